What follows belongs to an exercise in optimizing a design on an open flow for a short achievable clock period and few clock cycles; a production flow would make more cautious choices.
Only simulation tests tie the RTL to the original design; equivalence was not proved.
Runs are listed by start time; runs that overlapped did not see each other's results, and the first one shown may already differ from the original design.
The series may have gaps, and a smaller design here may also do less where the tests do not look.
Power figures rest on the tool's default switching activity, not on a simulated workload.

==> design/flow/design.v <==
module gcif_mix (
    input  wire [31:0] h,
    input  wire [31:0] w,
    output wire [31:0] y
);
    wire [31:0] k1 = w * 32'hCC9E2D51;
    wire [31:0] k2 = {k1[16:0], k1[31:17]};      
    wire [31:0] k3 = k2 * 32'h1B873593;
    wire [31:0] h1 = h ^ k3;
    wire [31:0] h2 = {h1[18:0], h1[31:19]};      
    assign y = h2 * 32'd5 + 32'hE6546B64;
endmodule
module gcif_fin (
    input  wire [31:0] h,
    input  wire [31:0] c,
    output wire [31:0] y
);
    wire [31:0] x0 = h ^ c;
    wire [31:0] x1 = x0 ^ (x0 >> 16);
    wire [31:0] x2 = x1 * 32'h85EBCA6B;
    wire [31:0] x3 = x2 ^ (x2 >> 13);
    wire [31:0] x4 = x3 * 32'hC2B2AE35;
    assign y = x4 ^ (x4 >> 16);
endmodule
module gcif_br #(
    parameter [31:0] HEAD_MAGIC = 32'h11223344,
    parameter [31:0] HEAD_SEED  = 32'h00000001,
    parameter [31:0] DATA_SEED  = 32'h00000002
) (
    input  wire        clk,
    input  wire        rst,
    input  wire        cmd_valid,
    output wire        cmd_ready,
    input  wire [39:0] cmd_data,
    output reg         rsp_valid,
    output reg  [39:0] rsp_data,
    output wire        mem_req,
    output wire [29:0] mem_addr,
    input  wire        mem_ready,
    input  wire [31:0] mem_rdata,
    output wire [31:0] tbl_id,
    output wire [15:0] tbl_code,
    input  wire [15:0] tbl_sym,
    input  wire [4:0]  tbl_len
);
    localparam [7:0] OP_INIT       = 8'h01;
    localparam [7:0] OP_PEEK       = 8'h02;
    localparam [7:0] OP_EAT        = 8'h03;
    localparam [7:0] OP_NEXTSYM    = 8'h04;
    localparam [7:0] OP_BODY_FINAL = 8'h05;
    localparam [7:0] OP_GET_WIDTH  = 8'h10;
    localparam [7:0] OP_GET_HEIGHT = 8'h11;
    localparam [7:0] OP_GET_EOF    = 8'h12;
    localparam [7:0] OP_GET_DHASH  = 8'h13;
    localparam [7:0] OP_GET_HHASH  = 8'h14;
    localparam [7:0] OP_GET_WCOUNT = 8'h15;
    localparam [7:0] OP_GET_MODE   = 8'h16;
    localparam [7:0] OP_GET_ERROR  = 8'h17;
    localparam [1:0] MODE_UNINIT = 2'd0;
    localparam [1:0] MODE_READY  = 2'd1;
    localparam [1:0] MODE_FAILED = 2'd2;
    localparam [7:0] ERR_BAD_HEADER = 8'd2;
    localparam [2:0] S_IDLE = 3'd0;
    localparam [2:0] S_EXEC = 3'd1;
    localparam [2:0] S_HDR  = 3'd2;
    localparam [2:0] S_HCHK = 3'd3;
    localparam [2:0] S_MEM  = 3'd4;
    localparam [2:0] S_OUT  = 3'd5;
    reg [2:0]  state;
    reg [39:0] cmd_r;
    reg [1:0]  mode;
    reg [7:0]  last_err;
    reg [31:0] cur;           
    reg [5:0]  bl;            
    reg [31:0] la;            
    reg [5:0]  ll;            
    reg [29:0] words_left;
    reg [29:0] word_count;
    reg [29:0] cursor;
    reg        eof;
    reg [31:0] hh;            
    reg [31:0] bh;            
    reg [15:0] width;
    reg [15:0] height;
    reg [31:0] data_hash;
    reg [31:0] head_hash;
    reg [1:0]  hv_idx;        
    wire [7:0]  op  = cmd_r[39:32];
    wire [31:0] arg = cmd_r[31:0];
    wire [5:0] need = (op == OP_PEEK) ? {1'b0, cmd_r[4:0]} : 6'd16;
    wire [31:0] mix_h = (state == S_HDR) ? ((hv_idx == 2'd0) ? HEAD_SEED : hh) : bh;
    wire [31:0] mix_y;
    gcif_mix u_mix (.h(mix_h), .w(mem_rdata), .y(mix_y));
    wire [31:0] fin_h = (state == S_HCHK) ? hh : bh;
    wire [31:0] fin_c = (state == S_HCHK) ? 32'd4 : arg;
    wire [31:0] fin_y;
    gcif_fin u_fin (.h(fin_h), .c(fin_c), .y(fin_y));
    wire [5:0]  read_bits = 6'd32 - bl;
    wire [31:0] cur_top   = cur | (la >> bl);             
    wire [5:0]  b_new     = bl + ll;                      
    wire [31:0] cur_b     = cur_top | (mem_rdata >> b_new);
    wire [31:0] la_b      = mem_rdata << (6'd32 - b_new);
    wire [5:0]  sym_len   = {1'b0, tbl_len};
    wire [31:0] peek_data = cur >> (6'd32 - need);
    assign cmd_ready = (state == S_IDLE);
    assign mem_req   = (state == S_HDR) || (state == S_MEM);
    assign mem_addr  = (state == S_HDR) ? {28'd0, hv_idx} : cursor;
    assign tbl_id    = arg;
    assign tbl_code  = cur[31:16];
    task clear_all;
        begin
            mode       <= MODE_UNINIT;
            last_err   <= 8'd0;
            cur        <= 32'd0;
            bl         <= 6'd0;
            la         <= 32'd0;
            ll         <= 6'd0;
            words_left <= 30'd0;
            word_count <= 30'd0;
            cursor     <= 30'd0;
            eof        <= 1'b0;
            hh         <= 32'd0;
            bh         <= 32'd0;
            width      <= 16'd0;
            height     <= 16'd0;
            data_hash  <= 32'd0;
            head_hash  <= 32'd0;
        end
    endtask
    task fail_header;
        begin
            clear_all;
            mode      <= MODE_FAILED;
            last_err  <= ERR_BAD_HEADER;
            rsp_valid <= 1'b1;
            rsp_data  <= {ERR_BAD_HEADER, 32'd0};
            state     <= S_IDLE;
        end
    endtask
    always @(posedge clk) begin
        if (rst) begin
            state     <= S_IDLE;
            cmd_r     <= 40'd0;
            hv_idx    <= 2'd0;
            rsp_valid <= 1'b0;
            rsp_data  <= 40'd0;
            clear_all;
        end else begin
            rsp_valid <= 1'b0;
            case (state)
                S_IDLE: begin
                    if (cmd_valid) begin
                        cmd_r <= cmd_data;
                        state <= S_EXEC;
                    end
                end
                S_EXEC: begin
                    case (op)
                        OP_INIT: begin
                            clear_all;
                            if (arg[31:2] < 30'd4) begin
                                fail_header;
                            end else begin
                                words_left <= arg[31:2] - 30'd4;
                                word_count <= arg[31:2] - 30'd4;
                                cursor     <= 30'd4;
                                hv_idx     <= 2'd0;
                                state      <= S_HDR;
                            end
                        end
                        OP_PEEK, OP_NEXTSYM: begin
                            if (bl < need) begin
                                if (ll >= read_bits) begin
                                    cur   <= cur_top;
                                    la    <= la << read_bits;
                                    ll    <= ll - read_bits;
                                    bl    <= 6'd32;
                                    state <= S_OUT;
                                end else if (words_left != 30'd0) begin
                                    state <= S_MEM;
                                end else begin
                                    cur   <= cur_top;
                                    bl    <= b_new;
                                    la    <= 32'd0;
                                    ll    <= 6'd0;
                                    if (b_new == 6'd0)
                                        eof <= 1'b1;
                                    state <= S_OUT;
                                end
                            end else begin
                                state <= S_OUT;
                            end
                        end
                        OP_EAT: begin
                            cur       <= cur << cmd_r[4:0];
                            bl        <= (bl > {1'b0, cmd_r[4:0]}) ? bl - {1'b0, cmd_r[4:0]} : 6'd0;
                            rsp_valid <= 1'b1;
                            rsp_data  <= 40'd0;
                            state     <= S_IDLE;
                        end
                        default: begin
                            rsp_valid <= 1'b1;
                            state     <= S_IDLE;
                            case (op)
                                OP_BODY_FINAL: rsp_data <= {8'd0, fin_y};
                                OP_GET_WIDTH:  rsp_data <= {24'd0, width};
                                OP_GET_HEIGHT: rsp_data <= {24'd0, height};
                                OP_GET_EOF:    rsp_data <= {39'd0, eof};
                                OP_GET_DHASH:  rsp_data <= {8'd0, data_hash};
                                OP_GET_HHASH:  rsp_data <= {8'd0, head_hash};
                                OP_GET_WCOUNT: rsp_data <= {10'd0, word_count};
                                OP_GET_MODE:   rsp_data <= {38'd0, mode};
                                OP_GET_ERROR:  rsp_data <= {32'd0, last_err};
                                default:       rsp_data <= 40'd0;
                            endcase
                        end
                    endcase
                end
                S_HDR: begin
                    if (mem_ready) begin
                        case (hv_idx)
                            2'd0: begin
                                if (mem_rdata != HEAD_MAGIC)
                                    fail_header;
                                else
                                    hh <= mix_y;
                            end
                            2'd1: begin
                                hh     <= mix_y;
                                width  <= mem_rdata[31:16];
                                height <= mem_rdata[15:0];
                            end
                            2'd2: begin
                                hh        <= mix_y;
                                data_hash <= mem_rdata;
                            end
                            default: begin
                                head_hash <= mem_rdata;
                                state     <= S_HCHK;
                            end
                        endcase
                        hv_idx <= hv_idx + 2'd1;
                    end
                end
                S_HCHK: begin
                    if (fin_y == head_hash) begin
                        mode      <= MODE_READY;
                        last_err  <= 8'd0;
                        bh        <= DATA_SEED;
                        rsp_valid <= 1'b1;
                        rsp_data  <= 40'd0;
                        state     <= S_IDLE;
                    end else begin
                        fail_header;
                    end
                end
                S_MEM: begin
                    if (mem_ready) begin
                        cur        <= cur_b;
                        la         <= la_b;
                        ll         <= b_new;
                        bl         <= 6'd32;
                        words_left <= words_left - 30'd1;
                        cursor     <= cursor + 30'd1;
                        bh         <= mix_y;
                        state      <= S_OUT;
                    end
                end
                S_OUT: begin
                    rsp_valid <= 1'b1;
                    state     <= S_IDLE;
                    if (op == OP_NEXTSYM) begin
                        rsp_data <= {24'd0, tbl_sym};
                        cur      <= cur << sym_len;
                        bl       <= (bl > sym_len) ? bl - sym_len : 6'd0;
                    end else begin
                        rsp_data <= {8'd0, peek_data};
                    end
                end
                default: state <= S_IDLE;
            endcase
        end
    end
endmodule
==> design/flow/run.sh <==
#!/bin/bash
# synth_recipe.tcl (not shown) runs the flow's synth.tcl, then flattens the netlist and writes it again
# the make line also repeats each setting of config.mk as NAME=value (left out here)
make -C /OpenROAD-flow-scripts/flow DESIGN_CONFIG=/design/flow/config.mk WORK_HOME=/design/flow/orfs CLKGATE_MAP_FILE= SYNTH_SCRIPT=/design/flow/synth_recipe.tcl finish
==> design/flow/config.mk <==
export PLATFORM = sky130hd
export DESIGN_NAME = gcif_br
export DESIGN_NICKNAME = gcif_br
export VERILOG_FILES = /design/flow/design.v
export SDC_FILE = /design/flow/constraint.sdc
export NUM_CORES = 4
export LEC_CHECK = 0
export CAP_MARGIN = 20
export CORE_MARGIN = 2
export CORE_UTILIZATION = 40
export SLEW_MARGIN = 20
==> design/flow/constraint.sdc <==
create_clock -name core_clock -period 20.0 [get_ports {clk}]
set_input_delay 4.0000 -clock core_clock [delete_from_list [all_inputs] [get_ports {clk}]]
set_output_delay 4.0000 -clock core_clock [all_outputs]
set_load 0.01 [all_outputs]
==> results of run 1 <==
[area by class of cell]
cell class                 instances  area [sq um]
antenna                           13          32.5
multi-input combinational       5969         54300
inverter                        1273          4780
fill                           17000         94900
sequential                       408          8180
clock inverter                    27           292
tap                             2310          2890
clock buffer                      68          1450
timing repair buffer             527          4710
[flip-flops by register name (all words and copies together) (netlist names), 30 cells and up]
| signal | flops |
|---|---|
| rsp_data | 33 |
| word_count | 30 |
| cur | 32 |
| words_left | 30 |
| data_hash | 32 |
| la | 32 |
| head_hash | 32 |
| bh | 32 |
| cmd_r | 40 |
| cursor | 30 |
| hh | 32 |
[through the flow]
stage / hold slack, ns / utilization [%]
2_1_floorplan: 0.428 / -
3_3_place_gp: 0.437 / 43.6
3_5_place_dp: 0.443 / 43.6
4_1_cts: 0.451 / 44.6
5_1_grt: 0.465 / 44.7
6_report: 0.450 / 44.7
[per-layer routing]
layer,global-route usage (%),up-vias
li1,-,27600
met1,37.5,29600
met5,0,-
met3,3.07,470
met2,48.3,2328
met4,14.5,0
[path summary, 6_finish.rpt]
kind              startpoint    endpoint  slack (ns)
hold reg to reg    height[7]   height[7]        0.45
hold / removal     height[7]   height[7]        0.45
setup reg to reg    state[1]  cursor[28]        0.92
setup / recovery    state[1]  cursor[28]        0.92
[cells by family after synthesis]
kind of cell               count (synthesis)
DFF                                      408
and+or+nand+nor                         1937
AOI/OAI and AO/OA                       1557
buffers and inverters                   1779
muxes                                    376
xor gates and xnor gates                 504
adders and majority gates               1588
other                                      1
[Yosys cell counts, types with 32 or more instances]
library cell  instances  area [sq um]
inv_1              1265          4750
ha_1                867         10800
fa_1                721         14400
nand2_1             669          2510
a21oi_1             564          2820
nor2_1              554          2080
dfxtp_1             408          8170
clkbuf_1            369          1390
xnor2_1             351          3070
o21ai_0             254          1270
mux2i_1             227          2270
nand3_1             209          1050
nor3_1              147           736
a211oi_1            135          1010
xor2_1              135          1180
mux4_2              126          2840
a22oi_1              93           698
a21o_1               78           586
buf_1                64           240
and2_1               56           350
buf_4                56           420
nor2b_1              47           294
a31oi_1              46           288
and3_1               41           257
o22ai_1              41           257
nand2b_1             37           231
nor3b_1              36           270
o211ai_1             36           270
or3_1                34           213
o21bai_1             32           240
[worst min-delay path, delay by kind of cell, from the launching register on]
family / cells / cell delay [ns]
AOI/OAI and AO/OA: 1 / 0.05
and+or+nand+nor: 1 / 0.05
DFF: 1 / 0.31
==> impl_metrics.json, run 1 <==
{
  "end_kind": "flip-flop",
  "crit_path_top_delay_cell": "xnor2_1",
  "final_common_cell": "inv_1",
  "timing.final.crit_share_pct": 95.4,
  "highest_layer": "met4",
  "numCtsBuffers": 52,
  "cts_buffer_depth": 3,
  "ys_ff_latch": 408,
  "synth_xor_area_share_pct": 6.70,
  "synth.area.mux_share_pct": 7.78,
  "synthArstFlopShare_pct": 0,
  "drc": 0,
  "dpl-instance-area_sq_um": 74800,
  "status": "finished clean",
  "cp.arrival_ns": 19.67,
  "wl_met1_mm": 107,
  "setup_tns_ns": 0,
  "synth_edf_count": 0,
  "cp_num_buf_inv": 12,
  "path_class": "reg2reg",
  "drtIter0Drc": 5829,
  "maxSlewHeadroom_pct": 21.2,
  "pin_count": 218,
  "die_height_um": 420,
  "fin_nets": 9916,
  "h-tree-depth": 2,
  "grt_start_max_net_pins": 129,
  "cpPeakStageDelay_ns": 0.80,
  "cap_violations": 0,
  "grt_pass1_wl_mm": 386,
  "yosys.area_share.simple_pct": 12.7,
  "path_delay_family": "adder cells",
  "critPathLaunchType": "flip-flop",
  "path_max_fanout": 35,
  "gp_congestion": 0.994,
  "antenna_found_initial": 10,
  "synth_fa_ha_area_share_pct": 36.6,
  "ys_seq_area_share_pct": 11.8,
  "yosysUniqueCellTypes": 99,
  "synth_warnings": 1,
  "max_freq_ghz": 0.0524,
  "drive_above_1_share_pct": 8.31,
  "drv_slew": 0,
  "vias_per_cell": 5.66,
  "cts-resized-gates": 0,
  "insertion_delay_ns": 0.68,
  "num_vias": 60000,
  "wl_met2_mm": 122,
  "cts_hold_buffers": 0,
  "cts_tree": "done",
  "setup-violations-final": 0,
  "post_cts_buffers": 0,
  "clock-sinks": 408,
  "syn_inst": 8150,
  "core_sq_um": 172000,
  "fin_cells": 10600,
  "firstDrtPassIters": 8,
  "dieArea_sq_um": 176000,
  "post-route-cell-area_sq_um": 76700,
  "worstPathRequired_ns": 20.60,
  "hold_path_depth": 2,
  "placedCellCount": 10500,
  "initial_utilization_pct": 40.3,
  "wl_met3_mm": 15.5,
  "skew_ns": 0.0442,
  "cp.depth": 64,
  "die_w_um": 420,
  "synth-main-ff-cell": "dfxtp_1",
  "syn2layout_area_growth_pct": 10.9,
  "track_usage_pct": 29.1,
  "syn_area_sq_um": 69100,
  "worst_slack_ns": 0.923,
  "ant_nets": 0,
  "overflow": 0,
  "synth_compound_area_share_pct": 14.4,
  "synth_comb_area_leader": "adder cells",
  "wl_mm": 258,
  "hold_viol_final": 0,
  "final_cell_mix": "inv_1, ha_1, fa_1, nand2_1, a21oi_1",
  "cts-root-buf": "clkbuf_16",
  "worstMarginPinSlew_ns": 1.17,
  "hold_class": "reg2reg",
  "fin_crit_ns": 19.08,
  "place_ws_ns": -0.0631,
  "core.rowCount": 152,
  "worst-r2r-cell-count": 64,
  "dpl.hpwl_mm": 210,
  "grt_pass1_vias": 60500,
  "cpMostUsedCell": "fa_1",
  "path_clk_slew_ns": 0.06,
  "wl_per_cell_um": 24.4,
  "io_buffer_count": 210,
  "synth_area_per_cell_sq_um": 8.48
}
Testbench counts, summed over its fixed seeds: cycles 40,256.
Power of run 1 is left out: the tool's default activity adds up to more than one toggle a clock period on the data nets, which glitch-free logic cannot reach.
==> run 2, diff against run 1 <==
==> design/flow/design.v (replaced) <==
module gcif_mixh (
    input  wire [31:0] h,
    input  wire [31:0] k,
    output wire [31:0] y
);
    wire [31:0] x = h ^ k;
    wire [31:0] r = {x[18:0], x[31:19]};         
    assign y = {r[29:0], 2'b00} + r + 32'hE6546B64;
endmodule
module gcif_fin1 (
    input  wire [31:0] x0,
    output wire [31:0] x2
);
    wire [31:0] x1 = x0 ^ (x0 >> 16);
    assign x2 = x1 * 32'h85EBCA6B;
endmodule
module gcif_fin2 (
    input  wire [31:0] x2,
    output wire [31:0] y
);
    wire [31:0] x3 = x2 ^ (x2 >> 13);
    wire [31:0] x4 = x3 * 32'hC2B2AE35;
    assign y = x4 ^ (x4 >> 16);
endmodule
module gcif_br #(
    parameter [31:0] HEAD_MAGIC = 32'h11223344,
    parameter [31:0] HEAD_SEED  = 32'h00000001,
    parameter [31:0] DATA_SEED  = 32'h00000002
) (
    input  wire        clk,
    input  wire        rst,
    input  wire        cmd_valid,
    output wire        cmd_ready,
    input  wire [39:0] cmd_data,
    output reg         rsp_valid,
    output reg  [39:0] rsp_data,
    output reg         mem_req,
    output wire [29:0] mem_addr,
    input  wire        mem_ready,
    input  wire [31:0] mem_rdata,
    output wire [31:0] tbl_id,
    output wire [15:0] tbl_code,
    input  wire [15:0] tbl_sym,
    input  wire [4:0]  tbl_len
);
    localparam [7:0] OP_INIT       = 8'h01;
    localparam [7:0] OP_PEEK       = 8'h02;
    localparam [7:0] OP_EAT        = 8'h03;
    localparam [7:0] OP_NEXTSYM    = 8'h04;
    localparam [7:0] OP_BODY_FINAL = 8'h05;
    localparam [7:0] OP_GET_WIDTH  = 8'h10;
    localparam [7:0] OP_GET_HEIGHT = 8'h11;
    localparam [7:0] OP_GET_EOF    = 8'h12;
    localparam [7:0] OP_GET_DHASH  = 8'h13;
    localparam [7:0] OP_GET_HHASH  = 8'h14;
    localparam [7:0] OP_GET_WCOUNT = 8'h15;
    localparam [7:0] OP_GET_MODE   = 8'h16;
    localparam [7:0] OP_GET_ERROR  = 8'h17;
    localparam [1:0] MODE_UNINIT = 2'd0;
    localparam [1:0] MODE_READY  = 2'd1;
    localparam [1:0] MODE_FAILED = 2'd2;
    localparam [7:0] ERR_BAD_HEADER = 8'd2;
    localparam integer WFD = 4;      
    localparam integer KFD = 16;     
    localparam integer F_INIT = 0, F_PEEK = 1, F_EAT = 2, F_NSYM = 3, F_BF = 4;
    function [4:0] dec;
        input [7:0] op;
        begin
            dec = 5'd0;
            dec[F_INIT] = (op == OP_INIT);
            dec[F_PEEK] = (op == OP_PEEK);
            dec[F_EAT]  = (op == OP_EAT);
            dec[F_NSYM] = (op == OP_NEXTSYM);
            dec[F_BF]   = (op == OP_BODY_FINAL);
        end
    endfunction
    reg        e_v, s_v;
    reg [39:0] e_cmd, s_cmd;
    reg [4:0]  e_fl, s_fl;
    reg [1:0]  mode;
    reg [7:0]  last_err;
    reg [5:0]  bl;            
    reg [5:0]  ll;            
    reg [29:0] words_left;
    reg [29:0] word_count;
    reg        eof;
    reg [31:0] bh;            
    reg [15:0] width;
    reg [15:0] height;
    reg [31:0] data_hash;
    reg [31:0] head_hash;
    reg [63:0] sb;            
    reg [6:0]  sv;            
    reg [29:0] app_rem;       
    reg        all_app;       
    reg [31:0] wf [0:WFD-1];
    reg [1:0]  wf_wp, wf_rp;
    reg [2:0]  wf_cnt;
    reg        fetch_en;
    reg [29:0] fetch_addr;
    reg [29:0] fetch_rem;     
    reg [2:0]  hdr_cnt;       
    reg [4:0]  kcred;         
    reg        c_v, s1_v, s2_v;
    reg        c_hdr, s1_hdr, s2_hdr;
    reg [1:0]  c_idx, s1_idx, s2_idx;
    reg [31:0] c_w, s1_m, s2_k;
    reg [31:0] kf [0:KFD-1];
    reg [3:0]  kf_wp, kf_rp;
    reg [4:0]  kf_cnt;
    reg [5:0]  pend;          
    reg        magic_ok;
    reg [31:0] hw1, hw2, hw3;
    reg        hw3_v;
    reg [31:0] hh;
    reg        hh3_v;         
    reg        ist;           
    reg [29:0] init_wc;       
    reg        f1_v, f2_v;
    reg [31:0] f1, f2;
    reg        bst;           
    wire [7:0]  op  = e_cmd[39:32];
    wire [31:0] arg = e_cmd[31:0];
    wire [4:0]  n   = e_cmd[4:0];
    wire is_init = e_fl[F_INIT];
    wire is_peek = e_fl[F_PEEK];
    wire is_eat  = e_fl[F_EAT];
    wire is_nsym = e_fl[F_NSYM];
    wire is_bf   = e_fl[F_BF];
    wire is_strm = is_peek | is_eat | is_nsym;
    wire mode_rdy   = (mode == MODE_READY);
    wire data_short = (sv < 7'd16) & ~all_app;
    wire strm_wait  = is_strm & mode_rdy & data_short;
    wire [29:0] tw       = arg[31:2];
    wire        tw_short = (tw < 30'd4);
    wire        init_start = e_v & is_init & ~ist;
    wire        init_done  = e_v & is_init & ist & f2_v & hw3_v;
    wire        init_ok    = magic_ok & (f2 == hw3);
    wire        bf_launch = e_v & is_bf & ~bst & (pend == 6'd0);
    wire        bf_done   = e_v & is_bf & bst & f2_v;
    wire fire = e_v & (is_init ? ((init_start & tw_short) | init_done) :
                       is_bf   ? bf_done :
                                 ~strm_wait);
    assign cmd_ready = ~s_v & ~(e_v & (strm_wait | (is_init & (~ist | (hdr_cnt != 3'd4)))));
    wire hs = cmd_valid & cmd_ready;
    wire hs_init = hs & (cmd_data[39:32] == OP_INIT);
    wire [5:0] need   = is_nsym ? 6'd16 : {1'b0, n};
    wire       refill = (is_peek | is_nsym) & (bl < need);
    wire [6:0] tot    = {1'b0, bl} + {1'b0, ll};
    wire       br_a   = tot[6] | tot[5];
    wire       wl_nz  = (words_left != 30'd0);
    wire       pull   = fire & refill & ~br_a & wl_nz;
    wire [5:0] bl1    = refill ? ((br_a | wl_nz) ? 6'd32 : tot[5:0]) : bl;
    wire [5:0] ll1    = refill ? (br_a ? tot[5:0] - 6'd32 : (wl_nz ? tot[5:0] : 6'd0)) : ll;
    wire       eof1   = refill & ~br_a & ~wl_nz & (tot == 7'd0);
    wire [5:0] eat_amt = ({1'b0, n} < bl) ? {1'b0, n} : bl;
    wire [6:0] nsym_d  = {1'b0, bl1} - {2'b0, tbl_len};
    wire [5:0] bl_nsym = nsym_d[6] ? 6'd0 : nsym_d[5:0];
    wire        app    = (sv <= 7'd32) & (wf_cnt != 3'd0);
    wire [31:0] wf_hd  = wf[wf_rp];
    wire [63:0] sb_a   = app ? (sb | ({wf_hd, 32'd0} >> sv)) : sb;
    wire [6:0]  sv_a   = app ? sv + 7'd32 : sv;
    wire        sh_nsym = fire & is_nsym;
    wire [4:0]  sh_amt  = sh_nsym ? tbl_len : ((fire & is_eat) ? eat_amt[4:0] : 5'd0);
    wire [63:0] sb_n   = sb_a << sh_amt;
    wire [7:0]  sv_d   = {1'b0, sv_a} - {3'b0, sh_amt};
    wire [6:0]  sv_n   = sv_d[7] ? 7'd0 : sv_d[6:0];
    wire [15:0] peek_data = sb[63:48] >> (5'd16 - n);
    wire [31:0] k_m1, k_m2;
    assign k_m1 = c_w * 32'hCC9E2D51;
    assign k_m2 = {s1_m[16:0], s1_m[31:17]} * 32'h1B873593;
    wire [31:0] hh_in = (s2_idx == 2'd0) ? HEAD_SEED : hh;
    wire [31:0] hh_y;
    gcif_mixh u_hmix (.h(hh_in), .k(s2_k), .y(hh_y));
    wire        bh_step = (pend != 6'd0) & (kf_cnt != 5'd0);
    wire [31:0] bh_y;
    gcif_mixh u_bmix (.h(bh), .k(kf[kf_rp]), .y(bh_y));
    wire        fin_launch = bf_launch | hh3_v;
    wire [31:0] fin_x0 = bf_launch ? (bh ^ arg) : (hh ^ 32'd4);
    wire [31:0] fin_x2, fin_y;
    gcif_fin1 u_fin1 (.x0(fin_x0), .x2(fin_x2));
    gcif_fin2 u_fin2 (.x2(f1), .y(fin_y));
    wire acc      = mem_req & mem_ready;
    wire acc_body = acc & (hdr_cnt == 3'd4);
    assign mem_addr = fetch_addr;
    assign tbl_id   = arg;
    assign tbl_code = sb[63:48];
    wire       wf_pop   = app;
    wire [2:0] wf_cnt_n = wf_cnt + {2'd0, acc_body} - {2'd0, wf_pop};
    wire       kf_pop   = bh_step;
    wire [4:0] kcred_n  = kcred + {4'd0, acc_body} - {4'd0, kf_pop};
    wire       hdr_n    = (hdr_cnt != 3'd4) & ~(acc & (hdr_cnt == 3'd3));
    wire       rem_gt1  = (fetch_rem > 30'd1);
    wire       rem_nz   = (fetch_rem != 30'd0);
    wire       rem_n_nz = acc ? rem_gt1 : rem_nz;
    wire       req_n    = rem_n_nz & (hdr_n | ((wf_cnt_n < WFD) & (kcred_n < KFD)));
    integer i;
    always @(posedge clk) begin
        if (rst) begin
            e_v       <= 1'b0;
            s_v       <= 1'b0;
            rsp_valid <= 1'b0;
            mode      <= MODE_UNINIT;
            last_err  <= 8'd0;
            bl        <= 6'd0;
            ll        <= 6'd0;
            words_left <= 30'd0;
            word_count <= 30'd0;
            eof       <= 1'b0;
            bh        <= 32'd0;
            width     <= 16'd0;
            height    <= 16'd0;
            data_hash <= 32'd0;
            head_hash <= 32'd0;
            sb        <= 64'd0;
            sv        <= 7'd0;
            app_rem   <= 30'd0;
            all_app   <= 1'b1;
            wf_wp     <= 2'd0;
            wf_rp     <= 2'd0;
            wf_cnt    <= 3'd0;
            fetch_en  <= 1'b0;
            mem_req   <= 1'b0;
            fetch_addr <= 30'd0;
            fetch_rem <= 30'd0;
            hdr_cnt   <= 3'd4;
            kcred     <= 5'd0;
            c_v       <= 1'b0;
            s1_v      <= 1'b0;
            s2_v      <= 1'b0;
            kf_wp     <= 4'd0;
            kf_rp     <= 4'd0;
            kf_cnt    <= 5'd0;
            pend      <= 6'd0;
            magic_ok  <= 1'b0;
            hw3_v     <= 1'b0;
            hh3_v     <= 1'b0;
            ist       <= 1'b0;
            f1_v      <= 1'b0;
            f2_v      <= 1'b0;
            bst       <= 1'b0;
        end else begin
            if (~e_v | fire) begin
                if (s_v) begin
                    e_cmd <= s_cmd;
                    e_fl  <= s_fl;
                    e_v   <= 1'b1;
                    s_v   <= 1'b0;
                end else begin
                    e_v <= hs;
                    if (hs) begin
                        e_cmd <= cmd_data;
                        e_fl  <= dec(cmd_data[39:32]);
                    end
                end
            end else if (hs) begin
                s_cmd <= cmd_data;
                s_fl  <= dec(cmd_data[39:32]);
                s_v   <= 1'b1;
            end
            rsp_valid <= fire;
            if (fire) begin
                if (is_init)
                    rsp_data <= (init_start | ~init_ok) ? {ERR_BAD_HEADER, 32'd0} : 40'd0;
                else if (is_nsym)
                    rsp_data <= {24'd0, tbl_sym};
                else if (is_peek)
                    rsp_data <= {24'd0, peek_data};
                else if (is_bf)
                    rsp_data <= {8'd0, f2};
                else begin
                    case (op)
                        OP_GET_WIDTH:  rsp_data <= {24'd0, width};
                        OP_GET_HEIGHT: rsp_data <= {24'd0, height};
                        OP_GET_EOF:    rsp_data <= {39'd0, eof};
                        OP_GET_DHASH:  rsp_data <= {8'd0, data_hash};
                        OP_GET_HHASH:  rsp_data <= {8'd0, head_hash};
                        OP_GET_WCOUNT: rsp_data <= {10'd0, word_count};
                        OP_GET_MODE:   rsp_data <= {38'd0, mode};
                        OP_GET_ERROR:  rsp_data <= {32'd0, last_err};
                        default:       rsp_data <= 40'd0;
                    endcase
                end
            end
            if (fire & is_strm) begin
                if (is_eat) begin
                    bl <= bl - eat_amt;
                end else begin
                    bl <= is_nsym ? bl_nsym : bl1;
                    ll <= ll1;
                    if (eof1) eof <= 1'b1;
                end
            end
            if (pull) words_left <= words_left - 30'd1;
            sb <= sb_n;
            sv <= sv_n;
            if (app) begin
                wf_rp   <= wf_rp + 2'd1;
                app_rem <= app_rem - 30'd1;
                all_app <= (app_rem == 30'd1);
            end
            if (acc_body) begin
                wf[wf_wp] <= mem_rdata;
                wf_wp     <= wf_wp + 2'd1;
            end
            wf_cnt <= wf_cnt_n;
            kcred  <= kcred_n;
            if (acc) begin
                fetch_addr <= fetch_addr + 30'd1;
                fetch_rem  <= fetch_rem - 30'd1;
                if (hdr_cnt != 3'd4) hdr_cnt <= hdr_cnt + 3'd1;
            end
            mem_req <= fetch_en & req_n & ~hs_init;
            if (hs_init) fetch_en <= 1'b0;
            c_v   <= acc;
            c_w   <= mem_rdata;
            c_hdr <= (hdr_cnt != 3'd4);
            c_idx <= hdr_cnt[1:0];
            s1_v   <= c_v;
            s1_m   <= k_m1;
            s1_hdr <= c_hdr;
            s1_idx <= c_idx;
            s2_v   <= s1_v;
            s2_k   <= k_m2;
            s2_hdr <= s1_hdr;
            s2_idx <= s1_idx;
            if (c_v & c_hdr) begin
                case (c_idx)
                    2'd0: magic_ok <= (c_w == HEAD_MAGIC);
                    2'd1: hw1 <= c_w;
                    2'd2: hw2 <= c_w;
                    default: begin
                        hw3   <= c_w;
                        hw3_v <= 1'b1;
                    end
                endcase
            end
            hh3_v <= 1'b0;
            if (s2_v & s2_hdr & (s2_idx != 2'd3)) begin
                hh <= hh_y;
                if (s2_idx == 2'd2) hh3_v <= 1'b1;
            end
            if (s2_v & ~s2_hdr) begin
                kf[kf_wp] <= s2_k;
                kf_wp     <= kf_wp + 4'd1;
            end
            kf_cnt <= kf_cnt + {4'd0, s2_v & ~s2_hdr} - {4'd0, kf_pop};
            if (kf_pop) begin
                kf_rp <= kf_rp + 4'd1;
                bh    <= bh_y;
            end
            pend <= pend + {5'd0, pull} - {5'd0, kf_pop};
            f1_v <= fin_launch;
            if (fin_launch) f1 <= fin_x2;
            if (f1_v) begin
                f2   <= fin_y;
                f2_v <= 1'b1;
            end
            if (bf_launch) bst <= 1'b1;
            if (bf_done) begin
                bst  <= 1'b0;
                f2_v <= 1'b0;
            end
            if (init_start) begin
                mode       <= MODE_UNINIT;
                last_err   <= 8'd0;
                bl         <= 6'd0;
                ll         <= 6'd0;
                words_left <= 30'd0;
                word_count <= 30'd0;
                eof        <= 1'b0;
                bh         <= 32'd0;
                width      <= 16'd0;
                height     <= 16'd0;
                data_hash  <= 32'd0;
                head_hash  <= 32'd0;
                sb         <= 64'd0;
                sv         <= 7'd0;
                wf_wp      <= 2'd0;
                wf_rp      <= 2'd0;
                wf_cnt     <= 3'd0;
                kcred      <= 5'd0;
                c_v        <= 1'b0;
                s1_v       <= 1'b0;
                s2_v       <= 1'b0;
                kf_wp      <= 4'd0;
                kf_rp      <= 4'd0;
                kf_cnt     <= 5'd0;
                pend       <= 6'd0;
                hw3_v      <= 1'b0;
                hh3_v      <= 1'b0;
                f1_v       <= 1'b0;
                f2_v       <= 1'b0;
                fetch_addr <= 30'd0;
                init_wc    <= tw - 30'd4;
                if (tw_short) begin
                    mode     <= MODE_FAILED;
                    last_err <= ERR_BAD_HEADER;
                    fetch_en <= 1'b0;
                    mem_req  <= 1'b0;
                    hdr_cnt  <= 3'd4;
                    app_rem  <= 30'd0;
                    all_app  <= 1'b1;
                end else begin
                    ist       <= 1'b1;
                    fetch_en  <= 1'b1;
                    mem_req   <= 1'b1;
                    fetch_rem <= tw;
                    hdr_cnt   <= 3'd0;
                    app_rem   <= tw - 30'd4;
                    all_app   <= (tw == 30'd4);
                end
            end
            if (init_done) begin
                ist  <= 1'b0;
                f2_v <= 1'b0;
                if (init_ok) begin
                    mode       <= MODE_READY;
                    words_left <= init_wc;
                    word_count <= init_wc;
                    bh         <= DATA_SEED;
                    width      <= hw1[31:16];
                    height     <= hw1[15:0];
                    data_hash  <= hw2;
                    head_hash  <= hw3;
                end else begin
                    mode     <= MODE_FAILED;
                    last_err <= ERR_BAD_HEADER;
                    fetch_en <= 1'b0;
                    mem_req  <= 1'b0;
                end
            end
        end
    end
endmodule
==> run 2 against run 1 <==
Net effect: non-clock buffer count shrank 183; sequential share of layout area grew 25 points; design area grew 52%; die area grew 52%; register-to-register slack gained 9.2 ns; area after synthesis grew 52%; global-route usage shrank 4.5 points; cell count grew 22%; critical path type unchanged; critical path depth shrank 35; synthesized cell count grew 12%.
==> impl_metrics.json, run 2 <==
{
  "status": "finished clean",
  "setup-violations-final": 0,
  "synth_top_area_cell": "edfxtp_1",
  "crit_path_top_delay_cell": "xnor2_1",
  "end_kind": "flip-flop",
  "nFillCells": 24200,
  "synth.area.top_cells": "edfxtp_1, fa_1, ha_1",
  "yosysUniqueCellTypes": 114,
  "initial_utilization_pct": 40.1,
  "ys_ff_latch": 1518,
  "drive_above_1_share_pct": 8.62,
  "die_w_um": 517,
  "cts-root-buf": "clkbuf_16",
  "fin_crit_ns": 9.93,
  "cap_violations": 0,
  "wl_mm": 331,
  "dieArea_sq_um": 267000,
  "final_common_cell": "inv_1",
  "worst-r2r-cell-count": 29,
  "wl_per_cell_um": 25.6,
  "top_register": "kf",
  "insertion_delay_ns": 0.87,
  "path_clk_slew_ns": 0.06,
  "overflow": 0,
  "fin_nets": 11100,
  "cp.arrival_ns": 10.49,
  "drv_slew": 0,
  "rsz0062_at_grt": "false",
  "io_buffer_count": 210,
  "regToRegSetupSlack_ns": 10.07,
  "cts_buffer_depth": 3,
  "place_ws_ns": 10.23,
  "core_sq_um": 262000,
  "grt_pass1_wl_mm": 485,
  "synth_warnings": 1,
  "placedCellCount": 12600,
  "track_usage_pct": 24.6,
  "cpPeakStageDelay_ns": 0.81,
  "critPathLaunchType": "flip-flop",
  "skew_ns": 0.0716,
  "synth_top_area_share_pct": 31.1,
  "worstPathRequired_ns": 20.57,
  "dpl.hpwl_mm": 253,
  "hold_path_depth": 0,
  "grt_start_max_net_pins": 98,
  "drtIter0Drc": 7379,
  "path_class": "reg2reg",
  "grt_pass1_vias": 72200,
  "pin_count": 218,
  "h-tree-depth": 4,
  "max_freq_ghz": 0.101,
  "syn_inst": 9116,
  "path_max_fanout": 65,
  "hold_class": "reg2reg",
  "hold_viol_final": 0,
  "gp_congestion": 0.988,
  "ys_seq_area_share_pct": 39.3,
  "drc": 0,
  "clock-sinks": 1518,
  "cts_tree": "done",
  "antenna_found_initial": 9,
  "cpMostUsedCell": "fa_1",
  "syn_area_sq_um": 105000,
  "maxSlewHeadroom_pct": 18.2,
  "r2r_start": "e_fl[4]",
  "worstMarginPinSlew_ns": 1.22,
  "core.rowCount": 188,
  "r2r-end": "f1[31]",
  "cts_hold_buffers": 0,
  "numCtsBuffers": 161,
  "reg_top3": "kf x512, wf x128, sb x64",
  "synth_area_per_cell_sq_um": 11.5,
  "num_vias": 71700,
  "synthArstFlopShare_pct": 0,
  "die_height_um": 517,
  "hold_end": "s2_hdr",
  "min_from": "s1_hdr",
  "synth_common_cells": "inv_1, edfxtp_1, ha_1",
  "setup_tns_ns": 0,
  "post_cts_buffers": 0,
  "ant_nets": 0,
  "timing.final.crit_share_pct": 49.6,
  "vias_per_cell": 5.54,
  "largest_register_ffs": 512,
  "firstDrtPassIters": 10,
  "synth-main-ff-cell": "edfxtp_1",
  "synth_edf_count": 1090,
  "cts-resized-gates": 0,
  "worst_slack_ns": 10.07,
  "final_cell_mix": "inv_1, edfxtp_1, ha_1, fa_1, nor2_1",
  "syn2layout_area_growth_pct": 11.0,
  "fin_cells": 12900,
  "yosysMostFrequentCell": "inv_1"
}
run 2: cell count changes after synthesis, sizes merged, moves of 57 or more:
cell    delta
edfxtp  +1090
a21oi    -293
nand2    -216
clkbuf   -158
inv      +122
a22o     +119
nand3     -97
mux2i     -95
ha        +89
mux2      +82
xor2      +67
mux4      +61
a211oi    -57
run 2: cell families after synthesis:
group,share of synthesized area [%]
DFF,39.3
adders and majority gates,25.5
muxes,6.44
and+or+nand+nor,7.58
xor gates and xnor gates,5.07
buffers and inverters,6.59
other,0.00356
AOI/OAI and AO/OA,9.60
run 2: metal layers:
metal | GRT usage, % | wire [um] | up-vias
li1 | - | - | 32300
met1 | 34.7 | 145000 | 36300
met2 | 39.0 | 152000 | 2653
met3 | 3.55 | 22600 | 463
met4 | 7.78 | 10700 | 4
met5 | 0 | 22 | -
run 2: worst max-delay path by stage:
stage | cells past startpoint | to | slack, ns | from
2_1_floorplan | 4 | s_cmd[0] | 10.78 | rst
3_3_place_gp | 29 | f1[31] | 10.41 | e_fl[4]
3_5_place_dp | 30 | f1[28] | 10.23 | e_fl[4]
4_1_cts | 30 | f1[28] | 10.18 | e_fl[4]
5_1_grt | 30 | f1[30] | 9.58 | e_fl[4]
6_report | 29 | f1[31] | 10.07 | e_fl[4]
run 2: final cells by class:
cell class | instances | area, sq um | area share, %
Multi-Input combinational cell | 5854 | 57200 | 49.0
Sequential cell | 1518 | 41300 | 35.4
Inverter | 1396 | 5250 | 4.49
Clock buffer | 212 | 4400 | 3.77
Tap cell | 3515 | 4400 | 3.77
Timing Repair Buffer | 344 | 3130 | 2.68
Clock inverter | 88 | 1060 | 0.909
Antenna cell | 5 | 12.5 | 0.0107
run 2: critical path, delay by kind of cell (launching register included):
family | cells | cell delay [ns]
AO/OA/AOI/OAI | 7 | 1.54
XOR/XNOR | 2 | 0.89
adder cells (fa/ha/maj) | 9 | 3.75
buffers and inverters | 5 | 1.44
flip-flops | 1 | 0.32
AND/OR/NAND/NOR | 6 | 1.63
run 2: stage by stage:
| stage | hold slack (ns) | util [%] | cell area, sq um |
|---|---|---|---|
| 4_1_cts | 0.405 | 44.6 | 117000 |
| 6_report | 0.411 | 44.6 | 117000 |
| 2_1_floorplan | 0.400 | - | 105000 |
| 5_1_grt | 0.423 | 44.6 | 117000 |
| 3_3_place_gp | 0.402 | 42.5 | 111000 |
| 3_5_place_dp | 0.407 | 42.5 | 111000 |
Testbench counts for the RTL of run 2, summed over its fixed seeds: cycles 14,207.
Power of run 2 is left out for the same reason.
==> run 3: too many edits to list; what changed since run 2 <==
design/flow/design.v: 435 -> 2087 lines; modules unchanged: 1
  gcif_csm_c1: new, 311 lines, not shown
  gcif_csm_c2: new, 322 lines, not shown
  gcif_csm_c3: new, 316 lines, not shown
  gcif_csm_c4: new, 362 lines, not shown
  gcif_csm_c4i: new, 271 lines
  gcif_br: edited, 411 -> 496 lines, shown in part
  removed: gcif_fin1, gcif_fin2
==> module gcif_csm_c4i as of run 3 <==
module gcif_csm_c4i (
    input  wire [31:0] x,
    output wire [31:0] a,
    output wire [31:0] b
);
    wire t0 = x[2] ^ ~x[0] ^ 1'b1;
    wire t1 = (x[2] & ~x[0]) | (x[2] & 1'b1) | (~x[0] & 1'b1);
    wire t2 = x[5] ^ ~x[3] ^ x[0];
    wire t3 = (x[5] & ~x[3]) | (x[5] & x[0]) | (~x[3] & x[0]);
    wire t4 = x[6] ^ ~x[4] ^ x[1];
    wire t5 = (x[6] & ~x[4]) | (x[6] & x[1]) | (~x[4] & x[1]);
    wire t6 = x[7] ^ ~x[5] ^ x[2];
    wire t7 = (x[7] & ~x[5]) | (x[7] & x[2]) | (~x[5] & x[2]);
    wire t8 = x[8] ^ ~x[6] ^ x[3];
    wire t9 = (x[8] & ~x[6]) | (x[8] & x[3]) | (~x[6] & x[3]);
    wire t10 = x[9] ^ ~x[7] ^ x[4];
    wire t11 = (x[9] & ~x[7]) | (x[9] & x[4]) | (~x[7] & x[4]);
    wire t12 = x[10] ^ ~x[8] ^ x[5];
    wire t13 = (x[10] & ~x[8]) | (x[10] & x[5]) | (~x[8] & x[5]);
    wire t14 = x[11] ^ ~x[9] ^ x[6];
    wire t15 = (x[11] & ~x[9]) | (x[11] & x[6]) | (~x[9] & x[6]);
    wire t16 = x[12] ^ ~x[10] ^ x[7];
    wire t17 = (x[12] & ~x[10]) | (x[12] & x[7]) | (~x[10] & x[7]);
    wire t18 = x[2] ^ ~x[0] ^ 1'b1;
    wire t19 = (x[2] & ~x[0]) | (x[2] & 1'b1) | (~x[0] & 1'b1);
    wire t20 = x[13] ^ ~x[11] ^ x[8];
    wire t21 = (x[13] & ~x[11]) | (x[13] & x[8]) | (~x[11] & x[8]);
    wire t22 = x[14] ^ ~x[12] ^ x[9];
    wire t23 = (x[14] & ~x[12]) | (x[14] & x[9]) | (~x[12] & x[9]);
    wire t24 = x[4] ^ ~x[2] ^ ~x[0];
    wire t25 = (x[4] & ~x[2]) | (x[4] & ~x[0]) | (~x[2] & ~x[0]);
    wire t26 = x[15] ^ ~x[13] ^ x[10];
    wire t27 = (x[15] & ~x[13]) | (x[15] & x[10]) | (~x[13] & x[10]);
    wire t28 = x[5] ^ ~x[3] ^ ~x[1];
    wire t29 = (x[5] & ~x[3]) | (x[5] & ~x[1]) | (~x[3] & ~x[1]);
    wire t30 = x[16] ^ ~x[14] ^ x[11];
    wire t31 = (x[16] & ~x[14]) | (x[16] & x[11]) | (~x[14] & x[11]);
    wire t32 = x[6] ^ ~x[4] ^ ~x[2];
    wire t33 = (x[6] & ~x[4]) | (x[6] & ~x[2]) | (~x[4] & ~x[2]);
    wire t34 = x[17] ^ ~x[15] ^ x[12];
    wire t35 = (x[17] & ~x[15]) | (x[17] & x[12]) | (~x[15] & x[12]);
    wire t36 = x[7] ^ ~x[5] ^ ~x[3];
    wire t37 = (x[7] & ~x[5]) | (x[7] & ~x[3]) | (~x[5] & ~x[3]);
    wire t38 = x[18] ^ ~x[16] ^ x[13];
    wire t39 = (x[18] & ~x[16]) | (x[18] & x[13]) | (~x[16] & x[13]);
    wire t40 = x[8] ^ ~x[6] ^ ~x[4];
    wire t41 = (x[8] & ~x[6]) | (x[8] & ~x[4]) | (~x[6] & ~x[4]);
    wire t42 = x[19] ^ ~x[17] ^ x[14];
    wire t43 = (x[19] & ~x[17]) | (x[19] & x[14]) | (~x[17] & x[14]);
    wire t44 = x[9] ^ ~x[7] ^ ~x[5];
    wire t45 = (x[9] & ~x[7]) | (x[9] & ~x[5]) | (~x[7] & ~x[5]);
    wire t46 = x[20] ^ ~x[18] ^ x[15];
    wire t47 = (x[20] & ~x[18]) | (x[20] & x[15]) | (~x[18] & x[15]);
    wire t48 = x[10] ^ ~x[8] ^ ~x[6];
    wire t49 = (x[10] & ~x[8]) | (x[10] & ~x[6]) | (~x[8] & ~x[6]);
    wire t50 = x[21] ^ ~x[19] ^ x[16];
    wire t51 = (x[21] & ~x[19]) | (x[21] & x[16]) | (~x[19] & x[16]);
    wire t52 = x[11] ^ ~x[9] ^ ~x[7];
    wire t53 = (x[11] & ~x[9]) | (x[11] & ~x[7]) | (~x[9] & ~x[7]);
    wire t54 = x[22] ^ ~x[20] ^ x[17];
    wire t55 = (x[22] & ~x[20]) | (x[22] & x[17]) | (~x[20] & x[17]);
    wire t56 = x[12] ^ ~x[10] ^ ~x[8];
    wire t57 = (x[12] & ~x[10]) | (x[12] & ~x[8]) | (~x[10] & ~x[8]);
    wire t58 = x[5] ^ x[2] ^ ~x[0];
    wire t59 = (x[5] & x[2]) | (x[5] & ~x[0]) | (x[2] & ~x[0]);
    wire t60 = x[23] ^ ~x[21] ^ x[18];
    wire t61 = (x[23] & ~x[21]) | (x[23] & x[18]) | (~x[21] & x[18]);
    wire t62 = x[13] ^ ~x[11] ^ ~x[9];
    wire t63 = (x[13] & ~x[11]) | (x[13] & ~x[9]) | (~x[11] & ~x[9]);
    wire t64 = x[6] ^ x[3] ^ ~x[1];
    wire t65 = (x[6] & x[3]) | (x[6] & ~x[1]) | (x[3] & ~x[1]);
    wire t66 = x[24] ^ ~x[22] ^ x[19];
    wire t67 = (x[24] & ~x[22]) | (x[24] & x[19]) | (~x[22] & x[19]);
    wire t68 = x[14] ^ ~x[12] ^ ~x[10];
    wire t69 = (x[14] & ~x[12]) | (x[14] & ~x[10]) | (~x[12] & ~x[10]);
    wire t70 = x[7] ^ x[4] ^ ~x[2];
    wire t71 = (x[7] & x[4]) | (x[7] & ~x[2]) | (x[4] & ~x[2]);
    wire t72 = x[25] ^ ~x[23] ^ x[20];
    wire t73 = (x[25] & ~x[23]) | (x[25] & x[20]) | (~x[23] & x[20]);
    wire t74 = x[15] ^ ~x[13] ^ ~x[11];
    wire t75 = (x[15] & ~x[13]) | (x[15] & ~x[11]) | (~x[13] & ~x[11]);
    wire t76 = x[8] ^ x[5] ^ ~x[3];
    wire t77 = (x[8] & x[5]) | (x[8] & ~x[3]) | (x[5] & ~x[3]);
    wire t78 = x[26] ^ ~x[24] ^ x[21];
    wire t79 = (x[26] & ~x[24]) | (x[26] & x[21]) | (~x[24] & x[21]);
    wire t80 = x[16] ^ ~x[14] ^ ~x[12];
    wire t81 = (x[16] & ~x[14]) | (x[16] & ~x[12]) | (~x[14] & ~x[12]);
    wire t82 = x[9] ^ x[6] ^ ~x[4];
    wire t83 = (x[9] & x[6]) | (x[9] & ~x[4]) | (x[6] & ~x[4]);
    wire t84 = x[27] ^ ~x[25] ^ x[22];
    wire t85 = (x[27] & ~x[25]) | (x[27] & x[22]) | (~x[25] & x[22]);
    wire t86 = x[17] ^ ~x[15] ^ ~x[13];
    wire t87 = (x[17] & ~x[15]) | (x[17] & ~x[13]) | (~x[15] & ~x[13]);
    wire t88 = x[10] ^ x[7] ^ ~x[5];
    wire t89 = (x[10] & x[7]) | (x[10] & ~x[5]) | (x[7] & ~x[5]);
    wire t90 = x[28] ^ ~x[26] ^ x[23];
    wire t91 = (x[28] & ~x[26]) | (x[28] & x[23]) | (~x[26] & x[23]);
    wire t92 = x[18] ^ ~x[16] ^ ~x[14];
    wire t93 = (x[18] & ~x[16]) | (x[18] & ~x[14]) | (~x[16] & ~x[14]);
    wire t94 = x[11] ^ x[8] ^ ~x[6];
    wire t95 = (x[11] & x[8]) | (x[11] & ~x[6]) | (x[8] & ~x[6]);
    wire t96 = x[29] ^ ~x[27] ^ x[24];
    wire t97 = (x[29] & ~x[27]) | (x[29] & x[24]) | (~x[27] & x[24]);
    wire t98 = x[19] ^ ~x[17] ^ ~x[15];
    wire t99 = (x[19] & ~x[17]) | (x[19] & ~x[15]) | (~x[17] & ~x[15]);
    wire t100 = x[12] ^ x[9] ^ ~x[7];
    wire t101 = (x[12] & x[9]) | (x[12] & ~x[7]) | (x[9] & ~x[7]);
    wire t102 = x[30] ^ ~x[28] ^ x[25];
    wire t103 = (x[30] & ~x[28]) | (x[30] & x[25]) | (~x[28] & x[25]);
    wire t104 = x[20] ^ ~x[18] ^ ~x[16];
    wire t105 = (x[20] & ~x[18]) | (x[20] & ~x[16]) | (~x[18] & ~x[16]);
    wire t106 = x[13] ^ x[10] ^ ~x[8];
    wire t107 = (x[13] & x[10]) | (x[13] & ~x[8]) | (x[10] & ~x[8]);
    wire t108 = x[31] ^ ~x[29] ^ x[26];
    wire t109 = x[21] ^ ~x[19] ^ ~x[17];
    wire t110 = x[14] ^ x[11] ^ ~x[9];
    wire t111 = t1 ^ x[3] ^ ~x[1];
    wire t112 = (t1 & x[3]) | (t1 & ~x[1]) | (x[3] & ~x[1]);
    wire t113 = t11 ^ t12 ^ x[0];
    wire t114 = (t11 & t12) | (t11 & x[0]) | (t12 & x[0]);
    wire t115 = t13 ^ t14 ^ x[1];
    wire t116 = (t13 & t14) | (t13 & x[1]) | (t14 & x[1]);
    wire t117 = t15 ^ t16 ^ t18;
    wire t118 = (t15 & t16) | (t15 & t18) | (t16 & t18);
    wire t119 = t17 ^ t19 ^ t20;
    wire t120 = (t17 & t19) | (t17 & t20) | (t19 & t20);
    wire t121 = t21 ^ t22 ^ t24;
    wire t122 = (t21 & t22) | (t21 & t24) | (t22 & t24);
    wire t123 = t23 ^ t25 ^ t26;
    wire t124 = (t23 & t25) | (t23 & t26) | (t25 & t26);
    wire t125 = t27 ^ t29 ^ t30;
    wire t126 = (t27 & t29) | (t27 & t30) | (t29 & t30);
    wire t127 = t31 ^ t33 ^ t34;
    wire t128 = (t31 & t33) | (t31 & t34) | (t33 & t34);
    wire t129 = t35 ^ t37 ^ t38;
    wire t130 = (t35 & t37) | (t35 & t38) | (t37 & t38);
    wire t131 = t39 ^ t41 ^ t42;
    wire t132 = (t39 & t41) | (t39 & t42) | (t41 & t42);
    wire t133 = t43 ^ t45 ^ t46;
    wire t134 = (t43 & t45) | (t43 & t46) | (t45 & t46);
    wire t135 = t48 ^ x[3] ^ x[0];
    wire t136 = (t48 & x[3]) | (t48 & x[0]) | (x[3] & x[0]);
    wire t137 = t47 ^ t49 ^ t50;
    wire t138 = (t47 & t49) | (t47 & t50) | (t49 & t50);
    wire t139 = t52 ^ x[4] ^ x[1];
    wire t140 = (t52 & x[4]) | (t52 & x[1]) | (x[4] & x[1]);
    wire t141 = t51 ^ t53 ^ t54;
    wire t142 = (t51 & t53) | (t51 & t54) | (t53 & t54);
    wire t143 = t56 ^ t58 ^ 1'b1;
    wire t144 = (t56 & t58) | (t56 & 1'b1) | (t58 & 1'b1);
    wire t145 = t55 ^ t57 ^ t59;
    wire t146 = (t55 & t57) | (t55 & t59) | (t57 & t59);
    wire t147 = t60 ^ t62 ^ t64;
    wire t148 = (t60 & t62) | (t60 & t64) | (t62 & t64);
    wire t149 = t61 ^ t63 ^ t65;
    wire t150 = (t61 & t63) | (t61 & t65) | (t63 & t65);
    wire t151 = t66 ^ t68 ^ t70;
    wire t152 = (t66 & t68) | (t66 & t70) | (t68 & t70);
    wire t153 = t67 ^ t69 ^ t71;
    wire t154 = (t67 & t69) | (t67 & t71) | (t69 & t71);
    wire t155 = t72 ^ t74 ^ t76;
    wire t156 = (t72 & t74) | (t72 & t76) | (t74 & t76);
    wire t157 = t73 ^ t75 ^ t77;
    wire t158 = (t73 & t75) | (t73 & t77) | (t75 & t77);
    wire t159 = t78 ^ t80 ^ t82;
    wire t160 = (t78 & t80) | (t78 & t82) | (t80 & t82);
    wire t161 = t79 ^ t81 ^ t83;
    wire t162 = (t79 & t81) | (t79 & t83) | (t81 & t83);
    wire t163 = t84 ^ t86 ^ t88;
    wire t164 = (t84 & t86) | (t84 & t88) | (t86 & t88);
    wire t165 = t85 ^ t87 ^ t89;
    wire t166 = (t85 & t87) | (t85 & t89) | (t87 & t89);
    wire t167 = t90 ^ t92 ^ t94;
    wire t168 = (t90 & t92) | (t90 & t94) | (t92 & t94);
    wire t169 = t91 ^ t93 ^ t95;
    wire t170 = (t91 & t93) | (t91 & t95) | (t93 & t95);
    wire t171 = t96 ^ t98 ^ t100;
    wire t172 = (t96 & t98) | (t96 & t100) | (t98 & t100);
    wire t173 = t97 ^ t99 ^ t101;
    wire t174 = (t97 & t99) | (t97 & t101) | (t99 & t101);
    wire t175 = t102 ^ t104 ^ t106;
    wire t176 = (t102 & t104) | (t102 & t106) | (t104 & t106);
    wire t177 = t103 ^ t105 ^ t107;
    wire t178 = t108 ^ t109 ^ t110;
    wire t179 = t112 ^ x[4] ^ ~x[2];
    wire t180 = (t112 & x[4]) | (t112 & ~x[2]) | (x[4] & ~x[2]);
    wire t181 = t118 ^ t119 ^ x[3];
    wire t182 = (t118 & t119) | (t118 & x[3]) | (t119 & x[3]);
    wire t183 = t120 ^ t121 ^ 1'b1;
    wire t184 = (t120 & t121) | (t120 & 1'b1) | (t121 & 1'b1);
    wire t185 = t122 ^ t123 ^ t28;
    wire t186 = (t122 & t123) | (t122 & t28) | (t123 & t28);
    wire t187 = t124 ^ t125 ^ t32;
    wire t188 = (t124 & t125) | (t124 & t32) | (t125 & t32);
    wire t189 = t126 ^ t127 ^ t36;
    wire t190 = (t126 & t127) | (t126 & t36) | (t127 & t36);
    wire t191 = t128 ^ t129 ^ t40;
    wire t192 = (t128 & t129) | (t128 & t40) | (t129 & t40);
    wire t193 = t130 ^ t131 ^ t44;
    wire t194 = (t130 & t131) | (t130 & t44) | (t131 & t44);
    wire t195 = t132 ^ t133 ^ t135;
    wire t196 = (t132 & t133) | (t132 & t135) | (t133 & t135);
    wire t197 = t134 ^ t136 ^ t137;
    wire t198 = (t134 & t136) | (t134 & t137) | (t136 & t137);
    wire t199 = t138 ^ t140 ^ t141;
    wire t200 = (t138 & t140) | (t138 & t141) | (t140 & t141);
    wire t201 = t142 ^ t144 ^ t145;
    wire t202 = (t142 & t144) | (t142 & t145) | (t144 & t145);
    wire t203 = t146 ^ t148 ^ t149;
    wire t204 = (t146 & t148) | (t146 & t149) | (t148 & t149);
    wire t205 = t151 ^ ~x[0] ^ 1'b1;
    wire t206 = (t151 & ~x[0]) | (t151 & 1'b1) | (~x[0] & 1'b1);
    wire t207 = t150 ^ t152 ^ t153;
    wire t208 = (t150 & t152) | (t150 & t153) | (t152 & t153);
    wire t209 = t154 ^ t156 ^ t157;
    wire t210 = (t154 & t156) | (t154 & t157) | (t156 & t157);
    wire t211 = t158 ^ t160 ^ t161;
    wire t212 = (t158 & t160) | (t158 & t161) | (t160 & t161);
    wire t213 = t162 ^ t164 ^ t165;
    wire t214 = (t162 & t164) | (t162 & t165) | (t164 & t165);
    wire t215 = t166 ^ t168 ^ t169;
    wire t216 = (t166 & t168) | (t166 & t169) | (t168 & t169);
    wire t217 = t170 ^ t172 ^ t173;
    wire t218 = (t170 & t172) | (t170 & t173) | (t172 & t173);
    wire t219 = t174 ^ t176 ^ t177;
    wire t220 = t178 ^ ~x[7] ^ x[0];
    wire t221 = t188 ^ t189 ^ x[0];
    wire t222 = (t188 & t189) | (t188 & x[0]) | (t189 & x[0]);
    wire t223 = t190 ^ t191 ^ x[1];
    wire t224 = (t190 & t191) | (t190 & x[1]) | (t191 & x[1]);
    wire t225 = t192 ^ t193 ^ x[2];
    wire t226 = (t192 & t193) | (t192 & x[2]) | (t193 & x[2]);
    wire t227 = t196 ^ t197 ^ t139;
    wire t228 = (t196 & t197) | (t196 & t139) | (t197 & t139);
    wire t229 = t198 ^ t199 ^ t143;
    wire t230 = (t198 & t199) | (t198 & t143) | (t199 & t143);
    wire t231 = t200 ^ t201 ^ t147;
    wire t232 = (t200 & t201) | (t200 & t147) | (t201 & t147);
    wire t233 = t202 ^ t203 ^ t205;
    wire t234 = (t202 & t203) | (t202 & t205) | (t203 & t205);
    wire t235 = t204 ^ t206 ^ t207;
    wire t236 = (t204 & t206) | (t204 & t207) | (t206 & t207);
    wire t237 = t208 ^ t209 ^ t159;
    wire t238 = (t208 & t209) | (t208 & t159) | (t209 & t159);
    wire t239 = t210 ^ t211 ^ t163;
    wire t240 = (t210 & t211) | (t210 & t163) | (t211 & t163);
    wire t241 = t212 ^ t213 ^ t167;
    wire t242 = (t212 & t213) | (t212 & t167) | (t213 & t167);
    wire t243 = t214 ^ t215 ^ t171;
    wire t244 = (t214 & t215) | (t214 & t171) | (t215 & t171);
    wire t245 = t216 ^ t217 ^ t175;
    wire t246 = (t216 & t217) | (t216 & t175) | (t217 & t175);
    wire t247 = t218 ^ t219 ^ t220;
    wire t248 = t226 ^ t194 ^ t195;
    wire t249 = (t226 & t194) | (t226 & t195) | (t194 & t195);
    wire t250 = t234 ^ t235 ^ t155;
    wire t251 = (t234 & t235) | (t234 & t155) | (t235 & t155);
    wire t252 = t236 ^ t237 ^ ~x[2];
    wire t253 = (t236 & t237) | (t236 & ~x[2]) | (t237 & ~x[2]);
    wire t254 = t238 ^ t239 ^ ~x[3];
    wire t255 = (t238 & t239) | (t238 & ~x[3]) | (t239 & ~x[3]);
    wire t256 = t240 ^ t241 ^ ~x[4];
    wire t257 = (t240 & t241) | (t240 & ~x[4]) | (t241 & ~x[4]);
    wire t258 = t242 ^ t243 ^ ~x[5];
    wire t259 = (t242 & t243) | (t242 & ~x[5]) | (t243 & ~x[5]);
    wire t260 = t244 ^ t245 ^ ~x[6];
    wire t261 = (t244 & t245) | (t244 & ~x[6]) | (t245 & ~x[6]);
    wire t262 = t261 ^ t246 ^ t247;
    assign a = {t262, t259, t257, t255, t253, t251, t250, t232, t230, t228, t249, t248, t224, t222, t221, t186, t184, t182, t181, t116, t114, t113, t9, t7, t5, t3, t180, t179, t111, t0, x[1], x[0]};
    assign b = {1'b0, t260, t258, t256, t254, t252, ~x[1], t233, t231, t229, t227, 1'b0, t225, t223, 1'b0, t187, t185, t183, ~x[1], t117, t115, 1'b0, t10, t8, t6, t4, t2, 1'b0, 1'b0, 1'b0, 1'b0, 1'b0};
endmodule
==> module gcif_br, changes in run 3, first 51 of 585 lines <==
@@ -38,21 +38,48 @@
     localparam [7:0] ERR_BAD_HEADER = 8'd2;
     localparam integer WFD = 4;      
     localparam integer KFD = 16;     
-    localparam integer F_INIT = 0, F_PEEK = 1, F_EAT = 2, F_NSYM = 3, F_BF = 4;
-    function [4:0] dec;
-        input [7:0] op;
+    localparam integer F_INIT = 0, F_PEEK = 1, F_EAT = 2, F_NSYM = 3, F_BF = 4,
+                       F_STRM = 5, F_TWS = 6;
+    function [6:0] dec;
+        input [39:0] c;
         begin
-            dec = 5'd0;
-            dec[F_INIT] = (op == OP_INIT);
-            dec[F_PEEK] = (op == OP_PEEK);
-            dec[F_EAT]  = (op == OP_EAT);
-            dec[F_NSYM] = (op == OP_NEXTSYM);
-            dec[F_BF]   = (op == OP_BODY_FINAL);
+            dec = 7'd0;
+            dec[F_INIT] = (c[39:32] == OP_INIT);
+            dec[F_PEEK] = (c[39:32] == OP_PEEK);
+            dec[F_EAT]  = (c[39:32] == OP_EAT);
+            dec[F_NSYM] = (c[39:32] == OP_NEXTSYM);
+            dec[F_BF]   = (c[39:32] == OP_BODY_FINAL);
+            dec[F_STRM] = (c[39:32] == OP_PEEK) | (c[39:32] == OP_EAT) |
+                          (c[39:32] == OP_NEXTSYM);
+            dec[F_TWS]  = (c[31:4] == 28'd0);         
+        end
+    endfunction
+    function [31:0] xs16;
+        input [31:0] x;
+        xs16 = x ^ (x >> 16);
+    endfunction
+    function [31:0] xs13;
+        input [31:0] x;
+        xs13 = x ^ (x >> 13);
+    endfunction
+    function [31:0] xs13inv;
+        input [31:0] y;
+        xs13inv = y ^ (y >> 13) ^ (y >> 26);
+    endfunction
+    function cs_eq;
+        input [31:0] a, b, r;
+        reg [31:0] s, c;
+        begin
+            s = a ^ b ^ r;
+            c = (a & b) | ((a | b) & ~r);
+            cs_eq = (s == {c[30:0], 1'b0});
         end
     endfunction
     reg        e_v, s_v;
==> run 3 against run 2 <==
Net effect: still clean; sequential cell count increased by 287; worst hold slack gained 0.013 ns; die area grew 1.3%; area after synthesis rose by 1.3%; critical path depth is 17 lower; highest routed layer unchanged.
==> impl_metrics.json, run 3 <==
{
  "synth_top_area_share_pct": 38.5,
  "grt_pass1_vias": 72100,
  "firstDrtPassIters": 6,
  "synth_top_area_cell": "edfxtp_1",
  "synth_edf_count": 1366,
  "core.rowCount": 189,
  "die_height_um": 520,
  "cts_tree": "done",
  "worstPathRequired_ns": 20.68,
  "place_ws_ns": 10.55,
  "syn2layout_area_growth_pct": 12.3,
  "timing.final.crit_share_pct": 43.4,
  "syn_inst": 8791,
  "io_buffer_count": 210,
  "path_clk_slew_ns": 0.06,
  "setup_tns_ns": 0,
  "hold_class": "reg2reg",
  "grt_start_max_net_pins": 174,
  "worstMarginPinSlew_ns": 1.21,
  "path_class": "in2reg",
  "synth.area.top_cells": "edfxtp_1, fa_1, dfxtp_1",
  "yosysUniqueCellTypes": 108,
  "dpl.hpwl_mm": 245,
  "wl_mm": 331,
  "cp.depth": 12,
  "drc": 0,
  "worst_slack_ns": 11.31,
  "end_kind": "flip-flop",
  "numCtsBuffers": 203,
  "insertion_delay_ns": 0.90,
  "gp_congestion": 0.963,
  "antenna_found_initial": 43,
  "final_cell_mix": "edfxtp_1, inv_1, fa_1, nand2_1, nor2_1",
  "vias_per_cell": 5.61,
  "final_common_cell": "edfxtp_1",
  "track_usage_pct": 24.2,
  "p_per_area_nw_per_um2": 151,
  "reg_top3": "kf x512, wf x128, sb x64",
  "overflow": 0,
  "cts_buffer_depth": 4,
  "path_cells": "clkdlybuf4s50_1 -> nor3_2 -> nand3_1 -> nor3_1 -> nand3_1 -> nand2b_1 -> nand2_1 -> nor2_1 -> nand2_1 -> nor2_1 -> a22oi_1 -> o21ai_0",
  "drive_above_1_share_pct": 9.62,
  "nFillCells": 24000,
  "pin_count": 218,
  "fin_crit_ns": 8.69,
  "num_vias": 71400,
  "grt_pass1_wl_mm": 486,
  "peakVddDrop_mv": 0.180,
  "cp.arrival_ns": 9.37,
  "post_cts_buffers": 0,
  "skew_ns": 0.0807,
  "r2r_start": "pend[4]",
  "synth_warnings": 1,
  "cts-root-buf": "clkbuf_16",
  "dpl-instance-area_sq_um": 113000,
  "register_area_sq_um": 49800,
  "rsz0062_at_grt": "false",
  "die_w_um": 520,
  "cts-resized-gates": 0,
  "largest_register_ffs": 512,
  "crit_path_start": "cmd_data[38]",
  "top_register": "kf",
  "crit_path_top_delay_cell": "nor3_2",
  "post-route-cell-area_sq_um": 120000,
  "ys_ff_latch": 1805,
  "setup-violations-final": 0,
  "r2r-end": "f1_a[31]",
  "cts_hold_buffers": 0,
  "multi_input_area_sq_um": 51500,
  "yosysMostFrequentCell": "edfxtp_1",
  "critPathLaunchType": "input port",
  "synth_common_cells": "edfxtp_1, inv_1, fa_1",
  "clock-sinks": 1805,
  "dieArea_sq_um": 271000,
  "drtIter0Drc": 7414,
  "worst-r2r-cell-count": 23,
  "initial_utilization_pct": 40.2,
  "maxSlewHeadroom_pct": 18.5,
  "max_freq_ghz": 0.115,
  "hold_viol_final": 0,
  "synthArstFlopShare_pct": 0,
  "ant_nets": 0,
  "synth-main-ff-cell": "edfxtp_1",
  "h-tree-depth": 4,
  "cp_num_buf_inv": 1,
  "endpoint": "sb[40]",
  "synth_area_per_cell_sq_um": 12.1,
  "drv_slew": 0,
  "core_sq_um": 265000,
  "syn_area_sq_um": 107000,
  "wl_per_cell_um": 26.0,
  "leakagePower_nw": 45.3,
  "cap_violations": 0,
  "path_delay_family": "simple AND/OR/NAND/NOR gates",
  "cpPeakStageDelay_ns": 0.83,
  "status": "finished clean",
  "ys_seq_area_share_pct": 46.7,
  "fin_nets": 10200,
  "regToRegSetupSlack_ns": 12.89,
  "path_max_fanout": 26
}
-- run 3: changes by cell type after synthesis, moves of 55 or more --
cell      previous run  this run
fa_1               740       685
inv_1             1388      1041
edfxtp_1          1090      1366
ha_1               956       429
nand2_1            452       533
a21oi_1            273       392
nor2_1             538       457
-- run 3: logic make-up after synthesis --
family          count (synthesis)  share of synthesized area [%]
fa+ha+maj                    1117                           17.9
other cells                     1                        0.00352
simple gates                 1742                           7.65
mux                           460                           6.72
xor+xnor                      666                           5.47
flops                        1805                           46.7
compound gates               1580                           10.2
buf+inv                      1420                           5.29
-- run 3: per-layer routing --
metal / up-vias / track usage, % / wire, um
li1: 31700 / - / -
met1: 36200 / 32.3 / 138000
met2: 2845 / 38.7 / 155000
met3: 625 / 3.61 / 22200
met4: 6 / 11.6 / 16400
met5: - / 0 / 41
-- run 3: stage by stage --
stage | hold WS, ns | utilization [%] | power, mW | instances
after floorplan | 0.400 | - | 12.0 | 8797
after global placement | 0.405 | 42.6 | 14.2 | 12300
after detailed placement | 0.405 | 42.6 | 14.4 | 12300
after CTS | 0.418 | 45.1 | 18.1 | 12700
after global routing | 0.428 | 45.1 | 19.4 | 12700
final | 0.423 | 45.1 | 18.0 | 12700
-- run 3: how the worst min path moves through the flow --
stage | from | end | slack [ns] | cells past startpoint
2_1_floorplan | ka_t[0] | k_t[0] | 0.40 | 0
3_3_place_gp | ka_t[2] | k_t[2] | 0.41 | 0
3_5_place_dp | ma_a[3] | m1[3] | 0.40 | 0
4_1_cts | m1_v | ka_v | 0.42 | 1
5_1_grt | ka_t[1] | k_t[1] | 0.43 | 0
6_report | m1_t[0] | ka_t[0] | 0.42 | 0
-- run 3: power by group --
group / internal, mW / switching (mW)
clock: 2.16 / 1.57
combinational: 3.61 / 5.07
sequential: 5.03 / 0.596
total: 10.8 / 7.23
-- run 3: cell type report --
cell class                      count  share of cell area, %
Antenna cell                       30                 0.0627
Clock buffer                      267                   4.69
Clock inverter                    104                  0.825
Inverter                         1047                   3.29
Multi-Input combinational cell   5572                   43.0
Sequential cell                  1805                   41.6
Tap cell                         3533                   3.69
Timing Repair Buffer              369                   2.77
-- run 3: worst reg2reg max path, delay by kind of cell (launching register included) --
kind | cells | cell delay (ns)
buffers and inverters | 4 | 0.90
and+or+nand+nor | 4 | 1.20
xor gates and xnor gates | 8 | 1.92
adders and majority gates | 6 | 2.36
AOI/OAI and AO/OA | 1 | 0.24
DFF | 1 | 0.30
Testbench counts for the RTL of run 3, summed over its fixed seeds: cycles 14,278.
==> run 4, diff against run 3 <==
--- a/design/flow/design.v
+++ b/design/flow/design.v
@@ -1627,8 +1627,8 @@
     localparam [1:0] MODE_READY  = 2'd1;
     localparam [1:0] MODE_FAILED = 2'd2;
     localparam [7:0] ERR_BAD_HEADER = 8'd2;
-    localparam integer WFD = 4;      
-    localparam integer KFD = 16;     
+    localparam integer WFMAX = 6;    
+    localparam integer KFD   = 16;   
     localparam integer F_INIT = 0, F_PEEK = 1, F_EAT = 2, F_NSYM = 3, F_BF = 4,
                        F_STRM = 5, F_TWS = 6;
     function [6:0] dec;
@@ -1666,11 +1666,13 @@
             cs_eq = (s == {c[30:0], 1'b0});
         end
     endfunction
+    reg        rst_r;         
     reg        e_v, s_v;
     reg [39:0] e_cmd, s_cmd;
     reg [6:0]  e_fl, s_fl;
     reg        e_rs;          
     reg        cmd_ready_r;
+    reg [31:0] tid;           
     reg [1:0]  mode;
     reg [7:0]  last_err;
     reg [5:0]  bl;            
@@ -1684,18 +1686,21 @@
     reg [31:0] data_hash;
     reg [31:0] head_hash;
     reg [63:0] sb;            
+    reg [15:0] tc;            
     reg [6:0]  sv;            
     reg [29:0] app_rem;       
     reg        all_app;       
-    reg [31:0] wf [0:WFD-1];
-    reg [1:0]  wf_wp, wf_rp;
-    reg [2:0]  wf_cnt;
+    reg [31:0] wf [0:7];
+    reg [2:0]  wf_wp, wf_rp;
+    reg [3:0]  wf_cnt;
     reg        fetch_en;
     reg [29:0] fetch_addr;
     reg [29:0] fetch_rem;     
+    reg        rem_gt1;       
     reg [2:0]  hdr_cnt;       
     reg        hdr_done;      
     reg [4:0]  kcred;         
+    reg        rs_d;          
     reg        c_v,  ma_v,  m1_v,  ka_v,  k_v;
     reg [2:0]  c_t,  ma_t,  m1_t,  ka_t,  k_t;     
     reg [31:0] c_w,  ma_a,  ma_b,  m1,    ka_a,  ka_b,  kk;
@@ -1714,8 +1719,8 @@
     reg        r1_v, r2_v;
     reg        lhs_v;         
     reg        i_done, i_ok;
-    reg [31:0] f1_a, f1_b, f1, f2_a, f2_b;
-    reg        f1_v, fr_v, f2_v;
+    reg [31:0] fx, f1_a, f1_b, f1, f2_a, f2_b;
+    reg        fx_v, f1_v, fr_v, f2_v;
     reg        bst;           
     wire [7:0]  op  = e_cmd[39:32];
     wire [31:0] arg = e_cmd[31:0];
@@ -1762,12 +1767,13 @@
     wire [4:0] eat_c   = (strm_go & is_eat) ? eat_amt[4:0] : 5'd0;
     wire [6:0] nsym_d  = {1'b0, bl1} - {2'b0, tbl_len};
     wire [5:0] bl_nsym = nsym_d[6] ? 6'd0 : nsym_d[5:0];
-    wire        app     = (sv <= 7'd32) & (wf_cnt != 3'd0);
+    wire        app     = (sv <= 7'd32) & (wf_cnt != 4'd0);
     wire [31:0] wf_hd   = wf[wf_rp];
     wire [63:0] sb_a    = app ? (sb | ({wf_hd, 32'd0} >> sv)) : sb;
     wire [6:0]  sv_a    = app ? sv + 7'd32 : sv;
     wire [63:0] sb_nsym = sb_a << tbl_len;
     wire [63:0] sb_eat  = sb_a << eat_c;
+    wire [63:0] sb_n    = nsym_go ? sb_nsym : sb_eat;
     wire [7:0]  sv_dn   = {1'b0, sv_a} - {3'b0, tbl_len};
     wire [7:0]  sv_de   = {1'b0, sv_a} - {3'b0, eat_c};
     wire [6:0]  sv_nsym = sv_dn[7] ? 7'd0 : sv_dn[6:0];
@@ -1778,44 +1784,138 @@
     gcif_csm_c2 u_m2 (.x({m1[16:0], m1[31:17]}), .a(ka_a_n), .b(ka_b_n));
     wire [31:0] hh_y;
     gcif_mixh u_hmix (.h((k_t[1:0] == 2'd0) ? HEAD_SEED : hh), .k(kk), .y(hh_y));
+    wire        hh_step = k_v & k_t[2] & (k_t[1:0] != 2'd3);
+    wire        hh_last = hh_step & (k_t[1:0] == 2'd2);
     wire        bh_step = (pend != 6'd0) & (kf_cnt != 5'd0);
     wire [31:0] bh_y;
     gcif_mixh u_bmix (.h(bh), .k(kf[kf_rp]), .y(bh_y));
-    wire        fin_launch = bf_launch | hh3_v;
-    wire [31:0] fin_x0 = bf_launch ? (bh ^ arg) : (hh ^ 32'd4);
     wire [31:0] f1_a_n, f1_b_n, f2_a_n, f2_b_n;
-    gcif_csm_c3 u_f1 (.x(xs16(fin_x0)), .a(f1_a_n), .b(f1_b_n));
+    gcif_csm_c3 u_f1 (.x(fx), .a(f1_a_n), .b(f1_b_n));
     gcif_csm_c4 u_f2 (.x(xs13(f1)), .a(f2_a_n), .b(f2_b_n));
     wire [31:0] fin_y = xs16(f2_a + f2_b);
     wire [31:0] r1_a_n, r1_b_n;
     gcif_csm_c4i u_r1 (.x(xs16(hw3)), .a(r1_a_n), .b(r1_b_n));
-    wire acc      = mem_req & mem_ready;
-    wire acc_body = acc & hdr_done;
+    wire acc = mem_req & mem_ready;
     assign mem_addr = fetch_addr;
-    assign tbl_id   = arg;
-    assign tbl_code = sb[63:48];
-    wire       kf_pop   = bh_step;
-    wire [2:0] wf_cnt_n = wf_cnt + {2'd0, acc_body} - {2'd0, app};
-    wire [4:0] kcred_n  = kcred + {4'd0, acc_body} - {4'd0, kf_pop};
-    wire       hdr_done_n = hdr_done | (acc & (hdr_cnt == 3'd3));
-    wire       rem_n_nz = acc ? (fetch_rem > 30'd1) : (fetch_rem != 30'd0);
-    wire       req_n    = fetch_en & rem_n_nz &
-                          (~hdr_done_n | ((wf_cnt_n < WFD) & (kcred_n < KFD)));
+    assign tbl_id   = tid;
+    assign tbl_code = tc;
+    wire       kf_pop  = bh_step;
+    wire [3:0] wfc_0   = wf_cnt - {3'd0, app};
+    wire [4:0] kcr_0   = kcred - {4'd0, kf_pop};
+    wire       room_0  = (wfc_0 < WFMAX) & (kcr_0 < KFD);
+    wire       room_1  = (wfc_0 < WFMAX - 1) & (kcr_0 < KFD - 1);
+    wire       hdr_1   = hdr_done | (hdr_cnt == 3'd3);    
+    wire       req_0   = fetch_en & (fetch_rem != 30'd0) & (~hdr_done | room_0);
+    wire       req_1   = fetch_en & rem_gt1 & (~hdr_1 | (hdr_done ? room_1 : room_0));
+    wire       req_n   = acc ? req_1 : req_0;
+    wire       acc_body = acc & hdr_done;
     wire       e_v_n  = e_take ? (s_v | hs) : 1'b1;
     wire [6:0] e_fl_n = e_take ? (s_v ? s_fl : dec_in) : e_fl;
     wire       s_v_n  = ~e_take & (s_v | hs);
     wire       e_rs_n = e_take ? (~s_v & hs_init) : (e_rs | init_start);
     wire       dshort_n = (sv_a < 7'd32) & ~all_app;
-    wire       hdr_ok_n = e_rs_n & ~restart & hdr_done_n;
+    wire       hdr_ok_n = e_rs_n & ~restart & (hdr_done | (acc & (hdr_cnt == 3'd3)));
     wire       rdy_n  = ~s_v_n & ~(e_v_n & ((e_fl_n[F_STRM] & dshort_n) |
                                             (e_fl_n[F_INIT] & ~hdr_ok_n)));
     always @(posedge clk) begin
+        rst_r <= rst;
         if (rst) begin
+            cmd_ready_r <= 1'b0;
+            rsp_valid   <= 1'b0;
+            mem_req     <= 1'b0;
+        end else if (rst_r) begin
+            cmd_ready_r <= 1'b1;
+            rsp_valid   <= 1'b0;
+            mem_req     <= 1'b0;
+        end else begin
+            cmd_ready_r <= rdy_n;
+            rsp_valid   <= fire;
+            if (restart)
+                mem_req <= rs_go;
+            else if ((init_start & tw_shrt) | (init_done & ~i_ok))
+                mem_req <= 1'b0;
+            else
+                mem_req <= req_n & ~hs_init;
+        end
+    end
+    always @(posedge clk) begin
+        if (e_take) begin
+            e_cmd <= s_v ? s_cmd : cmd_data;
+            e_fl  <= s_v ? s_fl  : dec_in;
+            if (s_v ? s_fl[F_NSYM] : dec_in[F_NSYM])
+                tid <= s_v ? s_cmd[31:0] : cmd_data[31:0];
+        end
+        if (~e_take & ~s_v) begin
+            s_cmd <= cmd_data;
+            s_fl  <= dec_in;
+        end
+        if (fire) begin
+            if (is_init)
+                rsp_data <= (~ist | ~i_ok) ? {ERR_BAD_HEADER, 32'd0} : 40'd0;
+            else if (is_nsym)
+                rsp_data <= {24'd0, tbl_sym};
+            else if (is_peek)
+                rsp_data <= {24'd0, peek_data};
+            else if (is_bf)
+                rsp_data <= {8'd0, fin_y};
+            else begin
+                case (op)
+                    OP_GET_WIDTH:  rsp_data <= {24'd0, width};
+                    OP_GET_HEIGHT: rsp_data <= {24'd0, height};
+                    OP_GET_EOF:    rsp_data <= {39'd0, eof};
+                    OP_GET_DHASH:  rsp_data <= {8'd0, data_hash};
+                    OP_GET_HHASH:  rsp_data <= {8'd0, head_hash};
+                    OP_GET_WCOUNT: rsp_data <= {10'd0, word_count};
+                    OP_GET_MODE:   rsp_data <= {38'd0, mode};
+                    OP_GET_ERROR:  rsp_data <= {32'd0, last_err};
+                    default:       rsp_data <= 40'd0;
+                endcase
+            end
+        end
+        tc <= sb_n[63:48];
+        wf[wf_wp] <= mem_rdata;
+        c_w <= mem_rdata;
+        ma_a <= ma_a_n;
+        ma_b <= ma_b_n;
+        m1   <= ma_a + ma_b;
+        ka_a <= ka_a_n;
+        ka_b <= ka_b_n;
+        kk   <= ka_a + ka_b;
+        if (k_v & ~k_t[2]) kf[kf_wp] <= kk;
+        if (c_v & c_t[2]) begin
+            case (c_t[1:0])
+                2'd0: magic_ok <= (c_w == HEAD_MAGIC);
+                2'd1: hw1 <= c_w;
+                2'd2: hw2 <= c_w;
+                default: hw3 <= c_w;
+            endcase
+        end
+        if (hh_step) hh <= hh_y;
+        r1_a <= r1_a_n;
+        r1_b <= r1_b_n;
+        r2   <= xs13inv(r1_a + r1_b);
+        if (ist & lhs_v & r2_v & ~i_done)
+            i_ok <= magic_ok & cs_eq(f1_a, f1_b, r2);
+        if (hh_last)
+            fx <= xs16(hh_y ^ 32'd4);
+        else if (bf_launch)
+            fx <= xs16(bh ^ arg);
+        if (fx_v) begin
+            f1_a <= f1_a_n;
+            f1_b <= f1_b_n;
+        end
+        if (f1_v) f1 <= f1_a + f1_b;
+        if (fr_v) begin
+            f2_a <= f2_a_n;
+            f2_b <= f2_b_n;
+        end
+        if (init_start) init_wc <= arg[31:2] - 30'd4;
+    end
+    always @(posedge clk) begin
+        if (rst_r) begin
             e_v         <= 1'b0;
             s_v         <= 1'b0;
             e_rs        <= 1'b0;
-            cmd_ready_r <= 1'b1;
-            rsp_valid   <= 1'b0;
             mode        <= MODE_UNINIT;
             last_err    <= 8'd0;
             bl          <= 6'd0;
@@ -1832,16 +1932,17 @@
             sv          <= 7'd0;
             app_rem     <= 30'd0;
             all_app     <= 1'b1;
-            wf_wp       <= 2'd0;
-            wf_rp       <= 2'd0;
-            wf_cnt      <= 3'd0;
+            wf_wp       <= 3'd0;
+            wf_rp       <= 3'd0;
+            wf_cnt      <= 4'd0;
             fetch_en    <= 1'b0;
-            mem_req     <= 1'b0;
             fetch_addr  <= 30'd0;
             fetch_rem   <= 30'd0;
+            rem_gt1     <= 1'b0;
             hdr_cnt     <= 3'd4;
             hdr_done    <= 1'b1;
             kcred       <= 5'd0;
+            rs_d        <= 1'b0;
             c_v         <= 1'b0;
             ma_v        <= 1'b0;
             m1_v        <= 1'b0;
@@ -1851,7 +1952,6 @@
             kf_rp       <= 4'd0;
             kf_cnt      <= 5'd0;
             pend        <= 6'd0;
-            magic_ok    <= 1'b0;
             hw3_v       <= 1'b0;
             hh3_v       <= 1'b0;
             ist         <= 1'b0;
@@ -1859,52 +1959,15 @@
             r2_v        <= 1'b0;
             lhs_v       <= 1'b0;
             i_done      <= 1'b0;
-            i_ok        <= 1'b0;
+            fx_v        <= 1'b0;
             f1_v        <= 1'b0;
             fr_v        <= 1'b0;
             f2_v        <= 1'b0;
             bst         <= 1'b0;
         end else begin
-            e_v         <= e_v_n;
-            s_v         <= s_v_n;
-            e_rs        <= e_rs_n;
-            cmd_ready_r <= rdy_n;
-            if (e_take) begin
-                if (s_v) begin
-                    e_cmd <= s_cmd;
-                    e_fl  <= s_fl;
-                end else if (hs) begin
-                    e_cmd <= cmd_data;
-                    e_fl  <= dec_in;
-                end
-            end else if (hs) begin
-                s_cmd <= cmd_data;
-                s_fl  <= dec_in;
-            end
-            rsp_valid <= fire;
-            if (fire) begin
-                if (is_init)
-                    rsp_data <= (~ist | ~i_ok) ? {ERR_BAD_HEADER, 32'd0} : 40'd0;
-                else if (is_nsym)
-                    rsp_data <= {24'd0, tbl_sym};
-                else if (is_peek)
-                    rsp_data <= {24'd0, peek_data};
-                else if (is_bf)
-                    rsp_data <= {8'd0, fin_y};
-                else begin
-                    case (op)
-                        OP_GET_WIDTH:  rsp_data <= {24'd0, width};
-                        OP_GET_HEIGHT: rsp_data <= {24'd0, height};
-                        OP_GET_EOF:    rsp_data <= {39'd0, eof};
-                        OP_GET_DHASH:  rsp_data <= {8'd0, data_hash};
-                        OP_GET_HHASH:  rsp_data <= {8'd0, head_hash};
-                        OP_GET_WCOUNT: rsp_data <= {10'd0, word_count};
-                        OP_GET_MODE:   rsp_data <= {38'd0, mode};
-                        OP_GET_ERROR:  rsp_data <= {32'd0, last_err};
-                        default:       rsp_data <= 40'd0;
-                    endcase
-                end
-            end
+            e_v  <= e_v_n;
+            s_v  <= s_v_n;
+            e_rs <= e_rs_n;
             if (strm_go) begin
                 if (is_eat) begin
                     bl <= bl - eat_amt;
@@ -1915,92 +1978,51 @@
                 end
             end
             if (pull) words_left <= words_left - 30'd1;
-            sb <= nsym_go ? sb_nsym : sb_eat;
+            sb <= sb_n;
             sv <= nsym_go ? sv_nsym : sv_eat;
             if (app) begin
-                wf_rp   <= wf_rp + 2'd1;
+                wf_rp   <= wf_rp + 3'd1;
                 app_rem <= app_rem - 30'd1;
                 all_app <= (app_rem == 30'd1);
             end
-            if (acc_body) begin
-                wf[wf_wp] <= mem_rdata;
-                wf_wp     <= wf_wp + 2'd1;
-            end
-            wf_cnt   <= wf_cnt_n;
-            kcred    <= kcred_n;
-            hdr_done <= hdr_done_n;
+            if (acc_body) wf_wp <= wf_wp + 3'd1;
+            wf_cnt <= wfc_0 + {3'd0, acc_body};
+            kcred  <= kcr_0 + {4'd0, acc_body};
             if (acc) begin
                 fetch_addr <= fetch_addr + 30'd1;
                 fetch_rem  <= fetch_rem - 30'd1;
+                rem_gt1    <= (fetch_rem > 30'd2);
                 if (~hdr_done) hdr_cnt <= hdr_cnt + 3'd1;
+                if (hdr_cnt == 3'd3) hdr_done <= 1'b1;
             end
-            mem_req <= req_n & ~hs_init;
             if (hs_init) fetch_en <= 1'b0;
-            c_v  <= acc;
-            c_w  <= mem_rdata;
+            c_v  <= acc & ~restart;
             c_t  <= {~hdr_done, hdr_cnt[1:0]};
             ma_v <= c_v;
             ma_t <= c_t;
-            ma_a <= ma_a_n;
-            ma_b <= ma_b_n;
             m1_v <= ma_v;
             m1_t <= ma_t;
-            m1   <= ma_a + ma_b;
             ka_v <= m1_v;
             ka_t <= m1_t;
-            ka_a <= ka_a_n;
-            ka_b <= ka_b_n;
             k_v  <= ka_v;
             k_t  <= ka_t;
-            kk   <= ka_a + ka_b;
-            if (c_v & c_t[2]) begin
-                case (c_t[1:0])
-                    2'd0: magic_ok <= (c_w == HEAD_MAGIC);
-                    2'd1: hw1 <= c_w;
-                    2'd2: hw2 <= c_w;
-                    default: begin
-                        hw3   <= c_w;
-                        hw3_v <= 1'b1;
-                    end
-                endcase
-            end
-            hh3_v <= 1'b0;
-            if (k_v & k_t[2] & (k_t[1:0] != 2'd3)) begin
-                hh <= hh_y;
-                if (k_t[1:0] == 2'd2) hh3_v <= 1'b1;
-            end
-            if (k_v & ~k_t[2]) begin
-                kf[kf_wp] <= kk;
-                kf_wp     <= kf_wp + 4'd1;
-            end
+            if (c_v & c_t[2] & (c_t[1:0] == 2'd3)) hw3_v <= 1'b1;
+            hh3_v <= hh_last;
+            if (k_v & ~k_t[2]) kf_wp <= kf_wp + 4'd1;
             kf_cnt <= kf_cnt + {4'd0, k_v & ~k_t[2]} - {4'd0, kf_pop};
             if (kf_pop) begin
                 kf_rp <= kf_rp + 4'd1;
                 bh    <= bh_y;
             end
             pend <= pend + {5'd0, pull} - {5'd0, kf_pop};
-            r1_a <= r1_a_n;
-            r1_b <= r1_b_n;
             r1_v <= hw3_v;
-            r2   <= xs13inv(r1_a + r1_b);
             r2_v <= r1_v;
             if (hh3_v) lhs_v <= 1'b1;
-            if (ist & lhs_v & r2_v & ~i_done) begin
-                i_done <= 1'b1;
-                i_ok   <= magic_ok & cs_eq(f1_a, f1_b, r2);
-            end
-            if (fin_launch) begin
-                f1_a <= f1_a_n;
-                f1_b <= f1_b_n;
-            end
-            f1_v <= bf_launch;
+            if (ist & lhs_v & r2_v) i_done <= 1'b1;
+            fx_v <= hh_last | bf_launch;
+            f1_v <= fx_v & bst;
             fr_v <= f1_v;
-            if (f1_v) f1 <= f1_a + f1_b;
-            if (fr_v) begin
-                f2_a <= f2_a_n;
-                f2_b <= f2_b_n;
-                f2_v <= 1'b1;
-            end
+            if (fr_v) f2_v <= 1'b1;
             if (bf_launch) bst <= 1'b1;
             if (fire & is_bf) begin
                 bst  <= 1'b0;
@@ -2019,14 +2041,12 @@
                 height     <= 16'd0;
                 data_hash  <= 32'd0;
                 head_hash  <= 32'd0;
-                init_wc    <= arg[31:2] - 30'd4;
                 app_rem    <= arg[31:2] - 30'd4;
                 all_app    <= (arg[31:2] == 30'd4);
                 if (tw_shrt) begin
                     mode     <= MODE_FAILED;
                     last_err <= ERR_BAD_HEADER;
                     fetch_en <= 1'b0;
-                    mem_req  <= 1'b0;
                     app_rem  <= 30'd0;
                     all_app  <= 1'b1;
                 end else begin
@@ -2050,37 +2070,41 @@
                     mode     <= MODE_FAILED;
                     last_err <= ERR_BAD_HEADER;
                     fetch_en <= 1'b0;
-                    mem_req  <= 1'b0;
                 end
             end
+            rs_d <= restart;
             if (restart) begin
-                sb         <= 64'd0;
-                sv         <= 7'd0;
-                wf_wp      <= 2'd0;
-                wf_rp      <= 2'd0;
-                wf_cnt     <= 3'd0;
-                kcred      <= 5'd0;
-                c_v        <= 1'b0;
-                ma_v       <= 1'b0;
-                m1_v       <= 1'b0;
-                ka_v       <= 1'b0;
-                k_v        <= 1'b0;
-                kf_wp      <= 4'd0;
-                kf_rp      <= 4'd0;
-                kf_cnt     <= 5'd0;
-                pend       <= 6'd0;
-                hw3_v      <= 1'b0;
-                hh3_v      <= 1'b0;
-                r1_v       <= 1'b0;
-                r2_v       <= 1'b0;
-                lhs_v      <= 1'b0;
-                i_done     <= 1'b0;
                 fetch_addr <= 30'd0;
                 fetch_rem  <= rs_tw;
+                rem_gt1    <= 1'b1;
                 hdr_cnt    <= 3'd0;
                 hdr_done   <= 1'b0;
                 fetch_en   <= rs_go;
-                mem_req    <= rs_go;
+            end
+            if (rs_d) begin
+                sb     <= 64'd0;
+                sv     <= 7'd0;
+                wf_wp  <= 3'd0;
+                wf_rp  <= 3'd0;
+                wf_cnt <= 4'd0;
+                kcred  <= 5'd0;
+                ma_v   <= 1'b0;
+                m1_v   <= 1'b0;
+                ka_v   <= 1'b0;
+                k_v    <= 1'b0;
+                kf_wp  <= 4'd0;
+                kf_rp  <= 4'd0;
+                kf_cnt <= 5'd0;
+                pend   <= 6'd0;
+                hw3_v  <= 1'b0;
+                hh3_v  <= 1'b0;
+                r1_v   <= 1'b0;
+                r2_v   <= 1'b0;
+                lhs_v  <= 1'b0;
+                i_done <= 1'b0;
+                fx_v   <= 1'b0;
+                f1_v   <= 1'b0;
+                fr_v   <= 1'b0;
             end
         end
     end
==> run 4 against run 3 <==
Net effect: maximum frequency up 23%; wire length is 7.4% higher; critical path depth stayed put; utilization rose by 0.25 points; clock skew decreased by 0.0058 ns; cell count rose by 4.8%; worst setup slack gained 1.6 ns; critical endpoint is now fetch_rem[23].
==> impl_metrics.json, run 4 <==
{
  "grt_pass1_wl_mm": 518,
  "ys_ff_latch": 2021,
  "cpMostUsedCell": "nand2_1",
  "cts-resized-gates": 0,
  "cts_buffer_depth": 4,
  "fin_crit_ns": 7.08,
  "wl_mm": 356,
  "fin_nets": 10600,
  "synth_top_area_cell": "edfxtp_1",
  "synth.area.top_cells": "edfxtp_1, dfxtp_1, fa_1",
  "synth_top_area_share_pct": 34.4,
  "setup_tns_ns": 0,
  "drtIter0Drc": 7909,
  "die_w_um": 531,
  "timing.final.crit_share_pct": 35.4,
  "largest_register_ffs": 512,
  "nFillCells": 25000,
  "final_common_cell": "edfxtp_1",
  "initial_utilization_pct": 40.2,
  "syn2layout_area_growth_pct": 13.0,
  "dieArea_sq_um": 282000,
  "synth_area_per_cell_sq_um": 12.1,
  "worstMarginPinSlew_ns": 1.13,
  "max_freq_ghz": 0.141,
  "fin_cells": 13300,
  "hold_class": "reg2reg",
  "critPathLaunchType": "input port",
  "path_class": "in2reg",
  "ys_seq_area_share_pct": 47.9,
  "highest_layer": "met5",
  "vias_per_cell": 5.68,
  "cts-root-buf": "clkbuf_16",
  "core.rowCount": 193,
  "place_ws_ns": 12.08,
  "reg_top3": "kf x512, wf x256, sb x64",
  "die_height_um": 531,
  "cpPeakStageDelay_ns": 0.77,
  "final_cell_mix": "edfxtp_1, inv_1, dfxtp_1, fa_1, nand2_1",
  "ant_nets": 0,
  "firstDrtPassIters": 8,
  "grt_start_max_net_pins": 101,
  "cts_hold_buffers": 0,
  "pin_count": 218,
  "syn_area_sq_um": 111000,
  "io_buffer_count": 210,
  "leakagePower_nw": 48.0,
  "numCtsBuffers": 221,
  "cp_num_buf_inv": 3,
  "grt_pass1_vias": 76300,
  "rsz0062_at_grt": "false",
  "end_kind": "flip-flop",
  "gp_congestion": 0.974,
  "track_usage_pct": 25.0,
  "synth_warnings": 1,
  "wl_per_cell_um": 26.7,
  "netSwitchingFraction_pct": 39.8,
  "status": "finished clean",
  "cts_tree": "done",
  "seq_power_share_pct": 31.1,
  "antenna_found_initial": 30,
  "wl_met1_mm": 151,
  "drive_above_1_share_pct": 9.29,
  "regToRegSetupSlack_ns": 12.93,
  "wl_met3_mm": 30.7,
  "syn_inst": 9187,
  "h-tree-depth": 4,
  "dpl.hpwl_mm": 264,
  "worstPathRequired_ns": 20.76,
  "clock-sinks": 2021,
  "p_clk_share_pct": 23.4,
  "path_clk_slew_ns": 0.06,
  "net-switching-power_mw": 7.22,
  "worst_slack_ns": 12.92,
  "top_register": "kf",
  "wl_met2_mm": 162,
  "p_int_mw": 10.9,
  "path_delay_family": "simple AND/OR/NAND/NOR gates",
  "fin_util_pct": 45.4,
  "num_vias": 75700,
  "skew_ns": 0.0749,
  "core_sq_um": 276000,
  "crit_path_top_delay_cell": "nand2_1",
  "yosysMostFrequentCell": "edfxtp_1",
  "post_cts_buffers": 0,
  "path_max_fanout": 27,
  "maxSlewHeadroom_pct": 24.0,
  "drc": 0,
  "synth_edf_count": 1269,
  "cp.arrival_ns": 7.84,
  "p_comb_share_pct": 45.5,
  "peakVddDrop_mv": 0.180,
  "drv_slew": 0,
  "synthArstFlopShare_pct": 0,
  "path_cells": "clkdlybuf4s50_1 -> or4_1 -> inv_1 -> nand2_1 -> nor4_1 -> nand3_1 -> a21oi_2 -> buf_4 -> nor2_1 -> nand2_1 -> a21oi_1 -> a211oi_1",
  "synth-main-ff-cell": "edfxtp_1",
  "synth_common_cells": "edfxtp_1, inv_1, dfxtp_1",
  "insertion_delay_ns": 0.91,
  "overflow": 0,
  "p_per_area_nw_per_um2": 145,
  "cap_violations": 0,
  "hold_viol_final": 0,
  "placedCellCount": 12900,
  "setup-violations-final": 0,
  "yosysUniqueCellTypes": 102
}
## run 4: cell type report
cell class	instances	area [sq um]	area share, %
antenna	9	22.5	0.0180
clock buffer	279	5980	4.77
clock inverter	128	1550	1.24
inverter	1060	3980	3.17
multi-input combinational	5765	52700	42.0
sequential	2021	53200	42.4
tap	3705	4640	3.70
timing repair buffer	372	3360	2.68
## run 4: logic make-up after synthesis
| family | Yosys count | synth area share, % |
|---|---|---|
| adders and majority gates | 1093 | 17.2 |
| other | 1 | 0.00338 |
| DFF | 2021 | 47.9 |
| muxes | 445 | 6.25 |
| buffers and inverters | 1407 | 4.90 |
| and+or+nand+nor | 1923 | 8.26 |
| AOI/OAI and AO/OA | 1667 | 10.5 |
| xor gates and xnor gates | 630 | 5.02 |
## run 4: worst paths after layout
kind	start	cells past startpoint	to
worst max-delay path	cmd_data[37]	12	fetch_rem[23]
worst min-delay path	ma_a[2]	0	m1[2]
worst max register to register	flip-flop	21	bh[31]
worst min register to register	ma_a[2]	0	m1[2]
## run 4: power groups by stage
stage | Clock, mW | Sequential [mW] | Combinational [mW]
2_1_floorplan | 0 | 5.45 | 5.84
3_3_place_gp | 0 | 5.72 | 8.13
3_5_place_dp | 0 | 5.74 | 8.23
4_1_cts | 4.31 | 5.65 | 8.28
5_1_grt | 4.47 | 5.69 | 9.19
6_report | 4.24 | 5.65 | 8.26
## run 4: per-layer routing
layer / vias to the layer above / GRT usage, %
met5: - / 0
met4: 22 / 7.90
met3: 640 / 5.19
met2: 3283 / 39.2
met1: 38500 / 34.6
li1: 33200 / -
## run 4: per-stage QoR
step	power, mW	hold WS [ns]	area (sq um)
6_report	18.2	0.326	125000
3_5_place_dp	14.0	0.314	118000
5_1_grt	19.4	0.331	125000
4_1_cts	18.2	0.328	125000
2_1_floorplan	11.3	0.310	111000
3_3_place_gp	13.8	0.316	118000
Testbench counts for the RTL of run 4, summed over its fixed seeds: cycles 14,323.
==> run 5, diff against run 4 <==
--- a/design/flow/design.v
+++ b/design/flow/design.v
@@ -1628,7 +1628,7 @@
     localparam [1:0] MODE_FAILED = 2'd2;
     localparam [7:0] ERR_BAD_HEADER = 8'd2;
     localparam integer WFMAX = 6;    
-    localparam integer KFD   = 16;   
+    localparam integer KFD   = 8;    
     localparam integer F_INIT = 0, F_PEEK = 1, F_EAT = 2, F_NSYM = 3, F_BF = 4,
                        F_STRM = 5, F_TWS = 6;
     function [6:0] dec;
@@ -1675,7 +1675,7 @@
     reg [31:0] tid;           
     reg [1:0]  mode;
     reg [7:0]  last_err;
-    reg [5:0]  bl;            
+    reg [5:0]  blq;           
     reg [5:0]  ll;            
     reg [29:0] words_left;
     reg [29:0] word_count;
@@ -1685,9 +1685,10 @@
     reg [15:0] height;
     reg [31:0] data_hash;
     reg [31:0] head_hash;
-    reg [63:0] sb;            
+    reg [63:0] sbq;           
+    reg [4:0]  lenq;          
     reg [15:0] tc;            
-    reg [6:0]  sv;            
+    reg [6:0]  svq;           
     reg [29:0] app_rem;       
     reg        all_app;       
     reg [31:0] wf [0:7];
@@ -1695,8 +1696,7 @@
     reg [3:0]  wf_cnt;
     reg        fetch_en;
     reg [29:0] fetch_addr;
-    reg [29:0] fetch_rem;     
-    reg        rem_gt1;       
+    reg [29:0] tw_r;          
     reg [2:0]  hdr_cnt;       
     reg        hdr_done;      
     reg [4:0]  kcred;         
@@ -1705,8 +1705,10 @@
     reg [2:0]  c_t,  ma_t,  m1_t,  ka_t,  k_t;     
     reg [31:0] c_w,  ma_a,  ma_b,  m1,    ka_a,  ka_b,  kk;
     reg [31:0] kf [0:KFD-1];
-    reg [3:0]  kf_wp, kf_rp;
-    reg [4:0]  kf_cnt;
+    reg [2:0]  kf_wp, kf_rp;
+    reg [3:0]  kf_cnt;
+    reg [31:0] kx;            
+    reg        kx_v;
     reg [5:0]  pend;          
     reg        magic_ok;
     reg [31:0] hw1, hw2, hw3;
@@ -1722,6 +1724,11 @@
     reg [31:0] fx, f1_a, f1_b, f1, f2_a, f2_b;
     reg        fx_v, f1_v, fr_v, f2_v;
     reg        bst;           
+    wire [63:0] sb    = sbq << lenq;
+    wire [7:0]  sv_d  = {1'b0, svq} - {3'b0, lenq};
+    wire [6:0]  sv    = sv_d[7] ? 7'd0 : sv_d[6:0];
+    wire [6:0]  bl_d  = {1'b0, blq} - {2'b0, lenq};
+    wire [5:0]  bl    = bl_d[6] ? 6'd0 : bl_d[5:0];
     wire [7:0]  op  = e_cmd[39:32];
     wire [31:0] arg = e_cmd[31:0];
     wire [4:0]  n   = e_cmd[4:0];
@@ -1747,11 +1754,8 @@
     wire hs      = cmd_valid & cmd_ready_r;
     wire hs_init = hs & dec_in[F_INIT];
     wire e_take  = ~e_v | fire;
-    wire pre_rs  = hs_init & e_take;
-    wire late_rs = init_start & ~e_rs;
-    wire restart = pre_rs | late_rs;
-    wire [29:0] rs_tw   = pre_rs ? cmd_data[31:2] : arg[31:2];
-    wire        rs_go   = pre_rs ? ~dec_in[F_TWS] : ~tw_shrt;
+    wire restart = init_start;
+    wire rs_go   = ~tw_shrt;
     wire [5:0] need   = is_nsym ? 6'd16 : {1'b0, n};
     wire       refill = (is_peek | is_nsym) & (bl < need);
     wire [6:0] tot    = {1'b0, bl} + {1'b0, ll};
@@ -1765,19 +1769,15 @@
     wire       nsym_go = strm_go & is_nsym;
     wire [5:0] eat_amt = ({1'b0, n} < bl) ? {1'b0, n} : bl;
     wire [4:0] eat_c   = (strm_go & is_eat) ? eat_amt[4:0] : 5'd0;
-    wire [6:0] nsym_d  = {1'b0, bl1} - {2'b0, tbl_len};
-    wire [5:0] bl_nsym = nsym_d[6] ? 6'd0 : nsym_d[5:0];
     wire        app     = (sv <= 7'd32) & (wf_cnt != 4'd0);
     wire [31:0] wf_hd   = wf[wf_rp];
     wire [63:0] sb_a    = app ? (sb | ({wf_hd, 32'd0} >> sv)) : sb;
     wire [6:0]  sv_a    = app ? sv + 7'd32 : sv;
-    wire [63:0] sb_nsym = sb_a << tbl_len;
     wire [63:0] sb_eat  = sb_a << eat_c;
-    wire [63:0] sb_n    = nsym_go ? sb_nsym : sb_eat;
-    wire [7:0]  sv_dn   = {1'b0, sv_a} - {3'b0, tbl_len};
     wire [7:0]  sv_de   = {1'b0, sv_a} - {3'b0, eat_c};
-    wire [6:0]  sv_nsym = sv_dn[7] ? 7'd0 : sv_dn[6:0];
     wire [6:0]  sv_eat  = sv_de[7] ? 7'd0 : sv_de[6:0];
+    wire [31:0] sb_nt   = sb_a[63:32] << tbl_len;
+    wire [15:0] tc_n    = nsym_go ? sb_nt[31:16] : sb_eat[63:48];
     wire [15:0] peek_data = sb[63:48] >> (5'd16 - n);
     wire [31:0] ma_a_n, ma_b_n, ka_a_n, ka_b_n;
     gcif_csm_c1 u_m1 (.x(c_w), .a(ma_a_n), .b(ma_b_n));
@@ -1786,9 +1786,10 @@
     gcif_mixh u_hmix (.h((k_t[1:0] == 2'd0) ? HEAD_SEED : hh), .k(kk), .y(hh_y));
     wire        hh_step = k_v & k_t[2] & (k_t[1:0] != 2'd3);
     wire        hh_last = hh_step & (k_t[1:0] == 2'd2);
-    wire        bh_step = (pend != 6'd0) & (kf_cnt != 5'd0);
+    wire        kx_use  = kx_v & (pend != 6'd0);
+    wire        kf_pop  = (~kx_v | kx_use) & (kf_cnt != 4'd0);
     wire [31:0] bh_y;
-    gcif_mixh u_bmix (.h(bh), .k(kf[kf_rp]), .y(bh_y));
+    gcif_mixh u_bmix (.h(bh), .k(kx), .y(bh_y));
     wire [31:0] f1_a_n, f1_b_n, f2_a_n, f2_b_n;
     gcif_csm_c3 u_f1 (.x(fx), .a(f1_a_n), .b(f1_b_n));
     gcif_csm_c4 u_f2 (.x(xs13(f1)), .a(f2_a_n), .b(f2_b_n));
@@ -1799,20 +1800,21 @@
     assign mem_addr = fetch_addr;
     assign tbl_id   = tid;
     assign tbl_code = tc;
-    wire       kf_pop  = bh_step;
     wire [3:0] wfc_0   = wf_cnt - {3'd0, app};
-    wire [4:0] kcr_0   = kcred - {4'd0, kf_pop};
+    wire [4:0] kcr_0   = kcred - {4'd0, kx_use};
     wire       room_0  = (wfc_0 < WFMAX) & (kcr_0 < KFD);
     wire       room_1  = (wfc_0 < WFMAX - 1) & (kcr_0 < KFD - 1);
     wire       hdr_1   = hdr_done | (hdr_cnt == 3'd3);    
-    wire       req_0   = fetch_en & (fetch_rem != 30'd0) & (~hdr_done | room_0);
-    wire       req_1   = fetch_en & rem_gt1 & (~hdr_1 | (hdr_done ? room_1 : room_0));
+    wire       lt_0    = (fetch_addr < tw_r);
+    wire       lt_1    = ({1'b0, fetch_addr} + 31'd1 < {1'b0, tw_r});
+    wire       req_0   = fetch_en & lt_0 & (~hdr_done | room_0);
+    wire       req_1   = fetch_en & lt_1 & (~hdr_1 | (hdr_done ? room_1 : room_0));
     wire       req_n   = acc ? req_1 : req_0;
     wire       acc_body = acc & hdr_done;
     wire       e_v_n  = e_take ? (s_v | hs) : 1'b1;
     wire [6:0] e_fl_n = e_take ? (s_v ? s_fl : dec_in) : e_fl;
     wire       s_v_n  = ~e_take & (s_v | hs);
-    wire       e_rs_n = e_take ? (~s_v & hs_init) : (e_rs | init_start);
+    wire       e_rs_n = ~e_take & (e_rs | init_start);
     wire       dshort_n = (sv_a < 7'd32) & ~all_app;
     wire       hdr_ok_n = e_rs_n & ~restart & (hdr_done | (acc & (hdr_cnt == 3'd3)));
     wire       rdy_n  = ~s_v_n & ~(e_v_n & ((e_fl_n[F_STRM] & dshort_n) |
@@ -1872,7 +1874,7 @@
                 endcase
             end
         end
-        tc <= sb_n[63:48];
+        tc <= tc_n;
         wf[wf_wp] <= mem_rdata;
         c_w <= mem_rdata;
         ma_a <= ma_a_n;
@@ -1882,6 +1884,7 @@
         ka_b <= ka_b_n;
         kk   <= ka_a + ka_b;
         if (k_v & ~k_t[2]) kf[kf_wp] <= kk;
+        if (kf_pop) kx <= kf[kf_rp];
         if (c_v & c_t[2]) begin
             case (c_t[1:0])
                 2'd0: magic_ok <= (c_w == HEAD_MAGIC);
@@ -1918,7 +1921,7 @@
             e_rs        <= 1'b0;
             mode        <= MODE_UNINIT;
             last_err    <= 8'd0;
-            bl          <= 6'd0;
+            blq         <= 6'd0;
             ll          <= 6'd0;
             words_left  <= 30'd0;
             word_count  <= 30'd0;
@@ -1928,8 +1931,9 @@
             height      <= 16'd0;
             data_hash   <= 32'd0;
             head_hash   <= 32'd0;
-            sb          <= 64'd0;
-            sv          <= 7'd0;
+            sbq         <= 64'd0;
+            lenq        <= 5'd0;
+            svq         <= 7'd0;
             app_rem     <= 30'd0;
             all_app     <= 1'b1;
             wf_wp       <= 3'd0;
@@ -1937,8 +1941,7 @@
             wf_cnt      <= 4'd0;
             fetch_en    <= 1'b0;
             fetch_addr  <= 30'd0;
-            fetch_rem   <= 30'd0;
-            rem_gt1     <= 1'b0;
+            tw_r        <= 30'd0;
             hdr_cnt     <= 3'd4;
             hdr_done    <= 1'b1;
             kcred       <= 5'd0;
@@ -1948,9 +1951,10 @@
             m1_v        <= 1'b0;
             ka_v        <= 1'b0;
             k_v         <= 1'b0;
-            kf_wp       <= 4'd0;
-            kf_rp       <= 4'd0;
-            kf_cnt      <= 5'd0;
+            kf_wp       <= 3'd0;
+            kf_rp       <= 3'd0;
+            kf_cnt      <= 4'd0;
+            kx_v        <= 1'b0;
             pend        <= 6'd0;
             hw3_v       <= 1'b0;
             hh3_v       <= 1'b0;
@@ -1968,18 +1972,20 @@
             e_v  <= e_v_n;
             s_v  <= s_v_n;
             e_rs <= e_rs_n;
+            blq <= bl;
             if (strm_go) begin
                 if (is_eat) begin
-                    bl <= bl - eat_amt;
+                    blq <= bl - eat_amt;
                 end else begin
-                    bl <= is_nsym ? bl_nsym : bl1;
-                    ll <= ll1;
+                    blq <= bl1;
+                    ll  <= ll1;
                     if (eof1) eof <= 1'b1;
                 end
             end
             if (pull) words_left <= words_left - 30'd1;
-            sb <= sb_n;
-            sv <= nsym_go ? sv_nsym : sv_eat;
+            sbq  <= nsym_go ? sb_a : sb_eat;
+            svq  <= nsym_go ? sv_a : sv_eat;
+            lenq <= nsym_go ? tbl_len : 5'd0;
             if (app) begin
                 wf_rp   <= wf_rp + 3'd1;
                 app_rem <= app_rem - 30'd1;
@@ -1990,8 +1996,6 @@
             kcred  <= kcr_0 + {4'd0, acc_body};
             if (acc) begin
                 fetch_addr <= fetch_addr + 30'd1;
-                fetch_rem  <= fetch_rem - 30'd1;
-                rem_gt1    <= (fetch_rem > 30'd2);
                 if (~hdr_done) hdr_cnt <= hdr_cnt + 3'd1;
                 if (hdr_cnt == 3'd3) hdr_done <= 1'b1;
             end
@@ -2008,13 +2012,16 @@
             k_t  <= ka_t;
             if (c_v & c_t[2] & (c_t[1:0] == 2'd3)) hw3_v <= 1'b1;
             hh3_v <= hh_last;
-            if (k_v & ~k_t[2]) kf_wp <= kf_wp + 4'd1;
-            kf_cnt <= kf_cnt + {4'd0, k_v & ~k_t[2]} - {4'd0, kf_pop};
+            if (k_v & ~k_t[2]) kf_wp <= kf_wp + 3'd1;
+            kf_cnt <= kf_cnt + {3'd0, k_v & ~k_t[2]} - {3'd0, kf_pop};
             if (kf_pop) begin
-                kf_rp <= kf_rp + 4'd1;
-                bh    <= bh_y;
+                kf_rp <= kf_rp + 3'd1;
+                kx_v  <= 1'b1;
+            end else if (kx_use) begin
+                kx_v  <= 1'b0;
             end
-            pend <= pend + {5'd0, pull} - {5'd0, kf_pop};
+            if (kx_use) bh <= bh_y;
+            pend <= pend + {5'd0, pull} - {5'd0, kx_use};
             r1_v <= hw3_v;
             r2_v <= r1_v;
             if (hh3_v) lhs_v <= 1'b1;
@@ -2031,7 +2038,7 @@
             if (init_start) begin
                 mode       <= MODE_UNINIT;
                 last_err   <= 8'd0;
-                bl         <= 6'd0;
+                blq        <= 6'd0;
                 ll         <= 6'd0;
                 words_left <= 30'd0;
                 word_count <= 30'd0;
@@ -2075,15 +2082,15 @@
             rs_d <= restart;
             if (restart) begin
                 fetch_addr <= 30'd0;
-                fetch_rem  <= rs_tw;
-                rem_gt1    <= 1'b1;
+                tw_r       <= arg[31:2];
                 hdr_cnt    <= 3'd0;
                 hdr_done   <= 1'b0;
                 fetch_en   <= rs_go;
             end
             if (rs_d) begin
-                sb     <= 64'd0;
-                sv     <= 7'd0;
+                sbq    <= 64'd0;
+                lenq   <= 5'd0;
+                svq    <= 7'd0;
                 wf_wp  <= 3'd0;
                 wf_rp  <= 3'd0;
                 wf_cnt <= 4'd0;
@@ -2092,9 +2099,10 @@
                 m1_v   <= 1'b0;
                 ka_v   <= 1'b0;
                 k_v    <= 1'b0;
-                kf_wp  <= 4'd0;
-                kf_rp  <= 4'd0;
-                kf_cnt <= 5'd0;
+                kf_wp  <= 3'd0;
+                kf_rp  <= 3'd0;
+                kf_cnt <= 4'd0;
+                kx_v   <= 1'b0;
                 pend   <= 6'd0;
                 hw3_v  <= 1'b0;
                 hh3_v  <= 1'b0;
==> run 5 against run 4 <==
Net effect: still clean; sequential cell count fell by 226; worst setup slack got worse by 0.62 ns; synthesized cell count rose by 1.5%; clock skew fell by 0.0049 ns; combinational power rose by 2%; maximum frequency fell by 8.0%; worst hold slack got worse by 0.00092 ns; wire length fell by 1.2%; global-route usage rose by 0.65 points.
==> impl_metrics.json, run 5 <==
{
  "status": "finished clean",
  "cts_tree": "done",
  "synth_common_cells": "inv_1, edfxtp_1, dfxtp_1",
  "core.rowCount": 189,
  "placedCellCount": 12900,
  "p_per_area_nw_per_um2": 143,
  "dieArea_sq_um": 272000,
  "ys_ff_latch": 1795,
  "cts_hold_buffers": 0,
  "wl_mm": 352,
  "drc": 0,
  "overflow": 0,
  "num_vias": 74600,
  "synth_warnings": 1,
  "fin_crit_ns": 7.69,
  "post_cts_buffers": 0,
  "cts_buffer_depth": 3,
  "grt_pass1_vias": 75100,
  "ys_seq_area_share_pct": 43.3,
  "register_area_sq_um": 46400,
  "peakVddDrop_mv": 0.157,
  "synth_top_area_share_pct": 29.3,
  "reg_top3": "kf x256, wf x256, sbq x64",
  "gp_congestion": 1.00,
  "synth_area_per_cell_sq_um": 11.5,
  "fin_nets": 10800,
  "leakagePower_nw": 46.6,
  "die_w_um": 522,
  "nFillCells": 24400,
  "firstDrtPassIters": 7,
  "max_freq_ghz": 0.130,
  "path_max_fanout": 24,
  "die_height_um": 522,
  "synth.area.top_cells": "edfxtp_1, dfxtp_1, fa_1",
  "grt_pass1_wl_mm": 515,
  "timing.final.crit_share_pct": 38.5,
  "drtIter0Drc": 7639,
  "numCtsBuffers": 196,
  "h-tree-depth": 4,
  "path_class": "reg2reg",
  "skew_ns": 0.0700,
  "insertion_delay_ns": 0.89,
  "track_usage_pct": 25.6,
  "end_kind": "flip-flop",
  "syn_inst": 9321,
  "initial_utilization_pct": 40.3,
  "final_cell_mix": "inv_1, edfxtp_1, dfxtp_1, fa_1, nand2_1",
  "cts-resized-gates": 0,
  "vias_per_cell": 5.64,
  "cap_violations": 0,
  "synth-main-ff-cell": "edfxtp_1",
  "syn2layout_area_growth_pct": 12.6,
  "grt_start_max_net_pins": 89,
  "synthArstFlopShare_pct": 0,
  "core_sq_um": 266000,
  "syn_area_sq_um": 107000,
  "path_clk_slew_ns": 0.06,
  "synth_top_area_cell": "edfxtp_1",
  "hold_viol_final": 0,
  "holdWs_ns": 0.325,
  "maxSlewHeadroom_pct": 17.4,
  "multi_input_area_sq_um": 55400,
  "final_common_cell": "inv_1",
  "setup_tns_ns": 0,
  "hold_class": "reg2reg",
  "yosysUniqueCellTypes": 111,
  "critPathLaunchType": "flip-flop",
  "clock-sinks": 1795,
  "ant_nets": 0,
  "worstMarginPinSlew_ns": 1.24,
  "drv_slew": 0,
  "cts-root-buf": "clkbuf_16",
  "worstPathRequired_ns": 20.80,
  "antenna_found_initial": 40,
  "drive_above_1_share_pct": 10.9,
  "setup-violations-final": 0,
  "rsz0062_at_grt": "false",
  "fin_util_pct": 45.4,
  "io_buffer_count": 210,
  "pin_count": 218,
  "yosysMostFrequentCell": "inv_1",
  "wl_per_cell_um": 26.6,
  "fin_cells": 13200,
  "dpl.hpwl_mm": 268,
  "cp.arrival_ns": 8.49,
  "total_power_mw": 17.3,
  "synth_edf_count": 1045
}
-- run 5: changes by cell type after synthesis, moves of 37 or more --
cell,change
mux2_2,+88
nor3_1,+62
ha_1,+53
nor2_1,+37
nand3_1,-40
edfxtp_1,-224
a21oi_1,+78
a22oi_1,-46
nand2_1,+113
-- run 5: final timing paths --
| check | cells past startpoint | from | slack, ns | end |
|---|---|---|---|---|
| setup / recovery | 21 | lenq[1] | 12.31 | sbq[54] |
| hold / removal | 0 | ma_a[3] | 0.33 | m1[3] |
| setup reg to reg | 21 | lenq[1] | 12.31 | sbq[54] |
| hold reg to reg | 0 | ma_a[3] | 0.33 | m1[3] |
-- run 5: cells by family (layout without fill, tap and decap cells) --
logic type / count (synthesis) / count (layout) / share of synthesized area [%]
AND/OR/NAND/NOR: 2031 / 2031 / 9.05
flip-flops: 1795 / 1795 / 43.3
AO/OA/AOI/OAI: 1631 / 1631 / 10.4
buffers and inverters: 1469 / 1840 / 5.34
adder cells (fa/ha/maj): 1146 / 1146 / 18.4
XOR/XNOR: 669 / 669 / 5.48
multiplexers: 579 / 579 / 7.99
other: 1 / 18 / 0.00350
-- run 5: final cells by class --
class | instances | area share [%]
Tap cell | 3533 | 3.66
Inverter | 1095 | 3.41
Clock inverter | 107 | 1.13
Sequential cell | 1795 | 38.5
Timing Repair Buffer | 372 | 2.78
Multi-Input combinational cell | 6063 | 45.9
Clock buffer | 266 | 4.61
Antenna cell | 11 | 0.0228
-- run 5: power by group --
part	internal [mW]	total, mW	switching (mW)
sequential	4.53	5.03	0.498
clock	2.21	3.83	1.62
combinational	3.34	8.43	5.09
total	10.1	17.3	7.22
-- run 5: stage by stage --
step / area [sq um] / worst slack [ns]
final: 121000 / 12.31
after floorplan: 107000 / 12.55
after CTS: 121000 / 12.50
after global placement: 114000 / 11.96
after global routing: 121000 / 12.06
after detailed placement: 114000 / 12.55
-- run 5: critical path, cell delays in order (launching register included) --
cell and delay, ns:
dfxtp_2 0.32, clkinv_1 0.46, ha_1 0.50, or2_0 0.26, o21ai_0 0.51, a21oi_1 0.26, a31o_2 0.37, inv_2 0.30
ha_1 0.31, nand2b_1 0.08, a311o_1 0.34, a311oi_2 0.20, buf_4 0.40, nand3_1 0.81, o221ai_1 1.13, mux2i_1 0.24
nor2_1 0.15, a21oi_1 0.06, mux2_2 0.35, o2bb2ai_1 0.13, a221o_1 0.24, o21a_1 0.15
-- run 5: layer usage --
metal	vias to the layer above	track usage [%]	part of all wire, %
met2	3010	38.8	44
met1	37900	36.0	44
met5	-	0	0.064
met3	597	6.01	8.6
met4	34	8.79	3.7
li1	33100	-	-
Testbench counts for the RTL of run 5, summed over its fixed seeds: cycles 14,355.
==> run 6, diff against run 5 <==
==> design/flow/flow/run.sh (new file) <==
#!/bin/bash
# Layout flow: the standard flow (standard.sh, all steps unchanged),
# except that the port buffers that global placement inserts are
# sky130_fd_sc_hd__buf_4 cells instead of the default buffer cell.
# The standard flow's output goes to standard.log; ORFS keeps each step's
# log under orfs/logs/.
set -e
export BUFFER_PORTS_ARGS="-buffer_cell sky130_fd_sc_hd__buf_4"
bash standard.sh > standard.log 2>&1
==> design/flow/standard.sh (new file) <==
#!/bin/bash
# synth_recipe.tcl (not shown) runs the flow's synth.tcl, then flattens the netlist and writes it again
# the make line also repeats each setting of config.mk as NAME=value (left out here)
make -C /OpenROAD-flow-scripts/flow DESIGN_CONFIG=/design/flow/config.mk WORK_HOME=/design/flow/orfs CLKGATE_MAP_FILE= SYNTH_SCRIPT=/design/flow/synth_recipe.tcl "${@:-finish}"
removed: design/flow/run.sh
==> run 6 against run 5 <==
Net effect: still clean; worst hold slack better by 0.0042 ns; die area unchanged; worst setup slack worse by 0.70 ns; clock-buffer cell count down 3; maximum frequency down 8.3%; via count up 0.49%; cell count about the same; largest cell class unchanged; largest power group unchanged.
==> impl_metrics.json, run 6 <==
{
  "status": "finished clean",
  "grt_pass1_wl_mm": 513,
  "worstMarginPinSlew_ns": 1.23,
  "syn2layout_area_growth_pct": 12.1,
  "cap_violations": 0,
  "io_buffer_count": 210,
  "yosysUniqueCellTypes": 111,
  "ant_nets": 0,
  "leakagePower_nw": 46.8,
  "synth_top_area_share_pct": 29.3,
  "hold_class": "reg2reg",
  "path_max_fanout": 24,
  "cts_buffer_depth": 3,
  "end_kind": "flip-flop",
  "place_ws_ns": 11.85,
  "worst-r2r-cell-count": 20,
  "wl_per_cell_um": 26.5,
  "fin_nets": 10800,
  "overflow": 0,
  "cts_tree": "done",
  "core.rowCount": 189,
  "synth_compound_area_share_pct": 10.4,
  "hold_viol_final": 0,
  "yosysMostFrequentCell": "inv_1",
  "synth.area.mux_share_pct": 7.99,
  "h-tree-depth": 4,
  "ys_seq_area_share_pct": 43.3,
  "synth_comb_area_leader": "adder cells",
  "synthArstFlopShare_pct": 0,
  "fin_crit_ns": 8.39,
  "vias_per_cell": 5.67,
  "max_freq_ghz": 0.119,
  "synth_edf_count": 1045,
  "path_class": "reg2reg",
  "regToRegSetupSlack_ns": 11.61,
  "core_sq_um": 266000,
  "grt_start_max_net_pins": 88,
  "antenna_found_initial": 32,
  "critPathLaunchType": "flip-flop",
  "ys_ff_latch": 1795,
  "synth_top_area_cell": "edfxtp_1",
  "num_vias": 75000,
  "cpPeakStageDelay_ns": 1.02,
  "hold_path_depth": 0,
  "holdWs_ns": 0.329,
  "total_power_mw": 17.3,
  "r2r-end": "tc[0]",
  "synth.area.top_cells": "edfxtp_1, dfxtp_1, fa_1",
  "cts-resized-gates": 0,
  "final_common_cell": "inv_1",
  "track_usage_pct": 25.5,
  "maxSlewHeadroom_pct": 18.0,
  "initial_utilization_pct": 40.3,
  "gp_congestion": 0.993,
  "pin_count": 218,
  "timing.final.crit_share_pct": 42.0,
  "dpl.hpwl_mm": 267,
  "synth_warnings": 1,
  "cts_hold_buffers": 0,
  "post_cts_buffers": 0,
  "reg_top3": "kf x256, wf x256, sbq x64",
  "skew_ns": 0.0716,
  "worst_slack_ns": 11.61,
  "synth_area_per_cell_sq_um": 11.5,
  "path_cells": "clkinv_1 -> ha_1 -> or2_0 -> o21ai_0 -> a21oi_1 -> a31o_2 -> inv_2 -> ha_1 -> nand2b_1 -> a311o_1 -> a311oi_2 -> buf_4 -> nand3_1 -> o221ai_1 -> o21ai_0 -> o31ai_1 -> a21oi_1 -> o22ai_1 -> a32oi_1 -> o211ai_1",
  "synth_xor_area_share_pct": 5.48,
  "yosys.area_share.simple_pct": 9.05,
  "r2r_start": "lenq[1]",
  "synth_fa_ha_area_share_pct": 18.4,
  "drv_slew": 0,
  "syn_inst": 9321,
  "wl_mm": 351,
  "drive_above_1_share_pct": 13.1,
  "grt_pass1_vias": 75100,
  "hold_end": "m1[2]",
  "synth-main-ff-cell": "edfxtp_1",
  "drtIter0Drc": 7740,
  "dieArea_sq_um": 272000,
  "path_clk_slew_ns": 0.06,
  "p_per_area_nw_per_um2": 144,
  "setup-violations-final": 0,
  "final_cell_mix": "inv_1, edfxtp_1, dfxtp_1, fa_1, nand2_1",
  "numCtsBuffers": 197,
  "insertion_delay_ns": 0.88,
  "synth_common_cells": "inv_1, edfxtp_1, dfxtp_1",
  "crit_path_top_delay_cell": "o221ai_1",
  "setup_tns_ns": 0,
  "min_from": "ma_a[2]",
  "die_height_um": 522,
  "die_w_um": 522,
  "rsz0062_at_grt": "false",
  "firstDrtPassIters": 8,
  "worstPathRequired_ns": 20.76,
  "cts-root-buf": "clkbuf_16",
  "drc": 0,
  "syn_area_sq_um": 107000,
  "peakVddDrop_mv": 0.160,
  "cp.arrival_ns": 9.15,
  "clock-sinks": 1795
}
==> run 6: cell families after synthesis <==
kind of cell,Yosys count
buffers and inverters,1469
and+or+nand+nor,2031
DFF,1795
AOI/OAI and AO/OA,1631
other,1
xor gates and xnor gates,669
muxes,579
adders and majority gates,1146
==> run 6: per-layer routing <==
layer | track usage, % | vias to the layer above | wire length, um
met1 | 36.7 | 38100 | 155000
li1 | - | 33100 | -
met2 | 38.3 | 3173 | 153000
met3 | 5.29 | 573 | 30000
met4 | 8.35 | 16 | 12100
met5 | 0 | - | 108
==> run 6: worst max-delay path, delay by kind of cell, from the launching register on <==
kind / cells / cell delay, ns
DFF: 1 / 0.64
and+or+nand+nor: 3 / 1.02
adders and majority gates: 2 / 0.83
buffers and inverters: 3 / 1.38
AOI/OAI and AO/OA: 12 / 4.42
==> run 6: cell type report <==
type	count	area [sq um]
Antenna cell	9	22.5
Clock buffer	263	5520
Clock inverter	112	1440
Fill cell	24400	146000
Inverter	1095	4110
Multi-Input combinational cell	6063	55400
Sequential cell	1795	46400
Tap cell	3533	4420
Timing Repair Buffer	367	2780
==> run 6: metrics by stage <==
stage | utilization, % | std cells | area, sq um
floorplan | - | 9327 | 107000
global placement | 42.5 | 12800 | 113000
detailed placement | 42.5 | 12900 | 113000
CTS | 45.2 | 13200 | 120000
global route | 45.2 | 13200 | 120000
finish | 45.2 | 13200 | 120000
==> run 6: worst max path at each step <==
stage	from	slack (ns)	cells after the start	endpoint
detailed placement	lenq[1]	11.85	20	tc[0]
global route	lenq[1]	11.21	20	tc[0]
global placement	lenq[1]	11.47	20	sbq[61]
finish	lenq[1]	11.61	20	tc[0]
CTS	lenq[1]	11.83	20	tc[0]
floorplan	lenq[3]	12.55	22	s_cmd[0]
==> run 6: power breakdown <==
group	switching [mW]	internal [mW]	total, mW	leakage, nW
registers	0.509	4.53	5.04	15.8
logic	5.09	3.32	8.42	27.6
clock network	1.60	2.25	3.85	3.41
total	7.20	10.1	17.3	46.8
==> run 7, diff against run 6 <==
--- a/design/flow/design.v
+++ b/design/flow/design.v
@@ -1675,7 +1675,7 @@
     reg [31:0] tid;           
     reg [1:0]  mode;
     reg [7:0]  last_err;
-    reg [5:0]  blq;           
+    reg [5:0]  bl;            
     reg [5:0]  ll;            
     reg [29:0] words_left;
     reg [29:0] word_count;
@@ -1686,9 +1686,9 @@
     reg [31:0] data_hash;
     reg [31:0] head_hash;
     reg [63:0] sbq;           
-    reg [4:0]  lenq;          
+    reg [4:0]  cq;            
     reg [15:0] tc;            
-    reg [6:0]  svq;           
+    reg [6:0]  sv;            
     reg [29:0] app_rem;       
     reg        all_app;       
     reg [31:0] wf [0:7];
@@ -1724,11 +1724,7 @@
     reg [31:0] fx, f1_a, f1_b, f1, f2_a, f2_b;
     reg        fx_v, f1_v, fr_v, f2_v;
     reg        bst;           
-    wire [63:0] sb    = sbq << lenq;
-    wire [7:0]  sv_d  = {1'b0, svq} - {3'b0, lenq};
-    wire [6:0]  sv    = sv_d[7] ? 7'd0 : sv_d[6:0];
-    wire [6:0]  bl_d  = {1'b0, blq} - {2'b0, lenq};
-    wire [5:0]  bl    = bl_d[6] ? 6'd0 : bl_d[5:0];
+    wire [63:0] sb    = sbq << cq;
     wire [7:0]  op  = e_cmd[39:32];
     wire [31:0] arg = e_cmd[31:0];
     wire [4:0]  n   = e_cmd[4:0];
@@ -1773,12 +1769,17 @@
     wire [31:0] wf_hd   = wf[wf_rp];
     wire [63:0] sb_a    = app ? (sb | ({wf_hd, 32'd0} >> sv)) : sb;
     wire [6:0]  sv_a    = app ? sv + 7'd32 : sv;
-    wire [63:0] sb_eat  = sb_a << eat_c;
+    wire [4:0]  cons    = nsym_go ? tbl_len : eat_c;
+    wire [7:0]  sv_dn   = {1'b0, sv_a} - {3'b0, tbl_len};
     wire [7:0]  sv_de   = {1'b0, sv_a} - {3'b0, eat_c};
-    wire [6:0]  sv_eat  = sv_de[7] ? 7'd0 : sv_de[6:0];
-    wire [31:0] sb_nt   = sb_a[63:32] << tbl_len;
-    wire [15:0] tc_n    = nsym_go ? sb_nt[31:16] : sb_eat[63:48];
-    wire [15:0] peek_data = sb[63:48] >> (5'd16 - n);
+    wire [6:0]  sv_n    = nsym_go ? (sv_dn[7] ? 7'd0 : sv_dn[6:0])
+                                  : (sv_de[7] ? 7'd0 : sv_de[6:0]);
+    wire [6:0]  bl_dn   = {1'b0, bl1} - {2'b0, tbl_len};
+    wire [5:0]  bl_nsym = bl_dn[6] ? 6'd0 : bl_dn[5:0];
+    wire [31:0] sb_tn   = sb_a[63:32] << tbl_len;
+    wire [31:0] sb_te   = sb_a[63:32] << eat_c;
+    wire [15:0] tc_n    = nsym_go ? sb_tn[31:16] : sb_te[31:16];
+    wire [15:0] peek_data = tc >> (5'd16 - n);           
     wire [31:0] ma_a_n, ma_b_n, ka_a_n, ka_b_n;
     gcif_csm_c1 u_m1 (.x(c_w), .a(ma_a_n), .b(ma_b_n));
     gcif_csm_c2 u_m2 (.x({m1[16:0], m1[31:17]}), .a(ka_a_n), .b(ka_b_n));
@@ -1844,8 +1845,6 @@
         if (e_take) begin
             e_cmd <= s_v ? s_cmd : cmd_data;
             e_fl  <= s_v ? s_fl  : dec_in;
-            if (s_v ? s_fl[F_NSYM] : dec_in[F_NSYM])
-                tid <= s_v ? s_cmd[31:0] : cmd_data[31:0];
         end
         if (~e_take & ~s_v) begin
             s_cmd <= cmd_data;
@@ -1919,9 +1918,10 @@
             e_v         <= 1'b0;
             s_v         <= 1'b0;
             e_rs        <= 1'b0;
+            tid         <= 32'd0;
             mode        <= MODE_UNINIT;
             last_err    <= 8'd0;
-            blq         <= 6'd0;
+            bl          <= 6'd0;
             ll          <= 6'd0;
             words_left  <= 30'd0;
             word_count  <= 30'd0;
@@ -1932,8 +1932,8 @@
             data_hash   <= 32'd0;
             head_hash   <= 32'd0;
             sbq         <= 64'd0;
-            lenq        <= 5'd0;
-            svq         <= 7'd0;
+            cq          <= 5'd0;
+            sv          <= 7'd0;
             app_rem     <= 30'd0;
             all_app     <= 1'b1;
             wf_wp       <= 3'd0;
@@ -1972,20 +1972,20 @@
             e_v  <= e_v_n;
             s_v  <= s_v_n;
             e_rs <= e_rs_n;
-            blq <= bl;
+            if (e_take) tid <= s_v ? s_cmd[31:0] : cmd_data[31:0];
             if (strm_go) begin
                 if (is_eat) begin
-                    blq <= bl - eat_amt;
+                    bl <= bl - eat_amt;
                 end else begin
-                    blq <= bl1;
-                    ll  <= ll1;
+                    bl <= is_nsym ? bl_nsym : bl1;
+                    ll <= ll1;
                     if (eof1) eof <= 1'b1;
                 end
             end
             if (pull) words_left <= words_left - 30'd1;
-            sbq  <= nsym_go ? sb_a : sb_eat;
-            svq  <= nsym_go ? sv_a : sv_eat;
-            lenq <= nsym_go ? tbl_len : 5'd0;
+            sbq <= sb_a;
+            cq  <= cons;
+            sv  <= sv_n;
             if (app) begin
                 wf_rp   <= wf_rp + 3'd1;
                 app_rem <= app_rem - 30'd1;
@@ -2038,7 +2038,7 @@
             if (init_start) begin
                 mode       <= MODE_UNINIT;
                 last_err   <= 8'd0;
-                blq        <= 6'd0;
+                bl         <= 6'd0;
                 ll         <= 6'd0;
                 words_left <= 30'd0;
                 word_count <= 30'd0;
@@ -2089,8 +2089,8 @@
             end
             if (rs_d) begin
                 sbq    <= 64'd0;
-                lenq   <= 5'd0;
-                svq    <= 7'd0;
+                cq     <= 5'd0;
+                sv     <= 7'd0;
                 wf_wp  <= 3'd0;
                 wf_rp  <= 3'd0;
                 wf_cnt <= 4'd0;
==> design/flow/flow/run.sh (replaced) <==
#!/bin/bash
set -euo pipefail

PLATFORM_DONT_USE="sky130_fd_sc_hd__probe_p_8 sky130_fd_sc_hd__probec_p_8 sky130_fd_sc_hd__lpflow_bleeder_1 sky130_fd_sc_hd__lpflow_clkbufkapwr_1 sky130_fd_sc_hd__lpflow_clkbufkapwr_16 sky130_fd_sc_hd__lpflow_clkbufkapwr_2 sky130_fd_sc_hd__lpflow_clkbufkapwr_4 sky130_fd_sc_hd__lpflow_clkbufkapwr_8 sky130_fd_sc_hd__lpflow_clkinvkapwr_1 sky130_fd_sc_hd__lpflow_clkinvkapwr_16 sky130_fd_sc_hd__lpflow_clkinvkapwr_2 sky130_fd_sc_hd__lpflow_clkinvkapwr_4 sky130_fd_sc_hd__lpflow_clkinvkapwr_8 sky130_fd_sc_hd__lpflow_decapkapwr_12 sky130_fd_sc_hd__lpflow_decapkapwr_3 sky130_fd_sc_hd__lpflow_decapkapwr_4 sky130_fd_sc_hd__lpflow_decapkapwr_6 sky130_fd_sc_hd__lpflow_decapkapwr_8 sky130_fd_sc_hd__lpflow_inputiso0n_1 sky130_fd_sc_hd__lpflow_inputiso0p_1 sky130_fd_sc_hd__lpflow_inputiso1n_1 sky130_fd_sc_hd__lpflow_inputiso1p_1 sky130_fd_sc_hd__lpflow_inputisolatch_1 sky130_fd_sc_hd__lpflow_isobufsrc_1 sky130_fd_sc_hd__lpflow_isobufsrc_16 sky130_fd_sc_hd__lpflow_isobufsrc_2 sky130_fd_sc_hd__lpflow_isobufsrc_4 sky130_fd_sc_hd__lpflow_isobufsrc_8 sky130_fd_sc_hd__lpflow_isobufsrckapwr_16 sky130_fd_sc_hd__lpflow_lsbuf_lh_hl_isowell_tap_1 sky130_fd_sc_hd__lpflow_lsbuf_lh_hl_isowell_tap_2 sky130_fd_sc_hd__lpflow_lsbuf_lh_hl_isowell_tap_4 sky130_fd_sc_hd__lpflow_lsbuf_lh_isowell_4 sky130_fd_sc_hd__lpflow_lsbuf_lh_isowell_tap_1 sky130_fd_sc_hd__lpflow_lsbuf_lh_isowell_tap_2 sky130_fd_sc_hd__lpflow_lsbuf_lh_isowell_tap_4"
DELAY_CELLS="sky130_fd_sc_hd__clkdlybuf4s15_1 sky130_fd_sc_hd__clkdlybuf4s15_2 sky130_fd_sc_hd__clkdlybuf4s18_1 sky130_fd_sc_hd__clkdlybuf4s18_2 sky130_fd_sc_hd__clkdlybuf4s25_1 sky130_fd_sc_hd__clkdlybuf4s25_2 sky130_fd_sc_hd__clkdlybuf4s50_1 sky130_fd_sc_hd__clkdlybuf4s50_2 sky130_fd_sc_hd__dlygate4sd1_1 sky130_fd_sc_hd__dlygate4sd2_1 sky130_fd_sc_hd__dlygate4sd3_1 sky130_fd_sc_hd__dlymetal6s2s_1 sky130_fd_sc_hd__dlymetal6s4s_1 sky130_fd_sc_hd__dlymetal6s6s_1"

bash standard.sh synth > synth.log 2>&1
bash standard.sh \
  DONT_USE_CELLS="$PLATFORM_DONT_USE $DELAY_CELLS" \
  BUFFER_PORTS_ARGS="-buffer_cell sky130_fd_sc_hd__buf_4" \
  finish > layout.log 2>&1
--- a/design/flow/config.mk
+++ b/design/flow/config.mk
@@ -5,7 +5,7 @@
 export SDC_FILE = /design/flow/constraint.sdc
 export NUM_CORES = 4
 export LEC_CHECK = 0
-export CAP_MARGIN = 20
+export CAP_MARGIN = 80
 export CORE_MARGIN = 2
 export CORE_UTILIZATION = 40
-export SLEW_MARGIN = 20
+export SLEW_MARGIN = 80
==> run 7 against run 6 <==
Net effect: still clean on timing, DRC and antenna; via count grew 2.5%; power grew 4.6%; worst setup slack gained 2.6 ns; sequential power is essentially flat; synthesized cell count shrank 1.2%; clock skew grew 0.021 ns; clock power shrank 3%; area after synthesis shrank 1.4%; die area shrank 1.4%; largest cell class unchanged; largest power group unchanged; highest routed layer unchanged.
==> impl_metrics.json, run 7 <==
{
  "status": "finished clean",
  "drv_slew": 0,
  "nFillCells": 22900,
  "worst_slack_ns": 14.20,
  "placedCellCount": 13600,
  "dpl.hpwl_mm": 276,
  "cp.depth": 12,
  "post-route-cell-area_sq_um": 131000,
  "multi_input_area_sq_um": 60700,
  "final_cell_mix": "edfxtp_1, inv_1, fa_1, dfxtp_1, nand2_1",
  "cts-resized-gates": 0,
  "firstDrtPassIters": 9,
  "register_area_sq_um": 46400,
  "synth_top_area_share_pct": 28.8,
  "syn_inst": 9210,
  "synth_edf_count": 1013,
  "grt_start_max_net_pins": 38,
  "cpPeakStageDelay_ns": 0.35,
  "worst-r2r-cell-count": 19,
  "cts_buffer_depth": 4,
  "synth_top_area_cell": "edfxtp_1",
  "core_sq_um": 263000,
  "synthArstFlopShare_pct": 0,
  "hold_class": "reg2reg",
  "final_common_cell": "edfxtp_1",
  "post_cts_buffers": 0,
  "syn_area_sq_um": 106000,
  "reg_top3": "kf x256, wf x256, sbq x64",
  "critPathLaunchType": "input port",
  "die_w_um": 518,
  "cts_tree": "done",
  "hold_viol_final": 0,
  "gp_congestion": 0.961,
  "peakVddDrop_mv": 0.175,
  "cap_violations": 0,
  "holdWs_ns": 0.326,
  "ys_ff_latch": 1795,
  "pin_count": 218,
  "dpl-instance-area_sq_um": 123000,
  "crit_path_top_delay_cell": "mux2_2",
  "ys_seq_area_share_pct": 43.6,
  "path_cells": "buf_4 -> nand2_1 -> o311a_1 -> nand2b_4 -> buf_6 -> buf_8 -> buf_6 -> mux2_2 -> and3_1 -> a221oi_1 -> nand3_1 -> mux2_2",
  "core.rowCount": 188,
  "p_per_area_nw_per_um2": 138,
  "cp.arrival_ns": 6.52,
  "place_ws_ns": 13.40,
  "fin_util_pct": 50.1,
  "synth_warnings": 1,
  "yosysMostFrequentCell": "inv_1",
  "insertion_delay_ns": 0.89,
  "path_clk_slew_ns": 0.06,
  "dieArea_sq_um": 268000,
  "hold_path_depth": 0,
  "drc": 0,
  "fin_crit_ns": 5.80,
  "initial_utilization_pct": 40.2,
  "cp_num_buf_inv": 4,
  "total_power_mw": 18.1,
  "timing.final.crit_share_pct": 29.0,
  "io_buffer_count": 210,
  "numCtsBuffers": 201,
  "synth_common_cells": "inv_1, edfxtp_1, dfxtp_1",
  "leakagePower_nw": 52.1,
  "grt_pass1_vias": 78100,
  "path_delay_family": "multiplexers",
  "wl_per_cell_um": 24.5,
  "skew_ns": 0.0924,
  "end_kind": "flip-flop",
  "rsz0062_at_grt": "false",
  "setup-violations-final": 0,
  "h-tree-depth": 4,
  "synth.area.top_cells": "edfxtp_1, dfxtp_1, fa_1",
  "max_freq_ghz": 0.172,
  "num_vias": 76800,
  "fin_nets": 11600,
  "ant_nets": 0,
  "synth-main-ff-cell": "edfxtp_1",
  "wl_mm": 343,
  "syn2layout_area_growth_pct": 24.4,
  "path_max_fanout": 13,
  "yosysUniqueCellTypes": 103,
  "setup_tns_ns": 0,
  "die_height_um": 518,
  "drive_above_1_share_pct": 28.0,
  "worstPathRequired_ns": 20.72,
  "overflow": 0,
  "grt_pass1_wl_mm": 510,
  "cts_hold_buffers": 0,
  "vias_per_cell": 5.49,
  "cts-root-buf": "clkbuf_16",
  "path_class": "in2reg",
  "fin_cells": 14000,
  "track_usage_pct": 25.1,
  "synth_area_per_cell_sq_um": 11.5,
  "clock-sinks": 1795,
  "antenna_found_initial": 20,
  "drtIter0Drc": 7012
}
run 7: worst register-to-register path: stages, from the launching register on:
cell and delay (ns):
edfxtp_1 0.46, or2_4 0.34, buf_8 0.18, nand2_1 0.12, xnor2_2 0.15, ha_1 0.27, ha_1 0.25, fa_1 0.52
a211o_1 0.39, a211oi_2 0.24, o211ai_1 0.17, a41o_1 0.29, a41oi_4 0.22, clkbuf_4 0.21, o2111ai_2 0.18, a31o_2 0.29
a21oi_1 0.23, xnor2_2 0.19, xor2_1 0.18, a21oi_1 0.08
run 7: cells by family (layout without fill, tap and decap cells):
kind of cell	Yosys count	in the layout	share of synthesized area, %
AND/OR/NAND/NOR	2034	2034	8.83
flip-flops	1795	1795	43.6
AO/OA/AOI/OAI	1535	1535	9.87
buffers and inverters	1458	2730	5.41
adder cells (fa/ha/maj)	1147	1147	18.7
XOR/XNOR	654	654	5.47
multiplexers	586	586	8.12
other	1	13	0.00355
run 7: per-layer routing:
metal / share of wire (%) / GRT usage [%] / up-vias
li1: - / - / 34400
met1: 41 / 33.4 / 38900
met2: 47 / 41.1 / 2940
met3: 6.6 / 3.72 / 648
met4: 4.7 / 10.1 / 14
met5: 0.027 / 0 / -
run 7: cell type report:
cell class | count | area share [%]
Multi-Input combinational cell | 5963 | 46.2
Sequential cell | 1795 | 35.3
Timing Repair Buffer | 1274 | 6.91
Clock buffer | 266 | 4.30
Tap cell | 3515 | 3.35
Inverter | 1089 | 3.19
Clock inverter | 101 | 0.735
Antenna cell | 6 | 0.0114
run 7: path summary, 6_finish.rpt:
check,start,end,slack [ns]
worst max-delay path,tbl_len[0],tc[5],14.20
worst min-delay path,ma_a[2],m1[2],0.33
worst max register to register,k_t[1],fx[15],14.78
worst min register to register,ma_a[2],m1[2],0.33
run 7: power breakdown:
part           switching, mW  internal, mW
combinational           5.34          3.95
sequential             0.522          4.55
clock                   1.56          2.17
Testbench counts for the RTL of run 7, summed over its fixed seeds: cycles 14,355.
==> run 8, diff against run 7 <==
--- a/design/flow/design.v
+++ b/design/flow/design.v
@@ -1770,15 +1770,17 @@
     wire [63:0] sb_a    = app ? (sb | ({wf_hd, 32'd0} >> sv)) : sb;
     wire [6:0]  sv_a    = app ? sv + 7'd32 : sv;
     wire [4:0]  cons    = nsym_go ? tbl_len : eat_c;
-    wire [7:0]  sv_dn   = {1'b0, sv_a} - {3'b0, tbl_len};
     wire [7:0]  sv_de   = {1'b0, sv_a} - {3'b0, eat_c};
-    wire [6:0]  sv_n    = nsym_go ? (sv_dn[7] ? 7'd0 : sv_dn[6:0])
-                                  : (sv_de[7] ? 7'd0 : sv_de[6:0]);
-    wire [6:0]  bl_dn   = {1'b0, bl1} - {2'b0, tbl_len};
-    wire [5:0]  bl_nsym = bl_dn[6] ? 6'd0 : bl_dn[5:0];
-    wire [31:0] sb_tn   = sb_a[63:32] << tbl_len;
+    wire [6:0]  sv_e    = sv_de[7] ? 7'd0 : sv_de[6:0];
     wire [31:0] sb_te   = sb_a[63:32] << eat_c;
-    wire [15:0] tc_n    = nsym_go ? sb_tn[31:16] : sb_te[31:16];
+    wire [6:0]  sv_n;
+    wire [5:0]  bl_nsym;
+    wire [15:0] tc_n;
+    gcif_lensel u_lensel (
+        .len(tbl_len), .go(nsym_go),
+        .sv_a(sv_a), .sv_e(sv_e), .bl1(bl1), .top(sb_a[63:32]), .tc_e(sb_te[31:16]),
+        .sv_n(sv_n), .bl_n(bl_nsym), .tc_n(tc_n)
+    );
     wire [15:0] peek_data = tc >> (5'd16 - n);           
     wire [31:0] ma_a_n, ma_b_n, ka_a_n, ka_b_n;
     gcif_csm_c1 u_m1 (.x(c_w), .a(ma_a_n), .b(ma_b_n));
@@ -2117,3 +2119,22 @@
         end
     end
 endmodule
+module gcif_lensel (
+    input  wire [4:0]  len,      
+    input  wire        go,
+    input  wire [6:0]  sv_a,
+    input  wire [6:0]  sv_e,
+    input  wire [5:0]  bl1,
+    input  wire [31:0] top,
+    input  wire [15:0] tc_e,
+    output wire [6:0]  sv_n,
+    output wire [5:0]  bl_n,
+    output wire [15:0] tc_n
+);
+    wire [7:0]  sv_d = {1'b0, sv_a} - {3'b0, len};
+    wire [6:0]  bl_d = {1'b0, bl1} - {2'b0, len};
+    wire [31:0] sh   = top << len;
+    assign sv_n = go ? (sv_d[7] ? 7'd0 : sv_d[6:0]) : sv_e;
+    assign bl_n = bl_d[6] ? 6'd0 : bl_d[5:0];
+    assign tc_n = go ? sh[31:16] : tc_e;
+endmodule
--- a/design/flow/config.mk
+++ b/design/flow/config.mk
@@ -9,3 +9,5 @@
 export CORE_MARGIN = 2
 export CORE_UTILIZATION = 40
 export SLEW_MARGIN = 80
+export SYNTH_HIERARCHICAL = 1
+export SYNTH_MINIMUM_KEEP_SIZE = 0
==> run 8 against run 7 <==
Net effect: still clean on timing, DRC and antenna; design area grew 3.7%; sequential power increased by 3%; clock-buffer cell count rose by 19; wire length increased by 3.1%; first-iteration DRC count is 0.11% higher; area after synthesis is 6.5% higher; critical path type is now reg2out; largest power group unchanged.
==> impl_metrics.json, run 8 <==
{
  "fin_nets": 12100,
  "synth_area_per_cell_sq_um": 11.1,
  "io_buffer_count": 210,
  "wl_met1_mm": 152,
  "core.rowCount": 194,
  "syn_inst": 10100,
  "synth_top_area_cell": "edfxtp_1",
  "path_class": "reg2out",
  "critPathLaunchType": "flip-flop",
  "drc": 0,
  "cap_violations": 0,
  "hold_path_depth": 0,
  "min_from": "m1_t[2]",
  "wl_per_cell_um": 24.0,
  "leakagePower_nw": 53.9,
  "max_freq_ghz": 0.178,
  "pin_count": 218,
  "drtIter0Drc": 7020,
  "gp_congestion": 0.951,
  "ys_ff_latch": 1849,
  "initial_utilization_pct": 40.2,
  "fin_cells": 14700,
  "synth_edf_count": 1036,
  "reg_top3": "kf x256, wf x256, sbq x64",
  "status": "finished clean",
  "die_height_um": 534,
  "timing.final.crit_share_pct": 28.2,
  "cpPeakStageDelay_ns": 0.42,
  "regToRegSetupSlack_ns": 14.55,
  "path_max_fanout": 1,
  "drive_above_1_share_pct": 26.1,
  "track_usage_pct": 24.3,
  "skew_ns": 0.0844,
  "cp_num_buf_inv": 2,
  "cts-root-buf": "clkbuf_16",
  "core_sq_um": 280000,
  "wl_mm": 353,
  "fin_crit_ns": 5.63,
  "cp.depth": 2,
  "highest_layer": "met5",
  "cts_buffer_depth": 4,
  "synth-main-ff-cell": "edfxtp_1",
  "post_cts_buffers": 0,
  "synth_top_area_share_pct": 27.6,
  "synth_warnings": 7,
  "post-route-cell-area_sq_um": 136000,
  "hold_end": "ka_t[2]",
  "overflow": 0,
  "nFillCells": 24800,
  "r2r-end": "tc[15]",
  "wl_met2_mm": 164,
  "wl_met3_mm": 21.7,
  "setup-violations-final": 0,
  "dieArea_sq_um": 286000,
  "ant_nets": 0,
  "rsz0062_at_grt": "false",
  "path_delay_family": "flip-flops",
  "vias_per_cell": 5.44,
  "drv_slew": 0,
  "die_w_um": 534,
  "dpl.hpwl_mm": 281,
  "yosysUniqueCellTypes": 118,
  "syn2layout_area_growth_pct": 21.2,
  "path_clk_slew_ns": 0.06,
  "synthArstFlopShare_pct": 0,
  "hold_class": "reg2reg",
  "setup_tns_ns": 0,
  "clock-sinks": 1849,
  "cts_tree": "done",
  "num_vias": 80200,
  "end_kind": "output port",
  "crit_path_top_delay_cell": "edfxtp_1",
  "grt_pass1_wl_mm": 528,
  "cts-resized-gates": 0,
  "path_cells": "buf_4 -> buf_4",
  "p_per_area_nw_per_um2": 144,
  "firstDrtPassIters": 8,
  "syn_area_sq_um": 113000,
  "yosysMostFrequentCell": "inv_1",
  "final_cell_mix": "inv_1, edfxtp_1, fa_1, nand2_1, dfxtp_1",
  "antenna_found_initial": 16,
  "placedCellCount": 14300,
  "synth_common_cells": "inv_1, edfxtp_1, dfxtp_1",
  "peakVddDrop_mv": 0.206,
  "dpl-instance-area_sq_um": 128000,
  "insertion_delay_ns": 0.93,
  "worst-r2r-cell-count": 24,
  "h-tree-depth": 4,
  "worstPathRequired_ns": 16.00,
  "numCtsBuffers": 205,
  "synth.area.top_cells": "edfxtp_1, dfxtp_1, fa_1",
  "cp.arrival_ns": 1.63,
  "grt_pass1_vias": 81500,
  "cts_hold_buffers": 0,
  "grt_start_max_net_pins": 58,
  "ys_seq_area_share_pct": 42.1,
  "cpMostUsedCell": "buf_4",
  "hold_viol_final": 0,
  "final_common_cell": "inv_1"
}
[run 8: cell count changes in the layout (fill, tap and decap cells not counted), moves of 58 or more]
cell,change
a21oi_1,+209
buf_2,-90
inv_1,+58
nand3_1,-60
nand2_1,+77
[run 8: power by group]
part | switching [mW] | total (mW) | internal [mW]
registers | 0.515 | 5.20 | 4.68
clock network | 1.63 | 3.96 | 2.33
logic | 6.13 | 10.5 | 4.39
total | 8.27 | 19.7 | 11.4
[run 8: cell type report]
cell class / count / area (sq um) / share of cell area [%]
Timing Repair Buffer: 1184 / 8700 / 6.39
Antenna cell: 5 / 12.5 / 0.00918
Clock buffer: 285 / 5820 / 4.27
Multi-Input combinational cell: 6444 / 63700 / 46.7
Inverter: 1156 / 4470 / 3.28
Tap cell: 3724 / 4660 / 3.42
Sequential cell: 1849 / 47700 / 35.0
Clock inverter: 99 / 1220 / 0.894
[run 8: how the worst max path moves through the flow]
stage               slack, ns      endpoint         start
floorplan               13.65         sv[0]    tbl_len[1]
global placement        12.51         bl[5]    tbl_len[1]
detailed placement      13.58         sv[1]    tbl_len[1]
CTS                     14.31  rsp_data[12]  rsp_data[12]
global route            14.34  rsp_data[12]  rsp_data[12]
finish                  14.37  rsp_data[12]  rsp_data[12]
[run 8: metal layers]
layer,vias up,global-route usage (%)
met3,676,3.14
met4,14,9.24
met5,-,0
met1,40500,33.4
met2,2846,39.2
li1,36100,-
[run 8: kinds of logic after synthesis]
group	after synthesis	share of synthesized area, %
AOI/OAI and AO/OA	1804	10.7
buffers and inverters	1859	7.55
muxes	600	7.41
other	9	0.0300
xor gates and xnor gates	673	5.33
DFF	1849	42.1
adders and majority gates	1195	18.1
and+or+nand+nor	2122	8.74
[run 8: through the flow]
| stage | total power, mW | worst slack (ns) | hold WS, ns | utilization, % |
|---|---|---|---|---|
| floorplan | 12.8 | 13.65 | 0.400 | - |
| global placement | 14.1 | 12.51 | 0.402 | 41.4 |
| detailed placement | 15.4 | 13.58 | 0.405 | 45.7 |
| CTS | 19.4 | 14.31 | 0.415 | 48.2 |
| global route | 21.0 | 14.34 | 0.429 | 48.7 |
| finish | 19.7 | 14.37 | 0.413 | 48.8 |
[run 8: modules after synthesis, one instance, submodules excluded]
module | area (sq um) | copies in the design | cells | flops+latches
gcif_csm_c2 | 4240 | 1 | 385 | 0
gcif_csm_c4i | 3680 | 1 | 346 | 0
gcif_br | 85100 | 1 | 7285 | 1849
gcif_lensel | 2370 | 1 | 297 | 0
gcif_csm_c4 | 4450 | 1 | 419 | 0
gcif_mixh | 2380 | 2 | 320 | 0
gcif_csm_c1 | 4170 | 1 | 392 | 0
gcif_csm_c3 | 3720 | 1 | 347 | 0
Testbench counts for the RTL of run 8, summed over its fixed seeds: cycles 14,355.
==> run 9, diff against run 8 <==
--- a/design/flow/design.v
+++ b/design/flow/design.v
@@ -1771,15 +1771,34 @@
     wire [6:0]  sv_a    = app ? sv + 7'd32 : sv;
     wire [4:0]  cons    = nsym_go ? tbl_len : eat_c;
     wire [7:0]  sv_de   = {1'b0, sv_a} - {3'b0, eat_c};
-    wire [6:0]  sv_e    = sv_de[7] ? 7'd0 : sv_de[6:0];
+    wire [6:0]  sv_e    = rs_d ? 7'd0 : (sv_de[7] ? 7'd0 : sv_de[6:0]);
     wire [31:0] sb_te   = sb_a[63:32] << eat_c;
+    wire [5:0]  bl_e    = init_start ? 6'd0 :
+                          ~strm_go   ? bl :
+                          is_eat     ? bl - eat_amt : bl1;
+    wire [16*7-1:0]  sv_cand;
+    wire [16*6-1:0]  bl_cand;
+    wire [16*16-1:0] tc_cand;
+    genvar g;
+    generate
+        for (g = 0; g < 16; g = g + 1) begin : g_len
+            wire [4:0]  k   = (g == 0) ? 5'd16 : g;
+            wire [7:0]  svd = {1'b0, sv_a} - {3'b0, k};
+            wire [6:0]  bld = {1'b0, bl1} - {2'b0, k};
+            wire [31:0] sh  = sb_a[63:32] << k;
+            assign sv_cand[g*7 +: 7]   = svd[7] ? 7'd0 : svd[6:0];
+            assign bl_cand[g*6 +: 6]   = bld[6] ? 6'd0 : bld[5:0];
+            assign tc_cand[g*16 +: 16] = sh[31:16];
+        end
+    endgenerate
     wire [6:0]  sv_n;
-    wire [5:0]  bl_nsym;
+    wire [5:0]  bl_n;
     wire [15:0] tc_n;
     gcif_lensel u_lensel (
         .len(tbl_len), .go(nsym_go),
-        .sv_a(sv_a), .sv_e(sv_e), .bl1(bl1), .top(sb_a[63:32]), .tc_e(sb_te[31:16]),
-        .sv_n(sv_n), .bl_n(bl_nsym), .tc_n(tc_n)
+        .sv_cand(sv_cand), .bl_cand(bl_cand), .tc_cand(tc_cand),
+        .sv_e(sv_e), .bl_e(bl_e), .tc_e(sb_te[31:16]),
+        .sv_n(sv_n), .bl_n(bl_n), .tc_n(tc_n)
     );
     wire [15:0] peek_data = tc >> (5'd16 - n);           
     wire [31:0] ma_a_n, ma_b_n, ka_a_n, ka_b_n;
@@ -1812,36 +1831,31 @@
     wire       lt_1    = ({1'b0, fetch_addr} + 31'd1 < {1'b0, tw_r});
     wire       req_0   = fetch_en & lt_0 & (~hdr_done | room_0);
     wire       req_1   = fetch_en & lt_1 & (~hdr_1 | (hdr_done ? room_1 : room_0));
-    wire       req_n   = acc ? req_1 : req_0;
     wire       acc_body = acc & hdr_done;
     wire       e_v_n  = e_take ? (s_v | hs) : 1'b1;
-    wire [6:0] e_fl_n = e_take ? (s_v ? s_fl : dec_in) : e_fl;
     wire       s_v_n  = ~e_take & (s_v | hs);
     wire       e_rs_n = ~e_take & (e_rs | init_start);
     wire       dshort_n = (sv_a < 7'd32) & ~all_app;
-    wire       hdr_ok_n = e_rs_n & ~restart & (hdr_done | (acc & (hdr_cnt == 3'd3)));
-    wire       rdy_n  = ~s_v_n & ~(e_v_n & ((e_fl_n[F_STRM] & dshort_n) |
-                                            (e_fl_n[F_INIT] & ~hdr_ok_n)));
+    wire       hdr_ok_n = (e_rs | init_start) & ~restart & (hdr_done | (acc & (hdr_cnt == 3'd3)));
+    wire       rdy_a  = ~((s_fl[F_STRM] & dshort_n) | s_fl[F_INIT]);
+    wire       rdy_b  = ~((e_fl[F_STRM] & dshort_n) | (e_fl[F_INIT] & ~hdr_ok_n));
+    wire req_stop = restart ? ~rs_go : ((init_start & tw_shrt) | (init_done & ~i_ok));
+    wire mem_req_d, rdy_d;
+    gcif_reqsel u_reqsel (
+        .mem_ready(mem_ready), .cmd_valid(cmd_valid), .op(cmd_data[39:32]),
+        .mreq(mem_req), .rdy(cmd_ready_r), .req_1(req_1), .req_0(req_0),
+        .f1(restart & rs_go), .f0(rst | rst_r | req_stop), .d(mem_req_d)
+    );
+    gcif_rdysel u_rdysel (
+        .cmd_valid(cmd_valid), .op(cmd_data[39:32]), .rdy(cmd_ready_r),
+        .e_take(e_take), .s_v(s_v), .a(rdy_a), .b(rdy_b), .dsh(dshort_n),
+        .rst(rst), .rst_r(rst_r), .d(rdy_d)
+    );
     always @(posedge clk) begin
-        rst_r <= rst;
-        if (rst) begin
-            cmd_ready_r <= 1'b0;
-            rsp_valid   <= 1'b0;
-            mem_req     <= 1'b0;
-        end else if (rst_r) begin
-            cmd_ready_r <= 1'b1;
-            rsp_valid   <= 1'b0;
-            mem_req     <= 1'b0;
-        end else begin
-            cmd_ready_r <= rdy_n;
-            rsp_valid   <= fire;
-            if (restart)
-                mem_req <= rs_go;
-            else if ((init_start & tw_shrt) | (init_done & ~i_ok))
-                mem_req <= 1'b0;
-            else
-                mem_req <= req_n & ~hs_init;
-        end
+        rst_r       <= rst;
+        cmd_ready_r <= rdy_d;
+        mem_req     <= mem_req_d;
+        rsp_valid   <= ~rst & ~rst_r & fire;
     end
     always @(posedge clk) begin
         if (e_take) begin
@@ -1975,14 +1989,10 @@
             s_v  <= s_v_n;
             e_rs <= e_rs_n;
             if (e_take) tid <= s_v ? s_cmd[31:0] : cmd_data[31:0];
-            if (strm_go) begin
-                if (is_eat) begin
-                    bl <= bl - eat_amt;
-                end else begin
-                    bl <= is_nsym ? bl_nsym : bl1;
-                    ll <= ll1;
-                    if (eof1) eof <= 1'b1;
-                end
+            bl <= bl_n;
+            if (strm_go & ~is_eat) begin
+                ll <= ll1;
+                if (eof1) eof <= 1'b1;
             end
             if (pull) words_left <= words_left - 30'd1;
             sbq <= sb_a;
@@ -2040,7 +2050,6 @@
             if (init_start) begin
                 mode       <= MODE_UNINIT;
                 last_err   <= 8'd0;
-                bl         <= 6'd0;
                 ll         <= 6'd0;
                 words_left <= 30'd0;
                 word_count <= 30'd0;
@@ -2092,7 +2101,6 @@
             if (rs_d) begin
                 sbq    <= 64'd0;
                 cq     <= 5'd0;
-                sv     <= 7'd0;
                 wf_wp  <= 3'd0;
                 wf_rp  <= 3'd0;
                 wf_cnt <= 4'd0;
@@ -2120,21 +2128,55 @@
     end
 endmodule
 module gcif_lensel (
-    input  wire [4:0]  len,      
-    input  wire        go,
-    input  wire [6:0]  sv_a,
-    input  wire [6:0]  sv_e,
-    input  wire [5:0]  bl1,
-    input  wire [31:0] top,
-    input  wire [15:0] tc_e,
-    output wire [6:0]  sv_n,
-    output wire [5:0]  bl_n,
-    output wire [15:0] tc_n
+    input  wire [4:0]   len,
+    input  wire         go,
+    input  wire [111:0] sv_cand,
+    input  wire [95:0]  bl_cand,
+    input  wire [255:0] tc_cand,
+    input  wire [6:0]   sv_e,
+    input  wire [5:0]   bl_e,
+    input  wire [15:0]  tc_e,
+    output wire [6:0]   sv_n,
+    output wire [5:0]   bl_n,
+    output wire [15:0]  tc_n
+);
+    wire [3:0] k = len[3:0];
+    assign sv_n = go ? sv_cand[k*7 +: 7]   : sv_e;
+    assign bl_n = go ? bl_cand[k*6 +: 6]   : bl_e;
+    assign tc_n = go ? tc_cand[k*16 +: 16] : tc_e;
+endmodule
+module gcif_reqsel (
+    input  wire       mem_ready,
+    input  wire       cmd_valid,
+    input  wire [7:0] op,
+    input  wire       mreq,
+    input  wire       rdy,
+    input  wire       req_1,
+    input  wire       req_0,
+    input  wire       f1,
+    input  wire       f0,
+    output wire       d
+);
+    wire kill = cmd_valid & rdy & (op == 8'h01);
+    assign d = ~f0 & (f1 | (((mreq & mem_ready) ? req_1 : req_0) & ~kill));
+endmodule
+module gcif_rdysel (
+    input  wire       cmd_valid,
+    input  wire [7:0] op,
+    input  wire       rdy,
+    input  wire       e_take,
+    input  wire       s_v,
+    input  wire       a,
+    input  wire       b,
+    input  wire       dsh,
+    input  wire       rst,
+    input  wire       rst_r,
+    output wire       d
 );
-    wire [7:0]  sv_d = {1'b0, sv_a} - {3'b0, len};
-    wire [6:0]  bl_d = {1'b0, bl1} - {2'b0, len};
-    wire [31:0] sh   = top << len;
-    assign sv_n = go ? (sv_d[7] ? 7'd0 : sv_d[6:0]) : sv_e;
-    assign bl_n = bl_d[6] ? 6'd0 : bl_d[5:0];
-    assign tc_n = go ? sh[31:16] : tc_e;
+    wire hs      = cmd_valid & rdy;
+    wire init_in = (op == 8'h01);
+    wire strm_in = (op == 8'h02) | (op == 8'h03) | (op == 8'h04);
+    wire nxt     = e_take ? (s_v ? a : ~(hs & ((strm_in & dsh) | init_in)))
+                          : (~s_v & ~hs & b);
+    assign d = ~rst & (rst_r | nxt);
 endmodule
==> run 9 against run 8 <==
Net effect: die area is 3.2% higher; maximum frequency is 1.2% lower; first-iteration DRC count is 8.9% higher; global-route usage is 0.055 points higher; wire length is 3.0% higher; cell count is 1.6% higher; power is 5.1% higher; combinational power is 9% higher; non-clock buffer count is 19 lower; clock-buffer cell count is 15 lower; worst setup slack worse by 0.070 ns; sequential power hardly changed; critical endpoint is now rsp_data[30]; largest power group unchanged; highest routed layer unchanged.
==> impl_metrics.json, run 9 <==
{
  "status": "finished clean",
  "synth_warnings": 7,
  "grtUsageMet2_pct": 40.2,
  "ys_seq_area_share_pct": 40.8,
  "synthArstFlopShare_pct": 0,
  "hold_path_depth": 1,
  "overflow": 0,
  "leakagePower_nw": 56.1,
  "dpl-instance-area_sq_um": 131000,
  "grt_pass1_wl_mm": 544,
  "worstPathRequired_ns": 16.00,
  "die_height_um": 543,
  "place_ws_ns": 13.59,
  "crit_path_top_delay_cell": "edfxtp_1",
  "synth-main-ff-cell": "edfxtp_1",
  "met3_usage_pct": 3.86,
  "timing.final.crit_share_pct": 28.5,
  "cpMostUsedCell": "buf_4",
  "insertion_delay_ns": 0.97,
  "core.rowCount": 197,
  "die_w_um": 543,
  "placedCellCount": 14600,
  "cts_buffer_depth": 4,
  "worst_slack_ns": 14.30,
  "total_power_mw": 20.7,
  "track_usage_pct": 24.4,
  "syn_area_sq_um": 116000,
  "grt_start_max_net_pins": 43,
  "worst-r2r-cell-count": 21,
  "post-route-cell-area_sq_um": 140000,
  "grtUsageMet1_pct": 32.4,
  "dieArea_sq_um": 295000,
  "cts-resized-gates": 0,
  "path_cells": "buf_4 -> buf_4",
  "synth_top_area_cell": "edfxtp_1",
  "busiest_layer": "met2",
  "syn_inst": 10400,
  "dpl.hpwl_mm": 290,
  "peakVddDrop_mv": 0.146,
  "cpPeakStageDelay_ns": 0.46,
  "synth_area_per_cell_sq_um": 11.2,
  "post_cts_buffers": 0,
  "setup_tns_ns": 0,
  "path_clk_slew_ns": 0.06,
  "cp.arrival_ns": 1.70,
  "wl_mm": 364,
  "path_class": "reg2out",
  "synth.area.top_cells": "edfxtp_1, dfxtp_1, fa_1",
  "skew_ns": 0.144,
  "ant_nets": 0,
  "cts_tree": "done",
  "synth_common_cells": "inv_1, edfxtp_1, nor2_1",
  "reg_top3": "kf x256, wf x256, sbq x64",
  "critPathLaunchType": "flip-flop",
  "fin_crit_ns": 5.70,
  "drive_above_1_share_pct": 28.1,
  "synth_top_area_share_pct": 26.8,
  "vias_per_cell": 5.50,
  "fin_cells": 15000,
  "gp_congestion": 0.944,
  "hold_viol_final": 0,
  "cap_violations": 0,
  "firstDrtPassIters": 8,
  "core_sq_um": 288000,
  "initial_utilization_pct": 40.3,
  "drc": 0,
  "antenna_found_initial": 21,
  "end_kind": "output port",
  "rsz0062_at_grt": "false",
  "yosysUniqueCellTypes": 113,
  "num_vias": 82400,
  "syn2layout_area_growth_pct": 20.7,
  "wl_per_cell_um": 24.3,
  "p_per_area_nw_per_um2": 147,
  "max_freq_ghz": 0.175,
  "path_max_fanout": 1,
  "setup-violations-final": 0,
  "fin_util_pct": 48.6,
  "io_buffer_count": 210,
  "holdWs_ns": 0.371,
  "drtIter0Drc": 7643,
  "cts-root-buf": "clkbuf_16",
  "ys_ff_latch": 1849,
  "yosysMostFrequentCell": "inv_1",
  "grt_pass1_vias": 83900,
  "final_cell_mix": "inv_1, edfxtp_1, fa_1, nor2_1, dfxtp_1",
  "clock-sinks": 1849,
  "numCtsBuffers": 204,
  "hold_class": "reg2reg",
  "final_common_cell": "inv_1",
  "synth_edf_count": 1038,
  "fin_nets": 12300,
  "pin_count": 218,
  "drv_slew": 0,
  "h-tree-depth": 4,
  "cts_hold_buffers": 0
}
[run 9: cell families (layout without fill, tap and decap cells)]
logic type,count (synthesis),count (layout),share of synthesized area (%)
fa+ha+maj,1216,1216,17.8
other cells,9,53,0.0291
xor+xnor,726,726,5.55
flops,1849,1849,40.8
compound gates,1725,1725,9.99
simple gates,2250,2250,8.81
mux,681,681,9.53
buf+inv,1897,2703,7.46
[run 9: Yosys stat by module (local to each module, per instance)]
module,flip-flops and latches,times used,cells
gcif_br,1849,1,7529
gcif_csm_c4,0,1,419
gcif_csm_c2,0,1,385
gcif_csm_c1,0,1,392
gcif_lensel,0,1,280
gcif_csm_c3,0,1,347
gcif_csm_c4i,0,1,346
gcif_mixh,0,2,319
gcif_rdysel,0,1,10
gcif_reqsel,0,1,7
[run 9: layer usage]
metal | part of all wire, % | vias up
li1 | - | 36900
met1 | 41 | 41700
met2 | 48 | 3075
met3 | 6.7 | 691
met4 | 4.1 | 22
met5 | 0.041 | -
[run 9: report_power, final]
part / switching, mW / internal (mW)
Combinational: 6.61 / 4.82
Sequential: 0.511 / 4.68
Clock: 1.66 / 2.40
Total: 8.77 / 11.9
[run 9: cell type report]
class                   instances  area, sq um
multi-input cells            6648        67100
flip-flops and latches       1849        47700
fillers                     25200       148000
diodes                          3         7.51
inverters                    1156         4470
clock buffers                 270         5800
repair buffers               1165         8900
well taps                    3781         4730
clock inverters               112         1430
[run 9: worst paths after layout]
| check | start | to | slack, ns |
|---|---|---|---|
| worst min-delay path | r1_v | r2_v | 0.37 |
| worst max-delay path | rsp_data[30] | rsp_data[30] | 14.30 |
| worst min register to register | r1_v | r2_v | 0.37 |
| worst max register to register | flip-flop | tc[12] | 14.57 |
[run 9: worst max-delay path: cells and delay by family (launching register included)]
| kind | cells | cell delay, ns |
|---|---|---|
| buf+inv | 2 | 0.34 |
| flops | 1 | 0.46 |
Testbench counts for the RTL of run 9, summed over its fixed seeds: cycles 14,355.
==> run 10, diff against run 9 <==
--- a/design/flow/design.v
+++ b/design/flow/design.v
@@ -1630,11 +1630,11 @@
     localparam integer WFMAX = 6;    
     localparam integer KFD   = 8;    
     localparam integer F_INIT = 0, F_PEEK = 1, F_EAT = 2, F_NSYM = 3, F_BF = 4,
-                       F_STRM = 5, F_TWS = 6;
-    function [6:0] dec;
+                       F_STRM = 5;
+    function [5:0] dec;
         input [39:0] c;
         begin
-            dec = 7'd0;
+            dec = 6'd0;
             dec[F_INIT] = (c[39:32] == OP_INIT);
             dec[F_PEEK] = (c[39:32] == OP_PEEK);
             dec[F_EAT]  = (c[39:32] == OP_EAT);
@@ -1642,7 +1642,6 @@
             dec[F_BF]   = (c[39:32] == OP_BODY_FINAL);
             dec[F_STRM] = (c[39:32] == OP_PEEK) | (c[39:32] == OP_EAT) |
                           (c[39:32] == OP_NEXTSYM);
-            dec[F_TWS]  = (c[31:4] == 28'd0);         
         end
     endfunction
     function [31:0] xs16;
@@ -1669,7 +1668,7 @@
     reg        rst_r;         
     reg        e_v, s_v;
     reg [39:0] e_cmd, s_cmd;
-    reg [6:0]  e_fl, s_fl;
+    reg [5:0]  e_fl, s_fl;
     reg        e_rs;          
     reg        cmd_ready_r;
     reg [31:0] tid;           
@@ -1720,7 +1719,6 @@
     reg [31:0] r1_a, r1_b, r2;
     reg        r1_v, r2_v;
     reg        lhs_v;         
-    reg        i_done, i_ok;
     reg [31:0] fx, f1_a, f1_b, f1, f2_a, f2_b;
     reg        fx_v, f1_v, fr_v, f2_v;
     reg        bst;           
@@ -1734,19 +1732,20 @@
     wire is_nsym = e_fl[F_NSYM];
     wire is_bf   = e_fl[F_BF];
     wire is_strm = e_fl[F_STRM];
-    wire tw_shrt = e_fl[F_TWS];
+    wire tw_shrt = (arg[31:4] == 28'd0);      
     wire mode_rdy   = (mode == MODE_READY);
     wire data_short = ~(sv[6] | sv[5] | sv[4]) & ~all_app;
     wire strm_wait  = mode_rdy & data_short;
     wire init_start = e_v & is_init & ~ist;
-    wire init_done  = e_v & is_init & ist & i_done;
+    wire init_done  = e_v & is_init & ist & lhs_v & r2_v;
+    wire i_ok;
     wire bf_launch  = e_v & is_bf & ~bst & (pend == 6'd0);
     wire fire = e_v & (is_strm ? ~strm_wait :
-                       is_init ? ((~ist & tw_shrt) | (ist & i_done)) :
+                       is_init ? ((~ist & tw_shrt) | (ist & lhs_v & r2_v)) :
                        is_bf   ? f2_v :
                                  1'b1);
     assign cmd_ready = cmd_ready_r;
-    wire [6:0] dec_in  = dec(cmd_data);
+    wire [5:0] dec_in  = dec(cmd_data);
     wire hs      = cmd_valid & cmd_ready_r;
     wire hs_init = hs & dec_in[F_INIT];
     wire e_take  = ~e_v | fire;
@@ -1813,7 +1812,10 @@
     wire [31:0] bh_y;
     gcif_mixh u_bmix (.h(bh), .k(kx), .y(bh_y));
     wire [31:0] f1_a_n, f1_b_n, f2_a_n, f2_b_n;
+    wire [31:0] f1_a_b, f1_b_b;
     gcif_csm_c3 u_f1 (.x(fx), .a(f1_a_n), .b(f1_b_n));
+    gcif_csm_c3 u_f1b (.x(xs16(bh ^ arg)), .a(f1_a_b), .b(f1_b_b));
+    assign i_ok = magic_ok & cs_eq(f1_a, f1_b, r2);
     gcif_csm_c4 u_f2 (.x(xs13(f1)), .a(f2_a_n), .b(f2_b_n));
     wire [31:0] fin_y = xs16(f2_a + f2_b);
     wire [31:0] r1_a_n, r1_b_n;
@@ -1912,13 +1914,12 @@
         r1_a <= r1_a_n;
         r1_b <= r1_b_n;
         r2   <= xs13inv(r1_a + r1_b);
-        if (ist & lhs_v & r2_v & ~i_done)
-            i_ok <= magic_ok & cs_eq(f1_a, f1_b, r2);
         if (hh_last)
             fx <= xs16(hh_y ^ 32'd4);
-        else if (bf_launch)
-            fx <= xs16(bh ^ arg);
-        if (fx_v) begin
+        if (bf_launch) begin
+            f1_a <= f1_a_b;
+            f1_b <= f1_b_b;
+        end else if (fx_v) begin
             f1_a <= f1_a_n;
             f1_b <= f1_b_n;
         end
@@ -1978,7 +1979,6 @@
             r1_v        <= 1'b0;
             r2_v        <= 1'b0;
             lhs_v       <= 1'b0;
-            i_done      <= 1'b0;
             fx_v        <= 1'b0;
             f1_v        <= 1'b0;
             fr_v        <= 1'b0;
@@ -2037,9 +2037,8 @@
             r1_v <= hw3_v;
             r2_v <= r1_v;
             if (hh3_v) lhs_v <= 1'b1;
-            if (ist & lhs_v & r2_v) i_done <= 1'b1;
-            fx_v <= hh_last | bf_launch;
-            f1_v <= fx_v & bst;
+            fx_v <= hh_last;
+            f1_v <= bf_launch;
             fr_v <= f1_v;
             if (fr_v) f2_v <= 1'b1;
             if (bf_launch) bst <= 1'b1;
@@ -2073,7 +2072,6 @@
             end
             if (init_done) begin
                 ist    <= 1'b0;
-                i_done <= 1'b0;
                 lhs_v  <= 1'b0;
                 if (i_ok) begin
                     mode       <= MODE_READY;
@@ -2119,7 +2117,6 @@
                 r1_v   <= 1'b0;
                 r2_v   <= 1'b0;
                 lhs_v  <= 1'b0;
-                i_done <= 1'b0;
                 fx_v   <= 1'b0;
                 f1_v   <= 1'b0;
                 fr_v   <= 1'b0;
--- a/design/flow/config.mk
+++ b/design/flow/config.mk
@@ -7,7 +7,7 @@
 export LEC_CHECK = 0
 export CAP_MARGIN = 80
 export CORE_MARGIN = 2
-export CORE_UTILIZATION = 40
+export CORE_UTILIZATION = 60
 export SLEW_MARGIN = 80
 export SYNTH_HIERARCHICAL = 1
 export SYNTH_MINIMUM_KEEP_SIZE = 0
==> run 10 against run 9 <==
Net effect: clock-buffer cell count decreased by 6; utilization increased by 22 points; clock power decreased by 8.4%; sequential cell count decreased by 5; worst hold slack improved by 0.028 ns; combinational power increased by 18%; synthesized cell count increased by 2.2%; clock skew decreased by 0.061 ns; sequential share of layout area decreased by 0.29 points; first-iteration DRC count increased by 14%; largest power group unchanged; highest routed layer unchanged.
==> impl_metrics.json, run 10 <==
{
  "max_freq_ghz": 0.180,
  "rsz0062_at_grt": "false",
  "min_from": "hw2[7]",
  "drive_above_1_share_pct": 27.4,
  "hold_end": "data_hash[7]",
  "ys_ff_latch": 1844,
  "status": "finished clean",
  "worst-r2r-cell-count": 20,
  "fin_util_pct": 70.7,
  "wl_per_cell_um": 25.8,
  "io_buffer_count": 210,
  "holdWs_ns": 0.399,
  "antenna_found_initial": 20,
  "numCtsBuffers": 191,
  "yosysUniqueCellTypes": 119,
  "yosysMostFrequentCell": "inv_1",
  "final_common_cell": "inv_1",
  "cpPeakStageDelay_ns": 0.48,
  "clock-sinks": 1844,
  "path_cells": "buf_4",
  "synth_common_cells": "inv_1, edfxtp_1, fa_1",
  "cap_violations": 0,
  "hold_path_depth": 1,
  "path_max_fanout": 6,
  "synth-main-ff-cell": "edfxtp_1",
  "skew_ns": 0.0829,
  "fin_cells": 13900,
  "track_usage_pct": 35.3,
  "critPathLaunchType": "flip-flop",
  "syn_inst": 10600,
  "leakagePower_nw": 57.1,
  "ant_nets": 0,
  "core_sq_um": 200000,
  "total_power_mw": 22.5,
  "drtIter0Drc": 8741,
  "cts-resized-gates": 0,
  "cp.arrival_ns": 1.55,
  "syn2layout_area_growth_pct": 17.1,
  "r2r-end": "bl[5]",
  "synth_area_per_cell_sq_um": 11.4,
  "fin_nets": 12600,
  "cts_buffer_depth": 3,
  "die_height_um": 452,
  "worstPathRequired_ns": 16.00,
  "reg_top3": "kf x256, wf x256, sbq x64",
  "cts_tree": "done",
  "drc": 0,
  "wl_mm": 360,
  "cts-root-buf": "clkbuf_16",
  "synth.area.top_cells": "edfxtp_1, fa_1, dfxtp_1",
  "setup-violations-final": 0,
  "register_area_sq_um": 47700,
  "core.rowCount": 164,
  "h-tree-depth": 4,
  "post_cts_buffers": 0,
  "cp_num_buf_inv": 1,
  "timing.final.crit_share_pct": 27.7,
  "p_per_area_nw_per_um2": 160,
  "multi_input_area_sq_um": 70300,
  "die_w_um": 452,
  "vias_per_cell": 6.05,
  "synth_edf_count": 1035,
  "ys_seq_area_share_pct": 39.2,
  "path_delay_family": "flip-flops",
  "path_class": "reg2out",
  "hold_class": "reg2reg",
  "num_vias": 84500,
  "grt_pass1_vias": 85100,
  "placedCellCount": 13500,
  "setup_tns_ns": 0,
  "insertion_delay_ns": 0.90,
  "synth_top_area_cell": "edfxtp_1",
  "dpl.hpwl_mm": 284,
  "syn_area_sq_um": 121000,
  "crit_path_top_delay_cell": "dfxtp_1",
  "synthArstFlopShare_pct": 0,
  "grt_pass1_wl_mm": 541,
  "regToRegSetupSlack_ns": 14.49,
  "peakVddDrop_mv": 0.634,
  "final_cell_mix": "inv_1, edfxtp_1, fa_1, nor2_1, dfxtp_1",
  "synth_warnings": 7,
  "drv_slew": 0,
  "overflow": 0,
  "dieArea_sq_um": 205000,
  "hold_viol_final": 0,
  "firstDrtPassIters": 9,
  "cts_hold_buffers": 0,
  "gp_congestion": 0.980,
  "synth_top_area_share_pct": 25.8,
  "grt_start_max_net_pins": 43,
  "end_kind": "output port",
  "initial_utilization_pct": 60.4,
  "pin_count": 218,
  "nFillCells": 14200,
  "fin_crit_ns": 5.55,
  "r2r_start": "words_left[15]",
  "path_clk_slew_ns": 0.06
}
-- run 10: cell types whose count changed after synthesis, sizes merged, moves of 59 or more --
cell	delta
fa	+123
inv	+122
buf	+94
nor2	-80
a21oi	-67
mux2	+59
-- run 10: where the power goes --
group | internal, mW | leakage, nW | switching (mW)
Sequential | 4.78 | 16.2 | 0.583
Clock | 2.12 | 3.20 | 1.60
Combinational | 5.75 | 37.7 | 7.71
-- run 10: Yosys stat by module (local to each module, per instance) --
module,flip-flops and latches,times used,cells inside,cell area (sq um)
gcif_lensel,0,1,280,4080
gcif_csm_c4,0,1,419,4450
gcif_br,1844,1,7412,87600
gcif_rdysel,0,1,10,91.3
gcif_csm_c1,0,1,392,4170
gcif_csm_c4i,0,1,346,3670
gcif_mixh,0,2,320,2380
gcif_csm_c2,0,1,385,4240
gcif_csm_c3,0,2,347,3720
gcif_reqsel,0,1,7,56.3
-- run 10: how the worst max path moves through the flow --
| stage | startpoint | end | slack [ns] | depth (start not counted) |
|---|---|---|---|---|
| 6_report | fetch_addr[20] | mem_addr[20] | 14.45 | 1 |
| 5_1_grt | flip-flop | tc[12] | 14.22 | 23 |
| 4_1_cts | fetch_addr[8] | mem_addr[8] | 14.34 | 1 |
| 3_5_place_dp | tbl_len[2] | sv[0] | 13.67 | 11 |
| 3_3_place_gp | tbl_len[2] | sv[2] | 12.89 | 6 |
| 2_1_floorplan | sv[0] | sv[6] | 14.45 | 26 |
-- run 10: kinds of logic (layout without fill, tap and decap cells) --
group / Yosys count / after routing / synth area share [%]
simple gates: 2098 / 2098 / 7.91
compound gates: 1633 / 1633 / 9.18
buf+inv: 2084 / 2734 / 8.02
flops: 1844 / 1844 / 39.2
fa+ha+maj: 1348 / 1348 / 19.3
mux: 831 / 831 / 10.9
xor+xnor: 736 / 736 / 5.44
other cells: 11 / 69 / 0.0342
-- run 10: area by class of cell --
cell class | instances | share of cell area [%]
sequential | 1844 | 33.8
tap | 2656 | 2.35
clock buffer | 264 | 3.75
clock inverter | 99 | 0.943
antenna | 8 | 0.0142
timing repair buffer | 1094 | 5.94
inverter | 1277 | 3.49
multi-input combinational | 6707 | 49.8
-- run 10: routing by layer --
metal | vias up | share of wire [%] | track usage, %
met3 | 727 | 8.7 | 6.70
met4 | 6 | 4.4 | 13.8
met5 | - | 0.012 | 0
met1 | 42700 | 41 | 49.8
li1 | 37100 | - | -
met2 | 3862 | 46 | 54.5
-- run 10: through the flow --
step,setup slack (ns),cell area (sq um)
floorplan,14.45,121000
global placement,12.89,122000
detailed placement,13.67,133000
CTS,14.34,140000
global route,14.22,141000
finish,14.45,141000
Testbench counts for the RTL of run 10, summed over its fixed seeds: cycles 14,274.
==> run 11, diff against run 10 <==
--- a/design/flow/design.v
+++ b/design/flow/design.v
@@ -1686,6 +1686,7 @@
     reg [31:0] head_hash;
     reg [63:0] sbq;           
     reg [4:0]  cq;            
+    reg [4:0]  cq2;           
     reg [15:0] tc;            
     reg [6:0]  sv;            
     reg [29:0] app_rem;       
@@ -1722,7 +1723,9 @@
     reg [31:0] fx, f1_a, f1_b, f1, f2_a, f2_b;
     reg        fx_v, f1_v, fr_v, f2_v;
     reg        bst;           
-    wire [63:0] sb    = sbq << cq;
+    wire [63:0] sb_hi = sbq << cq;
+    wire [63:0] sb_lo = sbq << cq2;
+    wire [63:0] sb    = {sb_hi[63:32], sb_lo[31:0]};
     wire [7:0]  op  = e_cmd[39:32];
     wire [31:0] arg = e_cmd[31:0];
     wire [4:0]  n   = e_cmd[4:0];
@@ -1755,7 +1758,7 @@
     wire       refill = (is_peek | is_nsym) & (bl < need);
     wire [6:0] tot    = {1'b0, bl} + {1'b0, ll};
     wire       br_a   = tot[6] | tot[5];
-    wire       wl_nz  = (words_left != 30'd0);
+    reg        wl_nz;         
     wire       pull   = fire & is_strm & refill & ~br_a & wl_nz;
     wire [5:0] bl1    = refill ? ((br_a | wl_nz) ? 6'd32 : tot[5:0]) : bl;
     wire [5:0] ll1    = refill ? (br_a ? tot[5:0] - 6'd32 : (wl_nz ? tot[5:0] : 6'd0)) : ll;
@@ -1950,6 +1953,8 @@
             head_hash   <= 32'd0;
             sbq         <= 64'd0;
             cq          <= 5'd0;
+            cq2         <= 5'd0;
+            wl_nz       <= 1'b0;
             sv          <= 7'd0;
             app_rem     <= 30'd0;
             all_app     <= 1'b1;
@@ -1994,9 +1999,13 @@
                 ll <= ll1;
                 if (eof1) eof <= 1'b1;
             end
-            if (pull) words_left <= words_left - 30'd1;
+            if (pull) begin
+                words_left <= words_left - 30'd1;
+                wl_nz      <= (words_left != 30'd1);
+            end
             sbq <= sb_a;
             cq  <= cons;
+            cq2 <= cons;
             sv  <= sv_n;
             if (app) begin
                 wf_rp   <= wf_rp + 3'd1;
@@ -2051,6 +2060,7 @@
                 last_err   <= 8'd0;
                 ll         <= 6'd0;
                 words_left <= 30'd0;
+                wl_nz      <= 1'b0;
                 word_count <= 30'd0;
                 eof        <= 1'b0;
                 bh         <= 32'd0;
@@ -2076,6 +2086,7 @@
                 if (i_ok) begin
                     mode       <= MODE_READY;
                     words_left <= init_wc;
+                    wl_nz      <= (init_wc != 30'd0);
                     word_count <= init_wc;
                     bh         <= DATA_SEED;
                     width      <= hw1[31:16];
==> run 11 against run 10 <==
Net effect: still clean; maximum frequency is 0.40% lower; die area is 1.4% higher; critical path depth stayed put; first-iteration DRC count is 19% higher; critical path type unchanged; largest power group unchanged; highest routed layer unchanged.
==> impl_metrics.json, run 11 <==
{
  "status": "finished clean",
  "cts_hold_buffers": 0,
  "insertion_delay_ns": 0.88,
  "cts_buffer_depth": 3,
  "syn_area_sq_um": 122000,
  "path_cells": "buf_4",
  "io_buffer_count": 210,
  "hold_viol_final": 0,
  "dieArea_sq_um": 207000,
  "core_sq_um": 202000,
  "nFillCells": 14100,
  "firstDrtPassIters": 6,
  "synth_top_area_share_pct": 25.4,
  "final_cell_mix": "inv_1, edfxtp_1, fa_1, nand2_1, nor2_1",
  "synth_area_per_cell_sq_um": 11.2,
  "grt_pass1_vias": 90000,
  "post_cts_buffers": 0,
  "synth_warnings": 7,
  "die_w_um": 455,
  "dpl.hpwl_mm": 316,
  "register_area_sq_um": 47800,
  "numCtsBuffers": 190,
  "drive_above_1_share_pct": 28.0,
  "cpPeakStageDelay_ns": 0.50,
  "max_freq_ghz": 0.180,
  "dpl-instance-area_sq_um": 136000,
  "fin_nets": 13000,
  "setup_tns_ns": 0,
  "cts-root-buf": "clkbuf_16",
  "grt_start_max_net_pins": 43,
  "antenna_found_initial": 26,
  "hold_class": "reg2reg",
  "timing.final.crit_share_pct": 27.8,
  "p_per_area_nw_per_um2": 159,
  "multi_input_area_sq_um": 72300,
  "core.rowCount": 165,
  "synth_common_cells": "inv_1, edfxtp_1, fa_1",
  "cap_violations": 0,
  "drv_slew": 0,
  "syn_inst": 11000,
  "cts_tree": "done",
  "path_delay_family": "flip-flops",
  "vias_per_cell": 6.23,
  "post-route-cell-area_sq_um": 144000,
  "fin_cells": 14400,
  "path_clk_slew_ns": 0.06,
  "cts-resized-gates": 0,
  "synthArstFlopShare_pct": 0,
  "cp.arrival_ns": 1.57,
  "yosysMostFrequentCell": "inv_1",
  "skew_ns": 0.0653,
  "ys_seq_area_share_pct": 38.8,
  "ant_nets": 0,
  "reg_top3": "kf x256, wf x256, sbq x64",
  "worstPathRequired_ns": 16.00,
  "die_height_um": 455,
  "h-tree-depth": 4,
  "fin_crit_ns": 5.57,
  "track_usage_pct": 38.1,
  "holdWs_ns": 0.422,
  "yosysUniqueCellTypes": 114,
  "critPathLaunchType": "flip-flop",
  "synth.area.top_cells": "edfxtp_1, fa_1, dfxtp_1",
  "gp_congestion": 1.03,
  "overflow": 0,
  "crit_path_top_delay_cell": "edfxtp_1",
  "setup-violations-final": 0,
  "drtIter0Drc": 10400,
  "synth-main-ff-cell": "edfxtp_1",
  "final_common_cell": "inv_1",
  "synth_top_area_cell": "edfxtp_1",
  "worst_slack_ns": 14.43,
  "syn2layout_area_growth_pct": 18.0,
  "synth_edf_count": 1035,
  "end_kind": "output port",
  "place_ws_ns": 13.87,
  "wl_mm": 399,
  "ys_ff_latch": 1850,
  "cp_num_buf_inv": 1,
  "wl_per_cell_um": 27.7,
  "placedCellCount": 14000,
  "leakagePower_nw": 58.2,
  "rsz0062_at_grt": "false",
  "initial_utilization_pct": 60.4,
  "peakVddDrop_mv": 0.227,
  "path_max_fanout": 1,
  "grt_pass1_wl_mm": 589,
  "num_vias": 89800,
  "pin_count": 218,
  "path_class": "reg2out",
  "drc": 0,
  "clock-sinks": 1850
}
## run 11: through the flow
step                util, %  power (mW)
global placement       61.0        17.3
CTS                    70.5        22.5
detailed placement     67.2        18.7
floorplan                 -        16.1
finish                 71.3        22.9
global route           71.3        24.5
## run 11: final timing paths
check               startpoint           end  slack (ns)  cells after the start
hold reg to reg        ma_t[1]       m1_t[1]        0.42                      0
setup reg to reg     flip-flop        tc[11]       14.67                     19
hold / removal         ma_t[1]       m1_t[1]        0.42                      0
setup / recovery  rsp_data[15]  rsp_data[15]       14.43                      1
## run 11: metal layers
metal | vias to the layer above | track usage, % | wire [um]
met5 | - | 0 | 116
met4 | 18 | 16.0 | 20100
met3 | 989 | 8.64 | 41700
met2 | 4908 | 58.1 | 179000
met1 | 45100 | 53.0 | 159000
li1 | 38800 | - | -
## run 11: cell type report
class / count / share of cell area (%)
Clock inverter: 116 / 0.966
Tap cell: 2672 / 2.32
Clock buffer: 243 / 3.61
Multi-Input combinational cell: 7022 / 50.1
Inverter: 1297 / 3.45
Timing Repair Buffer: 1201 / 6.38
Antenna cell: 10 / 0.0173
Sequential cell: 1850 / 33.1
## run 11: kinds of logic after synthesis
kind of cell,count (synthesis),synth area share (%)
simple gates,2208,8.33
buf+inv,2139,8.04
compound gates,1878,10.6
flops,1850,38.8
fa+ha+maj,1349,19.0
mux,783,9.82
xor+xnor,743,5.43
other cells,11,0.0338
## run 11: per-module statistics from Yosys (local to each module, per instance)
module / flip-flops and latches / area [sq um] / times used / cells inside
gcif_br: 1850 / 89300 / 1 / 7790
gcif_csm_c4: 0 / 4450 / 1 / 419
gcif_csm_c4i: 0 / 3670 / 1 / 346
gcif_csm_c1: 0 / 4170 / 1 / 392
gcif_csm_c3: 0 / 3720 / 2 / 347
gcif_mixh: 0 / 2380 / 2 / 319
gcif_csm_c2: 0 / 4240 / 1 / 385
gcif_lensel: 0 / 4080 / 1 / 280
gcif_rdysel: 0 / 91.3 / 1 / 10
gcif_reqsel: 0 / 56.3 / 1 / 7
## run 11: power breakdown
part	total (mW)	switching, mW	leakage (nW)	internal, mW
combinational	13.8	8.02	38.7	5.83
sequential	5.36	0.572	16.3	4.79
clock	3.74	1.63	3.18	2.11
total	22.9	10.2	58.2	12.7
Testbench counts for the RTL of run 11, summed over its fixed seeds: cycles 14,274.
==> run 12, diff against run 11 <==
--- a/design/flow/design.v
+++ b/design/flow/design.v
@@ -1696,6 +1696,7 @@
     reg [3:0]  wf_cnt;
     reg        fetch_en;
     reg [29:0] fetch_addr;
+    reg [29:0] maddr;         
     reg [29:0] tw_r;          
     reg [2:0]  hdr_cnt;       
     reg        hdr_done;      
@@ -1772,8 +1773,6 @@
     wire [63:0] sb_a    = app ? (sb | ({wf_hd, 32'd0} >> sv)) : sb;
     wire [6:0]  sv_a    = app ? sv + 7'd32 : sv;
     wire [4:0]  cons    = nsym_go ? tbl_len : eat_c;
-    wire [7:0]  sv_de   = {1'b0, sv_a} - {3'b0, eat_c};
-    wire [6:0]  sv_e    = rs_d ? 7'd0 : (sv_de[7] ? 7'd0 : sv_de[6:0]);
     wire [31:0] sb_te   = sb_a[63:32] << eat_c;
     wire [5:0]  bl_e    = init_start ? 6'd0 :
                           ~strm_go   ? bl :
@@ -1793,6 +1792,8 @@
             assign tc_cand[g*16 +: 16] = sh[31:16];
         end
     endgenerate
+    wire [6:0]  sv_ec = (eat_c == 5'd0) ? sv_a : sv_cand[eat_c[3:0]*7 +: 7];
+    wire [6:0]  sv_e  = rs_d ? 7'd0 : sv_ec;
     wire [6:0]  sv_n;
     wire [5:0]  bl_n;
     wire [15:0] tc_n;
@@ -1802,7 +1803,7 @@
         .sv_e(sv_e), .bl_e(bl_e), .tc_e(sb_te[31:16]),
         .sv_n(sv_n), .bl_n(bl_n), .tc_n(tc_n)
     );
-    wire [15:0] peek_data = tc >> (5'd16 - n);           
+    wire [15:0] peek_data = sb[63:48] >> (5'd16 - n);
     wire [31:0] ma_a_n, ma_b_n, ka_a_n, ka_b_n;
     gcif_csm_c1 u_m1 (.x(c_w), .a(ma_a_n), .b(ma_b_n));
     gcif_csm_c2 u_m2 (.x({m1[16:0], m1[31:17]}), .a(ka_a_n), .b(ka_b_n));
@@ -1824,7 +1825,7 @@
     wire [31:0] r1_a_n, r1_b_n;
     gcif_csm_c4i u_r1 (.x(xs16(hw3)), .a(r1_a_n), .b(r1_b_n));
     wire acc = mem_req & mem_ready;
-    assign mem_addr = fetch_addr;
+    assign mem_addr = maddr;
     assign tbl_id   = tid;
     assign tbl_code = tc;
     wire [3:0] wfc_0   = wf_cnt - {3'd0, app};
@@ -1895,6 +1896,10 @@
             end
         end
         tc <= tc_n;
+        if (restart)
+            maddr <= 30'd0;
+        else if (acc)
+            maddr <= fetch_addr + 30'd1;
         wf[wf_wp] <= mem_rdata;
         c_w <= mem_rdata;
         ma_a <= ma_a_n;
==> run 12 against run 11 <==
Net effect: clock-buffer cell count grew 48; wire length increased by 3.7%; global-route usage up 1.2 points; critical path type is now reg2reg; via count increased by 3.7%; still clean on timing, DRC and antenna; register-to-register slack lost 0.90 ns; non-clock buffer count is 89 higher; power rose by 1.1%; worst setup slack got worse by 0.66 ns.
==> impl_metrics.json, run 12 <==
{
  "yosysMostFrequentCell": "inv_1",
  "drc": 0,
  "syn_inst": 11300,
  "ys_seq_area_share_pct": 38.7,
  "clock-sinks": 1880,
  "max_freq_ghz": 0.160,
  "register_area_sq_um": 48400,
  "syn_area_sq_um": 124000,
  "final_cell_mix": "inv_1, edfxtp_1, fa_1, nand2_1, nor2_1",
  "insertion_delay_ns": 0.89,
  "die_height_um": 459,
  "cts_tree": "done",
  "worst-r2r-cell-count": 29,
  "cts_buffer_depth": 3,
  "worstPathRequired_ns": 20.75,
  "holdWs_ns": 0.419,
  "dpl.hpwl_mm": 327,
  "synth_top_area_share_pct": 25.1,
  "gp_congestion": 1.04,
  "timing.final.crit_share_pct": 31.2,
  "wl_per_cell_um": 27.9,
  "crit_path_top_delay_cell": "or4_1",
  "drtIter0Drc": 10700,
  "fin_nets": 13400,
  "regToRegSetupSlack_ns": 13.77,
  "end_kind": "flip-flop",
  "cp_num_buf_inv": 15,
  "drive_above_1_share_pct": 27.5,
  "cap_violations": 0,
  "syn2layout_area_growth_pct": 18.4,
  "synthArstFlopShare_pct": 0,
  "cts-root-buf": "clkbuf_16",
  "nFillCells": 14300,
  "cp.arrival_ns": 6.98,
  "reg_top3": "kf x256, wf x256, sbq x64",
  "hold_viol_final": 0,
  "fin_util_pct": 71.7,
  "io_buffer_count": 210,
  "synth-main-ff-cell": "edfxtp_1",
  "ys_ff_latch": 1880,
  "synth_edf_count": 1035,
  "path_max_fanout": 20,
  "path_clk_slew_ns": 0.06,
  "grt_start_max_net_pins": 48,
  "synth.area.top_cells": "edfxtp_1, fa_1, dfxtp_1",
  "skew_ns": 0.0411,
  "critPathLaunchType": "flip-flop",
  "hold_path_depth": 0,
  "die_w_um": 459,
  "setup-violations-final": 0,
  "post_cts_buffers": 0,
  "core.rowCount": 166,
  "grt_pass1_vias": 93300,
  "cts_hold_buffers": 0,
  "grt_pass1_wl_mm": 612,
  "status": "finished clean",
  "initial_utilization_pct": 60.5,
  "numCtsBuffers": 197,
  "multi_input_area_sq_um": 73400,
  "cts-resized-gates": 0,
  "total_power_mw": 23.2,
  "drv_slew": 0,
  "cpPeakStageDelay_ns": 0.51,
  "synth_area_per_cell_sq_um": 11.0,
  "synth_common_cells": "inv_1, edfxtp_1, fa_1",
  "wl_mm": 414,
  "r2r-end": "tc[6]",
  "fin_crit_ns": 6.23,
  "path_class": "reg2reg",
  "placedCellCount": 14400,
  "antenna_found_initial": 24,
  "synth_warnings": 7,
  "track_usage_pct": 39.3,
  "setup_tns_ns": 0,
  "hold_class": "reg2reg",
  "p_per_area_nw_per_um2": 158,
  "pin_count": 218,
  "overflow": 0,
  "num_vias": 93100,
  "final_common_cell": "inv_1",
  "vias_per_cell": 6.28,
  "peakVddDrop_mv": 0.252,
  "yosysUniqueCellTypes": 112,
  "hold_end": "k_t[2]",
  "rsz0062_at_grt": "false",
  "dieArea_sq_um": 210000,
  "h-tree-depth": 4,
  "min_from": "ka_t[2]",
  "synth_top_area_cell": "edfxtp_1",
  "leakagePower_nw": 59.3,
  "path_delay_family": "buffers and inverters",
  "firstDrtPassIters": 9,
  "core_sq_um": 205000,
  "fin_cells": 14800,
  "ant_nets": 0
}
==> run 12: cell types whose count changed in the layout (fill, tap and decap cells not counted), moves of 28 or more <==
cell,previous run,this run
dfxtp_1,600,664
clkbuf_1,41,74
dfxtp_2,159,118
xnor2_1,329,288
nand2_1,648,722
a21oi_1,438,510
buf_2,386,458
nor2_1,602,682
o21ai_0,170,206
nor3_1,73,101
==> run 12: layer usage <==
metal / vias up / wire (um) / GRT usage, %
met5: - / 37 / 0
met1: 46400 / 160000 / 52.6
met2: 5485 / 185000 / 60.2
met3: 1220 / 41600 / 8.95
li1: 40100 / - / -
met4: 6 / 26500 / 20.7
==> run 12: cells by family (layout without fill, tap and decap cells) <==
| family | Yosys count | after routing | synth area share (%) |
|---|---|---|---|
| AND/OR/NAND/NOR | 2401 | 2401 | 8.80 |
| XOR/XNOR | 726 | 726 | 5.25 |
| adder cells (fa/ha/maj) | 1342 | 1342 | 18.7 |
| AO/OA/AOI/OAI | 1961 | 1961 | 10.7 |
| buffers and inverters | 2153 | 2963 | 8.04 |
| multiplexers | 796 | 796 | 9.77 |
| flip-flops | 1880 | 1880 | 38.7 |
| other | 11 | 76 | 0.0333 |
==> run 12: worst max-delay path by stage <==
stage,endpoint,slack (ns),cells past startpoint
finish,tc[6],13.77,29
global route,tc[6],13.58,29
CTS,tc[6],13.91,29
detailed placement,tc[6],13.96,29
global placement,tc[6],12.84,16
floorplan,s_cmd[0],13.91,13
==> run 12: final cells by class <==
type	instances	share of cell area [%]
multi-input cells	7287	50.0
flip-flops and latches	1880	32.9
repair buffers	1290	6.67
clock buffers	291	3.97
inverters	1301	3.42
well taps	2688	2.29
clock inverters	81	0.719
diodes	15	0.0255
==> run 12: per-stage QoR <==
stage | instance area, sq um | setup slack, ns
5_1_grt | 147000 | 13.58
6_report | 147000 | 13.77
2_1_floorplan | 124000 | 13.91
4_1_cts | 145000 | 13.91
3_5_place_dp | 138000 | 13.96
3_3_place_gp | 125000 | 12.84
==> run 12: Yosys stat by module, one instance, submodules excluded <==
module / area, sq um / flip-flops and latches
gcif_br: 91100 / 1880
gcif_csm_c3: 3720 / 0
gcif_lensel: 4080 / 0
gcif_csm_c2: 4240 / 0
gcif_reqsel: 56.3 / 0
gcif_mixh: 2380 / 0
gcif_csm_c4: 4450 / 0
gcif_csm_c1: 4170 / 0
gcif_rdysel: 91.3 / 0
gcif_csm_c4i: 3670 / 0
==> run 12: power by group <==
group / internal [mW] / total [mW] / switching, mW / leakage (nW)
sequential: 4.84 / 5.43 / 0.586 / 16.5
combinational: 5.78 / 13.9 / 8.12 / 39.4
clock: 2.22 / 3.86 / 1.64 / 3.37
==> run 12: worst register-to-register path: cells and delay by family, from the launching register on <==
kind | cells | cell delay, ns
buf+inv | 15 | 2.77
compound gates | 7 | 1.18
simple gates | 4 | 0.95
mux | 3 | 0.82
flops | 1 | 0.41
Testbench counts for the RTL of run 12, summed over its fixed seeds: cycles 14,274.
==> run 13, diff against run 12 <==
--- a/design/flow/design.v
+++ b/design/flow/design.v
@@ -1894,6 +1894,8 @@
                     default:       rsp_data <= 40'd0;
                 endcase
             end
+        end else begin
+            rsp_data <= 40'd0;          
         end
         tc <= tc_n;
         if (restart)
--- a/design/flow/flow/run.sh
+++ b/design/flow/flow/run.sh
@@ -8,4 +8,5 @@
 bash standard.sh \
   DONT_USE_CELLS="$PLATFORM_DONT_USE $DELAY_CELLS" \
   BUFFER_PORTS_ARGS="-buffer_cell sky130_fd_sc_hd__buf_4" \
+  PRE_RESIZE_TCL="$(pwd)/flow/upsize_out_flops.tcl" \
   finish > layout.log 2>&1
==> design/flow/flow/upsize_out_flops.tcl (new file) <==
# Run by the flow before the resize step (PRE_RESIZE_TCL). Every flip-flop
# that drives an output port, through the port's buffer, gets the strongest
# drive strength of its cell type (sky130_fd_sc_hd__dfxtp_4): these flops
# drive a long wire to the buffer at the die's edge. Only the drive strength
# changes; the resize and detailed placement steps that follow legalize the
# placement.
set block [ord::get_db_block]
set master4 [[ord::get_db] findMaster sky130_fd_sc_hd__dfxtp_4]
set n 0
foreach bterm [$block getBTerms] {
  if {[$bterm getIoType] != "OUTPUT"} { continue }
  set net [$bterm getNet]
  if {$net == "NULL"} { continue }
  foreach it [$net getITerms] {
    if {![$it isOutputSignal]} { continue }
    foreach bi [[$it getInst] getITerms] {
      if {![$bi isInputSignal]} { continue }
      set in_net [$bi getNet]
      if {$in_net == "NULL"} { continue }
      foreach d [$in_net getITerms] {
        if {![$d isOutputSignal]} { continue }
        set inst [$d getInst]
        if {[regexp {^sky130_fd_sc_hd__dfxtp_[12]$} [[$inst getMaster] getName]]} {
          $inst swapMaster $master4
          incr n
        }
      }
    }
  }
}
puts "upsize_out_flops: $n flip-flops driving output ports set to sky130_fd_sc_hd__dfxtp_4"
==> run 13 against run 12 <==
Net effect: still clean on timing, DRC and antenna; via count decreased by 0.23%; cell count decreased by 0.48%; maximum frequency is 15% higher; design area is 1.1% higher; sequential share of layout area shrank 0.28 points; worst setup slack improved by 0.79 ns; combinational power grew 5%; worst hold slack better by 0.0048 ns; clock-buffer cell count shrank 41; non-clock buffer count fell by 6; sequential cell count stayed put; synthesized cell count fell by 0.56%.
==> impl_metrics.json, run 13 <==
{
  "leakagePower_nw": 59.9,
  "antenna_found_initial": 26,
  "peakVddDrop_mv": 0.264,
  "num_vias": 92900,
  "drive_above_1_share_pct": 30.1,
  "path_delay_family": "flip-flops",
  "final_common_cell": "inv_1",
  "path_clk_slew_ns": 0.07,
  "hold_viol_final": 0,
  "p_per_area_nw_per_um2": 160,
  "ant_nets": 0,
  "synth.area.mux_share_pct": 10.2,
  "r2r_start": "e_cmd[27]",
  "drc": 0,
  "synth_edf_count": 1002,
  "fin_crit_ns": 5.44,
  "cap_violations": 0,
  "syn_inst": 11200,
  "drtIter0Drc": 11500,
  "synth_warnings": 7,
  "ys_ff_latch": 1880,
  "synth_top_area_cell": "edfxtp_1",
  "path_max_fanout": 1,
  "die_w_um": 458,
  "vias_per_cell": 6.30,
  "crit_path_top_delay_cell": "dfxtp_4",
  "synth_top_area_share_pct": 24.3,
  "path_class": "reg2out",
  "regToRegSetupSlack_ns": 14.62,
  "yosys.area_share.simple_pct": 8.65,
  "core_sq_um": 205000,
  "synth-main-ff-cell": "edfxtp_1",
  "synth_comb_area_leader": "adder cells",
  "synth_xor_area_share_pct": 5.38,
  "io_buffer_count": 210,
  "initial_utilization_pct": 60.4,
  "wl_mm": 411,
  "cts_hold_buffers": 0,
  "synth.area.top_cells": "edfxtp_1, dfxtp_1, fa_1",
  "clock-sinks": 1880,
  "synthArstFlopShare_pct": 0,
  "fin_nets": 13300,
  "overflow": 0,
  "ys_seq_area_share_pct": 38.5,
  "cts_tree": "done",
  "end_kind": "output port",
  "insertion_delay_ns": 0.90,
  "cts_buffer_depth": 3,
  "dieArea_sq_um": 210000,
  "final_cell_mix": "inv_1, edfxtp_1, fa_1, nand2_1, nor2_1",
  "timing.final.crit_share_pct": 27.2,
  "path_cells": "buf_4",
  "crit_path_start": "rsp_data[17]",
  "synth_common_cells": "inv_1, edfxtp_1, dfxtp_1",
  "synth_fa_ha_area_share_pct": 18.7,
  "core.rowCount": 166,
  "setup-violations-final": 0,
  "yosysMostFrequentCell": "inv_1",
  "cts-root-buf": "clkbuf_16",
  "cts-resized-gates": 0,
  "grt_start_max_net_pins": 46,
  "worst-r2r-cell-count": 17,
  "wl_per_cell_um": 27.8,
  "max_freq_ghz": 0.184,
  "status": "finished clean",
  "drv_slew": 0,
  "worstPathRequired_ns": 16.00,
  "endpoint": "rsp_data[17]",
  "reg_top3": "kf x256, wf x256, sbq x64",
  "r2r-end": "f1_a[31]",
  "skew_ns": 0.0815,
  "nFillCells": 13900,
  "post_cts_buffers": 0,
  "grt_pass1_vias": 93100,
  "critPathLaunchType": "flip-flop",
  "h-tree-depth": 4,
  "track_usage_pct": 38.8,
  "synth_area_per_cell_sq_um": 11.1,
  "die_height_um": 458,
  "cp.arrival_ns": 1.44,
  "rsz0062_at_grt": "false",
  "synth_compound_area_share_pct": 10.6,
  "gp_congestion": 1.01,
  "firstDrtPassIters": 9,
  "numCtsBuffers": 195,
  "cp_num_buf_inv": 1,
  "setup_tns_ns": 0,
  "dpl.hpwl_mm": 324,
  "hold_class": "reg2reg",
  "cp.depth": 1,
  "grt_pass1_wl_mm": 604,
  "total_power_mw": 23.8,
  "yosysUniqueCellTypes": 119,
  "pin_count": 218,
  "syn2layout_area_growth_pct": 19.9,
  "cpPeakStageDelay_ns": 0.42,
  "syn_area_sq_um": 124000
}
## run 13: per-module statistics from Yosys, one instance, submodules excluded
module,times used,flip-flops and latches,area [sq um]
gcif_br,1,1880,90900
gcif_csm_c1,1,0,4170
gcif_csm_c2,1,0,4240
gcif_csm_c3,2,0,3720
gcif_csm_c4,1,0,4450
gcif_csm_c4i,1,0,3670
gcif_lensel,1,0,4080
gcif_mixh,2,0,2380
gcif_rdysel,1,0,91.3
gcif_reqsel,1,0,56.3
## run 13: power by group
part	internal [mW]	switching, mW
combinational	6.03	8.55
sequential	4.83	0.550
clock	2.15	1.68
## run 13: worst min path at each step
stage | slack (ns) | cells past startpoint | endpoint | start
CTS | 0.42 | 0 | ka_t[1] | m1_t[1]
floorplan | 0.40 | 0 | k_t[0] | ka_t[0]
detailed placement | 0.41 | 0 | ka_t[1] | m1_t[1]
global route | 0.43 | 0 | ka_t[2] | m1_t[2]
finish | 0.42 | 0 | m1_t[1] | ma_t[1]
global placement | 0.40 | 0 | ka_t[1] | m1_t[1]
## run 13: area by class of cell
type / count / area [sq um] / share of cell area [%]
well taps: 2688 / 3360 / 2.27
multi-input cells: 7243 / 75200 / 50.6
clock buffers: 250 / 5350 / 3.60
clock inverters: 122 / 1480 / 0.994
diodes: 9 / 22.5 / 0.0152
flip-flops and latches: 1880 / 48500 / 32.7
repair buffers: 1284 / 9620 / 6.48
inverters: 1286 / 4960 / 3.34
## run 13: per-stage QoR
stage	instance area [sq um]	worst slack (ns)	cells	utilization, %	hold WS (ns)
2_1_floorplan	124000	14.17	11300	-	0.400
3_3_place_gp	125000	12.95	13500	61.0	0.401
3_5_place_dp	140000	14.00	14300	68.1	0.406
4_1_cts	146000	14.53	14700	71.5	0.420
5_1_grt	148000	14.41	14800	72.4	0.431
6_report	148000	14.56	14800	72.4	0.424
## run 13: routing by layer
layer	global-route usage (%)	routed length (um)	vias to the layer above
met5	0.321	122	-
met4	15.0	18900	8
met3	9.33	44400	1023
met2	59.6	186000	5392
met1	53.4	161000	46700
li1	-	-	39800
## run 13: kinds of logic after synthesis
family                     count (synthesis)
DFF                                     1880
muxes                                    815
other                                     11
adders and majority gates               1342
buffers and inverters                   2134
xor gates and xnor gates                 735
and+or+nand+nor                         2340
AOI/OAI and AO/OA                       1950
Testbench counts for the RTL of run 13, summed over its fixed seeds: cycles 14,274.
==> run 14, diff against run 13 <==
--- a/design/flow/design.v
+++ b/design/flow/design.v
@@ -1696,7 +1696,6 @@
     reg [3:0]  wf_cnt;
     reg        fetch_en;
     reg [29:0] fetch_addr;
-    reg [29:0] maddr;         
     reg [29:0] tw_r;          
     reg [2:0]  hdr_cnt;       
     reg        hdr_done;      
@@ -1773,6 +1772,8 @@
     wire [63:0] sb_a    = app ? (sb | ({wf_hd, 32'd0} >> sv)) : sb;
     wire [6:0]  sv_a    = app ? sv + 7'd32 : sv;
     wire [4:0]  cons    = nsym_go ? tbl_len : eat_c;
+    wire [7:0]  sv_de   = {1'b0, sv_a} - {3'b0, eat_c};
+    wire [6:0]  sv_e    = rs_d ? 7'd0 : (sv_de[7] ? 7'd0 : sv_de[6:0]);
     wire [31:0] sb_te   = sb_a[63:32] << eat_c;
     wire [5:0]  bl_e    = init_start ? 6'd0 :
                           ~strm_go   ? bl :
@@ -1792,8 +1793,6 @@
             assign tc_cand[g*16 +: 16] = sh[31:16];
         end
     endgenerate
-    wire [6:0]  sv_ec = (eat_c == 5'd0) ? sv_a : sv_cand[eat_c[3:0]*7 +: 7];
-    wire [6:0]  sv_e  = rs_d ? 7'd0 : sv_ec;
     wire [6:0]  sv_n;
     wire [5:0]  bl_n;
     wire [15:0] tc_n;
@@ -1803,7 +1802,7 @@
         .sv_e(sv_e), .bl_e(bl_e), .tc_e(sb_te[31:16]),
         .sv_n(sv_n), .bl_n(bl_n), .tc_n(tc_n)
     );
-    wire [15:0] peek_data = sb[63:48] >> (5'd16 - n);
+    wire [15:0] peek_data = tc >> (5'd16 - n);           
     wire [31:0] ma_a_n, ma_b_n, ka_a_n, ka_b_n;
     gcif_csm_c1 u_m1 (.x(c_w), .a(ma_a_n), .b(ma_b_n));
     gcif_csm_c2 u_m2 (.x({m1[16:0], m1[31:17]}), .a(ka_a_n), .b(ka_b_n));
@@ -1825,7 +1824,7 @@
     wire [31:0] r1_a_n, r1_b_n;
     gcif_csm_c4i u_r1 (.x(xs16(hw3)), .a(r1_a_n), .b(r1_b_n));
     wire acc = mem_req & mem_ready;
-    assign mem_addr = maddr;
+    assign mem_addr = fetch_addr;
     assign tbl_id   = tid;
     assign tbl_code = tc;
     wire [3:0] wfc_0   = wf_cnt - {3'd0, app};
@@ -1898,10 +1897,6 @@
             rsp_data <= 40'd0;          
         end
         tc <= tc_n;
-        if (restart)
-            maddr <= 30'd0;
-        else if (acc)
-            maddr <= fetch_addr + 30'd1;
         wf[wf_wp] <= mem_rdata;
         c_w <= mem_rdata;
         ma_a <= ma_a_n;
==> run 14 against run 13 <==
Net effect: cell count shrank 1.7%; area after synthesis shrank 1.1%; maximum frequency shrank 1.6%; highest routed layer unchanged; synthesized cell count shrank 1.7%; clock-buffer cell count grew 32; sequential cell count shrank 30; power shrank 4.0%; worst hold slack lost 0.0024 ns; combinational power shrank 6%; register-to-register slack lost 0.15 ns; clock skew shrank 0.027 ns.
==> impl_metrics.json, run 14 <==
{
  "ant_nets": 0,
  "rsz0062_at_grt": "false",
  "path_max_fanout": 3,
  "drc": 0,
  "pin_count": 218,
  "ys_ff_latch": 1850,
  "synth_common_cells": "inv_1, edfxtp_1, fa_1",
  "synthArstFlopShare_pct": 0,
  "placedCellCount": 14100,
  "grt_pass1_wl_mm": 574,
  "synth_top_area_cell": "edfxtp_1",
  "wl_met1_mm": 153,
  "reg_top3": "kf x256, wf x256, sbq x64",
  "cts-root-buf": "clkbuf_16",
  "grt_pass1_vias": 91100,
  "end_kind": "flip-flop",
  "wl_met3_mm": 35.6,
  "fin_nets": 13100,
  "min_from": "ka_t[2]",
  "fin_crit_ns": 5.53,
  "synth_top_area_share_pct": 24.6,
  "synth_warnings": 7,
  "overflow": 0,
  "drtIter0Drc": 9473,
  "clock-sinks": 1850,
  "cap_violations": 0,
  "die_w_um": 456,
  "syn2layout_area_growth_pct": 18.6,
  "yosysUniqueCellTypes": 116,
  "post_cts_buffers": 0,
  "fin_cells": 14500,
  "syn_area_sq_um": 123000,
  "insertion_delay_ns": 0.87,
  "synth.area.top_cells": "edfxtp_1, fa_1, dfxtp_1",
  "wl_met2_mm": 175,
  "wl_per_cell_um": 26.3,
  "wl_mm": 382,
  "nFillCells": 14200,
  "core_sq_um": 203000,
  "grt_start_max_net_pins": 42,
  "track_usage_pct": 36.6,
  "vias_per_cell": 6.18,
  "h-tree-depth": 4,
  "yosysMostFrequentCell": "inv_1",
  "dpl.hpwl_mm": 302,
  "core.rowCount": 165,
  "setup_tns_ns": 0,
  "cts-resized-gates": 0,
  "firstDrtPassIters": 10,
  "drv_slew": 0,
  "gp_congestion": 1.03,
  "synth_edf_count": 1002,
  "regToRegSetupSlack_ns": 14.47,
  "critPathLaunchType": "flip-flop",
  "final_common_cell": "inv_1",
  "die_height_um": 456,
  "dieArea_sq_um": 208000,
  "drive_above_1_share_pct": 29.1,
  "status": "finished clean",
  "num_vias": 89700,
  "endpoint": "f1_a[31]",
  "skew_ns": 0.0544,
  "path_class": "reg2reg",
  "crit_path_start": "e_cmd[27]",
  "max_freq_ghz": 0.181,
  "leakagePower_nw": 58.9,
  "highest_layer": "met5",
  "r2r-end": "f1_a[31]",
  "synth_area_per_cell_sq_um": 11.1,
  "numCtsBuffers": 194,
  "ys_seq_area_share_pct": 38.4,
  "peakVddDrop_mv": 0.305,
  "worstPathRequired_ns": 20.57,
  "synth-main-ff-cell": "edfxtp_1",
  "cts_tree": "done",
  "r2r_start": "e_cmd[27]",
  "syn_inst": 11000,
  "hold_class": "reg2reg",
  "io_buffer_count": 210,
  "antenna_found_initial": 17,
  "path_clk_slew_ns": 0.06,
  "timing.final.crit_share_pct": 27.6,
  "p_per_area_nw_per_um2": 157,
  "cp.arrival_ns": 6.10,
  "initial_utilization_pct": 60.5,
  "worst-r2r-cell-count": 18,
  "cts_buffer_depth": 3,
  "cts_hold_buffers": 0,
  "setup-violations-final": 0,
  "hold_viol_final": 0,
  "final_cell_mix": "inv_1, edfxtp_1, fa_1, nand2_1, nor2_1"
}
==> run 14: stage by stage <==
stage                     area, sq um  worst slack [ns]  hold slack (ns)  utilization [%]  power [mW]
after floorplan                123000             13.86            0.400                -        16.1
final                          145000             14.47            0.421             71.8        22.8
after detailed placement       137000             13.81            0.406             67.5        18.6
after global routing           145000             14.30            0.423             71.8        24.5
after global placement         124000             13.06            0.406             61.0        17.0
after CTS                      143000             14.55            0.420             70.8        22.3
==> run 14: area by class of cell <==
type,instances,area (sq um),area share (%)
multi-input combinational,7068,72900,50.1
sequential,1850,47900,33.0
timing repair buffer,1246,9520,6.55
clock buffer,282,5560,3.83
inverter,1304,5030,3.46
tap,2672,3340,2.30
clock inverter,84,1120,0.768
antenna,3,7.51,0.00516
==> run 14: modules after synthesis (local to each module, per instance) <==
module	cells inside	area, sq um	times used	flops+latches
gcif_reqsel	7	56.3	1	0
gcif_csm_c4i	346	3670	1	0
gcif_br	7845	89600	1	1850
gcif_csm_c3	347	3720	2	0
gcif_csm_c1	392	4170	1	0
gcif_csm_c4	419	4450	1	0
gcif_lensel	280	4080	1	0
gcif_rdysel	10	91.3	1	0
gcif_mixh	319	2380	2	0
gcif_csm_c2	385	4240	1	0
==> run 14: kinds of logic after synthesis <==
| logic type | Yosys count | synth area share [%] |
|---|---|---|
| other cells | 11 | 0.0337 |
| fa+ha+maj | 1349 | 19.0 |
| flops | 1850 | 38.4 |
| mux | 831 | 10.2 |
| xor+xnor | 750 | 5.48 |
| simple gates | 2232 | 8.42 |
| compound gates | 1845 | 10.4 |
| buf+inv | 2148 | 8.11 |
==> run 14: how the worst min path moves through the flow <==
| stage | to | slack [ns] | cells past startpoint |
|---|---|---|---|
| after detailed placement | k_t[2] | 0.41 | 0 |
| after floorplan | k_t[0] | 0.40 | 0 |
| final | k_t[2] | 0.42 | 0 |
| after global placement | k_t[2] | 0.41 | 0 |
| after global routing | k_t[2] | 0.42 | 0 |
| after CTS | k_t[2] | 0.42 | 0 |
==> run 14: worst max-delay path: stages (launching register included) <==
cell	delay, ns
edfxtp_1	0.39
buf_2	0.18
buf_2	0.16
buf_4	0.17
xor2_4	0.19
clkbuf_4	0.19
xnor2_2	0.24
buf_2	0.19
fa_1	0.44
fa_1	0.46
fa_1	0.49
fa_1	0.54
inv_1	0.05
fa_1	0.39
xor2_1	0.18
xnor2_1	0.14
xnor3_1	0.43
xnor2_1	0.14
mux2_2	0.27
==> run 14: power by group <==
part	internal (mW)	switching (mW)	leakage, nW
clock network	2.17	1.59	3.23
registers	4.78	0.591	16.3
logic	5.81	7.89	39.4
==> run 14: layer usage <==
metal / track usage (%) / vias to the layer above
li1: - / 39100
met1: 50.1 / 45200
met2: 57.5 / 4576
met3: 7.16 / 860
met4: 15.0 / 10
met5: 0 / -
Testbench counts for the RTL of run 14, summed over its fixed seeds: cycles 14,274.

## separate check: timing with driven ports
No port has a modelled driver above. Below, the same layouts with a new extraction and two added sets of constraints.
Step 1 assumes that a clkbuf_16 drives the clock port and a buf_2 every other input.
Step 2 also shifts input and output timing later by t, the mid clock arrival at the registers, as if the neighbouring blocks saw the same clock.
a / b / c = no drivers / after step 1 / after step 2; a / b = the first two.
run	t, ns	slack for setup (ns)	latest minus earliest clock arrival (ns)
run 1	0.739	0.923 / 0.923 / 0.231	0.044 / 0.044
run 2	0.921	10.075 / 10.075 / 10.075	0.075 / 0.074
run 3	0.949	11.312 / 11.382 / 10.433	0.083 / 0.084
run 4	0.964	12.924 / 12.935 / 12.030	0.079 / 0.079
run 5	0.939	12.307 / 12.307 / 12.307	0.094 / 0.094
run 6	0.938	11.608 / 11.608 / 11.608	0.073 / 0.074
run 7	0.958	14.201 / 14.238 / 13.281	0.121 / 0.121
run 8	0.968	14.369 / 14.277 / 13.678	0.104 / 0.104
run 9	0.987	14.299 / 14.211 / 13.488	0.144 / 0.144
run 10	0.956	14.454 / 14.359 / 13.644	0.087 / 0.087
run 11	0.939	14.431 / 14.339 / 13.778	0.068 / 0.068
run 12	0.966	13.767 / 13.767 / 13.767	0.045 / 0.045
run 13	0.954	14.559 / 14.464 / 13.966	0.089 / 0.089
run 14	0.934	14.473 / 14.473 / 13.767	0.057 / 0.056
After both steps every run listed still meets setup and hold. For run 7, which loses most, drivers alone change the setup slack by +0.037 ns; drivers and shift together by -0.920 ns.
